What follows belongs to an exercise in optimizing a design on an open flow for small area, a short achievable clock period and few clock cycles per item; a production flow would make more cautious choices.
At most, simulation tests tie the RTL to the original design; equivalence was not proved.
The runs stand in the order in which they began. Some may have run side by side, so a run need not build on the results above it, and the first need not be the original design.
The series may have gaps, and a smaller design here may also do less where the tests do not look.
No functional check of the RTL was part of runs 2 to 9 and 11 to 13.

==> flow/design.v <==
module modexp_unit #(
    parameter integer W = 128
) (
    input  wire         clk,
    input  wire         rst,      
    input  wire         start,
    input  wire [W-1:0] a,
    input  wire [W-1:0] e,
    input  wire [W-1:0] n,
    output wire         ready,
    output reg          done,
    output reg          fault,
    output wire [W-1:0] r
);
    localparam integer CW = $clog2(W);        
    localparam integer EW = $clog2(W + 1);    
    localparam [2:0] S_IDLE   = 3'd0,
                     S_REDUCE = 3'd1,
                     S_SCAN   = 3'd2,
                     S_SQR    = 3'd3,
                     S_MUL    = 3'd4;
    reg [2:0]    state;
    reg [W-1:0]  n_q;      
    reg [W-1:0]  b_q;      
    reg [W-1:0]  e_q;      
    reg [W-1:0]  r_q;      
    reg [W-1:0]  x_q;      
    reg [W-1:0]  acc_q;    
    reg [CW-1:0] cnt_q;    
    reg [EW-1:0] ecnt_q;   
    assign ready = (state == S_IDLE);
    assign r     = r_q;
    reg [W-1:0] y;
    always @(*) begin
        case (state)
            S_REDUCE: y = {{(W-1){1'b0}}, 1'b1};
            S_SQR:    y = r_q;
            default:  y = b_q;
        endcase
    end
    wire [W+1:0] s   = {1'b0, acc_q, 1'b0} + {2'b00, (x_q[W-1] ? y : {W{1'b0}})};
    wire [W+1:0] n1  = {2'b00, n_q};
    wire [W+1:0] n2  = {1'b0, n_q, 1'b0};
    wire         ge1 = (s >= n1);
    wire         ge2 = (s >= n2);
    wire [W+1:0] d1  = s - n1;
    wire [W+1:0] d2  = s - n2;
    wire [W-1:0] acc_next = ge2 ? d2[W-1:0] : (ge1 ? d1[W-1:0] : s[W-1:0]);
    wire mul_last = (cnt_q == {CW{1'b0}});
    always @(posedge clk) begin
        if (rst) begin
            state <= S_IDLE;
            done  <= 1'b0;
            fault <= 1'b0;
        end else begin
            done <= 1'b0;
            case (state)
                S_IDLE: begin
                    if (start) begin
                        n_q <= n;
                        e_q <= e;
                        if (!n[0] || n < 3) begin
                            r_q   <= {W{1'b0}};
                            fault <= 1'b1;
                            done  <= 1'b1;
                        end else begin
                            fault <= 1'b0;
                            x_q   <= a;
                            acc_q <= {W{1'b0}};
                            cnt_q <= W - 1;
                            state <= S_REDUCE;
                        end
                    end
                end
                S_REDUCE: begin
                    acc_q <= acc_next;
                    x_q   <= x_q << 1;
                    cnt_q <= cnt_q - 1'b1;
                    if (mul_last) begin
                        b_q    <= acc_next;
                        r_q    <= {{(W-1){1'b0}}, 1'b1};
                        ecnt_q <= W;
                        state  <= S_SCAN;
                    end
                end
                S_SCAN: begin
                    if (ecnt_q == {EW{1'b0}}) begin
                        done  <= 1'b1;    
                        state <= S_IDLE;
                    end else if (!e_q[W-1]) begin
                        e_q    <= e_q << 1;
                        ecnt_q <= ecnt_q - 1'b1;
                    end else begin
                        x_q   <= r_q;
                        acc_q <= {W{1'b0}};
                        cnt_q <= W - 1;
                        state <= S_SQR;
                    end
                end
                S_SQR, S_MUL: begin
                    acc_q <= acc_next;
                    x_q   <= x_q << 1;
                    cnt_q <= cnt_q - 1'b1;
                    if (mul_last) begin
                        r_q   <= acc_next;
                        acc_q <= {W{1'b0}};
                        cnt_q <= W - 1;
                        if (state == S_SQR && e_q[W-1]) begin
                            x_q   <= acc_next;
                            state <= S_MUL;
                        end else begin
                            e_q    <= e_q << 1;
                            ecnt_q <= ecnt_q - 1'b1;
                            x_q    <= acc_next;
                            if (ecnt_q == 1) begin
                                done  <= 1'b1;
                                state <= S_IDLE;
                            end else begin
                                state <= S_SQR;
                            end
                        end
                    end
                end
                default: state <= S_IDLE;
            endcase
        end
    end
endmodule
==> flow/run.sh <==
#!/bin/bash
# synth_recipe.tcl (not shown) runs the flow's synth.tcl, then flattens the netlist and writes it again
# the make line also repeats each setting of config.mk as NAME=value (left out here)
make -C /OpenROAD-flow-scripts/flow DESIGN_CONFIG=/design/flow/config.mk WORK_HOME=/design/flow/orfs CLKGATE_MAP_FILE= SYNTH_SCRIPT=/design/flow/synth_recipe.tcl finish
==> flow/config.mk <==
export PLATFORM = sky130hd
export DESIGN_NAME = modexp_unit
export DESIGN_NICKNAME = modexp_unit
export VERILOG_FILES = /design/flow/design.v
export SDC_FILE = /design/flow/constraint.sdc
export NUM_CORES = 4
export LEC_CHECK = 0
export CAP_MARGIN = 20
export CORE_MARGIN = 2
export CORE_UTILIZATION = 40
export SLEW_MARGIN = 20
==> flow/constraint.sdc <==
create_clock -name core_clock -period 12.0 [get_ports {clk}]
set_input_delay 2.4000 -clock core_clock [delete_from_list [all_inputs] [get_ports {clk}]]
set_output_delay 2.4000 -clock core_clock [all_outputs]
set_load 0.01 [all_outputs]
==> impl_metrics.tcl, run 1 <==
set metrics [dict create \
    remaining_drc_errors 0 \
    hold_violations 0 \
    multi_input_comb_area_mm2 0.03443 \
    post_cts_buffers 0 \
    crit_arrival_ns 11.49 \
    seq_area_frac_synth 0.3870 \
    placementRows 143 \
    cts.sinks 788 \
    worst_setup_path_endpoint "r_q[80]$_DFFE_PP_" \
    finalCriticalPeriod_ns 11.06 \
    grt_max_degree 129 \
    coreArea_mm2 0.1517 \
    synthCells 6917 \
    tritoncts "done" \
    die_y_um 394.6 \
    drive_gt1_frac 0.07285 \
    synth_enable_flop_cells 783 \
    grt_pass1_vias 55610 \
    clk_root_buffer_cell "clkbuf_16" \
    h-tree-depth 3 \
    relSlewSlack 0.08736 \
    ys_dominant_reg_cell "edfxtp_1" \
    fin_skew_ns 0.05691 \
    reg2reg_slack_ns 0.94 \
    slowest_stage "nor3b_1" \
    crit_path_max_incr_delay_ns 0.72 \
    reg2reg_to "r_q[80]$_DFFE_PP_" \
    synth.distinct_cells 103 \
    async_flop_share 0 \
    endpoint_kind "flip-flop" \
    startpoint_type "flip-flop" \
    grt_setup_unrepaired "false" \
    cts_buffer_depth 3 \
    num-fill-cells 14982 \
    wirelength_mm 267.8 \
    synth_seq_cells 788 \
    post_cts_resized 0 \
    initial_core_util 0.4021 \
    grt_overflow 0 \
    syn_area_mm2 0.06101 \
    r2r_start "state[2]$_SDFFE_PP0P_" \
    nets 8136 \
    crit_cells 33 \
    path_clk_slew_ns 0.06 \
    cp_top_family "compound AO/OA/AOI/OAI gates" \
    die_area_mm2 0.1557 \
    cts_buffers 90 \
    worstMarginPinSlew_ns 1.355 \
    cp_max_fo 35 \
    status "finished clean" \
    route.antenna.remaining_nets 0 \
    yosysWarningCount 1 \
    synth_area_per_cell_um2 8.821 \
    grt_usage 0.3324 \
    period_share 0.9214 \
    dp_hpwl_mm 214.2 \
    grt_pass1_wl_mm 386.5 \
    hp-class "flip-flop to flip-flop" \
    fin_tns_setup_ns 0 \
    critPathRequiredTime_ns 12.43 \
    numPortBuffers 517 \
    antenna_found_initial 10 \
    wl_per_cell_um 28.31 \
    regArea_mm2 0.02362 \
    setup_viol 0 \
    slew_viol_final 0 \
    drv_cap 0 \
    clk_latency_ns 0.76 \
    path_common_cell "a21oi_1" \
    io_pins 518 \
    max_freq_mhz 90.44 \
    vias_per_cell 6.089 \
    die_x_um 394.6 \
    crit_buf_inv 5 \
    critical_path_class "flip-flop to flip-flop" \
    cts_hold_buf 0 \
    area_delta_synth_final_pct 18.29 \
    num_vias 57612 \
    startpoint "state[2]$_SDFFE_PP0P_" \
    drtIter0Drc 5947 \
    r2r_cells 33 \
    drt_pre_antenna_iters 6 \
    gp_congestion 1.040 \
]
==> stage by stage <==
step	instance area (µm²)	hold WS (ns)	instances	worst slack [ns]	utilization
2_1_floorplan	61040	0.4805	6917	1.754	-
3_3_place_gp	69300	0.4525	9295	1.202	0.4568
3_5_place_dp	69340	0.4665	9297	1.097	0.4570
4_1_cts	72150	0.4833	9455	1.004	0.4755
5_1_grt	72160	0.4926	9456	0.4499	0.4756
6_report	72170	0.4868	9461	0.9428	0.4757
==> sequential cells by signal, summed over array words and instances (netlist names), 7 cells and up <==
signal  flops
acc_q     128
b_q       128
cnt_q       7
e_q       128
ecnt_q      8
n_q       128
r_q       128
x_q       128
==> synthesized netlist by cell type (166+ instances only) <==
cell type | number | area [µm²]
edfxtp_1 | 783 | 23510
inv_1 | 381 | 1430
a21boi_0 | 166 | 1246
ha_1 | 386 | 4830
nand3_1 | 198 | 991.0
nand4_1 | 191 | 1195
a21o_1 | 221 | 1659
a21oi_1 | 678 | 3393
nor2_1 | 719 | 2699
o21ai_0 | 346 | 1732
clkbuf_1 | 345 | 1295
xnor2_1 | 232 | 2032
nand2_1 | 673 | 2526
==> worst min-delay path: cells and delay by family (launching register included) <==
| family | cells | cell delay (ns) |
|---|---|---|
| flops | 1 | 0.32 |
| simple gates | 1 | 0.05 |
| compound gates | 1 | 0.06 |
==> cell usage in the layout, fill, tap and decap left out, drive strengths merged, types with 173 or more instances in the layout <==
master	count
clkdlybuf4s50	517
a21boi	173
a21o	221
buf	255
nand4	192
xnor2	232
o21ai	417
ha	386
nand2	675
nor2	719
a21oi	702
inv	395
edfxtp	783
nand3	198
==> layer usage <==
layer  wire length [µm]  vias to the layer above  track usage  part of all wire
met5                 23                        -            0          0.000086
met4               7612                        4      0.08745             0.028
met3              22380                      301      0.06672             0.084
met2             119400                     2402       0.5226              0.45
met1             118400                    28496       0.4647              0.44
li1                   -                    26409            -                 -
==> worst min path at each step <==
stage,startpoint,endpoint,slack (ns),cells past startpoint
floorplan,fault$_SDFFE_PP0P_,fault$_SDFFE_PP0P_,0.48,2
CTS,fault$_SDFFE_PP0P_,fault$_SDFFE_PP0P_,0.48,2
global route,fault$_SDFFE_PP0P_,fault$_SDFFE_PP0P_,0.49,2
global placement,fault$_SDFFE_PP0P_,fault$_SDFFE_PP0P_,0.45,2
detailed placement,fault$_SDFFE_PP0P_,fault$_SDFFE_PP0P_,0.47,2
finish,fault$_SDFFE_PP0P_,fault$_SDFFE_PP0P_,0.49,2
==> area by class of cell <==
cell class,instances,area share
clock inverter,54,0.006969
clock buffer,104,0.03193
inverter,392,0.02039
multi-input combinational,5315,0.4771
antenna,5,0.0001734
sequential,788,0.3272
tap,2030,0.03519
timing repair buffer,773,0.1011
==> cell families after synthesis <==
| logic type | count (synthesis) | share of synthesized area |
|---|---|---|
| multiplexers | 92 | 0.01624 |
| buffers and inverters | 814 | 0.05246 |
| adder cells (fa/ha/maj) | 389 | 0.08014 |
| flip-flops | 788 | 0.3870 |
| AND/OR/NAND/NOR | 2148 | 0.1594 |
| AO/OA/AOI/OAI | 2309 | 0.2507 |
| XOR/XNOR | 377 | 0.05412 |
Testbench counts, summed over its fixed seeds: cycles 1,177,863, items 48.
Power of run 1 is not shown: default switching activity piles up to over one toggle a cycle in this logic, so the estimate is an artifact.
==> inputs of run 2 (changes only) <==
==> flow/design.v (replaced) <==
module modexp_unit #(
    parameter integer W = 128
) (
    input  wire         clk,
    input  wire         rst,      
    input  wire         start,
    input  wire [W-1:0] a,
    input  wire [W-1:0] e,
    input  wire [W-1:0] n,
    output wire         ready,
    output reg          done,
    output reg          fault,
    output wire [W-1:0] r
);
    localparam integer K  = 44;           
    localparam integer RW = 3 * K;        
    localparam integer VW = 130;          
    localparam [2:0] S_IDLE = 3'd0,
                     S_CHK  = 3'd1,
                     S_DIV  = 3'd2,
                     S_PREP = 3'd3,
                     S_MUL  = 3'd4,
                     S_CPA  = 3'd5;
    localparam [1:0] M_SQR = 2'd0,
                     M_MUL = 2'd1,
                     M_OUT = 2'd2;
    localparam [1:0] C_CONV = 2'd0,
                     C_CLR  = 2'd1,
                     C_SET1 = 2'd2;
    reg [2:0]    state;
    reg [1:0]    mode;
    reg [1:0]    cop;
    reg [W-1:0]  n_q;
    reg [W-1:0]  e_q;
    reg [7:0]    ecnt;
    reg [RW-1:0] r_q;
    reg [RW-1:0] b_q;
    reg [VW-1:0] S_q;
    reg [VW-1:0] C_q;
    reg          k_q;
    reg [1:0]    x_q;
    reg [6:0]    idx;
    reg [6:0]    ai;
    reg [6:0]    cnt;
    reg [8:0]    j_q;
    reg [1:0]    c_q;
    reg          carry_q;
    reg          sbit_q;
    reg          nbit_q;
    reg          zs_q;
    reg          eq_q;
    assign ready = (state == S_IDLE);
    assign r     = r_q[W-1:0];
    wire [6:0] tidx = (state == S_DIV) ? {1'b0, ai[6:1]} : idx;
    reg  [1:0] rpair, bpair;
    always @(*) begin
        rpair = r_q[2*tidx +: 2];
        bpair = b_q[2*tidx +: 2];
    end
    wire abit = ai[0] ? rpair[1] : rpair[0];
    wire [128:0] y   = r_q[128:0];
    wire [128:0] xy0 = x_q[0] ? y : 129'd0;
    wire [128:0] xy1 = x_q[1] ? y : 129'd0;
    wire [1:0]   u   = S_q[1:0] + C_q[1:0] + {1'b0, k_q} + xy0[1:0] + {xy1[0], 1'b0};
    wire         q0  = u[0];
    wire         q1  = u[1] ^ (u[0] & ~n_q[1]);
    wire [131:0] R1 = {2'b0, S_q};
    wire [131:0] R2 = {2'b0, C_q};
    wire [131:0] R3 = {3'b0, xy0};
    wire [131:0] R4 = {2'b0, xy1, k_q};
    wire [131:0] R5 = q0 ? {4'b0, n_q} : 132'd0;
    wire [131:0] R6 = q1 ? {3'b0, n_q, 1'b0} : 132'd0;
    wire [131:0] s1 = R1 ^ R2 ^ R3;
    wire [131:0] c1 = (R1 & R2) | (R1 & R3) | (R2 & R3);
    wire [131:0] c1s = {c1[130:0], 1'b0};
    wire [131:0] s2 = s1 ^ c1s ^ R4;
    wire [131:0] c2 = (s1 & c1s) | (s1 & R4) | (c1s & R4);
    wire [131:0] c2s = {c2[130:0], 1'b0};
    wire [131:0] s3 = s2 ^ c2s ^ R5;
    wire [131:0] c3 = (s2 & c2s) | (s2 & R5) | (c2s & R5);
    wire [131:0] c3s = {c3[130:0], 1'b0};
    wire [131:0] s4 = s3 ^ c3s ^ R6;
    wire [131:0] c4 = (s3 & c3s) | (s3 & R6) | (c3s & R6);
    wire [131:0] S132 = {2'b0, S_q};
    wire [131:0] C132 = {2'b0, C_q};
    wire [131:0] N132 = {4'b0, n_q};
    reg  [K-1:0] sch, cch, nch;
    always @(*) begin
        case (c_q)
            2'd0:    begin sch = S132[K-1:0];    cch = C132[K-1:0];    nch = N132[K-1:0];    end
            2'd1:    begin sch = S132[2*K-1:K];  cch = C132[2*K-1:K];  nch = N132[2*K-1:K];  end
            default: begin sch = S132[3*K-1:2*K]; cch = C132[3*K-1:2*K]; nch = N132[3*K-1:2*K]; end
        endcase
    end
    wire         first  = (j_q == 9'd0);
    wire         last   = (j_q == 9'd257);
    wire         zs_now = first ? 1'b0 : ((c_q == 2'd0) ? b_q[RW-1] : zs_q);
    wire         lowbit = (c_q == 2'd0) ? x_q[0] : sbit_q;
    wire [K-1:0] n2ch   = {nch[K-2:0], (c_q == 2'd0) ? 1'b0 : nbit_q};
    reg  [K-1:0] opa, opb;
    reg          cin;
    always @(*) begin
        if (state == S_DIV) begin
            opa = first ? {{(K-1){1'b0}}, (c_q == 2'd0) & x_q[0]} : {b_q[K-2:0], lowbit};
            opb = last ? (zs_now ? n2ch : {K{1'b0}}) : (zs_now ? nch : ~nch);
            cin = (c_q == 2'd0) ? (~last & ~zs_now) : carry_q;
        end else begin
            opa = (cop == C_CONV) ? sch : {K{1'b0}};
            opb = (cop == C_CONV) ? cch : {K{1'b0}};
            cin = (c_q == 2'd0) ? ((cop == C_CONV) ? k_q : (cop == C_SET1)) : carry_q;
        end
    end
    wire [K:0] sum = {1'b0, opa} + {1'b0, opb} + {{K{1'b0}}, cin};
    wire eq_now = ((c_q == 2'd0) ? 1'b1 : eq_q) & (sum[K-1:0] == nch);
    wire nxt_mul = (mode == M_SQR) & e_q[W-1];
    wire nxt_out = ~nxt_mul & (ecnt == 8'd1);
    wire escan = (ecnt != 8'd0) & ~e_q[W-1];
    always @(posedge clk) begin
        if (rst) begin
            state <= S_IDLE;
            done  <= 1'b0;
        end else begin
            done <= 1'b0;
            case (state)
                S_IDLE: begin
                    n_q   <= n;
                    e_q   <= e;
                    r_q   <= {{(RW-W){1'b0}}, a};
                    x_q   <= {1'b0, a[W-1]};
                    ecnt  <= 8'd128;
                    ai    <= 7'd126;
                    idx   <= 7'd0;
                    j_q   <= 9'd0;
                    c_q   <= 2'd0;
                    if (start) state <= S_CHK;
                end
                S_CHK: begin
                    fault <= ~n_q[0] | (n_q[W-1:1] == {(W-1){1'b0}});
                    if (~n_q[0] | (n_q[W-1:1] == {(W-1){1'b0}})) begin
                        cop   <= C_CLR;
                        state <= S_CPA;
                    end else begin
                        state <= S_DIV;
                    end
                    if (escan) begin
                        e_q  <= e_q << 1;
                        ecnt <= ecnt - 1'b1;
                    end
                end
                S_DIV: begin
                    b_q     <= {sum[K-1:0], b_q[RW-1:K]};
                    if (last) r_q <= {sum[K-1:0], r_q[RW-1:K]};
                    carry_q <= sum[K];
                    sbit_q  <= b_q[K-1];
                    nbit_q  <= nch[K-1];
                    zs_q    <= zs_now;
                    if (escan) begin
                        e_q  <= e_q << 1;
                        ecnt <= ecnt - 1'b1;
                    end
                    if (c_q == 2'd2) begin
                        c_q   <= 2'd0;
                        j_q   <= j_q + 1'b1;
                        x_q   <= {1'b0, (j_q < 9'd127) ? abit : 1'b0};
                        ai    <= ai - 1'b1;
                        if (last) state <= S_PREP;
                    end else begin
                        c_q <= c_q + 1'b1;
                    end
                end
                S_PREP: begin
                    S_q <= {VW{1'b0}};
                    C_q <= {VW{1'b0}};
                    k_q <= 1'b0;
                    idx <= 7'd1;
                    cnt <= 7'd0;
                    if (ecnt == 8'd0) begin
                        cop   <= C_SET1;
                        state <= S_CPA;
                    end else begin
                        e_q   <= e_q << 1;
                        ecnt  <= ecnt - 1'b1;
                        state <= S_MUL;
                        if (ecnt == 8'd1) begin
                            mode <= M_OUT;
                            x_q  <= 2'b01;
                        end else begin
                            mode <= M_SQR;
                            x_q  <= rpair;
                        end
                    end
                end
                S_MUL: begin
                    S_q <= s4[131:2];
                    C_q <= c4[130:1];
                    k_q <= c4[0];
                    x_q <= (mode == M_OUT) ? 2'b00 : ((mode == M_MUL) ? bpair : rpair);
                    idx <= idx + 1'b1;
                    cnt <= cnt + 1'b1;
                    if (cnt == 7'd64) begin
                        cop   <= C_CONV;
                        c_q   <= 2'd0;
                        state <= S_CPA;
                    end
                end
                S_CPA: begin
                    r_q     <= {sum[K-1:0], r_q[RW-1:K]};
                    carry_q <= sum[K];
                    eq_q    <= eq_now;
                    if (c_q == 2'd0)
                        idx <= nxt_mul ? 7'd0 : 7'd22;
                    if (c_q != 2'd2) begin
                        c_q <= c_q + 1'b1;
                    end else begin
                        c_q <= 2'd0;
                        if (cop != C_CONV) begin
                            state <= S_IDLE;
                            done  <= 1'b1;
                        end else if (mode == M_OUT) begin
                            if (eq_now) begin
                                cop <= C_CLR;
                            end else begin
                                state <= S_IDLE;
                                done  <= 1'b1;
                            end
                        end else begin
                            S_q   <= {VW{1'b0}};
                            C_q   <= {VW{1'b0}};
                            k_q   <= 1'b0;
                            idx   <= 7'd1;
                            cnt   <= 7'd0;
                            state <= S_MUL;
                            if (nxt_mul) begin
                                mode <= M_MUL;
                                x_q  <= bpair;
                            end else begin
                                e_q  <= e_q << 1;
                                ecnt <= ecnt - 1'b1;
                                if (nxt_out) begin
                                    mode <= M_OUT;
                                    x_q  <= 2'b01;
                                end else begin
                                    mode <= M_SQR;
                                    x_q  <= rpair;
                                end
                            end
                        end
                    end
                end
                default: state <= S_IDLE;
            endcase
        end
    end
endmodule
==> run 2 against run 1 <==
Net effect:
- cell area shrank 6.1%
- utilization fell by 0.44 points
- synthesized area down 4.8%
- synthesized cell count is 25% lower
- highest routed layer unchanged
==> impl_metrics.tcl, run 2 <==
set metrics [dict create \
    synth_enable_flop_cells 832 \
    synth_largest_area_cell "edfxtp_1" \
    pre_cts_ws_ns 3.965 \
    synth.distinct_cells 75 \
    hp-class "flip-flop to flip-flop" \
    ys_dominant_reg_cell "edfxtp_1" \
    grt_overflow 0 \
    relSlewSlack 0.1262 \
    top_regs "b_q (132), r_q (132)" \
    grt_setup_unrepaired "false" \
    tritoncts "done" \
    post_cts_buffers 0 \
    die_area_mm2 0.1482 \
    path_clk_slew_ns 0.06 \
    critPathRequiredTime_ns 12.43 \
    p_leak_nw 26.60 \
    final_common_cell "edfxtp_1" \
    h-tree-depth 3 \
    slew_viol_final 0 \
    hold_violations 0 \
    numPortBuffers 517 \
    die_y_um 385.0 \
    post_cts_resized 0 \
    num-fill-cells 13316 \
    setup_viol 0 \
    yosysMostFrequentCell "edfxtp_1" \
    grt_max_degree 239 \
    finalCriticalPeriod_ns 8.197 \
    crit_arrival_ns 8.63 \
    startpoint_type "flip-flop" \
    grt_pass1_vias 41744 \
    fin_skew_ns 0.06175 \
    final_cell_mix "edfxtp_1 (832), nand2_1 (804), inv_1 (542)" \
    critical_path_class "flip-flop to flip-flop" \
    endpoint_kind "flip-flop" \
    max_freq_mhz 122.0 \
    worstMarginPinSlew_ns 1.311 \
    whs_path_depth 0 \
    hold_slack_ns 0.4085 \
    syn_area_mm2 0.05807 \
    fin_tns_setup_ns 0 \
    nets 6491 \
    wl_per_cell_um 27.32 \
    dp_hpwl_mm 152.4 \
    setup_slack_ns 3.803 \
    route.antenna.remaining_nets 0 \
    drtIter0Drc 4541 \
    synth_top_area_share 0.4303 \
    vias_per_cell 5.499 \
    synth_area_leaders "edfxtp_1 (43%), fa_1 (18%), nand2_1 (5.2%), and2_1 (4.5%), inv_1 (3.5%)" \
    drv_cap 0 \
    yosysWarningCount 1 \
    synth_area_per_cell_um2 11.18 \
    design_area_mm2 0.06778 \
    period_share 0.6831 \
    totalPowerFinal_mw 19.06 \
    clk_root_buffer_cell "clkbuf_16" \
    dp_cells 7287 \
    cts_buffers 101 \
    synth_seq_cells 836 \
    cts_hold_buf 0 \
    drive_gt1_frac 0.07919 \
    peakVddDrop_mv 0.3777 \
    io_pins 518 \
    placementRows 139 \
    grt_usage 0.2749 \
    async_flop_share 0 \
    gp_congestion 0.9496 \
    synthCells 5193 \
    wirelength_mm 204.2 \
    placed_cell_area_mm2 0.06439 \
    initial_core_util 0.4037 \
    die_x_um 385.0 \
    netlist_top_cells_count "edfxtp_1 (832), nand2_1 (806), inv_1 (542), fa_1 (513), and2_1 (419)" \
    r2r_cells 20 \
    seq_area_frac_synth 0.4316 \
    cp_max_fo 55 \
    p_per_area_mw_per_mm2 281.2 \
    drt_pre_antenna_iters 6 \
    clk_latency_ns 0.75 \
    antenna_found_initial 9 \
    cts_buffer_depth 3 \
    final_util 0.4713 \
    remaining_drc_errors 0 \
    instances_no_fill 7475 \
    coreArea_mm2 0.1438 \
    num_vias 41107 \
    grt_pass1_wl_mm 293.6 \
    cts.sinks 836 \
    area_delta_synth_final_pct 16.73 \
    status "finished clean" \
]
run 2: changes by cell type after synthesis, moves of 175 or more:
cell	change
fa_1	+510
nor2_1	-490
a21oi_1	-454
and2_1	+389
ha_1	-282
a21o_1	-204
o21ai_0	-195
nand3_1	-175
run 2: worst paths after layout:
path	end	slack (ns)	from
setup reg to reg	cop[0]$_DFFE_PP_	3.80	j_q[5]$_SDFFCE_PN0P_
setup / recovery	cop[0]$_DFFE_PP_	3.80	j_q[5]$_SDFFCE_PN0P_
hold / removal	b_q[34]$_DFFE_PP_	0.41	b_q[78]$_DFFE_PP_
hold reg to reg	b_q[34]$_DFFE_PP_	0.41	b_q[78]$_DFFE_PP_
run 2: area by class of cell:
class / instances / area, µm² / area share
multi-input cells: 3429 / 29200 / 0.4308
inverters: 544 / 2042 / 0.03013
clock inverters: 60 / 720.7 / 0.01063
clock buffers: 125 / 2649 / 0.03908
flip-flops and latches: 836 / 25060 / 0.3698
repair buffers: 575 / 5714 / 0.08430
diodes: 3 / 7.507 / 0.0001108
well taps: 1903 / 2381 / 0.03513
run 2: cells by family after synthesis:
| logic type | synth area share |
|---|---|
| xor+xnor | 0.01816 |
| compound gates | 0.05872 |
| simple gates | 0.1466 |
| flops | 0.4316 |
| mux | 0.07690 |
| buf+inv | 0.06871 |
| fa+ha+maj | 0.1993 |
run 2: routing by layer:
metal,routed length (µm),GRT usage,vias up
li1,-,-,17899
met1,82100,0.3734,20811
met2,95050,0.4367,2004
met3,17340,0.04629,389
met4,9728,0.1151,4
met5,22,0,-
run 2: worst max-delay path: stages (launching register included):
cell and delay (ns):
edfxtp_1 0.44, nor4_1 0.30, nand2_1 0.18, nor2_4 0.68, buf_4 0.58, nor3_1 0.10, a31oi_1 0.17, a21oi_1 0.11
fa_1 0.53, fa_1 0.49, a211o_1 0.33, a221o_1 0.44, a21oi_1 0.44, o21a_1 0.29, xnor3_1 0.34, a2111oi_0 0.78
nand4_1 0.17, nor4_1 0.48, nand4_1 0.42, nor3_1 0.33, o2111a_1 0.25
run 2: report_power, final:
group / switching (mW) / total, mW / internal (mW)
Sequential: 0.863 / 5.17 / 4.31
Clock: 1.33 / 3.20 / 1.87
Combinational: 6.57 / 10.7 / 4.12
Total: 8.76 / 19.1 / 10.3
==> inputs of run 3 (changes only) <==
==> flow/design.v (replaced) <==
module modexp_unit #(
    parameter integer W = 128
) (
    input  wire         clk,
    input  wire         rst,      
    input  wire         start,
    input  wire [W-1:0] a,
    input  wire [W-1:0] e,
    input  wire [W-1:0] n,
    output wire         ready,
    output reg          done,
    output reg          fault,
    output wire [W-1:0] r
);
    localparam integer K  = 66;           
    localparam integer RW = 2 * K;        
    localparam integer VW = 130;          
    localparam integer TW = 133;          
    localparam [2:0] S_IDLE = 3'd0,
                     S_CHK  = 3'd1,
                     S_DIV  = 3'd2,
                     S_PREP = 3'd3,
                     S_MUL  = 3'd4,
                     S_CPA  = 3'd5,
                     S_FIN  = 3'd6;
    localparam [1:0] M_SQR = 2'd0,
                     M_MUL = 2'd1,
                     M_OUT = 2'd2;
    localparam [1:0] C_CONV = 2'd0,
                     C_CLR  = 2'd1,
                     C_SET1 = 2'd2;
    reg [2:0]    state;
    reg          ready_q;
    reg [1:0]    mode;
    reg [1:0]    cop;
    reg [7:0]    ecnt;
    reg [5:0]    cnt;
    reg [8:0]    j_q;
    reg          first_q;
    reg          last_q;
    reg          c_q;
    reg [W-1:0]  n_q;
    reg [W-1:0]  e_q;
    reg [RW-1:0] r_q;
    reg [RW-1:0] b_q;
    reg [VW-1:0] S_q;
    reg [VW-1:0] C_q;
    reg          k_q;
    reg [2:0]    x_q;
    reg [5:0]    idx;
    reg [5:0]    adig;
    reg [1:0]    asub;
    reg          carry_q;
    reg          sbit_q;
    reg          nbit_q;
    reg          zs_q;
    assign ready = ready_q;
    assign r     = r_q[W-1:0];
    wire [5:0] tidx = (state == S_DIV) ? adig : idx;
    wire [2:0] rdig = r_q[3*tidx +: 3];
    wire [2:0] bdig = b_q[3*tidx +: 3];
    wire       abit = rdig[asub];
    wire [128:0] y   = r_q[128:0];
    wire [128:0] xy0 = x_q[0] ? y : 129'd0;
    wire [128:0] xy1 = x_q[1] ? y : 129'd0;
    wire [128:0] xy2 = x_q[2] ? y : 129'd0;
    wire [2:0] u  = S_q[2:0] + C_q[2:0] + {2'b0, k_q} + xy0[2:0]
                  + {xy1[1:0], 1'b0} + {xy2[0], 2'b0};
    wire       q0 = u[0];
    wire       q1 = u[1] ^ (u[0] & ~n_q[1]);
    wire       q2 = u[2] ^ (u[1] & ~n_q[1]) ^ (u[0] & ~n_q[2]) ^ (u[1] & u[0] & ~n_q[1]);
    wire [TW-1:0] RS  = {3'b0, S_q};
    wire [TW-1:0] RC  = {3'b0, C_q};
    wire [TW-1:0] RX0 = {4'b0, xy0};
    wire [TW-1:0] RX1 = {3'b0, xy1, k_q};
    wire [TW-1:0] RX2 = {2'b0, xy2, 2'b0};
    wire [TW-1:0] RQ0 = q0 ? {5'b0, n_q}       : {TW{1'b0}};
    wire [TW-1:0] RQ1 = q1 ? {4'b0, n_q, 1'b0} : {TW{1'b0}};
    wire [TW-1:0] RQ2 = q2 ? {3'b0, n_q, 2'b0} : {TW{1'b0}};
    wire [TW-1:0] a1 = RS ^ RC ^ RX0;
    wire [TW-1:0] m1 = (RS & RC) | (RS & RX0) | (RC & RX0);
    wire [TW-1:0] b1 = {m1[TW-2:0], 1'b0};
    wire [TW-1:0] a2 = a1 ^ b1 ^ RX1;
    wire [TW-1:0] m2 = (a1 & b1) | (a1 & RX1) | (b1 & RX1);
    wire [TW-1:0] b2 = {m2[TW-2:0], 1'b0};
    wire [TW-1:0] a3 = a2 ^ b2 ^ RX2;
    wire [TW-1:0] m3 = (a2 & b2) | (a2 & RX2) | (b2 & RX2);
    wire [TW-1:0] b3 = {m3[TW-2:0], 1'b0};
    wire [TW-1:0] a4 = RQ0 ^ RQ1 ^ RQ2;
    wire [TW-1:0] m4 = (RQ0 & RQ1) | (RQ0 & RQ2) | (RQ1 & RQ2);
    wire [TW-1:0] b4 = {m4[TW-2:0], 1'b0};
    wire [TW-1:0] a5 = a3 ^ b3 ^ a4;
    wire [TW-1:0] m5 = (a3 & b3) | (a3 & a4) | (b3 & a4);
    wire [TW-1:0] b5 = {m5[TW-2:0], 1'b0};
    wire [TW-1:0] sf = a5 ^ b5 ^ b4;
    wire [TW-1:0] cf = (a5 & b5) | (a5 & b4) | (b5 & b4);
    wire          kf = sf[2] | sf[1] | sf[0] | cf[1] | cf[0];
    wire [RW-1:0] S132 = {2'b0, S_q};
    wire [RW-1:0] C132 = {2'b0, C_q};
    wire [RW-1:0] N132 = {4'b0, n_q};
    wire [K-1:0]  sch  = c_q ? S132[RW-1:K] : S132[K-1:0];
    wire [K-1:0]  cch  = c_q ? C132[RW-1:K] : C132[K-1:0];
    wire [K-1:0]  nch  = c_q ? N132[RW-1:K] : N132[K-1:0];
    wire         zs_now = first_q ? 1'b0 : (c_q ? zs_q : b_q[RW-1]);
    wire         lowbit = c_q ? sbit_q : x_q[0];
    wire [K-1:0] n2ch   = {nch[K-2:0], c_q & nbit_q};
    reg  [K-1:0] opa, opb;
    reg          cin;
    always @(*) begin
        if (state == S_DIV) begin
            opa = first_q ? {{(K-1){1'b0}}, ~c_q & x_q[0]} : {b_q[K-2:0], lowbit};
            opb = last_q ? (zs_now ? n2ch : {K{1'b0}}) : (zs_now ? nch : ~nch);
            cin = c_q ? carry_q : (~last_q & ~zs_now);
        end else begin
            opa = (cop == C_CONV) ? sch : {K{1'b0}};
            opb = (cop == C_CONV) ? cch : {K{1'b0}};
            cin = c_q ? carry_q : ((cop == C_CONV) ? k_q : (cop == C_SET1));
        end
    end
    wire [K:0] sum = {1'b0, opa} + {1'b0, opb} + {{K{1'b0}}, cin};
    wire r_is_n = (r_q[W-1:0] == n_q);
    wire nxt_mul = (mode == M_SQR) & e_q[W-1];
    wire nxt_out = ~nxt_mul & (ecnt == 8'd1);
    wire escan = (ecnt != 8'd0) & ~e_q[W-1];
    wire bad_n = ~n_q[0] | (n_q[W-1:1] == {(W-1){1'b0}});
    always @(posedge clk) begin
        if (rst) begin
            state   <= S_IDLE;
            ready_q <= 1'b1;
            done    <= 1'b0;
        end else begin
            done <= 1'b0;
            case (state)
                S_IDLE: begin
                    ecnt    <= 8'd128;
                    j_q     <= 9'd0;
                    first_q <= 1'b1;
                    last_q  <= 1'b0;
                    c_q     <= 1'b0;
                    if (start) begin
                        state   <= S_CHK;
                        ready_q <= 1'b0;
                    end
                end
                S_CHK: begin
                    fault <= bad_n;
                    if (bad_n) begin
                        cop   <= C_CLR;
                        state <= S_CPA;
                    end else begin
                        state <= S_DIV;
                    end
                    if (escan) ecnt <= ecnt - 1'b1;
                end
                S_DIV: begin
                    if (escan) ecnt <= ecnt - 1'b1;
                    c_q <= ~c_q;
                    if (c_q) begin
                        j_q     <= j_q + 1'b1;
                        first_q <= 1'b0;
                        last_q  <= (j_q == 9'd258);
                        if (last_q) state <= S_PREP;
                    end
                end
                S_PREP: begin
                    cnt <= 6'd0;
                    if (ecnt == 8'd0) begin
                        cop   <= C_SET1;
                        state <= S_CPA;
                    end else begin
                        ecnt  <= ecnt - 1'b1;
                        state <= S_MUL;
                        mode  <= (ecnt == 8'd1) ? M_OUT : M_SQR;
                    end
                end
                S_MUL: begin
                    cnt <= cnt + 1'b1;
                    if (cnt == 6'd43) begin
                        cop   <= C_CONV;
                        state <= S_CPA;
                    end
                end
                S_CPA: begin
                    c_q <= ~c_q;
                    if (c_q) begin
                        if (cop != C_CONV) begin
                            state   <= S_IDLE;
                            ready_q <= 1'b1;
                            done    <= 1'b1;
                        end else if (mode == M_OUT) begin
                            state <= S_FIN;
                        end else begin
                            cnt   <= 6'd0;
                            state <= S_MUL;
                            if (nxt_mul) begin
                                mode <= M_MUL;
                            end else begin
                                ecnt <= ecnt - 1'b1;
                                mode <= nxt_out ? M_OUT : M_SQR;
                            end
                        end
                    end
                end
                S_FIN: begin
                    if (r_is_n) begin
                        cop   <= C_CLR;
                        state <= S_CPA;
                    end else begin
                        state   <= S_IDLE;
                        ready_q <= 1'b1;
                        done    <= 1'b1;
                    end
                end
                default: begin
                    state   <= S_IDLE;
                    ready_q <= 1'b1;
                end
            endcase
        end
    end
    always @(posedge clk) begin
        case (state)
            S_IDLE: begin
                n_q  <= n;
                e_q  <= e;
                r_q  <= {{(RW-W){1'b0}}, a};
                x_q  <= {2'b0, a[W-1]};
                adig <= 6'd42;            
                asub <= 2'd0;
                idx  <= 6'd0;
            end
            S_CHK: begin
                if (escan) e_q <= e_q << 1;
            end
            S_DIV: begin
                if (escan) e_q <= e_q << 1;
                b_q     <= {sum[K-1:0], b_q[RW-1:K]};
                if (last_q) r_q <= {sum[K-1:0], r_q[RW-1:K]};
                carry_q <= sum[K];
                sbit_q  <= b_q[K-1];
                nbit_q  <= nch[K-1];
                zs_q    <= zs_now;
                if (c_q) begin
                    x_q <= {2'b0, (j_q < 9'd127) ? abit : 1'b0};
                    if (asub == 2'd0) begin
                        asub <= 2'd2;
                        adig <= adig - 1'b1;
                    end else begin
                        asub <= asub - 1'b1;
                    end
                end
            end
            S_PREP: begin
                S_q <= {VW{1'b0}};
                C_q <= {VW{1'b0}};
                k_q <= 1'b0;
                idx <= 6'd1;
                if (ecnt != 8'd0) begin
                    e_q <= e_q << 1;
                    x_q <= (ecnt == 8'd1) ? 3'b001 : rdig;
                end
            end
            S_MUL: begin
                S_q <= sf[TW-1:3];
                C_q <= cf[TW-2:2];
                k_q <= kf;
                x_q <= (mode == M_OUT) ? 3'b000 : ((mode == M_MUL) ? bdig : rdig);
                idx <= idx + 1'b1;
            end
            S_CPA: begin
                r_q     <= {sum[K-1:0], r_q[RW-1:K]};
                carry_q <= sum[K];
                if (!c_q) begin
                    idx <= nxt_mul ? 6'd0 : 6'd22;    
                end else if (cop == C_CONV && mode != M_OUT) begin
                    S_q <= {VW{1'b0}};
                    C_q <= {VW{1'b0}};
                    k_q <= 1'b0;
                    idx <= 6'd1;
                    if (nxt_mul) begin
                        x_q <= bdig;
                    end else begin
                        e_q <= e_q << 1;
                        x_q <= nxt_out ? 3'b001 : rdig;
                    end
                end
            end
            default: ;
        endcase
    end
endmodule
--- a/flow/config.mk
+++ b/flow/config.mk
@@ -5,6 +5,7 @@
 export SDC_FILE = /design/flow/constraint.sdc
 export NUM_CORES = 4
 export LEC_CHECK = 0
+export ABC_CLOCK_PERIOD_IN_PS = 4000
 export CAP_MARGIN = 20
 export CORE_MARGIN = 2
 export CORE_UTILIZATION = 40
==> run 3 against run 2 <==
Net effect:
- global-route usage up 0.64 points
- critical path type unchanged
- cell area rose by 14%
- highest routed layer unchanged
- count of clock-buffer cells in the layout is 4 lower
- synthesized cell count increased by 23%
- register-to-register slack better by 0.83 ns
- die area up 16%
- sequential share of layout area decreased by 4.5 points
- still clean on timing, DRC and antenna
==> impl_metrics.tcl, run 3 <==
set metrics [dict create \
    die_x_um 414.3 \
    grt_pass1_wl_mm 357.2 \
    slew_viol_final 0 \
    top_regs "b_q (132), r_q (132), C_q (130)" \
    synth_compound_area_frac 0.05562 \
    synth_seq_cells 837 \
    gp_congestion 1.039 \
    critical_path_class "flip-flop to flip-flop" \
    holdCritStartpoint "b_q[100]$_DFFE_PP_" \
    num_vias 50008 \
    async_flop_share 0 \
    drv_cap 0 \
    cp_max_fo 40 \
    whs_path_depth 0 \
    cp_top_family "compound AO/OA/AOI/OAI gates" \
    ys_dominant_reg_cell "edfxtp_1" \
    status "finished clean" \
    drive_gt1_frac 0.08004 \
    tritoncts "done" \
    post_cts_resized 0 \
    wl_per_cell_um 27.21 \
    numPortBuffers 517 \
    path_clk_slew_ns 0.06 \
    drtIter0Drc 4934 \
    netlist_top_cells_count "nand2_1 (1296), edfxtp_1 (832), fa_1 (773), inv_1 (696), and3_1 (292)" \
    fin_tns_setup_ns 0 \
    synth_area_leaders "edfxtp_1 (37%), fa_1 (23%), nand2_1 (7.2%), mux2_2 (4.5%), inv_1 (3.9%)" \
    die_area_mm2 0.1716 \
    coreArea_mm2 0.1672 \
    reg2reg_slack_ns 4.64 \
    grt_max_degree 139 \
    crit_arrival_ns 7.89 \
    slowest_stage "nor2_4" \
    vias_per_cell 5.616 \
    nets 7922 \
    setup_viol 0 \
    max_freq_mhz 135.8 \
    cts_buffer_depth 3 \
    die_y_um 414.3 \
    clk_latency_ns 0.79 \
    cts_hold_buf 0 \
    worstMarginPinSlew_ns 1.212 \
    synthCells 6378 \
    relSlewSlack 0.1923 \
    period_share 0.6137 \
    grt_usage 0.2814 \
    hold_violations 0 \
    wirelength_mm 242.3 \
    crit_buf_inv 3 \
    seq_area_frac_synth 0.3725 \
    synth.distinct_cells 71 \
    fin_skew_ns 0.05308 \
    final_common_cell "nand2_1" \
    h-tree-depth 3 \
    synth_top_area_share 0.3710 \
    grt_overflow 0 \
    syn_area_mm2 0.06733 \
    finalCriticalPeriod_ns 7.364 \
    synth.area.mux_share 0.05978 \
    grt_pass1_vias 51709 \
    remaining_drc_errors 0 \
    area_delta_synth_final_pct 14.69 \
    dp_hpwl_mm 180.7 \
    r2r_cells 19 \
    final_cell_mix "nand2_1 (1295), edfxtp_1 (832), fa_1 (773)" \
    grt_setup_unrepaired "false" \
    io_pins 518 \
    synth_comb_area_leader "adder cells" \
    synth_largest_area_cell "edfxtp_1" \
    startpoint_type "flip-flop" \
    reg2reg_to "r_q[124]$_DFFE_PP_" \
    yosysWarningCount 1 \
    critPathRequiredTime_ns 12.53 \
    cp_cell_sequence "buf_4 > or3b_4 > nor2_4 > buf_4 > a32o_1 > a21oi_1 > fa_1 > inv_1 > fa_1 > a211oi_1 > nor3_1 > o22ai_1 > a2111oi_2 > o21ai_0 > o21ai_1 > a41oi_1 > a31oi_1 > xor2_1 > mux2_2" \
    cts.sinks 837 \
    r2r_start "state[1]$_SDFFE_PP0P_" \
    crit_path_max_incr_delay_ns 0.89 \
    synth_xor_xnor_area_share 0.02732 \
    min_to "b_q[34]$_DFFE_PP_" \
    synth_enable_flop_cells 832 \
    clk_root_buffer_cell "clkbuf_16" \
    yosysMostFrequentCell "nand2_1" \
    placementRows 150 \
    route.antenna.remaining_nets 0 \
    hp-class "flip-flop to flip-flop" \
    post_cts_buffers 0 \
    synth-simple-area-share 0.1542 \
    num-fill-cells 15702 \
    yosys.area_share.adder 0.2581 \
    antenna_found_initial 17 \
    synth_area_per_cell_um2 10.56 \
    drt_pre_antenna_iters 8 \
    cts_buffers 106 \
    endpoint_kind "flip-flop" \
    initial_core_util 0.4027 \
]
-- run 3: cell families after synthesis --
logic type / after synthesis
flip-flops: 837
XOR/XNOR: 210
multiplexers: 361
buffers and inverters: 1155
adder cells (fa/ha/maj): 925
AND/OR/NAND/NOR: 2278
AO/OA/AOI/OAI: 612
-- run 3: final cells by class --
type,count,area (µm²),area share
Multi-Input combinational cell,4386,37560,0.4864
Clock buffer,121,2730,0.03535
Antenna cell,3,7.507,0.00009721
Tap cell,2204,2758,0.03571
Clock inverter,74,709.4,0.009187
Sequential cell,837,25090,0.3249
Timing Repair Buffer,581,5743,0.07437
Inverter,698,2630,0.03406
-- run 3: routing by layer --
layer,wire length (µm),vias to the layer above,track usage
li1,-,21592,-
met1,97480,25594,0.3718
met2,111100,2334,0.4436
met3,20870,474,0.06110
met4,12740,14,0.1286
met5,87,-,0
-- run 3: how the worst max path moves through the flow --
stage               cells after the start             startpoint                  to
global placement                       19  state[1]$_SDFFE_PP0P_  r_q[124]$_DFFE_PP_
finish                                 19  state[1]$_SDFFE_PP0P_  r_q[124]$_DFFE_PP_
global route                           19  state[2]$_SDFFE_PP0P_  r_q[124]$_DFFE_PP_
detailed placement                     19  state[1]$_SDFFE_PP0P_  r_q[124]$_DFFE_PP_
floorplan                               5       last_q$_DFFE_PP_    r_q[0]$_DFFE_PP_
CTS                                    19  state[1]$_SDFFE_PP0P_  r_q[124]$_DFFE_PP_
-- run 3: through the flow --
stage               hold slack (ns)  cell area [µm²]    util  setup WS, ns  cells
floorplan                    0.4207            67340       -        0.8037   6378
global placement             0.4292            73750  0.4410         4.883   8705
detailed placement           0.4321            73750  0.4410         4.768   8705
CTS                          0.4284            77190  0.4616         4.734   8900
global route                 0.4424            77220  0.4618         4.209   8901
finish                       0.4312            77220  0.4618         4.636   8904
Power of run 3 is left out: the tool's default activity adds up to more than one toggle a clock period on the data nets, which glitch-free logic cannot reach.
==> inputs of run 4 (changes only) <==
--- a/flow/config.mk
+++ b/flow/config.mk
@@ -5,7 +5,6 @@
 export SDC_FILE = /design/flow/constraint.sdc
 export NUM_CORES = 4
 export LEC_CHECK = 0
-export ABC_CLOCK_PERIOD_IN_PS = 4000
 export CAP_MARGIN = 20
 export CORE_MARGIN = 2
 export CORE_UTILIZATION = 40
==> run 4 against run 3 <==
Net effect:
- still clean on timing, DRC and antenna
- routed wire length is the same
- critical endpoint unchanged
- hold slack is the same
- clock skew is the same
- sequential share of layout area is the same
- critical path depth is the same
==> impl_metrics.tcl, run 4 <==
set metrics [dict create \
    status "finished clean" \
    route.antenna.remaining_nets 0 \
    async_flop_share 0 \
    grt_pass1_wl_mm 357.2 \
    vias_per_cell 5.616 \
    coreArea_mm2 0.1672 \
    setup_viol 0 \
    post_cts_resized 0 \
    endpoint_kind "flip-flop" \
    synth_seq_cells 837 \
    cp_cell_sequence "buf_4 > or3b_4 > nor2_4 > buf_4 > a32o_1 > a21oi_1 > fa_1 > inv_1 > fa_1 > a211oi_1 > nor3_1 > o22ai_1 > a2111oi_2 > o21ai_0 > o21ai_1 > a41oi_1 > a31oi_1 > xor2_1 > mux2_2" \
    hold_violations 0 \
    crit_path_max_incr_delay_ns 0.89 \
    drv_cap 0 \
    grt_overflow 0 \
    netlist_top_cells_count "nand2_1 (1296), edfxtp_1 (832), fa_1 (773), inv_1 (696), and3_1 (292)" \
    die_x_um 414.3 \
    fin_skew_ns 0.05308 \
    synth_top_area_share 0.3710 \
    cts_buffer_depth 3 \
    synth_area_leaders "edfxtp_1 (37%), fa_1 (23%), nand2_1 (7.2%), mux2_2 (4.5%), inv_1 (3.9%)" \
    period_share 0.6137 \
    synth.distinct_cells 71 \
    num-fill-cells 15702 \
    relSlewSlack 0.1923 \
    drtIter0Drc 4934 \
    synth_enable_flop_cells 832 \
    top_regs "b_q (132), r_q (132), C_q (130)" \
    area_delta_synth_final_pct 14.69 \
    crit_buf_inv 3 \
    grt_usage 0.2814 \
    dp_hpwl_mm 180.7 \
    crit_arrival_ns 7.89 \
    clk_latency_ns 0.79 \
    dp_cells 8705 \
    cp_max_fo 40 \
    clk_root_buffer_cell "clkbuf_16" \
    wl_per_cell_um 27.21 \
    max_freq_mhz 135.8 \
    pre_cts_ws_ns 4.768 \
    grt_setup_unrepaired "false" \
    h-tree-depth 3 \
    critical_path_class "flip-flop to flip-flop" \
    hp-class "flip-flop to flip-flop" \
    setup_slack_ns 4.636 \
    antenna_found_initial 17 \
    synthCells 6378 \
    grt_max_degree 139 \
    final_common_cell "nand2_1" \
    finalCriticalPeriod_ns 7.364 \
    num_vias 50008 \
    wirelength_mm 242.3 \
    grt_pass1_vias 51709 \
    multi_input_comb_area_mm2 0.03756 \
    syn_area_mm2 0.06733 \
    cts_hold_buf 0 \
    fin_tns_setup_ns 0 \
    final_cell_mix "nand2_1 (1295), edfxtp_1 (832), fa_1 (773)" \
    instances_no_fill 8904 \
    critPathRequiredTime_ns 12.53 \
    path_clk_slew_ns 0.06 \
    die_area_mm2 0.1716 \
    initial_core_util 0.4027 \
    cts.sinks 837 \
    drt_pre_antenna_iters 8 \
    ys_dominant_reg_cell "edfxtp_1" \
    remaining_drc_errors 0 \
    io_pins 518 \
    nets 7922 \
    placed_cell_area_mm2 0.07375 \
    cp_top_family "compound AO/OA/AOI/OAI gates" \
    synth_largest_area_cell "edfxtp_1" \
    die_y_um 414.3 \
    yosysWarningCount 1 \
    worstMarginPinSlew_ns 1.212 \
    seq_area_frac_synth 0.3725 \
    post_cts_buffers 0 \
    yosysMostFrequentCell "nand2_1" \
    placementRows 150 \
    tritoncts "done" \
    gp_congestion 1.039 \
    cts_buffers 106 \
    drive_gt1_frac 0.08004 \
    regArea_mm2 0.02509 \
    design_area_mm2 0.07722 \
    slew_viol_final 0 \
    synth_area_per_cell_um2 10.56 \
    slowest_stage "nor2_4" \
    startpoint_type "flip-flop" \
    numPortBuffers 517 \
]
-- run 4: kinds of logic (layout without fill, tap and decap cells) --
kind of cell	Yosys count	count (layout)	share of synthesized area
AOI/OAI and AO/OA	612	612	0.05562
xor gates and xnor gates	210	210	0.02732
other	0	3	0
adders and majority gates	925	925	0.2581
and+or+nand+nor	2278	2278	0.1542
DFF	837	837	0.3725
muxes	361	361	0.05978
buffers and inverters	1155	1474	0.07247
-- run 4: path summary, 6_finish.rpt --
kind                          from            endpoint  slack, ns  cells past startpoint
max          state[1]$_SDFFE_PP0P_  r_q[124]$_DFFE_PP_       4.64                     19
min             b_q[100]$_DFFE_PP_   b_q[34]$_DFFE_PP_       0.43                      0
min reg2reg     b_q[100]$_DFFE_PP_   b_q[34]$_DFFE_PP_       0.43                      0
max reg2reg  state[1]$_SDFFE_PP0P_  r_q[124]$_DFFE_PP_       4.64                     19
-- run 4: cell type report --
class                   instances  area share
well taps                    2204     0.03571
clock inverters                74    0.009187
repair buffers                581     0.07437
inverters                     698     0.03406
multi-input cells            4386      0.4864
diodes                          3  0.00009721
flip-flops and latches        837      0.3249
clock buffers                 121     0.03535
-- run 4: metrics by stage --
stage / hold slack, ns / utilization
4_1_cts: 0.4284 / 0.4616
6_report: 0.4312 / 0.4618
3_5_place_dp: 0.4321 / 0.4410
2_1_floorplan: 0.4207 / -
3_3_place_gp: 0.4292 / 0.4410
5_1_grt: 0.4424 / 0.4618
-- run 4: layer usage --
metal | vias up | GRT usage | wire length, µm | share of wire
li1 | 21592 | - | - | -
met1 | 25594 | 0.3718 | 97480 | 0.40
met2 | 2334 | 0.4436 | 111100 | 0.46
met3 | 474 | 0.06110 | 20870 | 0.086
met4 | 14 | 0.1286 | 12740 | 0.053
met5 | - | 0 | 87 | 0.00036
Power of run 4 is left out for the same reason.
==> inputs of run 5 (changes only) <==
--- a/flow/design.v
+++ b/flow/design.v
@@ -101,22 +101,20 @@
     wire [K-1:0]  sch  = c_q ? S132[RW-1:K] : S132[K-1:0];
     wire [K-1:0]  cch  = c_q ? C132[RW-1:K] : C132[K-1:0];
     wire [K-1:0]  nch  = c_q ? N132[RW-1:K] : N132[K-1:0];
-    wire         zs_now = first_q ? 1'b0 : (c_q ? zs_q : b_q[RW-1]);
     wire         lowbit = c_q ? sbit_q : x_q[0];
     wire [K-1:0] n2ch   = {nch[K-2:0], c_q & nbit_q};
-    reg  [K-1:0] opa, opb;
-    reg          cin;
-    always @(*) begin
-        if (state == S_DIV) begin
-            opa = first_q ? {{(K-1){1'b0}}, ~c_q & x_q[0]} : {b_q[K-2:0], lowbit};
-            opb = last_q ? (zs_now ? n2ch : {K{1'b0}}) : (zs_now ? nch : ~nch);
-            cin = c_q ? carry_q : (~last_q & ~zs_now);
-        end else begin
-            opa = (cop == C_CONV) ? sch : {K{1'b0}};
-            opb = (cop == C_CONV) ? cch : {K{1'b0}};
-            cin = c_q ? carry_q : ((cop == C_CONV) ? k_q : (cop == C_SET1));
-        end
-    end
+    reg sel_conv, sel_one, sel_z, sel_zf, sel_n, sel_nl;
+    wire         zs_c   = c_q ? zs_q : b_q[RW-1];
+    wire         zs_now = sel_z & zs_c;
+    wire [K-1:0] opa = ({K{sel_conv}} & sch)
+                     | ({K{sel_z}}    & {b_q[K-2:0], lowbit})
+                     | {{(K-1){1'b0}}, sel_zf & ~c_q & x_q[0]};
+    wire [K-1:0] opb = ({K{sel_conv}}         & cch)
+                     | ({K{sel_n & zs_now}}   & nch)
+                     | ({K{sel_n & ~zs_now}}  & ~nch)
+                     | ({K{sel_nl & zs_now}}  & n2ch);
+    wire         cin = c_q ? carry_q
+                           : ((sel_conv & k_q) | sel_one | (sel_n & ~zs_now));
     wire [K:0] sum = {1'b0, opa} + {1'b0, opb} + {{K{1'b0}}, cin};
     wire r_is_n = (r_q[W-1:0] == n_q);
     wire nxt_mul = (mode == M_SQR) & e_q[W-1];
@@ -125,9 +123,15 @@
     wire bad_n = ~n_q[0] | (n_q[W-1:1] == {(W-1){1'b0}});
     always @(posedge clk) begin
         if (rst) begin
-            state   <= S_IDLE;
-            ready_q <= 1'b1;
-            done    <= 1'b0;
+            state    <= S_IDLE;
+            ready_q  <= 1'b1;
+            done     <= 1'b0;
+            sel_conv <= 1'b0;
+            sel_one  <= 1'b0;
+            sel_z    <= 1'b0;
+            sel_zf   <= 1'b0;
+            sel_n    <= 1'b0;
+            sel_nl   <= 1'b0;
         end else begin
             done <= 1'b0;
             case (state)
@@ -148,7 +152,9 @@
                         cop   <= C_CLR;
                         state <= S_CPA;
                     end else begin
-                        state <= S_DIV;
+                        state  <= S_DIV;
+                        sel_zf <= 1'b1;
+                        sel_n  <= 1'b1;
                     end
                     if (escan) ecnt <= ecnt - 1'b1;
                 end
@@ -159,14 +165,19 @@
                         j_q     <= j_q + 1'b1;
                         first_q <= 1'b0;
                         last_q  <= (j_q == 9'd258);
+                        sel_zf  <= 1'b0;
+                        sel_z   <= ~last_q;
+                        sel_n   <= (j_q != 9'd258) & ~last_q;
+                        sel_nl  <= (j_q == 9'd258);
                         if (last_q) state <= S_PREP;
                     end
                 end
                 S_PREP: begin
                     cnt <= 6'd0;
                     if (ecnt == 8'd0) begin
-                        cop   <= C_SET1;
-                        state <= S_CPA;
+                        cop     <= C_SET1;
+                        sel_one <= 1'b1;
+                        state   <= S_CPA;
                     end else begin
                         ecnt  <= ecnt - 1'b1;
                         state <= S_MUL;
@@ -176,13 +187,16 @@
                 S_MUL: begin
                     cnt <= cnt + 1'b1;
                     if (cnt == 6'd43) begin
-                        cop   <= C_CONV;
-                        state <= S_CPA;
+                        cop      <= C_CONV;
+                        sel_conv <= 1'b1;
+                        state    <= S_CPA;
                     end
                 end
                 S_CPA: begin
                     c_q <= ~c_q;
                     if (c_q) begin
+                        sel_conv <= 1'b0;
+                        sel_one  <= 1'b0;
                         if (cop != C_CONV) begin
                             state   <= S_IDLE;
                             ready_q <= 1'b1;
==> run 5 against run 4 <==
Net effect:
- cell count fell by 3.4%
- critical path type unchanged
- sequential share of layout area is 0.21 points higher
- clock skew up 0.0065 ns
- register-to-register slack gained 0.35 ns
- global-route usage decreased by 0.41 points
- via count fell by 2.5%
- hold slack gained 0.0076 ns
- utilization about the same
- largest cell class unchanged
- synthesized area decreased by 0.66%
- highest routed layer unchanged
==> impl_metrics.tcl, run 5 <==
set metrics [dict create \
    cp_max_fo 37 \
    drt_pre_antenna_iters 7 \
    cts_buffer_depth 3 \
    finalCriticalPeriod_ns 7.012 \
    synth_enable_flop_cells 831 \
    die_y_um 412.9 \
    post_cts_resized 0 \
    final_common_cell "nand2_1" \
    coreArea_mm2 0.1667 \
    drv_cap 0 \
    initial_core_util 0.4014 \
    grt_max_degree 154 \
    worstMarginPinSlew_ns 1.261 \
    hp-class "flip-flop to flip-flop" \
    syn_area_mm2 0.06689 \
    cts.sinks 842 \
    yosysMostFrequentCell "nand2_1" \
    top_regs "b_q (132), r_q (132), C_q (130)" \
    grt_usage 0.2773 \
    grt_pass1_vias 49883 \
    io_pins 518 \
    status "finished clean" \
    async_flop_share 0 \
    cp_cell_sequence "mux2_2 > nand2_4 > inv_1 > nand2_2 > nor2_1 > a221oi_1 > fa_1 > inv_1 > fa_1 > a21oi_1 > o21ai_0 > a21oi_1 > a32oi_1 > o2111a_1 > o311ai_1 > a2111oi_0 > nor4_1 > o31ai_1" \
    final_cell_mix "nand2_1 (1186), edfxtp_1 (831), fa_1 (773)" \
    relSlewSlack 0.1522 \
    synth.distinct_cells 82 \
    die_area_mm2 0.1705 \
    die_x_um 412.9 \
    numPortBuffers 517 \
    path_clk_slew_ns 0.07 \
    h-tree-depth 3 \
    crit_path_max_incr_delay_ns 0.67 \
    crit_cells 18 \
    num_vias 48779 \
    endpoint_kind "flip-flop" \
    startpoint_type "flip-flop" \
    max_freq_mhz 142.6 \
    critPathRequiredTime_ns 12.53 \
    synth_area_leaders "edfxtp_1 (37%), fa_1 (23%), nand2_1 (6.7%), mux2_2 (4.8%), inv_1 (3.9%)" \
    crit_arrival_ns 7.54 \
    slowest_stage "o311ai_1" \
    grt_pass1_wl_mm 345.1 \
    synthCells 6064 \
    vias_per_cell 5.671 \
    dp_hpwl_mm 176.6 \
    period_share 0.5844 \
    grt_overflow 0 \
    critical_path_class "flip-flop to flip-flop" \
    fin_skew_ns 0.05957 \
    ys_dominant_reg_cell "edfxtp_1" \
    drtIter0Drc 5303 \
    area_delta_synth_final_pct 15.16 \
    seq_area_frac_synth 0.3763 \
    synth_top_area_share 0.3731 \
    crit_buf_inv 2 \
    cts_hold_buf 0 \
    wirelength_mm 236.9 \
    cts_buffers 103 \
    drive_gt1_frac 0.09082 \
    whs_path_depth 0 \
    route.antenna.remaining_nets 0 \
    clk_latency_ns 0.80 \
    wl_per_cell_um 27.54 \
    placementRows 150 \
    post_cts_buffers 0 \
    r2r_cells 18 \
    gp_congestion 1.006 \
    setup_viol 0 \
    antenna_found_initial 5 \
    clk_root_buffer_cell "clkbuf_16" \
    grt_setup_unrepaired "false" \
    slew_viol_final 0 \
    nets 7554 \
    fin_tns_setup_ns 0 \
    synth_seq_cells 842 \
    synth_largest_area_cell "edfxtp_1" \
    hold_violations 0 \
    synth_area_per_cell_um2 11.03 \
    cp_top_family "compound AO/OA/AOI/OAI gates" \
    remaining_drc_errors 0 \
    yosysWarningCount 1 \
    tritoncts "done" \
    netlist_top_cells_count "nand2_1 (1188), edfxtp_1 (831), fa_1 (773), inv_1 (697), mux2_2 (283)" \
]
[run 5: cell types whose count changed after synthesis, sizes merged, moves of 32 or more]
cell | before | now
a21oi | 168 | 112
a22o | 5 | 70
ha | 152 | 87
mux4 | 6 | 38
nand2 | 1296 | 1188
nand3 | 163 | 74
nor2 | 169 | 119
o21ai | 203 | 62
o221ai | 6 | 67
xnor2 | 101 | 163
[run 5: cell type report]
class | count | area [µm²]
Fill cell | 15479 | 89630
Clock inverter | 76 | 1077
Tap cell | 2204 | 2758
Antenna cell | 1 | 2.502
Sequential cell | 842 | 25180
Multi-Input combinational cell | 4075 | 37030
Inverter | 699 | 2646
Clock buffer | 119 | 2638
Timing Repair Buffer | 586 | 5693
[run 5: final timing paths]
check / start / end / slack (ns)
setup / recovery: c_q$_DFFE_PP_ / r_q[126]$_DFFE_PP_ / 4.99
setup reg to reg: c_q$_DFFE_PP_ / r_q[126]$_DFFE_PP_ / 4.99
hold reg to reg: b_q[88]$_DFFE_PP_ / b_q[22]$_DFFE_PP_ / 0.44
hold / removal: b_q[88]$_DFFE_PP_ / b_q[22]$_DFFE_PP_ / 0.44
[run 5: through the flow]
step                  util  worst slack [ns]  instance area (µm²)  instances  hold WS [ns]
floorplan                -             1.010                66890       6064        0.4207
global placement    0.4398             5.497                73300       8406        0.4244
detailed placement  0.4398             5.310                73300       8406        0.4294
CTS                 0.4621             5.208                77020       8601        0.4383
global route        0.4622             4.739                77030       8601        0.4557
finish              0.4622             4.988                77030       8602        0.4388
[run 5: cell families (layout without fill, tap and decap cells)]
kind of cell               Yosys count  count (layout)  synth area share
buffers and inverters             1147            1480           0.07237
other                                0               1                 0
xor gates and xnor gates           279             279           0.03653
and+or+nand+nor                   2013            2013            0.1383
muxes                              420             420           0.07555
adders and majority gates          860             860            0.2476
AOI/OAI and AO/OA                  503             503           0.05329
DFF                                842             842            0.3763
[run 5: per-layer routing]
layer / vias up / wire, µm / GRT usage
met2: 2453 / 105600 / 0.4202
met3: 479 / 24530 / 0.07068
met4: 4 / 12420 / 0.1322
met5: - / 27 / 0
li1: 20677 / - / -
met1: 25166 / 94310 / 0.3717
Power of run 5 is left out for the same reason.
==> inputs of run 6 (changes only) <==
==> flow/flow/run.sh (new file) <==
#!/bin/bash
set -euo pipefail
margin=$(tr -d ' \n' < flow/margin.txt)
sed "s|\"\${@:-finish}\"|SETUP_SLACK_MARGIN=${margin} \"\${@:-finish}\"|" standard.sh > standard_margin.sh
bash standard.sh synth > synth.log 2>&1
bash standard_margin.sh finish > layout.log 2>&1
==> flow/flow/margin.txt (new file) <==
7
==> flow/standard.sh (new file) <==
#!/bin/bash
# synth_recipe.tcl (not shown) runs the flow's synth.tcl, then flattens the netlist and writes it again
# the make line also repeats each setting of config.mk as NAME=value (left out here)
make -C /OpenROAD-flow-scripts/flow DESIGN_CONFIG=/design/flow/config.mk WORK_HOME=/design/flow/orfs CLKGATE_MAP_FILE= SYNTH_SCRIPT=/design/flow/synth_recipe.tcl "${@:-finish}"
removed: flow/run.sh
==> run 6 against run 5 <==
Net effect:
- utilization rose by 2.4 points
- cell area increased by 5.2%
- cell count increased by 1.3%
- non-clock buffer count up 111
- highest routed layer unchanged
- first-iteration DRC count increased by 8.3%
- sequential share of layout area down 1.6 points
- synthesized cell count unchanged
- register-to-register slack better by 1.5 ns
- count of clock-buffer cells in the layout decreased by 7
- clock skew decreased by 0.024 ns
- worst setup slack better by 1.5 ns
- routed wire length grew 5.5%
==> impl_metrics.tcl, run 6 <==
set metrics [dict create \
    coreArea_mm2 0.1667 \
    drt_pre_antenna_iters 8 \
    drive_gt1_frac 0.1748 \
    wirelength_mm 250.1 \
    crit_buf_inv 6 \
    seq_area_frac_synth 0.3763 \
    die_x_um 412.9 \
    hold_violations 0 \
    finalCriticalPeriod_ns 5.472 \
    worstMarginPinSlew_ns 1.221 \
    tritoncts "done" \
    period_share 0.4560 \
    crit_path_max_incr_delay_ns 0.58 \
    grt_setup_unrepaired "true" \
    clk_root_buffer_cell "clkbuf_16" \
    h-tree-depth 3 \
    synth_area_per_cell_um2 11.03 \
    synth_top_area_share 0.3731 \
    area_delta_synth_final_pct 21.18 \
    final_cell_mix "nand2_1 (1064), edfxtp_1 (831), fa_1 (636)" \
    top_regs "b_q (132), r_q (132), C_q (130)" \
    drv_cap 0 \
    wl_per_cell_um 28.69 \
    final_common_cell "nand2_1" \
    max_freq_mhz 182.8 \
    cts.sinks 842 \
    fin_tns_setup_ns 0 \
    startpoint_type "flip-flop" \
    path_clk_slew_ns 0.07 \
    yosysMostFrequentCell "nand2_1" \
    slowest_stage "fa_2" \
    vias_per_cell 5.738 \
    grt_usage 0.2892 \
    synth.distinct_cells 82 \
    slew_viol_final 0 \
    synth_seq_cells 842 \
    endpoint_kind "flip-flop" \
    synth_largest_area_cell "edfxtp_1" \
    relSlewSlack 0.1857 \
    yosysWarningCount 1 \
    num_vias 50020 \
    async_flop_share 0 \
    grt_pass1_wl_mm 356.1 \
    drtIter0Drc 5742 \
    die_area_mm2 0.1705 \
    numPortBuffers 517 \
    placementRows 150 \
    initial_core_util 0.4014 \
    setup_viol 0 \
    status "finished clean" \
    route.antenna.remaining_nets 0 \
    netlist_top_cells_count "nand2_1 (1188), edfxtp_1 (831), fa_1 (773), inv_1 (697), mux2_2 (283)" \
    die_y_um 412.9 \
    critPathRequiredTime_ns 12.51 \
    cp_max_fo 8 \
    synth_enable_flop_cells 831 \
    crit_arrival_ns 5.98 \
    synth_area_leaders "edfxtp_1 (37%), fa_1 (23%), nand2_1 (6.7%), mux2_2 (4.8%), inv_1 (3.9%)" \
    grt_pass1_vias 50817 \
    io_pins 518 \
    remaining_drc_errors 0 \
    cp_cell_sequence "nand2_2 > fa_2 > fa_1 > inv_2 > ha_4 > nor2b_4 > xnor2_2 > xnor2_2 > xnor2_2 > buf_4 > xor2_4 > buf_12 > buf_12 > buf_16 > nand2_1 > fa_1 > fa_2 > inv_1 > fa_1 > and3_1" \
    synthCells 6064 \
    hp-class "flip-flop to flip-flop" \
    cts_buffer_depth 3 \
    antenna_found_initial 7 \
    final_util 0.4864 \
    gp_congestion 1.003 \
    clk_latency_ns 0.78 \
    cts_buffers 103 \
    cp_top_family "adder cells" \
    syn_area_mm2 0.06689 \
    critical_path_class "flip-flop to flip-flop" \
    ys_dominant_reg_cell "edfxtp_1" \
    dp_hpwl_mm 174.8 \
    nets 7671 \
    grt_max_degree 191 \
    grt_overflow 0 \
    fin_skew_ns 0.03590 \
]
run 6: cell counts after synthesis:
Identical to the previous run, type by type.
run 6: cell families (layout without fill, tap and decap cells):
logic type / count (synthesis) / after routing / share of synthesized area
AOI/OAI and AO/OA: 503 / 504 / 0.05329
xor gates and xnor gates: 279 / 279 / 0.03653
adders and majority gates: 860 / 860 / 0.2476
buffers and inverters: 1147 / 1590 / 0.07237
DFF: 842 / 842 / 0.3763
muxes: 420 / 420 / 0.07555
other: 0 / 2 / 0
and+or+nand+nor: 2013 / 2016 / 0.1383
run 6: final timing paths:
kind | start | endpoint | slack [ns] | depth (start not counted)
max | r_q[1]$_DFFE_PP_ | S_q[53]$_SDFFCE_PN0P_ | 6.53 | 20
min | b_q[89]$_DFFE_PP_ | b_q[23]$_DFFE_PP_ | 0.44 | 0
max reg2reg | r_q[1]$_DFFE_PP_ | S_q[53]$_SDFFCE_PN0P_ | 6.53 | 20
min reg2reg | b_q[89]$_DFFE_PP_ | b_q[23]$_DFFE_PP_ | 0.44 | 0
run 6: layout make-up:
cell class / count / area, µm²
fillers: 15090 / 85600
multi-input cells: 4079 / 38940
flip-flops and latches: 842 / 25190
repair buffers: 697 / 7804
well taps: 2204 / 2758
inverters: 699 / 2654
clock buffers: 112 / 2633
clock inverters: 80 / 1060
repair inverters: 2 / 17.52
diodes: 2 / 5.005
run 6: through the flow:
stage	setup slack [ns]	instances	hold WS, ns	instance area (µm²)
final	6.528	8717	0.4414	81060
after global routing	6.420	8715	0.4546	81050
after CTS	6.610	8662	0.4353	79620
after detailed placement	4.905	8402	0.4293	73530
after global placement	5.028	8401	0.4258	73500
after floorplan	6.771	6064	0.4207	67210
run 6: repair_timing:
item | 4_1_cts | 5_1_grt
setup buffers | 46 | 48
gates cloned | 22 | 5
hold endpoints to repair | 0 | 0
gates resized for setup | 384 | 223
pin swaps | 266 | 72
hold buffers | 0 | 0
endpoints found under the setup margin | 383 | 300
run 6: per-layer routing:
metal	global-route usage	up-vias	wire (µm)
met5	0	-	110
met4	0.1439	6	14350
met3	0.08099	544	26970
met2	0.4394	2756	112000
met1	0.3794	25796	96660
li1	-	20918	-
Power of run 6 is left out for the same reason.
==> inputs of run 7 (changes only) <==
--- a/flow/design.v
+++ b/flow/design.v
@@ -21,8 +21,7 @@
                      S_DIV  = 3'd2,
                      S_PREP = 3'd3,
                      S_MUL  = 3'd4,
-                     S_CPA  = 3'd5,
-                     S_FIN  = 3'd6;
+                     S_CPA  = 3'd5;
     localparam [1:0] M_SQR = 2'd0,
                      M_MUL = 2'd1,
                      M_OUT = 2'd2;
@@ -54,6 +53,7 @@
     reg          sbit_q;
     reg          nbit_q;
     reg          zs_q;
+    reg          qall_q;    
     assign ready = ready_q;
     assign r     = r_q[W-1:0];
     wire [5:0] tidx = (state == S_DIV) ? adig : idx;
@@ -77,33 +77,35 @@
     wire [TW-1:0] RQ0 = q0 ? {5'b0, n_q}       : {TW{1'b0}};
     wire [TW-1:0] RQ1 = q1 ? {4'b0, n_q, 1'b0} : {TW{1'b0}};
     wire [TW-1:0] RQ2 = q2 ? {3'b0, n_q, 2'b0} : {TW{1'b0}};
-    wire [TW-1:0] a1 = RS ^ RC ^ RX0;
-    wire [TW-1:0] m1 = (RS & RC) | (RS & RX0) | (RC & RX0);
+    wire [TW-1:0] a1, m1, a2, m2, a3, m3, a4, m4, a5, m5, sf, cf;
+    assign a1[TW-1:130] = 3'b0;  assign m1[TW-1:130] = 3'b0;
+    assign a2[TW-1:131] = 2'b0;  assign m2[TW-1:131] = 2'b0;
+    assign a3[TW-1:132] = 1'b0;  assign m3[TW-1:132] = 1'b0;
+    assign a4[TW-1:130] = 3'b0;  assign m4[TW-1:130] = 3'b0;
+    csa_row #(.W(130)) u_l1 (.a(RS[129:0]), .b(RC[129:0]), .c(RX0[129:0]),
+                             .s(a1[129:0]), .m(m1[129:0]));
     wire [TW-1:0] b1 = {m1[TW-2:0], 1'b0};
-    wire [TW-1:0] a2 = a1 ^ b1 ^ RX1;
-    wire [TW-1:0] m2 = (a1 & b1) | (a1 & RX1) | (b1 & RX1);
+    csa_row #(.W(131)) u_l2 (.a(a1[130:0]), .b(b1[130:0]), .c(RX1[130:0]),
+                             .s(a2[130:0]), .m(m2[130:0]));
     wire [TW-1:0] b2 = {m2[TW-2:0], 1'b0};
-    wire [TW-1:0] a3 = a2 ^ b2 ^ RX2;
-    wire [TW-1:0] m3 = (a2 & b2) | (a2 & RX2) | (b2 & RX2);
+    csa_row #(.W(132)) u_l3 (.a(a2[131:0]), .b(b2[131:0]), .c(RX2[131:0]),
+                             .s(a3[131:0]), .m(m3[131:0]));
     wire [TW-1:0] b3 = {m3[TW-2:0], 1'b0};
-    wire [TW-1:0] a4 = RQ0 ^ RQ1 ^ RQ2;
-    wire [TW-1:0] m4 = (RQ0 & RQ1) | (RQ0 & RQ2) | (RQ1 & RQ2);
+    csa_row #(.W(130)) u_l3q (.a(RQ0[129:0]), .b(RQ1[129:0]), .c(RQ2[129:0]),
+                              .s(a4[129:0]), .m(m4[129:0]));
     wire [TW-1:0] b4 = {m4[TW-2:0], 1'b0};
-    wire [TW-1:0] a5 = a3 ^ b3 ^ a4;
-    wire [TW-1:0] m5 = (a3 & b3) | (a3 & a4) | (b3 & a4);
+    csa_row #(.W(TW)) u_l4 (.a(a3), .b(b3), .c(a4), .s(a5), .m(m5));
     wire [TW-1:0] b5 = {m5[TW-2:0], 1'b0};
-    wire [TW-1:0] sf = a5 ^ b5 ^ b4;
-    wire [TW-1:0] cf = (a5 & b5) | (a5 & b4) | (b5 & b4);
+    csa_row #(.W(TW)) u_l5 (.a(a5), .b(b5), .c(b4), .s(sf), .m(cf));
     wire          kf = sf[2] | sf[1] | sf[0] | cf[1] | cf[0];
-    wire [RW-1:0] S132 = {2'b0, S_q};
-    wire [RW-1:0] C132 = {2'b0, C_q};
     wire [RW-1:0] N132 = {4'b0, n_q};
-    wire [K-1:0]  sch  = c_q ? S132[RW-1:K] : S132[K-1:0];
-    wire [K-1:0]  cch  = c_q ? C132[RW-1:K] : C132[K-1:0];
+    wire [K-1:0]  sch  = S_q[K-1:0];
+    wire [K-1:0]  cch  = C_q[K-1:0];
     wire [K-1:0]  nch  = c_q ? N132[RW-1:K] : N132[K-1:0];
     wire         lowbit = c_q ? sbit_q : x_q[0];
     wire [K-1:0] n2ch   = {nch[K-2:0], c_q & nbit_q};
     reg sel_conv, sel_one, sel_z, sel_zf, sel_n, sel_nl;
+    reg mul_q;    
     wire         zs_c   = c_q ? zs_q : b_q[RW-1];
     wire         zs_now = sel_z & zs_c;
     wire [K-1:0] opa = ({K{sel_conv}} & sch)
@@ -116,7 +118,6 @@
     wire         cin = c_q ? carry_q
                            : ((sel_conv & k_q) | sel_one | (sel_n & ~zs_now));
     wire [K:0] sum = {1'b0, opa} + {1'b0, opb} + {{K{1'b0}}, cin};
-    wire r_is_n = (r_q[W-1:0] == n_q);
     wire nxt_mul = (mode == M_SQR) & e_q[W-1];
     wire nxt_out = ~nxt_mul & (ecnt == 8'd1);
     wire escan = (ecnt != 8'd0) & ~e_q[W-1];
@@ -132,6 +133,7 @@
             sel_zf   <= 1'b0;
             sel_n    <= 1'b0;
             sel_nl   <= 1'b0;
+            mul_q    <= 1'b0;
         end else begin
             done <= 1'b0;
             case (state)
@@ -181,6 +183,7 @@
                     end else begin
                         ecnt  <= ecnt - 1'b1;
                         state <= S_MUL;
+                        mul_q <= 1'b1;
                         mode  <= (ecnt == 8'd1) ? M_OUT : M_SQR;
                     end
                 end
@@ -189,6 +192,7 @@
                     if (cnt == 6'd43) begin
                         cop      <= C_CONV;
                         sel_conv <= 1'b1;
+                        mul_q    <= 1'b0;
                         state    <= S_CPA;
                     end
                 end
@@ -202,10 +206,17 @@
                             ready_q <= 1'b1;
                             done    <= 1'b1;
                         end else if (mode == M_OUT) begin
-                            state <= S_FIN;
+                            if (qall_q) begin
+                                cop <= C_CLR;
+                            end else begin
+                                state   <= S_IDLE;
+                                ready_q <= 1'b1;
+                                done    <= 1'b1;
+                            end
                         end else begin
                             cnt   <= 6'd0;
                             state <= S_MUL;
+                            mul_q <= 1'b1;
                             if (nxt_mul) begin
                                 mode <= M_MUL;
                             end else begin
@@ -215,16 +226,6 @@
                         end
                     end
                 end
-                S_FIN: begin
-                    if (r_is_n) begin
-                        cop   <= C_CLR;
-                        state <= S_CPA;
-                    end else begin
-                        state   <= S_IDLE;
-                        ready_q <= 1'b1;
-                        done    <= 1'b1;
-                    end
-                end
                 default: begin
                     state   <= S_IDLE;
                     ready_q <= 1'b1;
@@ -233,6 +234,16 @@
         end
     end
     always @(posedge clk) begin
+        if (mul_q) begin
+            S_q <= sf[TW-1:3];
+            C_q <= cf[TW-2:2];
+        end else begin
+            S_q <= {{K{1'b0}}, S_q[VW-1:K]};
+            C_q <= {{K{1'b0}}, C_q[VW-1:K]};
+        end
+        k_q <= mul_q & kf;
+    end
+    always @(posedge clk) begin
         case (state)
             S_IDLE: begin
                 n_q  <= n;
@@ -265,9 +276,6 @@
                 end
             end
             S_PREP: begin
-                S_q <= {VW{1'b0}};
-                C_q <= {VW{1'b0}};
-                k_q <= 1'b0;
                 idx <= 6'd1;
                 if (ecnt != 8'd0) begin
                     e_q <= e_q << 1;
@@ -275,10 +283,8 @@
                 end
             end
             S_MUL: begin
-                S_q <= sf[TW-1:3];
-                C_q <= cf[TW-2:2];
-                k_q <= kf;
                 x_q <= (mode == M_OUT) ? 3'b000 : ((mode == M_MUL) ? bdig : rdig);
+                qall_q <= ((cnt == 6'd0) | qall_q) & q0 & q1 & q2;
                 idx <= idx + 1'b1;
             end
             S_CPA: begin
@@ -287,9 +293,6 @@
                 if (!c_q) begin
                     idx <= nxt_mul ? 6'd0 : 6'd22;    
                 end else if (cop == C_CONV && mode != M_OUT) begin
-                    S_q <= {VW{1'b0}};
-                    C_q <= {VW{1'b0}};
-                    k_q <= 1'b0;
                     idx <= 6'd1;
                     if (nxt_mul) begin
                         x_q <= bdig;
@@ -303,3 +306,15 @@
         endcase
     end
 endmodule
+module csa_row #(
+    parameter integer W = 8
+) (
+    input  wire [W-1:0] a,
+    input  wire [W-1:0] b,
+    input  wire [W-1:0] c,
+    output wire [W-1:0] s,
+    output wire [W-1:0] m
+);
+    assign s = a ^ b ^ c;
+    assign m = (a & b) | (a & c) | (b & c);
+endmodule
==> flow/run.sh (new file) <==
#!/bin/bash
# synth_recipe.tcl (not shown) runs the flow's synth.tcl, then flattens the netlist and writes it again
# the make line also repeats each setting of config.mk as NAME=value (left out here)
make -C /OpenROAD-flow-scripts/flow DESIGN_CONFIG=/design/flow/config.mk WORK_HOME=/design/flow/orfs CLKGATE_MAP_FILE= SYNTH_SCRIPT=/design/flow/synth_recipe.tcl finish
--- a/flow/config.mk
+++ b/flow/config.mk
@@ -9,3 +9,5 @@
 export CORE_MARGIN = 2
 export CORE_UTILIZATION = 40
 export SLEW_MARGIN = 20
+export SYNTH_HIERARCHICAL = 1
+export SYNTH_MINIMUM_KEEP_SIZE = 0
removed: flow/flow/run.sh
removed: flow/flow/margin.txt
removed: flow/standard.sh
==> run 7 against run 6 <==
Net effect:
- cell count is 12% lower
- cell area shrank 11%
- register-to-register slack worse by 1.0 ns
- count of clock-buffer cells in the layout grew 24
- die area fell by 7.2%
- critical path type unchanged
==> impl_metrics.tcl, run 7 <==
set metrics [dict create \
    status "finished clean" \
    cts_buffer_depth 3 \
    clk_latency_ns 0.75 \
    placementRows 144 \
    synth_top_area_share 0.2768 \
    final_util 0.4673 \
    grt_overflow 0 \
    post_cts_resized 0 \
    grt_setup_unrepaired "false" \
    route.antenna.remaining_nets 0 \
    io_pins 518 \
    synth_area_leaders "edfxtp_1 (28%), fa_1 (26%), dfxtp_1 (8.8%), and2_1 (7.9%), mux2_2 (5.3%)" \
    fin_tns_setup_ns 0 \
    slew_viol_final 0 \
    critPathRequiredTime_ns 12.62 \
    dp_hpwl_mm 148.5 \
    reg2reg_slack_ns 5.52 \
    area_delta_synth_final_pct 16.01 \
    drtIter0Drc 3555 \
    synth_seq_cells 845 \
    num_vias 42208 \
    drt_pre_antenna_iters 6 \
    grt_pass1_vias 44687 \
    cts_hold_buf 0 \
    seq_area_frac_synth 0.3649 \
    die_x_um 397.8 \
    path_clk_slew_ns 0.06 \
    min_to "b_q[49]$_DFFE_PN_" \
    syn_area_mm2 0.06205 \
    reg2reg_to "S_q[46]$_DFF_P_" \
    startpoint_type "flip-flop" \
    hold_violations 0 \
    die_y_um 397.8 \
    worstMarginPinSlew_ns 1.126 \
    yosysWarningCount 7 \
    crit_arrival_ns 7.10 \
    finalCriticalPeriod_ns 6.480 \
    whs_path_depth 0 \
    netlist_top_cells_count "fa_1 (794), and2_1 (784), edfxtp_1 (572), nand2_1 (559), mux2_2 (290)" \
    nets 6783 \
    die_area_mm2 0.1583 \
    period_share 0.5400 \
    hp-class "flip-flop to flip-flop" \
    r2r_cells 12 \
    async_flop_share 0 \
    setup_viol 0 \
    grt_pass1_wl_mm 297.9 \
    relSlewSlack 0.2477 \
    r2r_start "S_q[0]$_DFF_P_" \
    ys_dominant_reg_cell "edfxtp_1" \
    drv_cap 0 \
    cp_max_fo 71 \
    grt_usage 0.2540 \
    gp_congestion 0.9540 \
    numPortBuffers 517 \
    holdCritStartpoint "b_q[115]$_DFFE_PN_" \
    synth.distinct_cells 94 \
    synth_largest_area_cell "edfxtp_1" \
    yosysMostFrequentCell "fa_1" \
    cts.sinks 845 \
    initial_core_util 0.4028 \
    tritoncts "done" \
    synth_area_per_cell_um2 11.85 \
    remaining_drc_errors 0 \
    dp_cells 7458 \
    drive_gt1_frac 0.1029 \
    final_cell_mix "fa_1 (794), and2_1 (784), edfxtp_1 (572)" \
    endpoint_kind "flip-flop" \
    fin_skew_ns 0.04959 \
    critical_path_class "flip-flop to flip-flop" \
    instances_no_fill 7665 \
    vias_per_cell 5.507 \
    synth_enable_flop_cells 572 \
    post_cts_buffers 0 \
    top_regs "b_q (132), r_q (132)" \
    synthCells 5236 \
    cts_buffers 107 \
    wl_per_cell_um 26.20 \
    antenna_found_initial 10 \
    wirelength_mm 200.8 \
    startpoint "S_q[0]$_DFF_P_" \
    coreArea_mm2 0.1540 \
    clk_root_buffer_cell "clkbuf_16" \
    grt_max_degree 88 \
    final_common_cell "fa_1" \
    max_freq_mhz 154.3 \
    h-tree-depth 3 \
]
-- run 7: cell count changes after synthesis, sizes merged, moves of 255 or more --
cell	change
nand2	-629
dfxtp	+262
edfxtp	-259
and2	+637
inv	-657
and3	-255
-- run 7: kinds of logic (layout without fill, tap and decap cells) --
family,Yosys count,count (layout),synth area share
adders and majority gates,872,872,0.2719
AOI/OAI and AO/OA,521,521,0.06249
xor gates and xnor gates,156,156,0.02202
and+or+nand+nor,1968,1968,0.1671
muxes,413,413,0.07314
buffers and inverters,460,820,0.03834
other,1,26,0.00006044
DFF,845,845,0.3649
-- run 7: per-layer routing --
metal,track usage,vias up,routed length [µm]
li1,-,18398,-
met1,0.3415,21999,83570
met2,0.4079,1502,95190
met3,0.04876,303,13960
met4,0.09382,6,8034
met5,0,-,35
-- run 7: worst max path at each step --
| stage | end | slack [ns] |
|---|---|---|
| 3_3_place_gp | S_q[62]$_DFF_P_ | 5.48 |
| 4_1_cts | S_q[39]$_DFF_P_ | 5.33 |
| 6_report | S_q[46]$_DFF_P_ | 5.52 |
| 3_5_place_dp | S_q[39]$_DFF_P_ | 5.36 |
| 5_1_grt | S_q[46]$_DFF_P_ | 5.15 |
| 2_1_floorplan | r_q[0]$_DFFE_PP_ | 0.97 |
-- run 7: stage by stage --
| stage | hold slack [ns] | setup WS (ns) | area (µm²) |
|---|---|---|---|
| global route | 0.4497 | 5.150 | 71980 |
| detailed placement | 0.4314 | 5.355 | 68220 |
| finish | 0.4486 | 5.520 | 71980 |
| floorplan | 0.4207 | 0.9676 | 62130 |
| CTS | 0.4444 | 5.333 | 71960 |
| global placement | 0.4276 | 5.484 | 68220 |
-- run 7: layout make-up --
cell class / instances / area (µm²)
diodes: 2 / 5.005
clock buffers: 136 / 2922
clock inverters: 68 / 809.5
fillers: 14162 / 82070
inverters: 42 / 167.7
multi-input cells: 3954 / 37250
flip-flops and latches: 845 / 22650
well taps: 2044 / 2557
repair buffers: 574 / 5615
-- run 7: worst max-delay path: stages, from the launching register on --
cell and delay [ns]:
dfxtp_1 0.41, fa_1 0.48, ha_4 0.72, buf_4 0.69
nor2b_1 0.29, xnor2_2 0.13, buf_4 0.68, buf_4 0.91
nor2b_1 0.16, fa_1 0.56, fa_1 0.44, fa_1 0.50
mux2_2 0.28
Power of run 7 is left out for the same reason.
==> inputs of run 8 (changes only) <==
==> flow/flow/run.sh (new file) <==
#!/bin/bash
set -euo pipefail
margin=$(tr -d ' \n' < flow/margin.txt)
sed "s|\"\${@:-finish}\"|SETUP_SLACK_MARGIN=${margin} \"\${@:-finish}\"|" standard.sh > standard_margin.sh
bash standard.sh synth > synth.log 2>&1
bash standard_margin.sh finish > layout.log 2>&1
==> flow/flow/margin.txt (new file) <==
7.5
==> flow/standard.sh (new file) <==
#!/bin/bash
# synth_recipe.tcl (not shown) runs the flow's synth.tcl, then flattens the netlist and writes it again
# the make line also repeats each setting of config.mk as NAME=value (left out here)
make -C /OpenROAD-flow-scripts/flow DESIGN_CONFIG=/design/flow/config.mk WORK_HOME=/design/flow/orfs CLKGATE_MAP_FILE= SYNTH_SCRIPT=/design/flow/synth_recipe.tcl "${@:-finish}"
removed: flow/run.sh
==> run 8 against run 7 <==
Net effect:
- clock skew increased by 0.011 ns
- critical path type unchanged
- global-route usage is 2.1 points higher
- critical endpoint is now S_q[67]$_SDFF_PN0_
- non-clock buffer count increased by 146
- die area unchanged
- register-to-register slack better by 1.4 ns
- sequential share of layout area down 1.9 points
==> impl_metrics.tcl, run 8 <==
set metrics [dict create \
    status "finished clean" \
    synthCells 5236 \
    die_y_um 397.8 \
    top_regs "b_q (132), r_q (132)" \
    num-fill-cells 13626 \
    critPathRequiredTime_ns 12.69 \
    initial_core_util 0.4028 \
    crit_buf_inv 5 \
    final_common_cell "fa_1" \
    tritoncts "done" \
    cts.sinks 845 \
    grt_setup_unrepaired "true" \
    wl_met2_mm 103.0 \
    cp_top_family "adder cells" \
    path_clk_slew_ns 0.06 \
    drive_gt1_frac 0.2039 \
    fin_skew_ns 0.06010 \
    dp_hpwl_mm 147.1 \
    async_flop_share 0 \
    met3_length_mm 17.09 \
    fin_tns_setup_ns 0 \
    placementRows 144 \
    synth_compound_area_frac 0.06249 \
    route.antenna.remaining_nets 0 \
    wirelength_mm 218.7 \
    setup_viol 0 \
    final_cell_mix "fa_1 (660), and2_1 (645), edfxtp_1 (572)" \
    drtIter0Drc 3981 \
    synth-simple-area-share 0.1671 \
    worstMarginPinSlew_ns 1.186 \
    slowest_stage "fa_2" \
    drt_pre_antenna_iters 5 \
    h-tree-depth 3 \
    hold_violations 0 \
    synth_comb_area_leader "adder cells" \
    yosys.area_share.adder 0.2719 \
    io_pins 518 \
    synth_xor_xnor_area_share 0.02202 \
    finalCriticalPeriod_ns 5.127 \
    hp-class "flip-flop to flip-flop" \
    netlist_top_cells_count "fa_1 (794), and2_1 (784), edfxtp_1 (572), nand2_1 (559), mux2_2 (290)" \
    die_area_mm2 0.1583 \
    yosysWarningCount 7 \
    final_util 0.4979 \
    num_vias 43893 \
    topRoutingLayerUsed "met5" \
    remaining_drc_errors 0 \
    path_common_cell "xnor2_4" \
    endpoint_kind "flip-flop" \
    clk_root_buffer_cell "clkbuf_16" \
    regArea_mm2 0.02266 \
    crit_path_max_incr_delay_ns 0.57 \
    seq_area_frac_synth 0.3649 \
    grt_pass1_wl_mm 317.9 \
    startpoint_type "flip-flop" \
    hold_slack_ns 0.4330 \
    relSlewSlack 0.2096 \
    critical_path_class "flip-flop to flip-flop" \
    slew_viol_final 0 \
    synth.area.mux_share 0.07314 \
    cp_max_fo 8 \
    multi_input_comb_area_mm2 0.03971 \
    antenna_found_initial 13 \
    synth.distinct_cells 94 \
    nets 6932 \
    period_share 0.4273 \
    cts_buffer_depth 3 \
    numPortBuffers 517 \
    drv_cap 0 \
    synth_area_per_cell_um2 11.85 \
    yosysMostFrequentCell "fa_1" \
    max_freq_mhz 195.0 \
    synth_area_leaders "edfxtp_1 (28%), fa_1 (26%), dfxtp_1 (8.8%), and2_1 (7.9%), mux2_2 (5.3%)" \
    grt_max_degree 130 \
    synth_seq_cells 845 \
    synth_top_area_share 0.2768 \
    m1WireLength_mm 87.76 \
    synth_largest_area_cell "edfxtp_1" \
    grt_overflow 0 \
    die_x_um 397.8 \
    cp_cell_sequence "buf_12 > and2_4 > fa_1 > fa_1 > ha_4 > xnor2_4 > xnor2_4 > xnor2_4 > xnor2_4 > buf_12 > buf_16 > buf_12 > buf_16 > and2_4 > fa_1 > fa_2 > fa_2 > and2_4" \
    synth_enable_flop_cells 572 \
    gp_congestion 0.9365 \
    cts_buffers 103 \
    crit_arrival_ns 5.81 \
    grt_usage 0.2754 \
    instances_no_fill 7814 \
    ys_dominant_reg_cell "edfxtp_1" \
    vias_per_cell 5.617 \
    clk_latency_ns 0.75 \
    coreArea_mm2 0.1540 \
    grt_pass1_vias 46004 \
    wl_per_cell_um 27.99 \
    syn_area_mm2 0.06205 \
    area_delta_synth_final_pct 23.61 \
    dp_cells 7454 \
]
==> run 8: cell counts after synthesis <==
Identical to the previous run, type by type.
==> run 8: cells by family (layout without fill, tap and decap cells) <==
| family | count (synthesis) | in the layout |
|---|---|---|
| AOI/OAI and AO/OA | 521 | 522 |
| xor gates and xnor gates | 156 | 156 |
| adders and majority gates | 872 | 872 |
| buffers and inverters | 460 | 959 |
| DFF | 845 | 845 |
| muxes | 413 | 413 |
| other | 1 | 30 |
| and+or+nand+nor | 1968 | 1973 |
==> run 8: layout make-up <==
class | instances | area share
antenna | 6 | 0.0001958
clock buffer | 128 | 0.03628
clock inverter | 68 | 0.01008
inverter | 42 | 0.002578
multi-input combinational | 3960 | 0.5178
sequential | 845 | 0.2954
tap | 2044 | 0.03335
timing repair buffer | 720 | 0.1042
timing repair inverter | 1 | 0.0001142
==> run 8: what timing repair did <==
item                                    in CTS  in global routing
endpoints found under the setup margin     419                318
hold buffers                                 0                  0
cloned                                      39                  2
pin swaps                                  232                100
setup buffers                               79                 38
resized for setup                          420                167
==> run 8: worst register-to-register path: cells and delay by family (launching register included) <==
family	cells	cell delay, ns
XOR/XNOR	4	0.65
adder cells (fa/ha/maj)	6	2.75
flip-flops	1	0.43
AND/OR/NAND/NOR	3	0.43
buffers and inverters	5	0.80
==> run 8: final timing paths <==
path	from	end	slack, ns	cells after the start
setup / recovery	x_q[0]$_DFFE_PP_	S_q[67]$_SDFF_PN0_	6.87	18
hold / removal	b_q[101]$_DFFE_PN_	b_q[35]$_DFFE_PN_	0.43	0
setup reg to reg	x_q[0]$_DFFE_PP_	S_q[67]$_SDFF_PN0_	6.87	18
hold reg to reg	b_q[101]$_DFFE_PN_	b_q[35]$_DFFE_PN_	0.43	0
==> run 8: per-layer routing <==
metal	GRT usage	up-vias
li1	-	18716
met1	0.3669	22832
met2	0.4443	1926
met3	0.04860	413
met4	0.1126	6
met5	0	-
==> run 8: stage by stage <==
stage          worst slack, ns  instance area (µm²)
3_3_place_gp             5.517                68600
6_report                 6.873                76700
3_5_place_dp             5.286                68600
4_1_cts                  6.896                75600
2_1_floorplan            7.024                62760
5_1_grt                  6.745                76680
Power of run 8 is left out for the same reason.
==> inputs of run 9 (changes only) <==
--- a/flow/design.v
+++ b/flow/design.v
@@ -52,7 +52,7 @@
     reg          carry_q;
     reg          sbit_q;
     reg          nbit_q;
-    reg          zs_q;
+    reg [2:0]    xy3_q;     
     reg          qall_q;    
     assign ready = ready_q;
     assign r     = r_q[W-1:0];
@@ -64,11 +64,13 @@
     wire [128:0] xy0 = x_q[0] ? y : 129'd0;
     wire [128:0] xy1 = x_q[1] ? y : 129'd0;
     wire [128:0] xy2 = x_q[2] ? y : 129'd0;
-    wire [2:0] u  = S_q[2:0] + C_q[2:0] + {2'b0, k_q} + xy0[2:0]
-                  + {xy1[1:0], 1'b0} + {xy2[0], 2'b0};
-    wire       q0 = u[0];
-    wire       q1 = u[1] ^ (u[0] & ~n_q[1]);
-    wire       q2 = u[2] ^ (u[1] & ~n_q[1]) ^ (u[0] & ~n_q[2]) ^ (u[1] & u[0] & ~n_q[1]);
+    wire [2:0] qa, qb, qc;
+    qdigit u_q0 (.s(S_q[2:0]), .c(C_q[2:0]), .k(k_q), .xy(xy3_q), .n(n_q[2:1]), .q(qa));
+    qdigit u_q1 (.s(S_q[2:0]), .c(C_q[2:0]), .k(k_q), .xy(xy3_q), .n(n_q[2:1]), .q(qb));
+    qdigit u_q2 (.s(S_q[2:0]), .c(C_q[2:0]), .k(k_q), .xy(xy3_q), .n(n_q[2:1]), .q(qc));
+    wire       q0 = qa[0];
+    wire       q1 = qb[1];
+    wire       q2 = qc[2];
     wire [TW-1:0] RS  = {3'b0, S_q};
     wire [TW-1:0] RC  = {3'b0, C_q};
     wire [TW-1:0] RX0 = {4'b0, xy0};
@@ -104,19 +106,18 @@
     wire [K-1:0]  nch  = c_q ? N132[RW-1:K] : N132[K-1:0];
     wire         lowbit = c_q ? sbit_q : x_q[0];
     wire [K-1:0] n2ch   = {nch[K-2:0], c_q & nbit_q};
-    reg sel_conv, sel_one, sel_z, sel_zf, sel_n, sel_nl;
+    reg sel_conv, sel_one, sel_z, sel_zf;
+    reg opb_n, opb_nn, opb_2n;    
     reg mul_q;    
-    wire         zs_c   = c_q ? zs_q : b_q[RW-1];
-    wire         zs_now = sel_z & zs_c;
     wire [K-1:0] opa = ({K{sel_conv}} & sch)
                      | ({K{sel_z}}    & {b_q[K-2:0], lowbit})
                      | {{(K-1){1'b0}}, sel_zf & ~c_q & x_q[0]};
     wire [K-1:0] opb = ({K{sel_conv}}         & cch)
-                     | ({K{sel_n & zs_now}}   & nch)
-                     | ({K{sel_n & ~zs_now}}  & ~nch)
-                     | ({K{sel_nl & zs_now}}  & n2ch);
+                     | ({K{opb_n}}    & nch)
+                     | ({K{opb_nn}}   & ~nch)
+                     | ({K{opb_2n}}   & n2ch);
     wire         cin = c_q ? carry_q
-                           : ((sel_conv & k_q) | sel_one | (sel_n & ~zs_now));
+                           : ((sel_conv & k_q) | sel_one | opb_nn);
     wire [K:0] sum = {1'b0, opa} + {1'b0, opb} + {{K{1'b0}}, cin};
     wire nxt_mul = (mode == M_SQR) & e_q[W-1];
     wire nxt_out = ~nxt_mul & (ecnt == 8'd1);
@@ -131,8 +132,9 @@
             sel_one  <= 1'b0;
             sel_z    <= 1'b0;
             sel_zf   <= 1'b0;
-            sel_n    <= 1'b0;
-            sel_nl   <= 1'b0;
+            opb_n    <= 1'b0;
+            opb_nn   <= 1'b0;
+            opb_2n   <= 1'b0;
             mul_q    <= 1'b0;
         end else begin
             done <= 1'b0;
@@ -156,7 +158,7 @@
                     end else begin
                         state  <= S_DIV;
                         sel_zf <= 1'b1;
-                        sel_n  <= 1'b1;
+                        opb_nn <= 1'b1;
                     end
                     if (escan) ecnt <= ecnt - 1'b1;
                 end
@@ -169,8 +171,9 @@
                         last_q  <= (j_q == 9'd258);
                         sel_zf  <= 1'b0;
                         sel_z   <= ~last_q;
-                        sel_n   <= (j_q != 9'd258) & ~last_q;
-                        sel_nl  <= (j_q == 9'd258);
+                        opb_n   <= (j_q != 9'd258) & ~last_q & sum[K-1];
+                        opb_nn  <= (j_q != 9'd258) & ~last_q & ~sum[K-1];
+                        opb_2n  <= (j_q == 9'd258) & sum[K-1];
                         if (last_q) state <= S_PREP;
                     end
                 end
@@ -243,13 +246,31 @@
         end
         k_q <= mul_q & kf;
     end
+    reg [2:0] xn;
+    always @(*) begin
+        xn = x_q;
+        case (state)
+            S_IDLE: xn = {2'b0, a[W-1]};
+            S_DIV:  if (c_q) xn = {2'b0, (j_q < 9'd127) ? abit : 1'b0};
+            S_PREP: if (ecnt != 8'd0) xn = (ecnt == 8'd1) ? 3'b001 : rdig;
+            S_MUL:  xn = (mode == M_OUT) ? 3'b000 : ((mode == M_MUL) ? bdig : rdig);
+            S_CPA:  if (c_q && cop == C_CONV && mode != M_OUT)
+                        xn = nxt_mul ? bdig : (nxt_out ? 3'b001 : rdig);
+            default: ;
+        endcase
+    end
+    wire [2:0] yn = (state == S_CPA) ? r_q[K+2:K] : r_q[2:0];
+    always @(posedge clk) begin
+        x_q   <= xn;
+        xy3_q <= (xn[0] ? yn : 3'd0) + (xn[1] ? {yn[1:0], 1'b0} : 3'd0)
+               + (xn[2] ? {yn[0], 2'b0} : 3'd0);
+    end
     always @(posedge clk) begin
         case (state)
             S_IDLE: begin
                 n_q  <= n;
                 e_q  <= e;
                 r_q  <= {{(RW-W){1'b0}}, a};
-                x_q  <= {2'b0, a[W-1]};
                 adig <= 6'd42;            
                 asub <= 2'd0;
                 idx  <= 6'd0;
@@ -264,9 +285,7 @@
                 carry_q <= sum[K];
                 sbit_q  <= b_q[K-1];
                 nbit_q  <= nch[K-1];
-                zs_q    <= zs_now;
                 if (c_q) begin
-                    x_q <= {2'b0, (j_q < 9'd127) ? abit : 1'b0};
                     if (asub == 2'd0) begin
                         asub <= 2'd2;
                         adig <= adig - 1'b1;
@@ -277,13 +296,9 @@
             end
             S_PREP: begin
                 idx <= 6'd1;
-                if (ecnt != 8'd0) begin
-                    e_q <= e_q << 1;
-                    x_q <= (ecnt == 8'd1) ? 3'b001 : rdig;
-                end
+                if (ecnt != 8'd0) e_q <= e_q << 1;
             end
             S_MUL: begin
-                x_q <= (mode == M_OUT) ? 3'b000 : ((mode == M_MUL) ? bdig : rdig);
                 qall_q <= ((cnt == 6'd0) | qall_q) & q0 & q1 & q2;
                 idx <= idx + 1'b1;
             end
@@ -294,12 +309,7 @@
                     idx <= nxt_mul ? 6'd0 : 6'd22;    
                 end else if (cop == C_CONV && mode != M_OUT) begin
                     idx <= 6'd1;
-                    if (nxt_mul) begin
-                        x_q <= bdig;
-                    end else begin
-                        e_q <= e_q << 1;
-                        x_q <= nxt_out ? 3'b001 : rdig;
-                    end
+                    if (!nxt_mul) e_q <= e_q << 1;
                 end
             end
             default: ;
@@ -318,3 +328,16 @@
     assign s = a ^ b ^ c;
     assign m = (a & b) | (a & c) | (b & c);
 endmodule
+module qdigit (
+    input  wire [2:0] s,
+    input  wire [2:0] c,
+    input  wire       k,
+    input  wire [2:0] xy,
+    input  wire [2:1] n,
+    output wire [2:0] q
+);
+    wire [2:0] u = s + c + {2'b0, k} + xy;
+    assign q[0] = u[0];
+    assign q[1] = u[1] ^ (u[0] & ~n[1]);
+    assign q[2] = u[2] ^ (u[1] & ~n[1]) ^ (u[0] & ~n[2]) ^ (u[1] & u[0] & ~n[1]);
+endmodule
==> flow/flow/run.sh (replaced) <==
#!/bin/bash
# Layout flow: the standard flow (standard.sh), unchanged, except that
set -euo pipefail
margin=$(tr -d ' \n' < flow/margin.txt)
portbuf=$(tr -d ' \n' < flow/port_buffer.txt)
export BUFFER_PORTS_ARGS="-buffer_cell ${portbuf}"
sed "s|\"\${@:-finish}\"|SETUP_SLACK_MARGIN=${margin} \"\${@:-finish}\"|" standard.sh > standard_margin.sh
bash standard.sh synth > synth.log 2>&1
bash standard_margin.sh finish > layout.log 2>&1
==> flow/flow/port_buffer.txt (new file) <==
sky130_fd_sc_hd__buf_1
==> run 9 against run 8 <==
Net effect:
- non-clock buffer count fell by 62
- synthesized cell count fell by 2.3%
- clock skew fell by 0.013 ns
- die area fell by 0.97%
- count of clock-buffer cells in the layout did not move
- synthesized area fell by 0.97%
- maximum frequency rose by 11%
- global-route usage fell by 1.7 points
- flip-flop and latch count rose by 3
==> impl_metrics.tcl, run 9 <==
set metrics [dict create \
    fin_skew_ns 0.04675 \
    status "finished clean" \
    grt_max_degree 89 \
    fin_tns_setup_ns 0 \
    placed_cell_area_mm2 0.06444 \
    cts_buffer_depth 3 \
    grt_overflow 0 \
    critical_path_class "flip-flop to flip-flop" \
    yosysWarningCount 7 \
    holdCritStartpoint "b_q[119]$_DFFE_PP_" \
    r2r_start "c_q$_DFFE_PP_" \
    syn_area_mm2 0.06144 \
    gp_congestion 0.9432 \
    grt_usage 0.2587 \
    cts.sinks 848 \
    relSlewSlack 0.2446 \
    hold_violations 0 \
    path_clk_slew_ns 0.07 \
    grt_setup_unrepaired "true" \
    wirelength_mm 208.3 \
    setup_viol 0 \
    num_vias 42750 \
    drt_pre_antenna_iters 6 \
    startpoint_type "flip-flop" \
    die_area_mm2 0.1568 \
    grt_pass1_vias 44251 \
    cts_buffers 104 \
    cts_hold_buf 0 \
    coreArea_mm2 0.1523 \
    route.antenna.remaining_nets 0 \
    design_area_mm2 0.07066 \
    remaining_drc_errors 0 \
    drive_gt1_frac 0.1643 \
    vias_per_cell 5.605 \
    initial_core_util 0.4035 \
    critPathRequiredTime_ns 12.49 \
    reg2reg_slack_ns 7.39 \
    grt_pass1_wl_mm 299.2 \
    globalRouteMet1Util 0.3526 \
    r2r_cells 20 \
    min_to "b_q[53]$_DFFE_PP_" \
    whs_path_depth 0 \
    endpoint_kind "flip-flop" \
    period_share 0.3844 \
    clk_latency_ns 0.76 \
    num-fill-cells 13945 \
    io_pins 518 \
    regArea_mm2 0.02271 \
    reg2reg_to "r_q[116]$_DFFE_PP_" \
    dp_hpwl_mm 145.0 \
    max_freq_mhz 216.8 \
    finalCriticalPeriod_ns 4.612 \
    grt_use_met3 0.05376 \
    slew_viol_final 0 \
    use_met2 0.4117 \
    antenna_found_initial 10 \
    synth_area_per_cell_um2 12.02 \
    numPortBuffers 517 \
    placementRows 143 \
    top_usage_layer "met2" \
    synthCells 5113 \
    nets 6768 \
    multi_input_comb_area_mm2 0.03783 \
    tritoncts "done" \
    die_x_um 395.9 \
    worstMarginPinSlew_ns 1.130 \
    clk_root_buffer_cell "clkbuf_16" \
    drtIter0Drc 4110 \
    area_delta_synth_final_pct 15.00 \
    final_cell_mix "and2_1 (849), fa_1 (753), nand2_1 (585)" \
    die_y_um 395.9 \
    crit_arrival_ns 5.11 \
    wl_per_cell_um 27.31 \
    drv_cap 0 \
    h-tree-depth 3 \
    top_regs "b_q (132), r_q (132)" \
    hp-class "flip-flop to flip-flop" \
    final_common_cell "and2_1" \
    cp_max_fo 5 \
]
run 9: cell count changes in the layout (fill, tap and decap cells not counted), moves of 73 or more:
cell             change
buf_1              +517
clkdlybuf4s50_1    -517
and2_1             +204
nor2b_1            -129
fa_1                +93
fa_2                -89
and2_4              -73
run 9: layer usage:
layer / share of wire / routed length, µm
met1: 0.40 / 84250
met2: 0.47 / 97110
met3: 0.089 / 18570
met4: 0.040 / 8303
met5: 0.00013 / 27
run 9: stage by stage:
| step | util | hold slack, ns | cells | setup slack, ns |
|---|---|---|---|---|
| 6_report | 0.4640 | 0.4304 | 7627 | 7.388 |
| 5_1_grt | 0.4640 | 0.4389 | 7626 | 7.254 |
| 4_1_cts | 0.4545 | 0.4300 | 7583 | 7.484 |
| 3_5_place_dp | 0.4232 | 0.4287 | 7328 | 5.948 |
| 3_3_place_gp | 0.4230 | 0.4264 | 7327 | 5.996 |
| 2_1_floorplan | - | 0.4207 | 5136 | 7.504 |
run 9: how the worst max path moves through the flow:
stage / end / startpoint / cells after the start
floorplan: r_q[130]$_SDFFCE_PP0P_ / c_q$_DFFE_PP_ / 20
global placement: r_q[125]$_DFFE_PP_ / sel_conv$_SDFFE_PP0P_ / 16
detailed placement: r_q[125]$_DFFE_PP_ / sel_conv$_SDFFE_PP0P_ / 16
CTS: S_q[19]$_DFF_P_ / xy3_q[0]$_DFF_P_ / 16
global route: r_q[116]$_DFFE_PP_ / c_q$_DFFE_PP_ / 20
finish: r_q[116]$_DFFE_PP_ / c_q$_DFFE_PP_ / 20
run 9: what timing repair did:
item	CTS	global route
setup buffers	44	28
setup endpoints to repair	447	231
cloned	13	14
pin swaps	46	188
endpoints found under the hold margin	0	0
resized for setup	127	259
run 9: critical path, cell delays in order (launching register included):
cell and delay, ns:
edfxtp_1 0.50, buf_6 0.17, clkbuf_16 0.16, mux2_4 0.33, nor2_4 0.09, a211oi_2 0.06, fa_2 0.42, fa_2 0.39
nor2b_2 0.14, o21ai_2 0.08, a21oi_2 0.20, o211a_1 0.27, o21ai_2 0.07, o211ai_1 0.10, buf_4 0.19, o21ai_4 0.10
a21oi_4 0.26, o211ai_1 0.20, and2_4 0.19, xnor2_2 0.14, mux2_2 0.27
run 9: area by class of cell:
cell class                 instances  share of cell area
antenna                            2          0.00007083
clock buffer                     128             0.04045
clock inverter                    70            0.008748
inverter                          51            0.002940
multi-input combinational       3840              0.5354
sequential                       848              0.3214
tap                             2030             0.03595
timing repair buffer             658             0.05504
Power of run 9 is not shown: the default activity estimate is doubtful for this run.
==> inputs of run 10 (changes only) <==
--- a/flow/design.v
+++ b/flow/design.v
@@ -64,13 +64,10 @@
     wire [128:0] xy0 = x_q[0] ? y : 129'd0;
     wire [128:0] xy1 = x_q[1] ? y : 129'd0;
     wire [128:0] xy2 = x_q[2] ? y : 129'd0;
-    wire [2:0] qa, qb, qc;
-    qdigit u_q0 (.s(S_q[2:0]), .c(C_q[2:0]), .k(k_q), .xy(xy3_q), .n(n_q[2:1]), .q(qa));
-    qdigit u_q1 (.s(S_q[2:0]), .c(C_q[2:0]), .k(k_q), .xy(xy3_q), .n(n_q[2:1]), .q(qb));
-    qdigit u_q2 (.s(S_q[2:0]), .c(C_q[2:0]), .k(k_q), .xy(xy3_q), .n(n_q[2:1]), .q(qc));
-    wire       q0 = qa[0];
-    wire       q1 = qb[1];
-    wire       q2 = qc[2];
+    wire [2:0] u  = S_q[2:0] + C_q[2:0] + {2'b0, k_q} + xy3_q;
+    wire       q0 = u[0];
+    wire       q1 = u[1] ^ (u[0] & ~n_q[1]);
+    wire       q2 = u[2] ^ (u[1] & ~n_q[1]) ^ (u[0] & ~n_q[2]) ^ (u[1] & u[0] & ~n_q[1]);
     wire [TW-1:0] RS  = {3'b0, S_q};
     wire [TW-1:0] RC  = {3'b0, C_q};
     wire [TW-1:0] RX0 = {4'b0, xy0};
@@ -328,16 +325,3 @@
     assign s = a ^ b ^ c;
     assign m = (a & b) | (a & c) | (b & c);
 endmodule
-module qdigit (
-    input  wire [2:0] s,
-    input  wire [2:0] c,
-    input  wire       k,
-    input  wire [2:0] xy,
-    input  wire [2:1] n,
-    output wire [2:0] q
-);
-    wire [2:0] u = s + c + {2'b0, k} + xy;
-    assign q[0] = u[0];
-    assign q[1] = u[1] ^ (u[0] & ~n[1]);
-    assign q[2] = u[2] ^ (u[1] & ~n[1]) ^ (u[0] & ~n[2]) ^ (u[1] & u[0] & ~n[1]);
-endmodule
==> flow/flow/run.sh (replaced) <==
#!/bin/bash
set -euo pipefail
margin=$(tr -d ' \n' < flow/margin.txt)
sed "s|\"\${@:-finish}\"|SETUP_SLACK_MARGIN=${margin} \"\${@:-finish}\"|" standard.sh > standard_margin.sh
bash standard.sh synth > synth.log 2>&1
bash standard_margin.sh finish > layout.log 2>&1
removed: flow/flow/port_buffer.txt
==> run 10 against run 9 <==
Net effect:
- sequential share of layout area is 1.8 points lower
- still clean
- register-to-register slack worse by 0.07 ns
- routed wire length grew 4.1%
- first-iteration DRC count decreased by 11%
==> impl_metrics.tcl, run 10 <==
set metrics [dict create \
    status "finished clean" \
    grt_pass1_wl_mm 311.7 \
    yosysWarningCount 7 \
    drv_cap 0 \
    num_vias 43461 \
    grt_max_degree 84 \
    synth.distinct_cells 93 \
    hp-class "flip-flop to flip-flop" \
    dp_hpwl_mm 150.0 \
    syn_area_mm2 0.06174 \
    setup_viol 0 \
    fin_tns_setup_ns 0 \
    h-tree-depth 3 \
    wirelength_mm 216.8 \
    synth_area_leaders "edfxtp_1 (28%), fa_1 (26%), dfxtp_1 (9.1%), and2_1 (8.0%), mux2_2 (5.6%)" \
    io_pins 518 \
    slew_viol_final 0 \
    antenna_found_initial 20 \
    nets 6884 \
    critPathRequiredTime_ns 12.65 \
    pre_cts_ws_ns 6.013 \
    max_freq_mhz 213.5 \
    drtIter0Drc 3654 \
    final_common_cell "and2_1" \
    top_regs "b_q (132), r_q (132)" \
    netlist_top_cells_count "fa_1 (794), and2_1 (786), nand2_1 (583), edfxtp_1 (568), mux2_2 (307)" \
    relSlewSlack 0.1493 \
    numPortBuffers 517 \
    clk_latency_ns 0.76 \
    synthCells 5204 \
    r2r_cells 15 \
    cp_max_fo 5 \
    cts_buffers 105 \
    vias_per_cell 5.599 \
    die_x_um 396.9 \
    r2r_start "C_q[0]$_DFF_P_" \
    route.antenna.remaining_nets 0 \
    yosysMostFrequentCell "fa_1" \
    cts_hold_buf 0 \
    startpoint_type "flip-flop" \
    tritoncts "done" \
    reg2reg_to "S_q[125]$_SDFF_PN0_" \
    cts_buffer_depth 3 \
    grt_setup_unrepaired "true" \
    endpoint_kind "flip-flop" \
    drive_gt1_frac 0.1620 \
    critical_path_class "flip-flop to flip-flop" \
    drt_pre_antenna_iters 6 \
    synth_largest_area_cell "edfxtp_1" \
    cts.sinks 848 \
    die_y_um 396.9 \
    seq_area_frac_synth 0.3670 \
    placementRows 144 \
    synth_enable_flop_cells 568 \
    grt_usage 0.2687 \
    grt_overflow 0 \
    initial_core_util 0.4017 \
    crit_arrival_ns 5.33 \
    reg2reg_slack_ns 7.32 \
    remaining_drc_errors 0 \
    whs_path_depth 0 \
    holdCritStartpoint "b_q[113]$_DFFE_PP_" \
    hold_violations 0 \
    path_clk_slew_ns 0.06 \
    period_share 0.3902 \
    gp_congestion 0.9312 \
    wl_per_cell_um 27.92 \
    coreArea_mm2 0.1537 \
    async_flop_share 0 \
    area_delta_synth_final_pct 21.04 \
    clk_root_buffer_cell "clkbuf_16" \
    synth_seq_cells 848 \
    synth_top_area_share 0.2763 \
    final_cell_mix "and2_1 (745), fa_1 (744), nand2_1 (583)" \
    ys_dominant_reg_cell "edfxtp_1" \
    grt_pass1_vias 45438 \
    worstMarginPinSlew_ns 1.265 \
    die_area_mm2 0.1575 \
    synth_area_per_cell_um2 11.86 \
    setup_slack_ns 7.317 \
    finalCriticalPeriod_ns 4.683 \
    min_to "b_q[47]$_DFFE_PP_" \
    fin_skew_ns 0.04656 \
]
run 10: logic make-up (layout without fill, tap and decap cells):
| logic type | Yosys count | after routing | synth area share |
|---|---|---|---|
| multiplexers | 436 | 438 | 0.07824 |
| AND/OR/NAND/NOR | 1869 | 1869 | 0.1595 |
| XOR/XNOR | 94 | 94 | 0.01356 |
| other | 1 | 27 | 0.00006074 |
| flip-flops | 848 | 848 | 0.3670 |
| AO/OA/AOI/OAI | 615 | 615 | 0.07012 |
| buffers and inverters | 469 | 955 | 0.03826 |
| adder cells (fa/ha/maj) | 872 | 872 | 0.2733 |
run 10: critical path, cell delays in order (launching register included):
cell	delay (ns)
dfxtp_4	0.35
fa_1	0.53
ha_4	0.19
fa_2	0.58
nor3b_4	0.26
a21oi_4	0.08
xnor2_4	0.26
buf_6	0.16
buf_12	0.14
buf_16	0.15
buf_12	0.12
and2_4	0.14
fa_1	0.44
fa_1	0.56
fa_2	0.43
and2_1	0.16
run 10: final cells by class:
type / count / area [µm²]
Antenna cell: 3 / 7.507
Clock buffer: 136 / 2887
Clock inverter: 61 / 745.7
Fill cell: 13871 / 78950
Inverter: 62 / 271.5
Multi-Input combinational cell: 3912 / 38090
Sequential cell: 848 / 22710
Tap cell: 2044 / 2557
Timing Repair Buffer: 695 / 7465
Timing Repair inverter: 1 / 8.758
run 10: worst max path at each step:
stage	from	endpoint	slack [ns]	cells after the start
after detailed placement	state[1]$_SDFFE_PP0P_	xy3_q[2]$_DFF_P_	6.01	17
after global routing	C_q[0]$_DFF_P_	S_q[125]$_SDFF_PN0_	7.25	15
after global placement	S_q[0]$_DFF_P_	k_q$_DFF_P_	6.12	13
final	C_q[0]$_DFF_P_	S_q[125]$_SDFF_PN0_	7.32	15
after CTS	state[1]$_SDFFE_PP0P_	xy3_q[2]$_DFF_P_	7.39	17
after floorplan	c_q$_DFFE_PP_	opb_2n$_SDFFE_PP0P_	7.52	18
run 10: routing by layer:
layer	track usage	vias up	share of wire
li1	-	18559	-
met1	0.3566	22641	0.41
met2	0.4426	1868	0.48
met3	0.05921	367	0.082
met4	0.07421	26	0.033
met5	0	-	0.00079
run 10: timing repair:
action,CTS,global route
gates resized for setup,179,213
setup buffers,54,45
pin swaps,40,116
endpoints found under the setup margin,415,301
gates cloned,16,13
run 10: metrics by stage:
step	std cells	hold slack, ns	instance area (µm²)	utilization
after global placement	7433	0.4320	67980	0.4423
after detailed placement	7433	0.4322	67980	0.4423
after global routing	7759	0.4556	74730	0.4862
final	7762	0.4493	74730	0.4863
after CTS	7700	0.4456	73270	0.4767
after floorplan	5227	0.4207	61870	-
Testbench counts for the RTL of run 10, summed over its fixed seeds: cycles 443,934, items 48.
Power of run 10 is not shown: the default activity estimate is doubtful for this run.
==> inputs of run 11 (changes only) <==
--- a/flow/design.v
+++ b/flow/design.v
@@ -45,29 +45,34 @@
     reg [VW-1:0] S_q;
     reg [VW-1:0] C_q;
     reg          k_q;
-    reg [2:0]    x_q;
+    reg [2:0]    x_q;       
+    reg [2:0]    xnq;       
+    reg          pf_q;      
+    reg [1:0]    pf_src;    
+    reg          pf_prep;   
     reg [5:0]    idx;
     reg [5:0]    adig;
     reg [1:0]    asub;
     reg          carry_q;
     reg          sbit_q;
     reg          nbit_q;
-    reg [2:0]    xy3_q;     
+    reg [2:0]    qr_q;      
     reg          qall_q;    
     assign ready = ready_q;
     assign r     = r_q[W-1:0];
     wire [5:0] tidx = (state == S_DIV) ? adig : idx;
-    wire [2:0] rdig = r_q[3*tidx +: 3];
-    wire [2:0] bdig = b_q[3*tidx +: 3];
+    wire [RW+5:0] rx = {6'b0, r_q};
+    wire [RW+5:0] bx = {6'b0, b_q};
+    wire [2:0] rdig = rx[3*tidx +: 3];
+    wire [2:0] bdig = bx[3*tidx +: 3];
     wire       abit = rdig[asub];
     wire [128:0] y   = r_q[128:0];
     wire [128:0] xy0 = x_q[0] ? y : 129'd0;
     wire [128:0] xy1 = x_q[1] ? y : 129'd0;
     wire [128:0] xy2 = x_q[2] ? y : 129'd0;
-    wire [2:0] u  = S_q[2:0] + C_q[2:0] + {2'b0, k_q} + xy3_q;
-    wire       q0 = u[0];
-    wire       q1 = u[1] ^ (u[0] & ~n_q[1]);
-    wire       q2 = u[2] ^ (u[1] & ~n_q[1]) ^ (u[0] & ~n_q[2]) ^ (u[1] & u[0] & ~n_q[1]);
+    wire       q0 = qr_q[0];
+    wire       q1 = qr_q[1];
+    wire       q2 = qr_q[2];
     wire [TW-1:0] RS  = {3'b0, S_q};
     wire [TW-1:0] RC  = {3'b0, C_q};
     wire [TW-1:0] RX0 = {4'b0, xy0};
@@ -76,26 +81,28 @@
     wire [TW-1:0] RQ0 = q0 ? {5'b0, n_q}       : {TW{1'b0}};
     wire [TW-1:0] RQ1 = q1 ? {4'b0, n_q, 1'b0} : {TW{1'b0}};
     wire [TW-1:0] RQ2 = q2 ? {3'b0, n_q, 2'b0} : {TW{1'b0}};
-    wire [TW-1:0] a1, m1, a2, m2, a3, m3, a4, m4, a5, m5, sf, cf;
-    assign a1[TW-1:130] = 3'b0;  assign m1[TW-1:130] = 3'b0;
-    assign a2[TW-1:131] = 2'b0;  assign m2[TW-1:131] = 2'b0;
-    assign a3[TW-1:132] = 1'b0;  assign m3[TW-1:132] = 1'b0;
-    assign a4[TW-1:130] = 3'b0;  assign m4[TW-1:130] = 3'b0;
-    csa_row #(.W(130)) u_l1 (.a(RS[129:0]), .b(RC[129:0]), .c(RX0[129:0]),
-                             .s(a1[129:0]), .m(m1[129:0]));
+    wire [TW-1:0] a1, m1, a1b, m1b, a2, m2, a2b, m2b, a3, m3, sf, cf;
+    assign a1[TW-1:130]  = 3'b0;  assign m1[TW-1:130]  = 3'b0;
+    assign a1b[TW-1:131] = 2'b0;  assign m1b[TW-1:131] = 2'b0;
+    assign a2[TW-1:131]  = 2'b0;  assign m2[TW-1:131]  = 2'b0;
+    assign a2b[TW-1:132] = 1'b0;  assign m2b[TW-1:132] = 1'b0;
+    assign a3[TW-1:132]  = 1'b0;  assign m3[TW-1:132]  = 1'b0;
+    csa_row #(.W(130)) u_l1a (.a(RS[129:0]), .b(RC[129:0]), .c(RX0[129:0]),
+                              .s(a1[129:0]), .m(m1[129:0]));
     wire [TW-1:0] b1 = {m1[TW-2:0], 1'b0};
-    csa_row #(.W(131)) u_l2 (.a(a1[130:0]), .b(b1[130:0]), .c(RX1[130:0]),
-                             .s(a2[130:0]), .m(m2[130:0]));
+    csa_row #(.W(131)) u_l1b (.a(RX1[130:0]), .b(RX2[130:0]), .c(RQ0[130:0]),
+                              .s(a1b[130:0]), .m(m1b[130:0]));
+    wire [TW-1:0] b1b = {m1b[TW-2:0], 1'b0};
+    csa_row #(.W(131)) u_l2a (.a(a1[130:0]), .b(b1[130:0]), .c(a1b[130:0]),
+                              .s(a2[130:0]), .m(m2[130:0]));
     wire [TW-1:0] b2 = {m2[TW-2:0], 1'b0};
-    csa_row #(.W(132)) u_l3 (.a(a2[131:0]), .b(b2[131:0]), .c(RX2[131:0]),
-                             .s(a3[131:0]), .m(m3[131:0]));
+    csa_row #(.W(132)) u_l2b (.a(b1b[131:0]), .b(RQ1[131:0]), .c(RQ2[131:0]),
+                              .s(a2b[131:0]), .m(m2b[131:0]));
+    wire [TW-1:0] b2b = {m2b[TW-2:0], 1'b0};
+    csa_row #(.W(132)) u_l3  (.a(a2[131:0]), .b(b2[131:0]), .c(a2b[131:0]),
+                              .s(a3[131:0]), .m(m3[131:0]));
     wire [TW-1:0] b3 = {m3[TW-2:0], 1'b0};
-    csa_row #(.W(130)) u_l3q (.a(RQ0[129:0]), .b(RQ1[129:0]), .c(RQ2[129:0]),
-                              .s(a4[129:0]), .m(m4[129:0]));
-    wire [TW-1:0] b4 = {m4[TW-2:0], 1'b0};
-    csa_row #(.W(TW)) u_l4 (.a(a3), .b(b3), .c(a4), .s(a5), .m(m5));
-    wire [TW-1:0] b5 = {m5[TW-2:0], 1'b0};
-    csa_row #(.W(TW)) u_l5 (.a(a5), .b(b5), .c(b4), .s(sf), .m(cf));
+    csa_row #(.W(TW))  u_l4  (.a(a3), .b(b3), .c(b2b), .s(sf), .m(cf));
     wire          kf = sf[2] | sf[1] | sf[0] | cf[1] | cf[0];
     wire [RW-1:0] N132 = {4'b0, n_q};
     wire [K-1:0]  sch  = S_q[K-1:0];
@@ -133,6 +140,7 @@
             opb_nn   <= 1'b0;
             opb_2n   <= 1'b0;
             mul_q    <= 1'b0;
+            pf_q     <= 1'b0;
         end else begin
             done <= 1'b0;
             case (state)
@@ -171,11 +179,17 @@
                         opb_n   <= (j_q != 9'd258) & ~last_q & sum[K-1];
                         opb_nn  <= (j_q != 9'd258) & ~last_q & ~sum[K-1];
                         opb_2n  <= (j_q == 9'd258) & sum[K-1];
-                        if (last_q) state <= S_PREP;
+                        if (last_q) begin
+                            state   <= S_PREP;
+                            pf_q    <= (ecnt != 8'd0) & ~escan;
+                            pf_src  <= (ecnt == 8'd1) ? PF_1 : PF_R;
+                            pf_prep <= 1'b1;
+                        end
                     end
                 end
                 S_PREP: begin
-                    cnt <= 6'd0;
+                    cnt  <= 6'd0;
+                    pf_q <= 1'b0;
                     if (ecnt == 8'd0) begin
                         cop     <= C_SET1;
                         sel_one <= 1'b1;
@@ -198,6 +212,13 @@
                 end
                 S_CPA: begin
                     c_q <= ~c_q;
+                    if (!c_q) begin
+                        pf_q    <= (cop == C_CONV) & (mode != M_OUT);
+                        pf_src  <= nxt_mul ? PF_B : (nxt_out ? PF_1 : PF_R);
+                        pf_prep <= 1'b0;
+                    end else begin
+                        pf_q    <= 1'b0;
+                    end
                     if (c_q) begin
                         sel_conv <= 1'b0;
                         sel_one  <= 1'b0;
@@ -243,24 +264,39 @@
         end
         k_q <= mul_q & kf;
     end
-    reg [2:0] xn;
+    localparam [1:0] PF_R = 2'd0,    
+                     PF_B = 2'd1,    
+                     PF_1 = 2'd2;    
+    wire [5:0] rlow = pf_prep ? r_q[5:0] : r_q[K+5:K];
+    reg  [2:0] d0, d1;
     always @(*) begin
-        xn = x_q;
-        case (state)
-            S_IDLE: xn = {2'b0, a[W-1]};
-            S_DIV:  if (c_q) xn = {2'b0, (j_q < 9'd127) ? abit : 1'b0};
-            S_PREP: if (ecnt != 8'd0) xn = (ecnt == 8'd1) ? 3'b001 : rdig;
-            S_MUL:  xn = (mode == M_OUT) ? 3'b000 : ((mode == M_MUL) ? bdig : rdig);
-            S_CPA:  if (c_q && cop == C_CONV && mode != M_OUT)
-                        xn = nxt_mul ? bdig : (nxt_out ? 3'b001 : rdig);
-            default: ;
+        case (pf_src)
+            PF_B:    begin d0 = b_q[2:0]; d1 = b_q[5:3]; end
+            PF_1:    begin d0 = 3'b001;   d1 = 3'b000;   end
+            default: begin d0 = rlow[2:0]; d1 = rlow[5:3]; end
         endcase
     end
-    wire [2:0] yn = (state == S_CPA) ? r_q[K+2:K] : r_q[2:0];
+    wire [2:0] xy_first = (d0[0] ? rlow[2:0] : 3'd0) + (d0[1] ? {rlow[1:0], 1'b0} : 3'd0)
+                        + (d0[2] ? {rlow[0], 2'b0} : 3'd0);
+    wire [2:0] xy_next  = (xnq[0] ? y[2:0] : 3'd0) + (xnq[1] ? {y[1:0], 1'b0} : 3'd0)
+                        + (xnq[2] ? {y[0], 2'b0} : 3'd0);
+    wire [2:0] qn_mul, qn_first;
+    qnext u_qn (.s(S_q[5:0]), .c(C_q[5:0]), .k(k_q), .x(x_q), .y(y[5:0]), .q(qr_q),
+                .n(n_q[5:0]), .xyn(xy_next), .q_next(qn_mul));
+    qdigit u_qf (.u(xy_first), .n(n_q[2:1]), .q(qn_first));
     always @(posedge clk) begin
-        x_q   <= xn;
-        xy3_q <= (xn[0] ? yn : 3'd0) + (xn[1] ? {yn[1:0], 1'b0} : 3'd0)
-               + (xn[2] ? {yn[0], 2'b0} : 3'd0);
+        qr_q <= mul_q ? qn_mul : qn_first;
+        if (pf_q) begin
+            x_q <= d0;
+            xnq <= d1;
+        end else if (mul_q) begin
+            x_q <= xnq;
+            xnq <= (mode == M_OUT) ? 3'b000 : ((mode == M_MUL) ? bdig : rdig);
+        end else if (state == S_IDLE) begin
+            x_q <= {2'b0, a[W-1]};
+        end else if (state == S_DIV && c_q) begin
+            x_q <= {2'b0, (j_q < 9'd127) ? abit : 1'b0};
+        end
     end
     always @(posedge clk) begin
         case (state)
@@ -292,7 +328,7 @@
                 end
             end
             S_PREP: begin
-                idx <= 6'd1;
+                idx <= 6'd2;
                 if (ecnt != 8'd0) e_q <= e_q << 1;
             end
             S_MUL: begin
@@ -302,10 +338,8 @@
             S_CPA: begin
                 r_q     <= {sum[K-1:0], r_q[RW-1:K]};
                 carry_q <= sum[K];
-                if (!c_q) begin
-                    idx <= nxt_mul ? 6'd0 : 6'd22;    
-                end else if (cop == C_CONV && mode != M_OUT) begin
-                    idx <= 6'd1;
+                if (c_q && cop == C_CONV && mode != M_OUT) begin
+                    idx <= 6'd2;
                     if (!nxt_mul) e_q <= e_q << 1;
                 end
             end
@@ -325,3 +359,43 @@
     assign s = a ^ b ^ c;
     assign m = (a & b) | (a & c) | (b & c);
 endmodule
+module qdigit (
+    input  wire [2:0] u,
+    input  wire [2:1] n,
+    output wire [2:0] q
+);
+    assign q[0] = u[0];
+    assign q[1] = u[1] ^ (u[0] & ~n[1]);
+    assign q[2] = u[2] ^ (u[1] & ~n[1]) ^ (u[0] & ~n[2]) ^ (u[1] & u[0] & ~n[1]);
+endmodule
+module qnext (
+    input  wire [5:0] s,
+    input  wire [5:0] c,
+    input  wire       k,
+    input  wire [2:0] x,
+    input  wire [5:0] y,
+    input  wire [2:0] q,
+    input  wire [5:0] n,
+    input  wire [2:0] xyn,
+    output wire [2:0] q_next
+);
+    wire [5:0] r3 = x[0] ? y : 6'd0;
+    wire [5:0] r4 = {x[1] ? y[4:0] : 5'd0, k};
+    wire [5:0] r5 = {x[2] ? y[3:0] : 4'd0, 2'b0};
+    wire [5:0] r6 = q[0] ? n : 6'd0;
+    wire [5:0] r7 = {q[1] ? n[4:0] : 5'd0, 1'b0};
+    wire [5:0] r8 = {q[2] ? n[3:0] : 4'd0, 2'b0};
+    wire [5:0] r9 = {xyn, 3'b0};
+    wire [5:0] a1, m1, a2, m2, a3, m3, a4, m4, a5, m5, a6, m6;
+    csa_row #(.W(6)) u_1 (.a(s),  .b(c),  .c(r3), .s(a1), .m(m1));
+    csa_row #(.W(6)) u_2 (.a(r4), .b(r5), .c(r6), .s(a2), .m(m2));
+    csa_row #(.W(6)) u_3 (.a(r7), .b(r8), .c(r9), .s(a3), .m(m3));
+    csa_row #(.W(6)) u_4 (.a(a1), .b({m1[4:0], 1'b0}), .c(a2), .s(a4), .m(m4));
+    csa_row #(.W(6)) u_5 (.a({m2[4:0], 1'b0}), .b(a3), .c({m3[4:0], 1'b0}), .s(a5), .m(m5));
+    csa_row #(.W(6)) u_6 (.a(a4), .b({m4[4:0], 1'b0}), .c(a5), .s(a6), .m(m6));
+    wire [5:0] sv, cv;
+    csa_row #(.W(6)) u_7 (.a(a6), .b({m6[4:0], 1'b0}), .c({m5[4:0], 1'b0}), .s(sv), .m(cv));
+    wire       ci = (|sv[2:0]) | (|cv[1:0]);
+    wire [2:0] u  = sv[5:3] + cv[4:2] + {2'b0, ci};
+    qdigit u_d (.u(u), .n(n[2:1]), .q(q_next));
+endmodule
==> flow/flow/run.sh (replaced) <==
#!/bin/bash
# Layout flow: the standard flow (standard.sh), unchanged, except that
set -euo pipefail
margin=$(tr -d ' \n' < flow/margin.txt)
portbuf=$(tr -d ' \n' < flow/port_buffer.txt)
export BUFFER_PORTS_ARGS="-buffer_cell ${portbuf}"
sed "s|\"\${@:-finish}\"|SETUP_SLACK_MARGIN=${margin} \"\${@:-finish}\"|" standard.sh > standard_margin.sh
bash standard.sh synth > synth.log 2>&1
bash standard_margin.sh finish > layout.log 2>&1
==> flow/flow/margin.txt (replaced) <==
8.0
==> flow/flow/port_buffer.txt (new file) <==
sky130_fd_sc_hd__buf_1
==> run 11 against run 10 <==
Net effect:
- largest cell class unchanged
- still clean on timing, DRC and antenna
- critical endpoint is now qr_q[2]$_DFF_P_
- hold slack lost 0.0082 ns
- count of clock-buffer cells in the layout grew 22
- clock skew fell by 0.0099 ns
==> impl_metrics.tcl, run 11 <==
set metrics [dict create \
    status "finished clean" \
    grt_pass1_wl_mm 325.8 \
    synth_largest_area_cell "edfxtp_1" \
    hold_violations 0 \
    synth_area_leaders "edfxtp_1 (28%), fa_1 (27%), and2_1 (9.5%), dfxtp_1 (8.8%), mux2_2 (5.4%)" \
    worstMarginPinSlew_ns 1.103 \
    hp-class "flip-flop to flip-flop" \
    path_clk_slew_ns 0.07 \
    critical_path_class "flip-flop to flip-flop" \
    h-tree-depth 3 \
    finalCriticalPeriod_ns 4.689 \
    synth-simple-area-share 0.1741 \
    dp_hpwl_mm 154.5 \
    yosys.area_share.adder 0.2815 \
    endpoint_kind "flip-flop" \
    drt_pre_antenna_iters 8 \
    grt_pass1_vias 47514 \
    synth.area.mux_share 0.06595 \
    numPortBuffers 517 \
    reg2reg_slack_ns 7.31 \
    critPathRequiredTime_ns 12.62 \
    syn_area_mm2 0.06289 \
    globalRouteMet1Util 0.3728 \
    drv_cap 0 \
    drtIter0Drc 4648 \
    io_pins 518 \
    gp_congestion 0.9553 \
    num_vias 46018 \
    crit_arrival_ns 5.31 \
    synth_compound_area_frac 0.06472 \
    area_delta_synth_final_pct 18.98 \
    die_x_um 400.5 \
    initial_core_util 0.4026 \
    reg2reg_to "qr_q[2]$_DFF_P_" \
    period_share 0.3907 \
    placementRows 145 \
    grt_usage 0.2757 \
    tritoncts "done" \
    use_met2 0.4266 \
    die_area_mm2 0.1604 \
    synth_comb_area_leader "adder cells" \
    synth.distinct_cells 78 \
    fin_tns_setup_ns 0 \
    yosysWarningCount 7 \
    cp_max_fo 7 \
    holdCritStartpoint "b_q[89]$_DFFE_PP_" \
    max_freq_mhz 213.3 \
    synth_xor_xnor_area_share 0.01379 \
    final_cell_mix "and2_1 (941), fa_1 (829), nand2_1 (719)" \
    startpoint_type "flip-flop" \
    r2r_start "x_q[0]$_DFFE_PP_" \
    grt_overflow 0 \
    drive_gt1_frac 0.1849 \
    cts_buffer_depth 3 \
    synth_seq_cells 855 \
    nets 7261 \
    coreArea_mm2 0.1562 \
    setup_viol 0 \
    async_flop_share 0 \
    whs_path_depth 0 \
    synthCells 5403 \
    cts_buffers 104 \
    route.antenna.remaining_nets 0 \
    yosysMostFrequentCell "and2_1" \
    wl_per_cell_um 27.65 \
    num-fill-cells 14161 \
    seq_area_frac_synth 0.3640 \
    wirelength_mm 224.4 \
    hold_slack_ns 0.4412 \
    grt_max_degree 132 \
    synth_area_per_cell_um2 11.64 \
    min_to "b_q[23]$_DFFE_PP_" \
    clk_latency_ns 0.75 \
    grt_use_met3 0.06660 \
    top_regs "b_q (132), r_q (132)" \
    remaining_drc_errors 0 \
    top_usage_layer "met2" \
    slew_viol_final 0 \
    netlist_top_cells_count "and2_1 (952), fa_1 (835), nand2_1 (744), edfxtp_1 (577), mux2_2 (303)" \
    antenna_found_initial 19 \
    synth_top_area_share 0.2755 \
    die_y_um 400.5 \
    grt_setup_unrepaired "true" \
    r2r_cells 15 \
    final_common_cell "and2_1" \
    clk_root_buffer_cell "clkbuf_16" \
    vias_per_cell 5.669 \
    synth_enable_flop_cells 577 \
    cts.sinks 855 \
    fin_skew_ns 0.03667 \
    ys_dominant_reg_cell "edfxtp_1" \
    relSlewSlack 0.2579 \
]
## run 11: changes by cell type in the layout (fill, tap and decap cells not counted), sizes merged, moves of 21 or more
cell	previous run	this run
nor2b	141	14
nand3	60	92
buf	161	813
nand2	585	744
mux2i	121	54
clkdlybuf4s50	516	0
and2	787	952
o211ai	92	65
fa	794	835
and3	21	42
## run 11: how the worst max path moves through the flow
stage,start,endpoint,slack [ns],cells after the start
detailed placement,x_q[1]$_DFFE_PP_,qr_q[2]$_DFF_P_,6.07,15
global placement,x_q[1]$_DFFE_PP_,qr_q[2]$_DFF_P_,6.04,15
CTS,x_q[1]$_DFFE_PP_,qr_q[2]$_DFF_P_,7.42,15
finish,x_q[0]$_DFFE_PP_,qr_q[2]$_DFF_P_,7.31,15
global route,n_q[2]$_DFFE_PP_,qr_q[2]$_DFF_P_,7.24,13
floorplan,state[1]$_SDFFE_PP0P_,r_q[0]$_DFFE_PP_,7.63,4
## run 11: worst max-delay path, cell delays in order, from the launching register on
cell and delay, ns:
edfxtp_1 0.45, buf_12 0.17, buf_16 0.14, and2_4 0.14, fa_1 0.48, fa_1 0.58
fa_1 0.43, fa_1 0.46, nor3_2 0.13, nand2_1 0.09, fa_2 0.35, fa_2 0.38
xnor2_2 0.14, xnor2_1 0.23, xnor2_1 0.12, mux2_2 0.26
## run 11: cells by family (layout without fill, tap and decap cells)
kind of cell               Yosys count  in the layout
AOI/OAI and AO/OA                  582            586
xor gates and xnor gates            99             99
adders and majority gates          914            914
buffers and inverters              464           1073
DFF                                855            855
muxes                              366            366
other                                2             45
and+or+nand+nor                   2121           2121
## run 11: repair_timing
item / 4_1_cts / 5_1_grt
setup buffers: 168 / 75
gates resized for setup: 296 / 233
hold buffers: 0 / 0
endpoints found under the setup margin: 368 / 169
gates cloned: 21 / 4
pin swaps: 100 / 143
## run 11: stage by stage
stage,instance area [µm²],std cells,worst slack (ns),util
final,74830,8117,7.311,0.4790
after global routing,74810,8111,7.239,0.4789
after CTS,72990,8030,7.419,0.4673
after detailed placement,66120,7644,6.074,0.4233
after global placement,66110,7643,6.044,0.4232
after floorplan,63250,5438,7.632,-
## run 11: Yosys stat by module, one instance, submodules excluded, a selection
module / cells inside / copies in the design / cell area (µm²) / flops+latches
modexp_unit: 4520 / 1 / 45890 / 855
qdigit: 7 / 2 / 50.05 / 0
qnext: 38 / 1 / 261.5 / 0
## run 11: final cells by class
| cell class | instances | area [µm²] | area share |
|---|---|---|---|
| multi-input cells | 4123 | 40010 | 0.5347 |
| flip-flops and latches | 855 | 22920 | 0.3063 |
| repair buffers | 832 | 5441 | 0.07272 |
| clock buffers | 158 | 3178 | 0.04247 |
| well taps | 2058 | 2575 | 0.03441 |
| clock inverters | 39 | 462.9 | 0.006187 |
| inverters | 44 | 216.5 | 0.002893 |
| diodes | 8 | 20.02 | 0.0002675 |
## run 11: per-layer routing
| layer | wire, µm | vias up |
|---|---|---|
| li1 | - | 19383 |
| met1 | 89490 | 23836 |
| met2 | 101800 | 2349 |
| met3 | 22650 | 438 |
| met4 | 10410 | 12 |
| met5 | 70 | - |
Power of run 11 is not shown: the default activity estimate is doubtful for this run.
==> inputs of run 12 (changes only) <==
==> flow/flow/margin.txt (replaced) <==
7.5
==> run 12 against run 11 <==
Net effect:
- largest cell class unchanged
- worst setup slack improved by 0.12 ns
- critical path depth increased by 2
- first-iteration DRC count is 6.7% lower
- synthesized area is the same
- utilization shrank 2.1 points
- register-to-register slack better by 0.12 ns
- sequential share of layout area rose by 1.4 points
- non-clock buffer count is 181 lower
- flip-flop and latch count is the same
- count of clock-buffer cells in the layout fell by 34
==> impl_metrics.tcl, run 12 <==
set metrics [dict create \
    syn_area_mm2 0.06289 \
    vias_per_cell 5.626 \
    numPortBuffers 517 \
    path_clk_slew_ns 0.07 \
    synth_seq_cells 855 \
    multi_input_comb_area_mm2 0.03862 \
    synth_largest_area_cell "edfxtp_1" \
    regArea_mm2 0.02292 \
    route.antenna.remaining_nets 0 \
    synth_xor_xnor_area_share 0.01379 \
    startpoint_type "flip-flop" \
    reg2reg_slack_ns 7.43 \
    reg2reg_to "r_q[127]$_DFFE_PP_" \
    tritoncts "done" \
    endpoint_kind "flip-flop" \
    ys_dominant_reg_cell "edfxtp_1" \
    period_share 0.3807 \
    synth_comb_area_leader "adder cells" \
    r2r_cells 17 \
    cts_buffer_depth 3 \
    whs_path_depth 0 \
    grt_setup_unrepaired "true" \
    async_flop_share 0 \
    clk_root_buffer_cell "clkbuf_16" \
    status "finished clean" \
    hold_slack_ns 0.4187 \
    grt_usage 0.2643 \
    cts.sinks 855 \
    drive_gt1_frac 0.1279 \
    min_to "b_q[34]$_DFFE_PP_" \
    synthCells 5403 \
    cp_max_fo 23 \
    synth.area.mux_share 0.06595 \
    area_delta_synth_final_pct 13.66 \
    finalCriticalPeriod_ns 4.568 \
    placementRows 145 \
    wirelength_mm 213.2 \
    nets 7078 \
    worstMarginPinSlew_ns 1.180 \
    num-fill-cells 14482 \
    path_common_cell "a21oi_1" \
    drv_cap 0 \
    cts_hold_buf 0 \
    drt_pre_antenna_iters 5 \
    cp_cell_sequence "buf_4 > buf_4 > buf_6 > mux2i_1 > nand2_1 > o21ai_0 > o211ai_1 > ha_1 > a21oi_1 > o21bai_1 > a21oi_1 > a21oi_1 > a211oi_1 > o22ai_4 > a311oi_4 > xnor2_1 > mux2_4" \
    synth_area_leaders "edfxtp_1 (28%), fa_1 (27%), and2_1 (9.5%), dfxtp_1 (8.8%), mux2_2 (5.4%)" \
    r2r_start "c_q$_DFFE_PP_" \
    fin_tns_setup_ns 0 \
    clk_latency_ns 0.77 \
    die_x_um 400.5 \
    slew_viol_final 0 \
    max_freq_mhz 218.9 \
    synth_enable_flop_cells 577 \
    cts_buffers 105 \
    final_cell_mix "and2_1 (950), fa_1 (830), nand2_1 (741)" \
    synth.distinct_cells 78 \
    slowest_stage "ha_1" \
    gp_congestion 0.9834 \
    synth_top_area_share 0.2755 \
    setup_viol 0 \
    seq_area_frac_synth 0.3640 \
    wl_per_cell_um 26.88 \
    io_pins 518 \
    yosys.area_share.adder 0.2815 \
    remaining_drc_errors 0 \
    relSlewSlack 0.2071 \
    top_regs "b_q (132), r_q (132)" \
    grt_max_degree 85 \
    critical_path_class "flip-flop to flip-flop" \
    critPathRequiredTime_ns 12.50 \
    fin_skew_ns 0.05796 \
    die_area_mm2 0.1604 \
    h-tree-depth 3 \
    crit_arrival_ns 5.07 \
    grt_overflow 0 \
    netlist_top_cells_count "and2_1 (952), fa_1 (835), nand2_1 (744), edfxtp_1 (577), mux2_2 (303)" \
    antenna_found_initial 8 \
    dp_hpwl_mm 154.1 \
    coreArea_mm2 0.1562 \
    grt_pass1_wl_mm 313.2 \
    yosysMostFrequentCell "and2_1" \
    final_common_cell "and2_1" \
    synth-simple-area-share 0.1741 \
    initial_core_util 0.4026 \
    grt_pass1_vias 45825 \
    drtIter0Drc 4338 \
    synth_compound_area_frac 0.06472 \
    yosysWarningCount 7 \
    die_y_um 400.5 \
    num_vias 44630 \
    hold_violations 0 \
    synth_area_per_cell_um2 11.64 \
    hp-class "flip-flop to flip-flop" \
    holdCritStartpoint "b_q[100]$_DFFE_PP_" \
    crit_path_max_incr_delay_ns 0.50 \
]
-- run 12: changes by cell type in the layout (fill, tap and decap cells not counted), sizes merged --
| cell | before | now |
|---|---|---|
| buf | 813 | 643 |
| clkbuf | 164 | 124 |
| clkinv | 26 | 42 |
| bufinv | 7 | 16 |
| clkinvlp | 5 | 11 |
| inv | 45 | 51 |
| bufbuf | 13 | 8 |
| diode | 8 | 5 |
| a21o | 44 | 42 |
| a21boi | 7 | 6 |
-- run 12: kinds of logic (layout without fill, tap and decap cells) --
| family | after synthesis | in the layout |
|---|---|---|
| adder cells (fa/ha/maj) | 914 | 914 |
| flip-flops | 855 | 855 |
| other | 2 | 42 |
| XOR/XNOR | 99 | 99 |
| buffers and inverters | 464 | 895 |
| AO/OA/AOI/OAI | 582 | 583 |
| AND/OR/NAND/NOR | 2121 | 2121 |
| multiplexers | 366 | 366 |
-- run 12: repair_timing --
action                     in CTS  in global routing
gates cloned                   11                  0
resized for setup              96                 85
pin swaps                      36                 51
setup buffers                  50                 20
setup endpoints to repair     106                 55
-- run 12: how the worst max path moves through the flow --
| stage | cells past startpoint | slack, ns | startpoint | endpoint |
|---|---|---|---|---|
| after floorplan | 4 | 7.50 | state[1]$_SDFFE_PP0P_ | r_q[0]$_DFFE_PP_ |
| after global placement | 16 | 6.12 | c_q$_DFFE_PP_ | r_q[128]$_SDFFCE_PP0P_ |
| after detailed placement | 16 | 5.95 | c_q$_DFFE_PP_ | r_q[128]$_SDFFCE_PP0P_ |
| after CTS | 14 | 7.46 | x_q[0]$_DFFE_PP_ | qr_q[2]$_DFF_P_ |
| after global routing | 18 | 7.34 | c_q$_DFFE_PP_ | b_q[129]$_DFFE_PP_ |
| final | 17 | 7.43 | c_q$_DFFE_PP_ | r_q[127]$_DFFE_PP_ |
-- run 12: metal layers --
metal / track usage / wire length [µm] / up-vias
li1: - / - / 19022
met2: 0.4170 / 97970 / 2158
met3: 0.05922 / 20110 / 350
met1: 0.3606 / 86990 / 23100
met5: 0 / 0 / -
met4: 0.08765 / 8137 / 0
-- run 12: cell type report --
class	instances	share of cell area
inverters	44	0.002591
diodes	5	0.0001750
repair buffers	651	0.04836
multi-input cells	4120	0.5403
well taps	2058	0.03602
clock inverters	76	0.01245
flip-flops and latches	855	0.3206
clock buffers	124	0.03949
-- run 12: critical path, delay by kind of cell (launching register included) --
family	cells	cell delay, ns
AOI/OAI and AO/OA	9	1.94
xor gates and xnor gates	1	0.13
adders and majority gates	1	0.50
buffers and inverters	3	0.57
DFF	1	0.40
muxes	2	0.64
and+or+nand+nor	1	0.08
-- run 12: modules after synthesis, one instance, submodules excluded, excerpt --
module | cell area (µm²) | cells | times used
qnext | 261.5 | 38 | 1
modexp_unit | 45890 | 4520 | 1
qdigit | 50.05 | 7 | 2
-- run 12: metrics by stage --
| step | worst slack (ns) | cells | cell area [µm²] | util |
|---|---|---|---|---|
| 6_report | 7.432 | 7933 | 71480 | 0.4576 |
| 3_3_place_gp | 6.120 | 7647 | 66000 | 0.4225 |
| 4_1_cts | 7.459 | 7908 | 70930 | 0.4541 |
| 3_5_place_dp | 5.946 | 7647 | 66010 | 0.4226 |
| 2_1_floorplan | 7.500 | 5438 | 63070 | - |
| 5_1_grt | 7.336 | 7928 | 71470 | 0.4575 |
Power of run 12 is not shown: the default activity estimate is doubtful for this run.
==> inputs of run 13 (changes only) <==
--- a/flow/design.v
+++ b/flow/design.v
@@ -47,6 +47,7 @@
     reg          k_q;
     reg [2:0]    x_q;       
     reg [2:0]    xnq;       
+    reg [5:0]    w_q;       
     reg          pf_q;      
     reg [1:0]    pf_src;    
     reg          pf_prep;   
@@ -278,20 +279,22 @@
     end
     wire [2:0] xy_first = (d0[0] ? rlow[2:0] : 3'd0) + (d0[1] ? {rlow[1:0], 1'b0} : 3'd0)
                         + (d0[2] ? {rlow[0], 2'b0} : 3'd0);
-    wire [2:0] xy_next  = (xnq[0] ? y[2:0] : 3'd0) + (xnq[1] ? {y[1:0], 1'b0} : 3'd0)
-                        + (xnq[2] ? {y[0], 2'b0} : 3'd0);
+    wire [2:0] xf = (mode == M_OUT) ? 3'b000 : ((mode == M_MUL) ? bdig : rdig);
+    wire [5:0] w_mul   = {xf, xnq} * y[5:0];
+    wire [5:0] w_first = {d1, d0} * rlow;
     wire [2:0] qn_mul, qn_first;
-    qnext u_qn (.s(S_q[5:0]), .c(C_q[5:0]), .k(k_q), .x(x_q), .y(y[5:0]), .q(qr_q),
-                .n(n_q[5:0]), .xyn(xy_next), .q_next(qn_mul));
+    qnext u_qn (.s(S_q[5:0]), .c(C_q[5:0]), .k(k_q), .w(w_q), .q(qr_q),
+                .n(n_q[5:0]), .q_next(qn_mul));
     qdigit u_qf (.u(xy_first), .n(n_q[2:1]), .q(qn_first));
     always @(posedge clk) begin
         qr_q <= mul_q ? qn_mul : qn_first;
+        w_q  <= mul_q ? w_mul : w_first;
         if (pf_q) begin
             x_q <= d0;
             xnq <= d1;
         end else if (mul_q) begin
             x_q <= xnq;
-            xnq <= (mode == M_OUT) ? 3'b000 : ((mode == M_MUL) ? bdig : rdig);
+            xnq <= xf;
         end else if (state == S_IDLE) begin
             x_q <= {2'b0, a[W-1]};
         end else if (state == S_DIV && c_q) begin
@@ -372,29 +375,20 @@
     input  wire [5:0] s,
     input  wire [5:0] c,
     input  wire       k,
-    input  wire [2:0] x,
-    input  wire [5:0] y,
+    input  wire [5:0] w,
     input  wire [2:0] q,
     input  wire [5:0] n,
-    input  wire [2:0] xyn,
     output wire [2:0] q_next
 );
-    wire [5:0] r3 = x[0] ? y : 6'd0;
-    wire [5:0] r4 = {x[1] ? y[4:0] : 5'd0, k};
-    wire [5:0] r5 = {x[2] ? y[3:0] : 4'd0, 2'b0};
     wire [5:0] r6 = q[0] ? n : 6'd0;
-    wire [5:0] r7 = {q[1] ? n[4:0] : 5'd0, 1'b0};
+    wire [5:0] r7 = {q[1] ? n[4:0] : 5'd0, k};
     wire [5:0] r8 = {q[2] ? n[3:0] : 4'd0, 2'b0};
-    wire [5:0] r9 = {xyn, 3'b0};
-    wire [5:0] a1, m1, a2, m2, a3, m3, a4, m4, a5, m5, a6, m6;
-    csa_row #(.W(6)) u_1 (.a(s),  .b(c),  .c(r3), .s(a1), .m(m1));
-    csa_row #(.W(6)) u_2 (.a(r4), .b(r5), .c(r6), .s(a2), .m(m2));
-    csa_row #(.W(6)) u_3 (.a(r7), .b(r8), .c(r9), .s(a3), .m(m3));
-    csa_row #(.W(6)) u_4 (.a(a1), .b({m1[4:0], 1'b0}), .c(a2), .s(a4), .m(m4));
-    csa_row #(.W(6)) u_5 (.a({m2[4:0], 1'b0}), .b(a3), .c({m3[4:0], 1'b0}), .s(a5), .m(m5));
-    csa_row #(.W(6)) u_6 (.a(a4), .b({m4[4:0], 1'b0}), .c(a5), .s(a6), .m(m6));
+    wire [5:0] a1, m1, a2, m2, a3, m3;
+    csa_row #(.W(6)) u_1 (.a(s),  .b(c),  .c(w),  .s(a1), .m(m1));
+    csa_row #(.W(6)) u_2 (.a(r6), .b(r7), .c(r8), .s(a2), .m(m2));
+    csa_row #(.W(6)) u_3 (.a(a1), .b({m1[4:0], 1'b0}), .c(a2), .s(a3), .m(m3));
     wire [5:0] sv, cv;
-    csa_row #(.W(6)) u_7 (.a(a6), .b({m6[4:0], 1'b0}), .c({m5[4:0], 1'b0}), .s(sv), .m(cv));
+    csa_row #(.W(6)) u_4 (.a(a3), .b({m3[4:0], 1'b0}), .c({m2[4:0], 1'b0}), .s(sv), .m(cv));
     wire       ci = (|sv[2:0]) | (|cv[1:0]);
     wire [2:0] u  = sv[5:3] + cv[4:2] + {2'b0, ci};
     qdigit u_d (.u(u), .n(n[2:1]), .q(q_next));
==> run 13 against run 12 <==
Net effect:
- cell area is 3.2% higher
- non-clock buffer count is 75 higher
- synthesized cell count is 0.37% higher
- still clean
- clock skew is 0.0029 ns lower
==> impl_metrics.tcl, run 13 <==
set metrics [dict create \
    setup_slack_ns 6.327 \
    clk_root_buffer_cell "clkbuf_16" \
    die_y_um 403.9 \
    initial_core_util 0.4035 \
    critical_path_class "flip-flop to flip-flop" \
    wl_per_cell_um 27.72 \
    drt_pre_antenna_iters 6 \
    design_area_mm2 0.07377 \
    synth_area_leaders "edfxtp_1 (27%), fa_1 (26%), and2_1 (9.2%), dfxtp_1 (8.9%), mux2_2 (5.8%)" \
    gp_congestion 0.9298 \
    drv_cap 0 \
    vias_per_cell 5.651 \
    synthCells 5423 \
    synth_top_area_share 0.2708 \
    seq_area_frac_synth 0.3597 \
    drive_gt1_frac 0.1519 \
    hold_violations 0 \
    slew_viol_final 0 \
    tritoncts "done" \
    max_freq_mhz 176.3 \
    period_share 0.4727 \
    status "finished clean" \
    syn_area_mm2 0.06397 \
    grt_max_degree 85 \
    synth_enable_flop_cells 577 \
    h-tree-depth 3 \
    cts.sinks 861 \
    cp_max_fo 7 \
    async_flop_share 0 \
    setup_viol 0 \
    die_area_mm2 0.1631 \
    synth_largest_area_cell "edfxtp_1" \
    critPathRequiredTime_ns 12.63 \
    drtIter0Drc 4134 \
    finalCriticalPeriod_ns 5.673 \
    coreArea_mm2 0.1586 \
    worstMarginPinSlew_ns 1.103 \
    nets 7176 \
    num-fill-cells 14483 \
    numPortBuffers 517 \
    remaining_drc_errors 0 \
    route.antenna.remaining_nets 0 \
    io_pins 518 \
    ys_dominant_reg_cell "edfxtp_1" \
    cts_buffers 106 \
    fin_tns_setup_ns 0 \
    grt_usage 0.2710 \
    hp-class "flip-flop to flip-flop" \
    crit_path_max_incr_delay_ns 0.47 \
    multi_input_comb_area_mm2 0.03964 \
    netlist_top_cells_count "and2_1 (944), fa_1 (827), edfxtp_1 (577), nand2_1 (563), mux2_2 (330)" \
    cts_buffer_depth 3 \
    placementRows 146 \
    pre_cts_ws_ns 4.256 \
    path_clk_slew_ns 0.06 \
    wirelength_mm 222.9 \
    placed_cell_area_mm2 0.06707 \
    dp_hpwl_mm 160.2 \
    grt_pass1_vias 47583 \
    endpoint_kind "flip-flop" \
    startpoint_type "flip-flop" \
    final_common_cell "and2_1" \
    regArea_mm2 0.02305 \
    area_delta_synth_final_pct 15.31 \
    grt_setup_unrepaired "true" \
    crit_arrival_ns 6.31 \
    yosysWarningCount 7 \
    synth_area_per_cell_um2 11.80 \
    top_regs "b_q (132), r_q (132)" \
    yosysMostFrequentCell "and2_1" \
    final_cell_mix "and2_1 (942), fa_1 (824), edfxtp_1 (577)" \
    grt_pass1_wl_mm 324.8 \
    fin_skew_ns 0.05503 \
    synth.distinct_cells 89 \
    relSlewSlack 0.2646 \
    die_x_um 403.9 \
    clk_latency_ns 0.78 \
    grt_overflow 0 \
    antenna_found_initial 15 \
    synth_seq_cells 861 \
    slowest_stage "fa_1" \
    num_vias 45444 \
]
==> run 13: cell count changes after synthesis, moves of 18 or more <==
cell	previous run	this run
o21ai_0	103	83
mux2i_1	54	107
mux2_2	303	330
nand3_1	92	52
nor2_1	142	175
a211oi_1	14	32
o211ai_1	65	96
inv_1	43	73
and3_1	42	19
nand2_1	744	563
o21bai_1	7	25
==> run 13: cell families (layout without fill, tap and decap cells) <==
| family | Yosys count | count (layout) | synth area share |
|---|---|---|---|
| buf+inv | 494 | 1006 | 0.03837 |
| fa+ha+maj | 918 | 918 | 0.2766 |
| xor+xnor | 110 | 110 | 0.01527 |
| compound gates | 669 | 670 | 0.07465 |
| mux | 442 | 444 | 0.07591 |
| other cells | 2 | 34 | 0.0001174 |
| simple gates | 1927 | 1927 | 0.1594 |
| flops | 861 | 861 | 0.3597 |
==> run 13: cell type report <==
| class | instances | area share |
|---|---|---|
| timing repair inverter | 3 | 0.0003562 |
| multi-input combinational | 4097 | 0.5373 |
| clock buffer | 133 | 0.03920 |
| antenna | 6 | 0.0002035 |
| inverter | 76 | 0.004291 |
| clock inverter | 68 | 0.01206 |
| tap | 2072 | 0.03514 |
| sequential | 861 | 0.3124 |
| timing repair buffer | 726 | 0.05899 |
==> run 13: metrics by stage <==
stage | utilization | hold slack, ns | instances
finish | 0.4652 | 0.4581 | 8042
global route | 0.4651 | 0.4707 | 8036
CTS | 0.4576 | 0.4588 | 7967
detailed placement | 0.4230 | 0.4446 | 7678
global placement | 0.4229 | 0.4380 | 7678
floorplan | - | 0.4210 | 5449
==> run 13: path summary, 6_finish.rpt <==
path	from	end	slack, ns	cells past startpoint
setup / recovery	state[2]$_SDFFE_PP0P_	w_q[5]$_DFF_P_	6.33	25
hold / removal	b_q[92]$_DFFE_PN_	b_q[26]$_DFFE_PN_	0.46	0
setup reg to reg	state[2]$_SDFFE_PP0P_	w_q[5]$_DFF_P_	6.33	25
hold reg to reg	b_q[92]$_DFFE_PN_	b_q[26]$_DFFE_PN_	0.46	0
==> run 13: per-layer routing <==
layer | vias up | wire length, µm | share of wire | GRT usage
li1 | 19436 | - | - | -
met1 | 23615 | 90950 | 0.41 | 0.3609
met2 | 1986 | 103100 | 0.46 | 0.4320
met3 | 401 | 18720 | 0.084 | 0.06074
met4 | 6 | 10090 | 0.045 | 0.1024
met5 | - | 37 | 0.00017 | 0
==> run 13: repair_timing <==
action / in CTS / in global routing
pin swaps: 44 / 59
setup buffers: 68 / 64
cloned: 20 / 5
resized for setup: 148 / 121
endpoints found under the hold margin: 0 / 0
endpoints found under the setup margin: 166 / 45
hold buffers: 0 / 0
==> run 13: modules after synthesis (local to each module, per instance), a selection <==
module       flip-flops and latches  copies in the design  cells  area (µm²)
qdigit                            0                     2      7       50.05
qnext                             0                     1     23       167.7
modexp_unit                     861                     1   4573       47430
==> run 13: critical path, delay by kind of cell (launching register included) <==
family / cells / cell delay, ns
compound gates: 2 / 0.27
xor+xnor: 5 / 0.87
fa+ha+maj: 4 / 1.52
buf+inv: 7 / 0.74
flops: 1 / 0.33
mux: 2 / 0.70
simple gates: 5 / 1.09
Power of run 13 is not shown: the default activity estimate is doubtful for this run.
==> inputs of run 14 (changes only) <==
--- a/flow/design.v
+++ b/flow/design.v
@@ -38,7 +38,7 @@
     reg          first_q;
     reg          last_q;
     reg          c_q;
-    reg [W-1:0]  n_q;
+    reg [RW-1:0] n_q;       
     reg [W-1:0]  e_q;
     reg [RW-1:0] r_q;
     reg [RW-1:0] b_q;
@@ -52,7 +52,6 @@
     reg [1:0]    pf_src;    
     reg          pf_prep;   
     reg [5:0]    idx;
-    reg [5:0]    adig;
     reg [1:0]    asub;
     reg          carry_q;
     reg          sbit_q;
@@ -61,7 +60,7 @@
     reg          qall_q;    
     assign ready = ready_q;
     assign r     = r_q[W-1:0];
-    wire [5:0] tidx = (state == S_DIV) ? adig : idx;
+    wire [5:0] tidx = idx;
     wire [RW+5:0] rx = {6'b0, r_q};
     wire [RW+5:0] bx = {6'b0, b_q};
     wire [2:0] rdig = rx[3*tidx +: 3];
@@ -79,9 +78,9 @@
     wire [TW-1:0] RX0 = {4'b0, xy0};
     wire [TW-1:0] RX1 = {3'b0, xy1, k_q};
     wire [TW-1:0] RX2 = {2'b0, xy2, 2'b0};
-    wire [TW-1:0] RQ0 = q0 ? {5'b0, n_q}       : {TW{1'b0}};
-    wire [TW-1:0] RQ1 = q1 ? {4'b0, n_q, 1'b0} : {TW{1'b0}};
-    wire [TW-1:0] RQ2 = q2 ? {3'b0, n_q, 2'b0} : {TW{1'b0}};
+    wire [TW-1:0] RQ0 = q0 ? {5'b0, n_q[W-1:0]}       : {TW{1'b0}};
+    wire [TW-1:0] RQ1 = q1 ? {4'b0, n_q[W-1:0], 1'b0} : {TW{1'b0}};
+    wire [TW-1:0] RQ2 = q2 ? {3'b0, n_q[W-1:0], 2'b0} : {TW{1'b0}};
     wire [TW-1:0] a1, m1, a1b, m1b, a2, m2, a2b, m2b, a3, m3, sf, cf;
     assign a1[TW-1:130]  = 3'b0;  assign m1[TW-1:130]  = 3'b0;
     assign a1b[TW-1:131] = 2'b0;  assign m1b[TW-1:131] = 2'b0;
@@ -105,10 +104,9 @@
     wire [TW-1:0] b3 = {m3[TW-2:0], 1'b0};
     csa_row #(.W(TW))  u_l4  (.a(a3), .b(b3), .c(b2b), .s(sf), .m(cf));
     wire          kf = sf[2] | sf[1] | sf[0] | cf[1] | cf[0];
-    wire [RW-1:0] N132 = {4'b0, n_q};
     wire [K-1:0]  sch  = S_q[K-1:0];
     wire [K-1:0]  cch  = C_q[K-1:0];
-    wire [K-1:0]  nch  = c_q ? N132[RW-1:K] : N132[K-1:0];
+    wire [K-1:0]  nch  = n_q[K-1:0];
     wire         lowbit = c_q ? sbit_q : x_q[0];
     wire [K-1:0] n2ch   = {nch[K-2:0], c_q & nbit_q};
     reg sel_conv, sel_one, sel_z, sel_zf;
@@ -280,7 +278,11 @@
     wire [2:0] xy_first = (d0[0] ? rlow[2:0] : 3'd0) + (d0[1] ? {rlow[1:0], 1'b0} : 3'd0)
                         + (d0[2] ? {rlow[0], 2'b0} : 3'd0);
     wire [2:0] xf = (mode == M_OUT) ? 3'b000 : ((mode == M_MUL) ? bdig : rdig);
-    wire [5:0] w_mul   = {xf, xnq} * y[5:0];
+    wire [5:0] wlo_mul = (xnq[0] ? y[5:0] : 6'd0) + (xnq[1] ? {y[4:0], 1'b0} : 6'd0)
+                       + (xnq[2] ? {y[3:0], 2'b0} : 6'd0);
+    wire [2:0] whi_mul = (xf[0] ? y[2:0] : 3'd0) + (xf[1] ? {y[1:0], 1'b0} : 3'd0)
+                       + (xf[2] ? {y[0], 2'b0} : 3'd0);
+    wire [5:0] w_mul   = {wlo_mul[5:3] + whi_mul, wlo_mul[2:0]};
     wire [5:0] w_first = {d1, d0} * rlow;
     wire [2:0] qn_mul, qn_first;
     qnext u_qn (.s(S_q[5:0]), .c(C_q[5:0]), .k(k_q), .w(w_q), .q(qr_q),
@@ -304,12 +306,11 @@
     always @(posedge clk) begin
         case (state)
             S_IDLE: begin
-                n_q  <= n;
+                n_q  <= {{(RW-W){1'b0}}, n};
                 e_q  <= e;
                 r_q  <= {{(RW-W){1'b0}}, a};
-                adig <= 6'd42;            
+                idx  <= 6'd42;            
                 asub <= 2'd0;
-                idx  <= 6'd0;
             end
             S_CHK: begin
                 if (escan) e_q <= e_q << 1;
@@ -321,10 +322,11 @@
                 carry_q <= sum[K];
                 sbit_q  <= b_q[K-1];
                 nbit_q  <= nch[K-1];
+                n_q     <= {n_q[K-1:0], n_q[RW-1:K]};
                 if (c_q) begin
                     if (asub == 2'd0) begin
                         asub <= 2'd2;
-                        adig <= adig - 1'b1;
+                        if (idx != 6'd0) idx <= idx - 1'b1;
                     end else begin
                         asub <= asub - 1'b1;
                     end
==> run 14 against run 13 <==
Net effect:
- non-clock buffer count is 137 lower
- synthesized cell count hardly changed
- via count is 3.5% lower
- highest routed layer unchanged
==> impl_metrics.tcl, run 14 <==
set metrics [dict create \
    status "finished clean" \
    area_delta_synth_final_pct 11.47 \
    worstMarginPinSlew_ns 1.178 \
    regArea_mm2 0.02299 \
    drtIter0Drc 4068 \
    num_vias 43852 \
    synth_enable_flop_cells 575 \
    crit_arrival_ns 4.96 \
    cp_max_fo 38 \
    die_y_um 403.6 \
    tritoncts "done" \
    clk_latency_ns 0.77 \
    antenna_found_initial 28 \
    h-tree-depth 3 \
    max_freq_mhz 224.5 \
    grt_pass1_wl_mm 311.2 \
    multi_input_comb_area_mm2 0.03887 \
    synth_top_area_share 0.2704 \
    synth_xor_xnor_area_share 0.01489 \
    drt_pre_antenna_iters 6 \
    wl_per_cell_um 26.73 \
    die_x_um 403.6 \
    seq_area_frac_synth 0.3594 \
    drive_gt1_frac 0.1141 \
    finalCriticalPeriod_ns 4.455 \
    dp_cells 7661 \
    slowest_stage "a221oi_4" \
    placementRows 146 \
    numPortBuffers 517 \
    gp_congestion 0.9437 \
    drv_cap 0 \
    synth-simple-area-share 0.1687 \
    num-fill-cells 14747 \
    async_flop_share 0 \
    crit_buf_inv 2 \
    critPathRequiredTime_ns 12.50 \
    synth_comb_area_leader "adder cells" \
    grt_pass1_vias 45919 \
    final_cell_mix "and2_1 (934), nand2_1 (847), fa_1 (827)" \
    hp-class "flip-flop to flip-flop" \
    path_common_cell "a31oi_4" \
    cp_cell_sequence "buf_16 > a32o_1 > a211oi_2 > fa_2 > fa_1 > nor2b_1 > o31a_1 > o311ai_4 > buf_4 > a31oi_4 > a31oi_4 > o31ai_4 > a221oi_4 > o221ai_1 > xor2_1 > mux2_2" \
    netlist_top_cells_count "and2_1 (934), nand2_1 (850), fa_1 (828), edfxtp_1 (575), mux2_2 (288)" \
    relSlewSlack 0.2074 \
    grt_setup_unrepaired "true" \
    dp_hpwl_mm 156.0 \
    cts_buffer_depth 3 \
    hold_violations 0 \
    grt_usage 0.2595 \
    fin_tns_setup_ns 0 \
    period_share 0.3712 \
    yosys.area_share.adder 0.2778 \
    critical_path_class "flip-flop to flip-flop" \
    synth_area_per_cell_um2 11.78 \
    nets 7033 \
    crit_path_max_incr_delay_ns 0.39 \
    slew_viol_final 0 \
    endpoint_kind "flip-flop" \
    coreArea_mm2 0.1584 \
    io_pins 518 \
    route.antenna.remaining_nets 0 \
    final_util 0.4494 \
    wirelength_mm 211.1 \
    synth_seq_cells 859 \
    instances_no_fill 7895 \
    top_regs "b_q (132), n_q (132), r_q (132)" \
    cts_buffers 105 \
    yosysWarningCount 7 \
    fin_skew_ns 0.05279 \
    synth_area_leaders "edfxtp_1 (27%), fa_1 (26%), and2_1 (9.2%), dfxtp_1 (8.9%), mux2_2 (5.1%)" \
    startpoint_type "flip-flop" \
    synth_largest_area_cell "edfxtp_1" \
    initial_core_util 0.4032 \
    cp_top_family "compound AO/OA/AOI/OAI gates" \
    grt_overflow 0 \
    die_area_mm2 0.1629 \
    vias_per_cell 5.554 \
    synthCells 5421 \
    yosysMostFrequentCell "and2_1" \
    synth.area.mux_share 0.08659 \
    ys_dominant_reg_cell "edfxtp_1" \
    clk_root_buffer_cell "clkbuf_16" \
    path_clk_slew_ns 0.06 \
    setup_viol 0 \
    cts.sinks 859 \
    synth.distinct_cells 88 \
    remaining_drc_errors 0 \
    syn_area_mm2 0.06386 \
    final_common_cell "and2_1" \
    grt_max_degree 106 \
    synth_compound_area_frac 0.05510 \
]
run 14: cell count changes after synthesis, moves of 19 or more:
cell,change
a211oi_1,-19
a22oi_1,+29
mux2_2,-42
mux2i_1,-26
mux4_2,+62
nand2_1,+287
nand3_1,-25
nor2_1,-22
o211ai_1,-90
o21ai_0,-33
run 14: layout make-up:
type                       instances  share of cell area
inverter                          61            0.003463
clock buffer                     138             0.04113
sequential                       859              0.3229
tap                             2072             0.03642
timing repair buffer             589             0.04043
antenna                            4           0.0001406
multi-input combinational       4110              0.5461
clock inverter                    62            0.009334
run 14: path summary, 6_finish.rpt:
| path | from | endpoint | slack (ns) | depth (start not counted) |
|---|---|---|---|---|
| hold / removal | b_q[130]$_DFFE_PP_ | b_q[64]$_DFFE_PP_ | 0.45 | 0 |
| hold reg to reg | b_q[130]$_DFFE_PP_ | b_q[64]$_DFFE_PP_ | 0.45 | 0 |
| setup / recovery | sel_conv$_SDFFE_PP0P_ | r_q[110]$_DFFE_PP_ | 7.55 | 16 |
| setup reg to reg | sel_conv$_SDFFE_PP0P_ | r_q[110]$_DFFE_PP_ | 7.55 | 16 |
run 14: routing by layer:
layer	up-vias	global-route usage	wire length, µm
li1	18831	-	-
met1	22849	0.3585	87090
met2	1826	0.4071	97360
met3	334	0.05511	19450
met4	12	0.08562	7082
met5	-	0	81
run 14: kinds of logic after synthesis:
logic type | after synthesis
AND/OR/NAND/NOR | 2128
XOR/XNOR | 107
other | 2
multiplexers | 434
adder cells (fa/ha/maj) | 921
flip-flops | 859
AO/OA/AOI/OAI | 492
buffers and inverters | 478
run 14: through the flow:
step	hold slack [ns]	area, µm²	worst slack [ns]
after floorplan	0.4207	64000	6.642
after global placement	0.4258	66770	6.667
after detailed placement	0.4327	66770	6.525
after CTS	0.4491	70790	7.493
after global routing	0.4628	71170	7.416
final	0.4475	71180	7.545
run 14: repair_timing:
item                       in CTS  in global routing
hold buffers                    0                  0
resized for setup              37                 34
gates cloned                    3                  0
setup endpoints to repair     115                 32
setup buffers                  10                 17
pin swaps                       1                  8
run 14: per-module statistics from Yosys (local to each module, per instance), a selection:
module / times used / cells / flip-flops and latches / cell area (µm²)
qnext: 1 / 23 / 0 / 167.7
modexp_unit: 1 / 4571 / 859 / 47310
qdigit: 2 / 7 / 0 / 50.05
Testbench counts for the RTL of run 14, summed over its fixed seeds: cycles 443,934, items 48.
Power of run 14 is not shown: the default activity estimate is doubtful for this run.
==> inputs of run 15 (changes only) <==
--- a/flow/config.mk
+++ b/flow/config.mk
@@ -8,6 +8,8 @@
 export CAP_MARGIN = 20
 export CORE_MARGIN = 2
 export CORE_UTILIZATION = 40
+export CTS_CLUSTER_DIAMETER = 100
+export CTS_CLUSTER_SIZE = 20
 export SLEW_MARGIN = 20
 export SYNTH_HIERARCHICAL = 1
 export SYNTH_MINIMUM_KEEP_SIZE = 0
==> run 15 against run 14 <==
Net effect:
- clock skew increased by 0.044 ns
- routed wire length fell by 0.53%
- sequential share of layout area grew 0.86 points
- highest routed layer unchanged
==> impl_metrics.tcl, run 15 <==
set metrics [dict create \
    crit_path_max_incr_delay_ns 0.72 \
    yosysWarningCount 7 \
    finalCriticalPeriod_ns 4.424 \
    grt_max_degree 106 \
    num_vias 43581 \
    coreArea_mm2 0.1584 \
    status "finished clean" \
    cp_max_fo 10 \
    multi_input_comb_area_mm2 0.03886 \
    top_regs "b_q (132), n_q (132), r_q (132)" \
    synthCells 5421 \
    tritoncts "done" \
    worstMarginPinSlew_ns 1.111 \
    vias_per_cell 5.591 \
    synth_top_area_share 0.2704 \
    grt_usage 0.2570 \
    drtIter0Drc 3988 \
    remaining_drc_errors 0 \
    placementRows 146 \
    wirelength_mm 209.9 \
    wl_per_cell_um 26.93 \
    nets 6983 \
    fin_skew_ns 0.09630 \
    seq_area_frac_synth 0.3594 \
    drt_pre_antenna_iters 5 \
    netlist_top_cells_count "and2_1 (934), nand2_1 (850), fa_1 (828), edfxtp_1 (575), mux2_2 (288)" \
    hold_violations 0 \
    async_flop_share 0 \
    io_pins 518 \
    syn_area_mm2 0.06386 \
    ys_dominant_reg_cell "edfxtp_1" \
    numPortBuffers 517 \
    relSlewSlack 0.2524 \
    grt_setup_unrepaired "true" \
    h-tree-depth 2 \
    synth_largest_area_cell "edfxtp_1" \
    synth.distinct_cells 88 \
    endpoint_kind "flip-flop" \
    fin_tns_setup_ns 0 \
    cts_buffer_depth 3 \
    crit_buf_inv 0 \
    slew_viol_final 0 \
    cp_cell_sequence "mux2i_1 > nor2b_1 > a21oi_1 > nor2_1 > fa_1 > ha_1 > ha_1 > ha_1 > fa_1 > xnor2_1 > xnor2_1 > xnor2_1 > mux2i_1" \
    setup_viol 0 \
    synth_seq_cells 859 \
    path_clk_slew_ns 0.10 \
    hp-class "flip-flop to flip-flop" \
    clk_root_buffer_cell "clkbuf_16" \
    yosysMostFrequentCell "and2_1" \
    drive_gt1_frac 0.09858 \
    critPathRequiredTime_ns 12.53 \
    cts.sinks 859 \
    synth_enable_flop_cells 575 \
    slowest_stage "edfxtp_1" \
    synth_area_leaders "edfxtp_1 (27%), fa_1 (26%), and2_1 (9.2%), dfxtp_1 (8.9%), mux2_2 (5.1%)" \
    critical_path_class "flip-flop to flip-flop" \
    drv_cap 0 \
    max_freq_mhz 226.0 \
    grt_overflow 0 \
    cts_hold_buf 0 \
    final_cell_mix "and2_1 (934), nand2_1 (848), fa_1 (826)" \
    initial_core_util 0.4032 \
    crit_arrival_ns 4.95 \
    grt_pass1_wl_mm 309.0 \
    clk_latency_ns 0.74 \
    antenna_found_initial 23 \
    grt_pass1_vias 45234 \
    regArea_mm2 0.02299 \
    dp_hpwl_mm 156.0 \
    route.antenna.remaining_nets 0 \
    gp_congestion 0.9437 \
    synth_area_per_cell_um2 11.78 \
    die_y_um 403.6 \
    cp_top_family "adder cells" \
    area_delta_synth_final_pct 8.563 \
    die_area_mm2 0.1629 \
    num-fill-cells 14916 \
    die_x_um 403.6 \
    startpoint_type "flip-flop" \
    period_share 0.3687 \
    final_common_cell "and2_1" \
    hold_slack_ns 0.3984 \
    cts_buffers 54 \
]
run 15: cell counts after synthesis:
Identical to the previous run, type by type.
run 15: repair_timing:
item | in CTS | in global routing
pin swaps | 1 | 11
gates cloned | 3 | 1
setup buffers | 12 | 15
resized for setup | 40 | 30
setup endpoints to repair | 107 | 30
run 15: cell type report:
| cell class | instances | share of cell area |
|---|---|---|
| diodes | 2 | 0.00007219 |
| clock inverters | 14 | 0.002870 |
| multi-input cells | 4110 | 0.5605 |
| repair buffers | 590 | 0.04198 |
| inverters | 61 | 0.003556 |
| clock buffers | 87 | 0.02202 |
| flip-flops and latches | 859 | 0.3316 |
| well taps | 2072 | 0.03740 |
run 15: worst paths after layout:
| path | startpoint | slack, ns | endpoint | cells past startpoint |
|---|---|---|---|---|
| worst max-delay path | r_q[2]$_DFFE_PP_ | 7.58 | w_q[5]$_DFF_P_ | 13 |
| worst min-delay path | b_q[81]$_DFFE_PP_ | 0.40 | b_q[15]$_DFFE_PP_ | 0 |
| worst max register to register | r_q[2]$_DFFE_PP_ | 7.58 | w_q[5]$_DFF_P_ | 13 |
| worst min register to register | b_q[81]$_DFFE_PP_ | 0.40 | b_q[15]$_DFFE_PP_ | 0 |
run 15: logic make-up (layout without fill, tap and decap cells):
kind of cell	count (synthesis)	in the layout	share of synthesized area
xor gates and xnor gates	107	107	0.01489
adders and majority gates	921	921	0.2778
AOI/OAI and AO/OA	492	492	0.05510
DFF	859	859	0.3594
muxes	434	434	0.08659
other	2	30	0.0001176
buffers and inverters	478	752	0.03742
and+or+nand+nor	2128	2128	0.1687
run 15: through the flow:
step / setup WS [ns] / cells / cell area, µm² / utilization
after floorplan: 6.642 / 5447 / 64000 / -
after global placement: 6.667 / 7661 / 66770 / 0.4216
after detailed placement: 6.525 / 7661 / 66770 / 0.4216
after CTS: 7.502 / 7777 / 68960 / 0.4354
after global routing: 7.379 / 7793 / 69320 / 0.4377
final: 7.576 / 7795 / 69320 / 0.4377
run 15: modules after synthesis, one instance, submodules excluded, excerpt:
module / cells / flops+latches
qdigit: 7 / 0
modexp_unit: 4571 / 859
qnext: 23 / 0
run 15: routing by layer:
metal  up-vias  GRT usage  share of wire
met5         -          0        0.00053
met2      1701     0.4070           0.46
met3       283    0.04973          0.086
met4        12    0.07399          0.033
li1      18660          -              -
met1     22925     0.3592           0.42
Power of run 15 is not shown: the default activity estimate is doubtful for this run.
==> inputs of run 16 (changes only) <==
==> flow/flow/margin.txt (replaced) <==
8.0
==> run 16 against run 15 <==
Net effect:
- still clean
- maximum frequency up 6.2%
- non-clock buffer count up 189
- synthesized cell count unchanged
- sequential share of layout area down 1.3 points
- critical path depth up 6
- first-iteration DRC count up 21%
- die area unchanged
- largest cell class unchanged
==> impl_metrics.tcl, run 16 <==
set metrics [dict create \
    status "finished clean" \
    clk_latency_ns 0.72 \
    hp-class "flip-flop to flip-flop" \
    yosysWarningCount 7 \
    startpoint_type "flip-flop" \
    grt_pass1_vias 46285 \
    dp_hpwl_mm 155.1 \
    synth_largest_area_cell "edfxtp_1" \
    crit_path_max_incr_delay_ns 0.40 \
    cts_hold_buf 0 \
    synth_area_leaders "edfxtp_1 (27%), fa_1 (26%), and2_1 (9.2%), dfxtp_1 (8.9%), mux2_2 (5.1%)" \
    fin_skew_ns 0.04556 \
    final_common_cell "and2_1" \
    drv_cap 0 \
    finalCriticalPeriod_ns 4.167 \
    ys_dominant_reg_cell "edfxtp_1" \
    placementRows 146 \
    grt_max_degree 189 \
    yosysMostFrequentCell "and2_1" \
    grt_overflow 0 \
    synth_area_per_cell_um2 11.78 \
    cts.sinks 859 \
    wl_per_cell_um 27.87 \
    coreArea_mm2 0.1584 \
    hold_violations 0 \
    path_clk_slew_ns 0.10 \
    cts_buffers 53 \
    setup_viol 0 \
    relSlewSlack 0.1849 \
    cp_max_fo 8 \
    crit_arrival_ns 4.64 \
    drive_gt1_frac 0.1471 \
    initial_core_util 0.4032 \
    critPathRequiredTime_ns 12.47 \
    synthCells 5421 \
    grt_usage 0.2704 \
    die_y_um 403.6 \
    period_share 0.3473 \
    io_pins 518 \
    gp_congestion 0.9391 \
    clk_root_buffer_cell "clkbuf_16" \
    use_met2 0.4268 \
    slowest_stage "dfxtp_4" \
    area_delta_synth_final_pct 12.92 \
    placed_cell_area_mm2 0.06678 \
    h-tree-depth 2 \
    syn_area_mm2 0.06386 \
    remaining_drc_errors 0 \
    vias_per_cell 5.668 \
    synth.distinct_cells 88 \
    num_vias 45289 \
    grt_use_met3 0.04621 \
    synth_top_area_share 0.2704 \
    route.antenna.remaining_nets 0 \
    max_freq_mhz 240.0 \
    wirelength_mm 222.7 \
    synth_enable_flop_cells 575 \
    netlist_top_cells_count "and2_1 (934), nand2_1 (850), fa_1 (828), edfxtp_1 (575), mux2_2 (288)" \
    drtIter0Drc 4813 \
    antenna_found_initial 23 \
    top_regs "b_q (132), n_q (132), r_q (132)" \
    numPortBuffers 517 \
    globalRouteMet1Util 0.3824 \
    nets 7171 \
    grt_pass1_wl_mm 321.8 \
    num-fill-cells 14693 \
    die_area_mm2 0.1629 \
    endpoint_kind "flip-flop" \
    cp_top_family "compound AO/OA/AOI/OAI gates" \
    worstMarginPinSlew_ns 1.212 \
    top_usage_layer "met2" \
    design_area_mm2 0.07211 \
    path_common_cell "buf_4" \
    grt_setup_unrepaired "true" \
    crit_buf_inv 6 \
    die_x_um 403.6 \
    cp_cell_sequence "buf_12 > buf_16 > buf_4 > buf_4 > a22oi_1 > nand2_1 > ha_4 > a21o_1 > a21o_1 > a211oi_4 > o211ai_1 > a311oi_4 > buf_6 > o31ai_4 > a31oi_4 > buf_4 > o21bai_1 > xor2_1 > mux2_2" \
    slew_viol_final 0 \
    tritoncts "done" \
    synth_seq_cells 859 \
    final_cell_mix "and2_1 (932), nand2_1 (844), fa_1 (823)" \
    critical_path_class "flip-flop to flip-flop" \
    async_flop_share 0 \
    fin_tns_setup_ns 0 \
    drt_pre_antenna_iters 8 \
    seq_area_frac_synth 0.3594 \
    cts_buffer_depth 3 \
]
## run 16: cell count changes in the layout (fill, tap and decap cells not counted), moves of 15 or more
cell and change:
buf_12 +16, a21oi_1 -15, buf_4 +143, ha_1 -26
## run 16: per-module statistics from Yosys, one instance, submodules excluded, excerpt
| module | copies in the design | flops+latches | cells inside | area (µm²) |
|---|---|---|---|---|
| modexp_unit | 1 | 859 | 4571 | 47310 |
| qnext | 1 | 0 | 23 | 167.7 |
| qdigit | 2 | 0 | 7 | 50.05 |
## run 16: what timing repair did
action,4_1_cts,5_1_grt
pin swaps,44,71
gates resized for setup,170,82
setup endpoints to repair,467,116
setup buffers,158,42
gates cloned,15,6
## run 16: layout make-up
| cell class | instances | area [µm²] | area share |
|---|---|---|---|
| Antenna cell | 10 | 25.02 | 0.0003470 |
| Sequential cell | 859 | 22990 | 0.3188 |
| Inverter | 61 | 254.0 | 0.003522 |
| Clock buffer | 85 | 1508 | 0.02091 |
| Timing Repair Buffer | 779 | 5037 | 0.06986 |
| Clock inverter | 14 | 173.9 | 0.002412 |
| Tap cell | 2072 | 2592 | 0.03595 |
| Multi-Input combinational cell | 4110 | 39530 | 0.5482 |
## run 16: metrics by stage
step / cells / worst slack (ns) / hold slack (ns) / util
after floorplan: 5447 / 6.659 / 0.4207 / -
after global routing: 7981 / 7.654 / 0.4478 / 0.4551
final: 7990 / 7.833 / 0.4406 / 0.4553
after detailed placement: 7659 / 6.665 / 0.4311 / 0.4217
after global placement: 7659 / 6.806 / 0.4277 / 0.4217
after CTS: 7931 / 7.899 / 0.4475 / 0.4495
## run 16: logic make-up after synthesis
kind of cell,Yosys count,synth area share
XOR/XNOR,107,0.01489
other,2,0.0001176
AO/OA/AOI/OAI,492,0.05510
multiplexers,434,0.08659
AND/OR/NAND/NOR,2128,0.1687
flip-flops,859,0.3594
adder cells (fa/ha/maj),921,0.2778
buffers and inverters,478,0.03742
## run 16: metal layers
metal | share of wire | vias to the layer above
met3 | 0.089 | 301
met4 | 0.033 | 8
met2 | 0.46 | 2122
met5 | 0.00023 | -
met1 | 0.41 | 23797
li1 | - | 19061
## run 16: path summary, 6_finish.rpt
check,startpoint,endpoint,slack (ns),cells after the start
hold / removal,b_q[97]$_DFFE_PP_,b_q[31]$_DFFE_PP_,0.44,0
hold reg to reg,b_q[97]$_DFFE_PP_,b_q[31]$_DFFE_PP_,0.44,0
setup / recovery,sel_conv$_SDFFE_PP0P_,r_q[127]$_DFFE_PP_,7.83,19
setup reg to reg,sel_conv$_SDFFE_PP0P_,r_q[127]$_DFFE_PP_,7.83,19
Power of run 16 is not shown: the default activity estimate is doubtful for this run.
==> inputs of run 17 (changes only) <==
--- a/flow/design.v
+++ b/flow/design.v
@@ -42,8 +42,8 @@
     reg [W-1:0]  e_q;
     reg [RW-1:0] r_q;
     reg [RW-1:0] b_q;
-    reg [VW-1:0] S_q;
-    reg [VW-1:0] C_q;
+    reg [VW-1:0] Sn_q;      
+    reg [VW-1:0] Cn_q;
     reg          k_q;
     reg [2:0]    x_q;       
     reg [2:0]    xnq;       
@@ -53,8 +53,8 @@
     reg          pf_prep;   
     reg [5:0]    idx;
     reg [1:0]    asub;
-    reg          carry_q;
-    reg          sbit_q;
+    reg          cin_q;     
+    reg          lb_q;      
     reg          nbit_q;
     reg [2:0]    qr_q;      
     reg          qall_q;    
@@ -67,61 +67,61 @@
     wire [2:0] bdig = bx[3*tidx +: 3];
     wire       abit = rdig[asub];
     wire [128:0] y   = r_q[128:0];
-    wire [128:0] xy0 = x_q[0] ? y : 129'd0;
-    wire [128:0] xy1 = x_q[1] ? y : 129'd0;
-    wire [128:0] xy2 = x_q[2] ? y : 129'd0;
+    wire [128:0] xy0n = ~(y & {129{x_q[0]}});
+    wire [128:0] xy1n = ~(y & {129{x_q[1]}});
+    wire [128:0] xy2n = ~(y & {129{x_q[2]}});
     wire       q0 = qr_q[0];
     wire       q1 = qr_q[1];
     wire       q2 = qr_q[2];
-    wire [TW-1:0] RS  = {3'b0, S_q};
-    wire [TW-1:0] RC  = {3'b0, C_q};
-    wire [TW-1:0] RX0 = {4'b0, xy0};
-    wire [TW-1:0] RX1 = {3'b0, xy1, k_q};
-    wire [TW-1:0] RX2 = {2'b0, xy2, 2'b0};
-    wire [TW-1:0] RQ0 = q0 ? {5'b0, n_q[W-1:0]}       : {TW{1'b0}};
-    wire [TW-1:0] RQ1 = q1 ? {4'b0, n_q[W-1:0], 1'b0} : {TW{1'b0}};
-    wire [TW-1:0] RQ2 = q2 ? {3'b0, n_q[W-1:0], 2'b0} : {TW{1'b0}};
+    wire [127:0] nq0n = ~(n_q[W-1:0] & {W{q0}});
+    wire [127:0] nq1n = ~(n_q[W-1:0] & {W{q1}});
+    wire [127:0] nq2n = ~(n_q[W-1:0] & {W{q2}});
+    wire [TW-1:0] RS  = {3'b111, Sn_q};
+    wire [TW-1:0] RC  = {3'b111, Cn_q};
+    wire [TW-1:0] RX0 = {4'b1111, xy0n};
+    wire [TW-1:0] RX1 = {3'b111, xy1n, ~k_q};
+    wire [TW-1:0] RX2 = {2'b11, xy2n, 2'b11};
+    wire [TW-1:0] RQ0 = {5'b11111, nq0n};
+    wire [TW-1:0] RQ1 = {4'b1111, nq1n, 1'b1};
+    wire [TW-1:0] RQ2 = {3'b111, nq2n, 2'b11};
     wire [TW-1:0] a1, m1, a1b, m1b, a2, m2, a2b, m2b, a3, m3, sf, cf;
-    assign a1[TW-1:130]  = 3'b0;  assign m1[TW-1:130]  = 3'b0;
-    assign a1b[TW-1:131] = 2'b0;  assign m1b[TW-1:131] = 2'b0;
-    assign a2[TW-1:131]  = 2'b0;  assign m2[TW-1:131]  = 2'b0;
-    assign a2b[TW-1:132] = 1'b0;  assign m2b[TW-1:132] = 1'b0;
-    assign a3[TW-1:132]  = 1'b0;  assign m3[TW-1:132]  = 1'b0;
+    assign a1[TW-1:130]  = 3'b111;  assign m1[TW-1:130]  = 3'b111;
+    assign a1b[TW-1:131] = 2'b11;   assign m1b[TW-1:131] = 2'b11;
+    assign a2[TW-1:131]  = 2'b11;   assign m2[TW-1:131]  = 2'b11;
+    assign a2b[TW-1:132] = 1'b1;    assign m2b[TW-1:132] = 1'b1;
+    assign a3[TW-1:132]  = 1'b1;    assign m3[TW-1:132]  = 1'b1;
     csa_row #(.W(130)) u_l1a (.a(RS[129:0]), .b(RC[129:0]), .c(RX0[129:0]),
                               .s(a1[129:0]), .m(m1[129:0]));
-    wire [TW-1:0] b1 = {m1[TW-2:0], 1'b0};
+    wire [TW-1:0] b1 = {m1[TW-2:0], 1'b1};
     csa_row #(.W(131)) u_l1b (.a(RX1[130:0]), .b(RX2[130:0]), .c(RQ0[130:0]),
                               .s(a1b[130:0]), .m(m1b[130:0]));
-    wire [TW-1:0] b1b = {m1b[TW-2:0], 1'b0};
+    wire [TW-1:0] b1b = {m1b[TW-2:0], 1'b1};
     csa_row #(.W(131)) u_l2a (.a(a1[130:0]), .b(b1[130:0]), .c(a1b[130:0]),
                               .s(a2[130:0]), .m(m2[130:0]));
-    wire [TW-1:0] b2 = {m2[TW-2:0], 1'b0};
+    wire [TW-1:0] b2 = {m2[TW-2:0], 1'b1};
     csa_row #(.W(132)) u_l2b (.a(b1b[131:0]), .b(RQ1[131:0]), .c(RQ2[131:0]),
                               .s(a2b[131:0]), .m(m2b[131:0]));
-    wire [TW-1:0] b2b = {m2b[TW-2:0], 1'b0};
+    wire [TW-1:0] b2b = {m2b[TW-2:0], 1'b1};
     csa_row #(.W(132)) u_l3  (.a(a2[131:0]), .b(b2[131:0]), .c(a2b[131:0]),
                               .s(a3[131:0]), .m(m3[131:0]));
-    wire [TW-1:0] b3 = {m3[TW-2:0], 1'b0};
+    wire [TW-1:0] b3 = {m3[TW-2:0], 1'b1};
     csa_row #(.W(TW))  u_l4  (.a(a3), .b(b3), .c(b2b), .s(sf), .m(cf));
-    wire          kf = sf[2] | sf[1] | sf[0] | cf[1] | cf[0];
-    wire [K-1:0]  sch  = S_q[K-1:0];
-    wire [K-1:0]  cch  = C_q[K-1:0];
+    wire          kf = ~(sf[2] & sf[1] & sf[0] & cf[1] & cf[0]);
+    wire [K-1:0]  sch  = ~Sn_q[K-1:0];
+    wire [K-1:0]  cch  = ~Cn_q[K-1:0];
     wire [K-1:0]  nch  = n_q[K-1:0];
-    wire         lowbit = c_q ? sbit_q : x_q[0];
     wire [K-1:0] n2ch   = {nch[K-2:0], c_q & nbit_q};
     reg sel_conv, sel_one, sel_z, sel_zf;
     reg opb_n, opb_nn, opb_2n;    
     reg mul_q;    
     wire [K-1:0] opa = ({K{sel_conv}} & sch)
-                     | ({K{sel_z}}    & {b_q[K-2:0], lowbit})
-                     | {{(K-1){1'b0}}, sel_zf & ~c_q & x_q[0]};
+                     | ({K{sel_z}}    & {b_q[K-2:0], lb_q})
+                     | {{(K-1){1'b0}}, sel_zf & ~c_q & lb_q};
     wire [K-1:0] opb = ({K{sel_conv}}         & cch)
                      | ({K{opb_n}}    & nch)
                      | ({K{opb_nn}}   & ~nch)
                      | ({K{opb_2n}}   & n2ch);
-    wire         cin = c_q ? carry_q
-                           : ((sel_conv & k_q) | sel_one | opb_nn);
-    wire [K:0] sum = {1'b0, opa} + {1'b0, opb} + {{K{1'b0}}, cin};
+    wire [K:0] sum = {1'b0, opa} + {1'b0, opb} + {{K{1'b0}}, cin_q};
     wire nxt_mul = (mode == M_SQR) & e_q[W-1];
     wire nxt_out = ~nxt_mul & (ecnt == 8'd1);
     wire escan = (ecnt != 8'd0) & ~e_q[W-1];
@@ -255,11 +255,11 @@
     end
     always @(posedge clk) begin
         if (mul_q) begin
-            S_q <= sf[TW-1:3];
-            C_q <= cf[TW-2:2];
+            Sn_q <= sf[TW-1:3];
+            Cn_q <= cf[TW-2:2];
         end else begin
-            S_q <= {{K{1'b0}}, S_q[VW-1:K]};
-            C_q <= {{K{1'b0}}, C_q[VW-1:K]};
+            Sn_q <= {{K{1'b1}}, Sn_q[VW-1:K]};
+            Cn_q <= {{K{1'b1}}, Cn_q[VW-1:K]};
         end
         k_q <= mul_q & kf;
     end
@@ -285,7 +285,7 @@
     wire [5:0] w_mul   = {wlo_mul[5:3] + whi_mul, wlo_mul[2:0]};
     wire [5:0] w_first = {d1, d0} * rlow;
     wire [2:0] qn_mul, qn_first;
-    qnext u_qn (.s(S_q[5:0]), .c(C_q[5:0]), .k(k_q), .w(w_q), .q(qr_q),
+    qnext u_qn (.s(~Sn_q[5:0]), .c(~Cn_q[5:0]), .k(k_q), .w(w_q), .q(qr_q),
                 .n(n_q[5:0]), .q_next(qn_mul));
     qdigit u_qf (.u(xy_first), .n(n_q[2:1]), .q(qn_first));
     always @(posedge clk) begin
@@ -297,15 +297,40 @@
         end else if (mul_q) begin
             x_q <= xnq;
             xnq <= xf;
-        end else if (state == S_IDLE) begin
-            x_q <= {2'b0, a[W-1]};
-        end else if (state == S_DIV && c_q) begin
-            x_q <= {2'b0, (j_q < 9'd127) ? abit : 1'b0};
         end
     end
     always @(posedge clk) begin
         case (state)
             S_IDLE: begin
+                lb_q  <= a[W-1];
+            end
+            S_CHK: begin
+                cin_q <= ~bad_n;
+            end
+            S_DIV: begin
+                if (!c_q) begin
+                    cin_q <= sum[K];
+                    lb_q  <= b_q[K-1];
+                end else begin
+                    cin_q <= (j_q != 9'd258) & ~last_q & ~sum[K-1];
+                    lb_q  <= (j_q < 9'd127) ? abit : 1'b0;
+                end
+            end
+            S_PREP: begin
+                cin_q <= (ecnt == 8'd0);
+            end
+            S_MUL: begin
+                cin_q <= kf;
+            end
+            S_CPA: begin
+                cin_q <= ~c_q & sum[K];
+            end
+            default: ;
+        endcase
+    end
+    always @(posedge clk) begin
+        case (state)
+            S_IDLE: begin
                 n_q  <= {{(RW-W){1'b0}}, n};
                 e_q  <= e;
                 r_q  <= {{(RW-W){1'b0}}, a};
@@ -319,8 +344,6 @@
                 if (escan) e_q <= e_q << 1;
                 b_q     <= {sum[K-1:0], b_q[RW-1:K]};
                 if (last_q) r_q <= {sum[K-1:0], r_q[RW-1:K]};
-                carry_q <= sum[K];
-                sbit_q  <= b_q[K-1];
                 nbit_q  <= nch[K-1];
                 n_q     <= {n_q[K-1:0], n_q[RW-1:K]};
                 if (c_q) begin
@@ -342,7 +365,6 @@
             end
             S_CPA: begin
                 r_q     <= {sum[K-1:0], r_q[RW-1:K]};
-                carry_q <= sum[K];
                 if (c_q && cop == C_CONV && mode != M_OUT) begin
                     idx <= 6'd2;
                     if (!nxt_mul) e_q <= e_q << 1;
==> run 17 against run 16 <==
Net effect:
- non-clock buffer count grew 15
- worst setup slack lost 0.13 ns
- clock skew grew 0.0017 ns
- critical endpoint is now w_q[5]$_DFF_P_
- still clean on timing, DRC and antenna
- global-route usage shrank 1.1 points
- first-iteration DRC count is essentially flat
- critical path type unchanged
==> impl_metrics.tcl, run 17 <==
set metrics [dict create \
    status "finished clean" \
    fin_tns_setup_ns 0 \
    dp_hpwl_mm 149.3 \
    reg2reg_slack_ns 7.71 \
    crit_arrival_ns 4.92 \
    synthCells 5621 \
    r2r_cells 16 \
    synth_largest_area_cell "edfxtp_1" \
    top_regs "b_q (132), n_q (132), r_q (132)" \
    drv_cap 0 \
    cp_top_family "multiplexers" \
    h-tree-depth 2 \
    drtIter0Drc 4817 \
    critical_path_class "flip-flop to flip-flop" \
    die_x_um 399.2 \
    startpoint_type "flip-flop" \
    synth_xor_xnor_area_share 0.01562 \
    seq_area_frac_synth 0.3671 \
    slew_viol_final 0 \
    crit_cells 16 \
    slowest_stage "mux4_2" \
    synth.distinct_cells 88 \
    max_freq_mhz 232.9 \
    holdCritStartpoint "b_q[96]$_DFFE_PP_" \
    synth_compound_area_frac 0.05267 \
    clk_root_buffer_cell "clkbuf_16" \
    gp_congestion 0.9502 \
    drive_gt1_frac 0.1410 \
    cts_buffer_depth 3 \
    synth_comb_area_leader "adder cells" \
    worst_setup_path_endpoint "w_q[5]$_DFF_P_" \
    path_common_cell "xnor2_1" \
    synth_area_per_cell_um2 11.11 \
    cp_cell_sequence "buf_12 > buf_6 > mux4_2 > mux4_2 > o21ai_2 > a21oi_2 > o2bb2ai_2 > and2_4 > fa_1 > ha_2 > xor2_1 > xnor2_1 > xnor2_1 > xnor2_1 > xnor3_1 > mux2i_1" \
    drt_pre_antenna_iters 6 \
    ys_dominant_reg_cell "edfxtp_1" \
    area_delta_synth_final_pct 11.79 \
    nets 7315 \
    hold_violations 0 \
    cts.sinks 858 \
    syn_area_mm2 0.06247 \
    tritoncts "done" \
    synth_top_area_share 0.2764 \
    synth.area.mux_share 0.08686 \
    placementRows 145 \
    antenna_found_initial 13 \
    grt_setup_unrepaired "true" \
    reg2reg_to "w_q[5]$_DFF_P_" \
    cts_buffers 53 \
    dp_cells 7782 \
    yosysMostFrequentCell "nand2_1" \
    path_clk_slew_ns 0.10 \
    synth_enable_flop_cells 575 \
    die_area_mm2 0.1594 \
    yosysWarningCount 7 \
    startpoint "idx[0]$_DFFE_PP_" \
    netlist_top_cells_count "nand2_1 (1725), fa_1 (828), edfxtp_1 (575), mux2_2 (293), dfxtp_1 (283)" \
    worstMarginPinSlew_ns 1.107 \
    grt_max_degree 137 \
    async_flop_share 0 \
    synth_seq_cells 858 \
    route.antenna.remaining_nets 0 \
    fin_skew_ns 0.04731 \
    instances_no_fill 8116 \
    hp-class "flip-flop to flip-flop" \
    clk_latency_ns 0.72 \
    vias_per_cell 5.604 \
    relSlewSlack 0.2617 \
    cp_max_fo 8 \
    synth_area_leaders "edfxtp_1 (28%), fa_1 (27%), nand2_1 (10%), dfxtp_1 (9.1%), mux2_2 (5.3%)" \
    initial_core_util 0.4013 \
    grt_pass1_vias 45883 \
    crit_buf_inv 2 \
    synth-simple-area-share 0.1487 \
    num_vias 45485 \
    wirelength_mm 210.0 \
    period_share 0.3578 \
    final_cell_mix "nand2_1 (1710), fa_1 (822), edfxtp_1 (575)" \
    critPathRequiredTime_ns 12.63 \
    cts_hold_buf 0 \
    setup_viol 0 \
    die_y_um 399.2 \
    numPortBuffers 517 \
    grt_usage 0.2590 \
    crit_path_max_incr_delay_ns 0.56 \
    yosys.area_share.adder 0.2842 \
    remaining_drc_errors 0 \
    endpoint_kind "flip-flop" \
    final_common_cell "nand2_1" \
    r2r_start "idx[0]$_DFFE_PP_" \
    coreArea_mm2 0.1557 \
    wl_per_cell_um 25.87 \
    finalCriticalPeriod_ns 4.293 \
    io_pins 518 \
    grt_overflow 0 \
    grt_pass1_wl_mm 304.9 \
]
run 17: cell count changes in the layout (fill, tap and decap cells not counted), moves of 60 or more:
cell      delta
nand2b_1   +130
o211ai_1    +66
and2_1     -901
a22oi_1     -60
a22o_1      -75
nand2_1    +866
o21ai_0     +66
run 17: cell families (layout without fill, tap and decap cells):
group / count (synthesis) / in the layout
adders and majority gates: 922 / 922
buffers and inverters: 556 / 960
xor gates and xnor gates: 109 / 109
other: 2 / 35
DFF: 858 / 858
AOI/OAI and AO/OA: 501 / 501
and+or+nand+nor: 2235 / 2235
muxes: 438 / 438
run 17: per-stage QoR:
stage	util	hold slack [ns]	setup slack, ns	area (µm²)
after global routing	0.4486	0.4483	7.541	69820
after CTS	0.4415	0.4294	7.785	68720
after floorplan	-	0.4180	7.455	62760
after detailed placement	0.4182	0.4319	6.401	65100
after global placement	0.4182	0.4284	6.478	65100
final	0.4487	0.4425	7.707	69840
run 17: timing repair:
item / in CTS / in global routing
pin swaps: 33 / 52
gates resized for setup: 137 / 89
setup buffers: 137 / 74
cloned: 8 / 7
endpoints found under the setup margin: 333 / 202
run 17: cell type report:
class                   instances  area (µm²)
clock buffers                  86        1480
diodes                          7       17.52
well taps                    2058        2575
clock inverters                14       182.7
repair buffers                794        4792
inverters                      66       270.3
flip-flops and latches        858       22960
multi-input cells            4233       37560
fillers                     14672       85820
run 17: worst min-delay path by stage:
stage | end | slack (ns) | depth (start not counted)
6_report | b_q[30]$_DFFE_PP_ | 0.44 | 0
5_1_grt | b_q[57]$_DFFE_PP_ | 0.45 | 0
4_1_cts | b_q[57]$_DFFE_PP_ | 0.43 | 0
3_5_place_dp | b_q[26]$_DFFE_PP_ | 0.43 | 0
3_3_place_gp | b_q[15]$_DFFE_PP_ | 0.43 | 0
2_1_floorplan | b_q[30]$_DFFE_PP_ | 0.42 | 0
run 17: worst register-to-register path: stages (launching register included):
cell	delay [ns]
edfxtp_1	0.49
buf_12	0.19
buf_6	0.11
mux4_2	0.56
mux4_2	0.51
o21ai_2	0.21
a21oi_2	0.07
o2bb2ai_2	0.16
and2_4	0.17
fa_1	0.55
ha_2	0.18
xor2_1	0.17
xnor2_1	0.15
xnor2_1	0.15
xnor2_1	0.14
xnor3_1	0.25
mux2i_1	0.14
run 17: Yosys stat by module, one instance, submodules excluded, excerpt:
module       flip-flops and latches  area (µm²)  times used  cells
qdigit                            0       50.05           2      7
qnext                             0       167.7           1     23
modexp_unit                     858       45930           1   4771
run 17: per-layer routing:
metal	global-route usage	vias up	wire [µm]
li1	-	19423	-
met1	0.3558	23428	84460
met2	0.4125	2267	98040
met3	0.05257	359	20270
met4	0.08063	8	7132
met5	0	-	49
Testbench counts for the RTL of run 17, summed over its fixed seeds: cycles 443,934, items 48.
Power of run 17 is not shown: the default activity estimate is doubtful for this run.
==> inputs of run 18 (changes only) <==
--- a/flow/design.v
+++ b/flow/design.v
@@ -53,8 +53,8 @@
     reg          pf_prep;   
     reg [5:0]    idx;
     reg [1:0]    asub;
-    reg          cin_q;     
-    reg          lb_q;      
+    reg          carry_q;
+    reg          sbit_q;
     reg          nbit_q;
     reg [2:0]    qr_q;      
     reg          qall_q;    
@@ -110,18 +110,21 @@
     wire [K-1:0]  sch  = ~Sn_q[K-1:0];
     wire [K-1:0]  cch  = ~Cn_q[K-1:0];
     wire [K-1:0]  nch  = n_q[K-1:0];
+    wire         lowbit = c_q ? sbit_q : x_q[0];
     wire [K-1:0] n2ch   = {nch[K-2:0], c_q & nbit_q};
     reg sel_conv, sel_one, sel_z, sel_zf;
     reg opb_n, opb_nn, opb_2n;    
     reg mul_q;    
     wire [K-1:0] opa = ({K{sel_conv}} & sch)
-                     | ({K{sel_z}}    & {b_q[K-2:0], lb_q})
-                     | {{(K-1){1'b0}}, sel_zf & ~c_q & lb_q};
+                     | ({K{sel_z}}    & {b_q[K-2:0], lowbit})
+                     | {{(K-1){1'b0}}, sel_zf & ~c_q & x_q[0]};
     wire [K-1:0] opb = ({K{sel_conv}}         & cch)
                      | ({K{opb_n}}    & nch)
                      | ({K{opb_nn}}   & ~nch)
                      | ({K{opb_2n}}   & n2ch);
-    wire [K:0] sum = {1'b0, opa} + {1'b0, opb} + {{K{1'b0}}, cin_q};
+    wire         cin = c_q ? carry_q
+                           : ((sel_conv & k_q) | sel_one | opb_nn);
+    wire [K:0] sum = {1'b0, opa} + {1'b0, opb} + {{K{1'b0}}, cin};
     wire nxt_mul = (mode == M_SQR) & e_q[W-1];
     wire nxt_out = ~nxt_mul & (ecnt == 8'd1);
     wire escan = (ecnt != 8'd0) & ~e_q[W-1];
@@ -297,40 +300,15 @@
         end else if (mul_q) begin
             x_q <= xnq;
             xnq <= xf;
+        end else if (state == S_IDLE) begin
+            x_q <= {2'b0, a[W-1]};
+        end else if (state == S_DIV && c_q) begin
+            x_q <= {2'b0, (j_q < 9'd127) ? abit : 1'b0};
         end
     end
     always @(posedge clk) begin
         case (state)
             S_IDLE: begin
-                lb_q  <= a[W-1];
-            end
-            S_CHK: begin
-                cin_q <= ~bad_n;
-            end
-            S_DIV: begin
-                if (!c_q) begin
-                    cin_q <= sum[K];
-                    lb_q  <= b_q[K-1];
-                end else begin
-                    cin_q <= (j_q != 9'd258) & ~last_q & ~sum[K-1];
-                    lb_q  <= (j_q < 9'd127) ? abit : 1'b0;
-                end
-            end
-            S_PREP: begin
-                cin_q <= (ecnt == 8'd0);
-            end
-            S_MUL: begin
-                cin_q <= kf;
-            end
-            S_CPA: begin
-                cin_q <= ~c_q & sum[K];
-            end
-            default: ;
-        endcase
-    end
-    always @(posedge clk) begin
-        case (state)
-            S_IDLE: begin
                 n_q  <= {{(RW-W){1'b0}}, n};
                 e_q  <= e;
                 r_q  <= {{(RW-W){1'b0}}, a};
@@ -344,6 +322,8 @@
                 if (escan) e_q <= e_q << 1;
                 b_q     <= {sum[K-1:0], b_q[RW-1:K]};
                 if (last_q) r_q <= {sum[K-1:0], r_q[RW-1:K]};
+                carry_q <= sum[K];
+                sbit_q  <= b_q[K-1];
                 nbit_q  <= nch[K-1];
                 n_q     <= {n_q[K-1:0], n_q[RW-1:K]};
                 if (c_q) begin
@@ -365,6 +345,7 @@
             end
             S_CPA: begin
                 r_q     <= {sum[K-1:0], r_q[RW-1:K]};
+                carry_q <= sum[K];
                 if (c_q && cop == C_CONV && mode != M_OUT) begin
                     idx <= 6'd2;
                     if (!nxt_mul) e_q <= e_q << 1;
==> run 18 against run 17 <==
Net effect:
- die area grew 0.34%
- global-route usage grew 1.5 points
- critical endpoint unchanged
- highest routed layer unchanged
- critical path type unchanged
- sequential share of layout area decreased by 0.11 points
- still clean
- utilization rose by 0.13 points
==> impl_metrics.tcl, run 18 <==
set metrics [dict create \
    status "finished clean" \
    regArea_mm2 0.02298 \
    slew_viol_final 0 \
    pre_cts_ws_ns 6.618 \
    synth_top_area_share 0.2754 \
    synth_largest_area_cell "edfxtp_1" \
    fin_skew_ns 0.05027 \
    period_share 0.3548 \
    async_flop_share 0 \
    synthCells 5602 \
    grt_pass1_vias 46633 \
    wirelength_mm 221.8 \
    grt_usage 0.2743 \
    max_freq_mhz 234.9 \
    synth_area_per_cell_um2 11.19 \
    placementRows 145 \
    dp_hpwl_mm 157.2 \
    syn_area_mm2 0.06269 \
    final_util 0.4500 \
    cp_max_fo 6 \
    cts.sinks 859 \
    gp_congestion 0.9740 \
    coreArea_mm2 0.1558 \
    setup_slack_ns 7.743 \
    yosysMostFrequentCell "nand2_1" \
    drt_pre_antenna_iters 5 \
    h-tree-depth 2 \
    grt_overflow 0 \
    finalCriticalPeriod_ns 4.258 \
    grt_setup_unrepaired "true" \
    num-fill-cells 14501 \
    initial_core_util 0.4022 \
    die_y_um 399.9 \
    grt_pass1_wl_mm 320.8 \
    netlist_top_cells_count "nand2_1 (1697), fa_1 (828), edfxtp_1 (575), clkbuf_1 (287), mux2_2 (285)" \
    ys_dominant_reg_cell "edfxtp_1" \
    io_pins 518 \
    vias_per_cell 5.628 \
    yosysWarningCount 7 \
    final_cell_mix "nand2_1 (1692), fa_1 (823), edfxtp_1 (575)" \
    top_regs "b_q (132), n_q (132), r_q (132)" \
    synth_area_leaders "edfxtp_1 (28%), fa_1 (26%), nand2_1 (10%), dfxtp_1 (9.1%), mux2_2 (5.1%)" \
    synth_enable_flop_cells 575 \
    wl_per_cell_um 27.33 \
    clk_root_buffer_cell "clkbuf_16" \
    synth.distinct_cells 95 \
    grt_max_degree 139 \
    remaining_drc_errors 0 \
    path_clk_slew_ns 0.10 \
    seq_area_frac_synth 0.3661 \
    area_delta_synth_final_pct 11.88 \
    hp-class "flip-flop to flip-flop" \
    tritoncts "done" \
    multi_input_comb_area_mm2 0.03755 \
    critical_path_class "flip-flop to flip-flop" \
    die_x_um 399.9 \
    startpoint_type "flip-flop" \
    cts_buffer_depth 3 \
    synth_seq_cells 859 \
    relSlewSlack 0.2638 \
    antenna_found_initial 19 \
    route.antenna.remaining_nets 0 \
    crit_arrival_ns 4.82 \
    cts_hold_buf 0 \
    endpoint_kind "flip-flop" \
    drv_cap 0 \
    nets 7318 \
    fin_tns_setup_ns 0 \
    numPortBuffers 517 \
    setup_viol 0 \
    num_vias 45688 \
    worstMarginPinSlew_ns 1.104 \
    drive_gt1_frac 0.1399 \
    cts_buffers 51 \
    die_area_mm2 0.1599 \
    final_common_cell "nand2_1" \
    drtIter0Drc 4424 \
    hold_violations 0 \
    clk_latency_ns 0.71 \
    critPathRequiredTime_ns 12.56 \
]
[run 18: cell types whose count changed in the layout (fill, tap and decap cells not counted), sizes merged, moves of 10 or more]
cell / change
mux4: +13
nor2: -10
a21o: +15
buf: +31
nor2b: +11
nand2: -27
[run 18: modules after synthesis (local to each module, per instance), excerpt]
module / cell area [µm²] / times used / flip-flops and latches / cells
qnext: 167.7 / 1 / 0 / 23
modexp_unit: 46140 / 1 / 859 / 4752
qdigit: 50.05 / 2 / 0 / 7
[run 18: timing repair]
item | in CTS | in global routing
pin swaps | 23 | 40
setup buffers | 195 | 58
endpoints found under the setup margin | 732 | 106
cloned | 7 | 5
resized for setup | 99 | 85
[run 18: logic make-up (layout without fill, tap and decap cells)]
family / count (synthesis) / count (layout) / share of synthesized area
muxes: 436 / 436 / 0.08952
and+or+nand+nor: 2219 / 2219 / 0.1482
buffers and inverters: 556 / 982 / 0.04457
adders and majority gates: 920 / 920 / 0.2828
xor gates and xnor gates: 109 / 109 / 0.01535
DFF: 859 / 859 / 0.3661
other: 2 / 34 / 0.0001198
AOI/OAI and AO/OA: 501 / 501 / 0.05327
[run 18: critical path, stage by stage (launching register included)]
cell and delay, ns:
edfxtp_1 0.39, buf_6 0.14, buf_12 0.14, mux4_2 0.52
mux4_2 0.50, a22oi_2 0.27, nand2_1 0.10, o211ai_2 0.25
nor2b_2 0.08, fa_1 0.52, ha_2 0.18, xor2_1 0.16
xnor2_1 0.15, xnor2_1 0.16, xnor2_1 0.16, xnor2_1 0.16
xnor2_1 0.14, mux2i_1 0.09
[run 18: per-stage QoR]
| step | hold WS (ns) | instances | cell area (µm²) |
|---|---|---|---|
| after floorplan | 0.4172 | 5628 | 62840 |
| after detailed placement | 0.4373 | 7751 | 65230 |
| after global routing | 0.4562 | 8112 | 70120 |
| final | 0.4338 | 8118 | 70130 |
| after global placement | 0.4284 | 7750 | 65200 |
| after CTS | 0.4392 | 8049 | 69110 |
[run 18: layout make-up]
type | instances | share of cell area
antenna | 6 | 0.0002141
clock buffer | 88 | 0.02123
clock inverter | 8 | 0.001177
inverter | 64 | 0.004103
multi-input combinational | 4213 | 0.5355
sequential | 859 | 0.3277
tap | 2058 | 0.03672
timing repair buffer | 821 | 0.07322
timing repair inverter | 1 | 0.0001249
[run 18: metal layers]
| layer | global-route usage | vias up | wire [µm] |
|---|---|---|---|
| li1 | - | 19416 | - |
| met1 | 0.3563 | 23515 | 85860 |
| met2 | 0.4356 | 2247 | 102300 |
| met3 | 0.06497 | 484 | 20780 |
| met4 | 0.1249 | 26 | 12720 |
| met5 | 0 | - | 175 |
[run 18: path summary, 6_finish.rpt]
kind	from	end	slack [ns]	depth (start not counted)
worst max-delay path	idx[0]$_DFFE_PP_	w_q[5]$_DFF_P_	7.74	17
worst min-delay path	b_q[104]$_DFFE_PP_	b_q[38]$_DFFE_PP_	0.43	0
worst max register to register	idx[0]$_DFFE_PP_	w_q[5]$_DFF_P_	7.74	17
worst min register to register	b_q[104]$_DFFE_PP_	b_q[38]$_DFFE_PP_	0.43	0
Testbench counts for the RTL of run 18, summed over its fixed seeds: cycles 443,934, items 48.
Power of run 18 is not shown: the default activity estimate is doubtful for this run.
==> inputs of run 19 (changes only) <==
==> flow/flow/margin.txt (replaced) <==
8.5
==> run 19 against run 18 <==
Net effect:
- synthesized cell count did not move
- count of clock-buffer cells in the layout is 1 higher
- utilization is 3.8 points higher
- routed wire length increased by 6.3%
- die area stayed put
- cell area increased by 8.4%
- worst setup slack worse by 0.052 ns
- still clean
- critical endpoint is now r_q[124]$_DFFE_PP_
- maximum frequency fell by 1.2%
- critical path type unchanged
- via count increased by 4.3%
- hold slack gained 0.016 ns
==> impl_metrics.tcl, run 19 <==
set metrics [dict create \
    cts_buffer_depth 3 \
    synth_comb_area_leader "adder cells" \
    wl_per_cell_um 28.13 \
    synth-simple-area-share 0.1482 \
    reg2reg_slack_ns 7.69 \
    netlist_top_cells_count "nand2_1 (1697), fa_1 (828), edfxtp_1 (575), clkbuf_1 (287), mux2_2 (285)" \
    antenna_found_initial 17 \
    synth.distinct_cells 95 \
    slew_viol_final 0 \
    synth_area_per_cell_um2 11.19 \
    fin_tns_setup_ns 0 \
    cts_hold_buf 0 \
    grt_overflow 0 \
    drt_pre_antenna_iters 5 \
    status "finished clean" \
    tritoncts "done" \
    num_vias 47661 \
    critical_path_class "flip-flop to flip-flop" \
    synth_compound_area_frac 0.05327 \
    hold_violations 0 \
    cts.sinks 859 \
    hp-class "flip-flop to flip-flop" \
    drive_gt1_frac 0.2389 \
    synth.area.mux_share 0.08952 \
    final_common_cell "nand2_1" \
    dp_hpwl_mm 157.9 \
    synthCells 5602 \
    top_regs "b_q (132), n_q (132), r_q (132)" \
    fin_skew_ns 0.06293 \
    drv_cap 0 \
    relSlewSlack 0.2184 \
    h-tree-depth 2 \
    placed_cell_area_mm2 0.06530 \
    die_x_um 399.9 \
    synth_seq_cells 859 \
    vias_per_cell 5.685 \
    cts_buffers 53 \
    critPathRequiredTime_ns 12.48 \
    nets 7582 \
    yosys.area_share.adder 0.2828 \
    gp_congestion 0.9568 \
    clk_root_buffer_cell "clkbuf_16" \
    drtIter0Drc 5531 \
    numPortBuffers 517 \
    regArea_mm2 0.02299 \
    cp_max_fo 5 \
    period_share 0.3591 \
    synth_largest_area_cell "edfxtp_1" \
    die_y_um 399.9 \
    final_util 0.4876 \
    area_delta_synth_final_pct 21.23 \
    synth_xor_xnor_area_share 0.01535 \
    remaining_drc_errors 0 \
    grt_pass1_vias 47508 \
    dp_cells 7756 \
    instances_no_fill 8383 \
    multi_input_comb_area_mm2 0.03934 \
    clk_latency_ns 0.72 \
    io_pins 518 \
    wirelength_mm 235.8 \
    ys_dominant_reg_cell "edfxtp_1" \
    synth_area_leaders "edfxtp_1 (28%), fa_1 (26%), nand2_1 (10%), dfxtp_1 (9.1%), mux2_2 (5.1%)" \
    grt_setup_unrepaired "true" \
    seq_area_frac_synth 0.3661 \
    startpoint_type "flip-flop" \
    grt_pass1_wl_mm 330.1 \
    initial_core_util 0.4022 \
    coreArea_mm2 0.1558 \
    yosysWarningCount 7 \
    final_cell_mix "nand2_1 (1612), fa_1 (736), edfxtp_1 (575)" \
    die_area_mm2 0.1599 \
    grt_usage 0.2842 \
    async_flop_share 0 \
    crit_arrival_ns 4.79 \
    max_freq_mhz 232.1 \
    endpoint_kind "flip-flop" \
    worstMarginPinSlew_ns 1.172 \
    synth_enable_flop_cells 575 \
    route.antenna.remaining_nets 0 \
    num-fill-cells 13890 \
    finalCriticalPeriod_ns 4.309 \
    syn_area_mm2 0.06269 \
    synth_top_area_share 0.2754 \
    grt_max_degree 142 \
    setup_viol 0 \
    path_clk_slew_ns 0.10 \
    yosysMostFrequentCell "nand2_1" \
    design_area_mm2 0.07599 \
    placementRows 145 \
]
-- run 19: cell families (layout without fill, tap and decap cells) --
logic type	Yosys count	count (layout)
adder cells (fa/ha/maj)	920	920
other	2	33
flip-flops	859	859
XOR/XNOR	109	109
multiplexers	436	436
AND/OR/NAND/NOR	2219	2219
AO/OA/AOI/OAI	501	501
buffers and inverters	556	1248
-- run 19: critical path, cell delays in order, from the launching register on --
cell,delay [ns]
edfxtp_1,0.54
nor2b_2,0.19
a21o_1,0.10
a222oi_1,0.08
fa_2,0.39
fa_2,0.37
nor2b_2,0.15
o2111ai_2,0.18
a211oi_2,0.22
buf_4,0.18
buf_6,0.11
o21ai_4,0.07
a211oi_4,0.29
buf_4,0.18
nor2_4,0.06
o2111ai_4,0.38
o31ai_4,0.14
xnor2_2,0.17
mux2_2,0.26
-- run 19: Yosys stat by module (local to each module, per instance), a selection --
module	cell area [µm²]	times used	flops+latches	cells
qnext	167.7	1	0	23
modexp_unit	46140	1	859	4752
qdigit	50.05	2	0	7
-- run 19: per-layer routing --
layer,global-route usage,vias to the layer above,part of all wire
met3,0.06550,498,0.11
li1,-,19951,-
met1,0.3865,24491,0.39
met5,0,-,0.00044
met4,0.1253,16,0.055
met2,0.4345,2705,0.44
-- run 19: final cells by class --
cell class	instances	share of cell area
multi-input cells	4213	0.5177
flip-flops and latches	859	0.3026
repair buffers	1079	0.1188
well taps	2058	0.03388
clock buffers	89	0.02010
inverters	64	0.004149
clock inverters	11	0.001548
repair inverters	5	0.001153
diodes	5	0.0001646
-- run 19: path summary, 6_finish.rpt --
path                      start  cells past startpoint                  to
max               c_q$_DFFE_PP_                     18  r_q[124]$_DFFE_PP_
min reg2reg  b_q[116]$_DFFE_PP_                      0   b_q[50]$_DFFE_PP_
max reg2reg       c_q$_DFFE_PP_                     18  r_q[124]$_DFFE_PP_
min          b_q[116]$_DFFE_PP_                      0   b_q[50]$_DFFE_PP_
-- run 19: metrics by stage --
step	hold WS, ns	setup WS, ns
after floorplan	0.4172	6.646
after global placement	0.4338	6.574
after detailed placement	0.4335	6.513
after CTS	0.4530	7.810
after global routing	0.4667	7.596
final	0.4496	7.691
-- run 19: what timing repair did --
item / 4_1_cts / 5_1_grt
gates resized for setup: 559 / 438
pin swaps: 91 / 471
gates cloned: 22 / 25
setup buffers: 368 / 107
setup endpoints to repair: 966 / 573
Power of run 19 is not shown: the default activity estimate is doubtful for this run.
==> inputs of run 20 (changes only) <==
==> flow/flow/margin.txt (replaced) <==
8.0
--- a/flow/config.mk
+++ b/flow/config.mk
@@ -8,8 +8,8 @@
 export CAP_MARGIN = 20
 export CORE_MARGIN = 2
 export CORE_UTILIZATION = 40
-export CTS_CLUSTER_DIAMETER = 100
-export CTS_CLUSTER_SIZE = 20
+export CTS_CLUSTER_DIAMETER = 110
+export CTS_CLUSTER_SIZE = 24
 export SLEW_MARGIN = 20
 export SYNTH_HIERARCHICAL = 1
 export SYNTH_MINIMUM_KEEP_SIZE = 0
==> run 20 against run 19 <==
Net effect:
- count of clock-buffer cells in the layout fell by 17
- clock skew rose by 0.011 ns
- sequential share of layout area rose by 2.6 points
- cell count fell by 3.4%
- critical path type unchanged
- first-iteration DRC count fell by 17%
- synthesized cell count did not move
- routed wire length fell by 5.6%
- cell area fell by 8.0%
- hold slack got worse by 0.024 ns
- utilization fell by 3.9 points
- still clean
- synthesized area did not move
- global-route usage fell by 0.96 points
==> impl_metrics.tcl, run 20 <==
set metrics [dict create \
    fin_skew_ns 0.07347 \
    grt_setup_unrepaired "true" \
    startpoint_type "flip-flop" \
    ys_dominant_reg_cell "edfxtp_1" \
    hold_violations 0 \
    grt_usage 0.2746 \
    synth_enable_flop_cells 575 \
    clk_latency_ns 0.71 \
    syn_area_mm2 0.06269 \
    critPathRequiredTime_ns 12.56 \
    gp_congestion 0.9740 \
    dp_hpwl_mm 157.2 \
    grt_pass1_wl_mm 320.9 \
    vias_per_cell 5.657 \
    path_clk_slew_ns 0.11 \
    synth_area_per_cell_um2 11.19 \
    drt_pre_antenna_iters 6 \
    wl_per_cell_um 27.46 \
    final_common_cell "nand2_1" \
    startpoint "idx[0]$_DFFE_PP_" \
    hp-class "flip-flop to flip-flop" \
    die_area_mm2 0.1599 \
    drive_gt1_frac 0.1398 \
    numPortBuffers 517 \
    crit_arrival_ns 4.80 \
    slew_viol_final 0 \
    placementRows 145 \
    die_x_um 399.9 \
    cts_buffers 44 \
    r2r_start "idx[0]$_DFFE_PP_" \
    grt_pass1_vias 46552 \
    finalCriticalPeriod_ns 4.239 \
    top_regs "b_q (132), n_q (132), r_q (132)" \
    drtIter0Drc 4592 \
    endpoint_kind "flip-flop" \
    critical_path_class "flip-flop to flip-flop" \
    synth_seq_cells 859 \
    async_flop_share 0 \
    num_vias 45831 \
    cts.sinks 859 \
    yosysMostFrequentCell "nand2_1" \
    synthCells 5602 \
    grt_overflow 0 \
    coreArea_mm2 0.1558 \
    synth.distinct_cells 95 \
    h-tree-depth 2 \
    nets 7301 \
    fin_tns_setup_ns 0 \
    drv_cap 0 \
    cts_hold_buf 0 \
    netlist_top_cells_count "nand2_1 (1697), fa_1 (828), edfxtp_1 (575), clkbuf_1 (287), mux2_2 (285)" \
    grt_max_degree 139 \
    num-fill-cells 14560 \
    period_share 0.3533 \
    synth_largest_area_cell "edfxtp_1" \
    cts_buffer_depth 3 \
    setup_viol 0 \
    relSlewSlack 0.2728 \
    die_y_um 399.9 \
    synth_area_leaders "edfxtp_1 (28%), fa_1 (26%), nand2_1 (10%), dfxtp_1 (9.1%), mux2_2 (5.1%)" \
    clk_root_buffer_cell "clkbuf_16" \
    synth_top_area_share 0.2754 \
    route.antenna.remaining_nets 0 \
    seq_area_frac_synth 0.3661 \
    holdCritStartpoint "b_q[104]$_DFFE_PP_" \
    worstMarginPinSlew_ns 1.091 \
    max_freq_mhz 235.9 \
    yosysWarningCount 7 \
    antenna_found_initial 21 \
    multi_input_comb_area_mm2 0.03764 \
    cp_max_fo 6 \
    io_pins 518 \
    status "finished clean" \
    final_cell_mix "nand2_1 (1693), fa_1 (823), edfxtp_1 (575)" \
    remaining_drc_errors 0 \
    regArea_mm2 0.02298 \
    wirelength_mm 222.5 \
    initial_core_util 0.4022 \
    area_delta_synth_final_pct 11.59 \
    tritoncts "done" \
]
-- run 20: cell types whose count changed in the layout (fill, tap and decap cells not counted), moves of 81 or more --
| cell | before | now |
|---|---|---|
| fa_1 | 736 | 823 |
| buf_6 | 213 | 17 |
| buf_1 | 415 | 507 |
| fa_2 | 92 | 5 |
| buf_4 | 318 | 221 |
| nand2_1 | 1612 | 1693 |
-- run 20: per-stage QoR --
stage / utilization / area, µm² / hold WS [ns] / worst slack, ns / instances
after global placement: 0.4184 / 65200 / 0.4284 / 6.661 / 7750
after floorplan: - / 62840 / 0.4172 / 6.646 / 5628
after global routing: 0.4486 / 69920 / 0.4430 / 7.632 / 8088
after CTS: 0.4421 / 68900 / 0.4296 / 7.781 / 8021
after detailed placement: 0.4185 / 65230 / 0.4373 / 6.618 / 7751
final: 0.4489 / 69950 / 0.4260 / 7.761 / 8102
-- run 20: worst max-delay path, stage by stage (launching register included) --
cell,delay [ns]
edfxtp_1,0.39
buf_6,0.14
buf_12,0.15
mux4_2,0.52
mux4_2,0.50
a22oi_2,0.26
nand2_1,0.10
o211ai_2,0.25
nor2b_2,0.08
fa_1,0.52
ha_2,0.17
xor2_1,0.16
xnor2_1,0.15
xnor2_1,0.16
xnor2_1,0.16
xnor2_1,0.16
xnor2_1,0.15
mux2i_1,0.09
-- run 20: area by class of cell --
cell class / instances / share of cell area
diodes: 14 / 0.0005008
well taps: 2058 / 0.03681
repair buffers: 810 / 0.07183
inverters: 64 / 0.004132
clock buffers: 72 / 0.01805
repair inverters: 1 / 0.0001252
flip-flops and latches: 859 / 0.3286
clock inverters: 10 / 0.001932
multi-input cells: 4214 / 0.5381
-- run 20: cells by family (layout without fill, tap and decap cells) --
kind of cell | Yosys count | after routing | share of synthesized area
AO/OA/AOI/OAI | 501 | 501 | 0.05327
flip-flops | 859 | 859 | 0.3661
adder cells (fa/ha/maj) | 920 | 920 | 0.2828
buffers and inverters | 556 | 957 | 0.04457
AND/OR/NAND/NOR | 2219 | 2220 | 0.1482
multiplexers | 436 | 436 | 0.08952
XOR/XNOR | 109 | 109 | 0.01535
other | 2 | 42 | 0.0001198
-- run 20: final timing paths --
kind,endpoint,slack [ns],depth (start not counted)
max,w_q[5]$_DFF_P_,7.76,17
min,b_q[38]$_DFFE_PP_,0.43,0
max reg2reg,w_q[5]$_DFF_P_,7.76,17
min reg2reg,b_q[38]$_DFFE_PP_,0.43,0
-- run 20: routing by layer --
metal  GRT usage  share of wire  up-vias  wire length [µm]
met5           0        0.00072        -               160
met2      0.4347           0.46     2356            102200
li1            -              -    19399                 -
met1      0.3579           0.38    23596             85580
met3     0.06493          0.098      458             21890
met4      0.1250          0.057       22             12660
-- run 20: repair_timing --
item,CTS,global route
setup buffers,180,62
gates resized for setup,109,88
pin swaps,25,50
setup endpoints to repair,722,97
gates cloned,8,5
-- run 20: modules after synthesis (local to each module, per instance), a selection --
| module | cells inside | area, µm² | flip-flops and latches | times used |
|---|---|---|---|---|
| modexp_unit | 4752 | 46140 | 859 | 1 |
| qdigit | 7 | 50.05 | 0 | 2 |
| qnext | 23 | 167.7 | 0 | 1 |
Power of run 20 is not shown: the default activity estimate is doubtful for this run.

what the ideal ports hide:
How much do the figures lean on ideal ports? The routed layouts below were timed once more, with nothing changed but the port constraints.
Step 1 sets driving cells, clkbuf_16 on the clock port and buf_2 on the other inputs (assumed; they add their load-dependent delay and slew).
Step 2 moves the port delays by t, midway between the first and last clock arrival at a register: inputs arrive t later, outputs are due t later. That takes back most of the time a late clock gives input paths.
a / b / c = ideal ports / drivers / drivers and shift; a / b = the first two.
| run | t, ns | setup slack, ns | worst setup path at the end |
|---|---|---|---|
| run 1 | 0.816 | 0.943 / 0.943 / 0.943 | register to register |
| run 2 | 0.797 | 3.803 / 3.803 / 3.803 | register to register |
| run 3 | 0.847 | 4.636 / 4.636 / 4.636 | register to register |
| run 4 | 0.847 | 4.636 / 4.636 / 4.636 | register to register |
| run 5 | 0.857 | 4.988 / 4.988 / 4.988 | register to register |
| run 6 | 0.846 | 6.528 / 6.528 / 6.528 | register to register |
| run 7 | 0.804 | 5.520 / 5.520 / 5.520 | register to register |
| run 8 | 0.803 | 6.873 / 6.873 / 6.873 | register to register |
| run 9 | 0.824 | 7.388 / 7.388 / 7.388 | register to register |
| run 10 | 0.821 | 7.317 / 7.317 / 7.206 | input to register |
| run 11 | 0.818 | 7.311 / 7.311 / 7.311 | register to register |
| run 12 | 0.824 | 7.432 / 7.432 / 7.432 | register to register |
| run 13 | 0.841 | 6.327 / 6.327 / 6.327 | register to register |
| run 14 | 0.826 | 7.545 / 7.545 / 7.545 | register to register |
| run 15 | 0.771 | 7.576 / 7.576 / 7.576 | register to register |
| run 16 | 0.788 | 7.833 / 7.833 / 7.833 | register to register |
| run 17 | 0.788 | 7.707 / 7.707 / 7.707 | register to register |
| run 18 | 0.742 | 7.743 / 7.743 / 7.743 | register to register |
| run 19 | 0.776 | 7.691 / 7.691 / 7.691 | register to register |
| run 20 | 0.737 | 7.761 / 7.761 / 7.761 | register to register |
After both steps every run listed still meets setup and hold. The setup slack of run 10, which loses most, moves by 0.000 ns with the drivers and by -0.111 ns with both steps.
